This is an optimization exercise on Yosys and OpenROAD, whose aim is small area, not a production implementation. RTL that was checked went through simulation tests only; none was proved equivalent to the original. Runs are listed by start time; runs that overlapped did not see each other's results, and the first one shown may already differ from the original design. Some runs may be left out. An edit can pass the tests and still lose a function that they never use. Only the layout flow was run in runs 1 to 5 and 8 to 10; the RTL was not checked for function there. Power figures rest on the tool's default switching activity, not on a simulated workload.

===== flow/run.sh =====
#!/bin/bash
# synth_recipe.tcl (not shown) runs the flow's synth.tcl, then flattens the netlist and writes it again
# the make line also repeats each setting of config.mk as NAME=value (left out here)
make -C /OpenROAD-flow-scripts/flow DESIGN_CONFIG=/design/flow/config.mk WORK_HOME=/design/flow/orfs CLKGATE_MAP_FILE= SYNTH_SCRIPT=/design/flow/synth_recipe.tcl finish

===== flow/config.mk =====
export PLATFORM = sky130hd
export DESIGN_NAME = bdi_core
export DESIGN_NICKNAME = bdi_core
export VERILOG_FILES = /design/flow/design.v
export SDC_FILE = /design/flow/constraint.sdc
export NUM_CORES = 4
export LEC_CHECK = 0
export CAP_MARGIN = 20
export CORE_MARGIN = 2
export CORE_UTILIZATION = 40
export SLEW_MARGIN = 40

===== flow/constraint.sdc =====
create_clock -name core_clock -period 10.0 [get_ports {clk}]
set_input_delay 2.0000 -clock core_clock [delete_from_list [all_inputs] [get_ports {clk}]]
set_output_delay 2.0000 -clock core_clock [all_outputs]
set_load 0.01 [all_outputs]

===== flow/design.v =====
module bdi_core #(
  parameter N_CELLS    = 16,
  parameter T_SETTLE   = 4,
  parameter T_ACTION   = 1000,
  parameter T_DEBOUNCE = 4000
) (
  input             clk,
  input             rst,
  input             cmd_valid,
  output            cmd_ready,
  input      [31:0] cmd_word,
  input             btn1_n,
  input             btn2_n,
  output reg        ser,
  output reg        srclk,
  output reg        clr_n,
  output reg        rclk,
  output reg        oe_n,
  output reg        ind1,
  output reg        ind2,
  output reg [2:0]  res,
  output reg [1:0]  ev,
  output reg        halted,
  output reg [2:0]  flt,
  output reg [15:0] finfo,
  output reg [31:0] fcmd
);
  localparam FRAME_BITS = 12 * N_CELLS;
  localparam IW = $clog2(FRAME_BITS);
  localparam TW = $clog2(T_DEBOUNCE + 1);
  localparam OP_NOP    = 6'h00, OP_ENC   = 6'h01, OP_DEC    = 6'h02, OP_BSD   = 6'h03,
             OP_LSD    = 6'h04, OP_MAPCLR= 6'h05, OP_MAPU   = 6'h06, OP_MAPD  = 6'h07,
             OP_BUILD  = 6'h08, OP_INIT  = 6'h09, OP_PUSH   = 6'h0A, OP_SAMPLE= 6'h0B,
             OP_IND    = 6'h0C, OP_INDCLR= 6'h0D, OP_WAIT   = 6'h0E, OP_CYCLE = 6'h0F,
             OP_RUN    = 6'h10;
  localparam F_LEN = 3'd1, F_STATE = 3'd2, F_CELL = 3'd3, F_DOT = 3'd4,
             F_NOINIT = 3'd5, F_ILLEGAL = 3'd6;
  localparam SRC_F = 2'd0, SRC_POS = 2'd1, SRC_NEG = 2'd2, SRC_ZERO = 2'd3;
  reg [FRAME_BITS-1:0] frame;             
  reg [255:0]          pm_present;        
  reg [17:0]           pm_tags [0:N_CELLS-1];  
  reg                  link_init;         
  reg [31:0]           cmd_q;             
  localparam S_IDLE     = 4'd0,
             S_EXEC     = 4'd1,
             S_LINK     = 4'd2,    
             S_WAIT     = 4'd3,    
             S_RUN_INIT = 4'd4,    
             S_SAMPLE   = 4'd5,    
             S_ACT_PUSH = 4'd6,    
             S_ACT_HOLD = 4'd7,    
             S_REV_PUSH = 4'd8,    
             S_COOL     = 4'd9,    
             S_STOP     = 4'd10;   
  reg [3:0]    state;
  reg          run_mode;       
  reg [TW-1:0] tmr;
  assign cmd_ready = (state == S_IDLE) && !halted;
  localparam L_IDLE  = 3'd0,
             L_CLR   = 3'd1,    
             L_REL   = 3'd2,    
             L_SER   = 3'd3,    
             L_HI    = 3'd4,    
             L_LO    = 3'd5,    
             L_LATCH = 3'd6;    
  reg [2:0]    l_state;
  reg [IW-1:0] l_idx;
  reg [1:0]    l_src;
  reg [7:0]    l_cnt;
  reg          l_start_init;
  reg          l_start_push;
  reg [1:0]    l_start_src;
  function push_bit;
    input [1:0]      src;
    input [IW-1:0]   i;
    input [FRAME_BITS-1:0] f;
    begin
      case (src)
        SRC_F:   push_bit = f[i];
        SRC_POS: push_bit = ~i[0];
        SRC_NEG: push_bit = i[0];
        default: push_bit = 1'b0;
      endcase
    end
  endfunction
  always @(posedge clk) begin
    if (rst) begin
      l_state   <= L_IDLE;
      l_idx     <= 0;
      l_src     <= SRC_ZERO;
      l_cnt     <= 0;
      ser       <= 1'b0;
      srclk     <= 1'b0;
      clr_n     <= 1'b1;
      rclk      <= 1'b0;
      oe_n      <= 1'b1;
      link_init <= 1'b0;
    end else begin
      case (l_state)
        L_IDLE: begin
          if (l_start_init) begin
            srclk   <= 1'b0;
            rclk    <= 1'b0;
            ser     <= 1'b0;
            clr_n   <= 1'b0;
            l_cnt   <= T_SETTLE - 1;
            l_state <= L_CLR;
          end else if (l_start_push) begin
            l_src   <= l_start_src;
            l_idx   <= FRAME_BITS - 1;
            ser     <= push_bit(l_start_src, FRAME_BITS - 1, frame);
            l_cnt   <= T_SETTLE - 1;
            l_state <= L_SER;
          end
        end
        L_CLR: begin
          if (l_cnt != 0) l_cnt <= l_cnt - 1;
          else begin
            clr_n   <= 1'b1;
            l_cnt   <= T_SETTLE - 1;
            l_state <= L_REL;
          end
        end
        L_REL: begin
          if (l_cnt != 0) l_cnt <= l_cnt - 1;
          else begin
            oe_n      <= 1'b0;
            link_init <= 1'b1;
            l_state   <= L_IDLE;
          end
        end
        L_SER: begin
          if (l_cnt != 0) l_cnt <= l_cnt - 1;
          else begin
            srclk   <= 1'b1;
            l_cnt   <= T_SETTLE - 1;
            l_state <= L_HI;
          end
        end
        L_HI: begin
          if (l_cnt != 0) l_cnt <= l_cnt - 1;
          else begin
            srclk   <= 1'b0;
            l_cnt   <= T_SETTLE - 1;
            l_state <= L_LO;
          end
        end
        L_LO: begin
          if (l_cnt != 0) l_cnt <= l_cnt - 1;
          else if (l_idx == 0) begin
            rclk    <= 1'b1;
            l_cnt   <= T_SETTLE - 1;
            l_state <= L_LATCH;
          end else begin
            l_idx   <= l_idx - 1;
            ser     <= push_bit(l_src, l_idx - 1, frame);
            l_cnt   <= T_SETTLE - 1;
            l_state <= L_SER;
          end
        end
        L_LATCH: begin
          if (l_cnt != 0) l_cnt <= l_cnt - 1;
          else begin
            rclk    <= 1'b0;
            l_state <= L_IDLE;
          end
        end
        default: l_state <= L_IDLE;
      endcase
    end
  end
  wire link_idle = (l_state == L_IDLE) && !l_start_init && !l_start_push;
  wire [5:0] op    = cmd_q[31:26];
  wire [7:0] cel   = cmd_q[25:18];
  wire [2:0] dot   = cmd_q[17:15];
  wire [2:0] tag   = cmd_q[2:0];
  wire [11:0] len  = cmd_q[11:0];
  reg illegal;
  always @* begin
    case (op)
      OP_NOP, OP_MAPCLR, OP_BUILD, OP_INIT, OP_SAMPLE, OP_INDCLR, OP_CYCLE, OP_RUN:
                       illegal = (cmd_q[25:0] != 0);
      OP_ENC:          illegal = (cmd_q[25:3] != 0);
      OP_DEC, OP_IND:  illegal = (cmd_q[25:2] != 0);
      OP_BSD, OP_LSD:  illegal = (cmd_q[14:3] != 0);
      OP_MAPU:         illegal = (cmd_q[17:3] != 0);
      OP_MAPD:         illegal = 1'b0;
      OP_PUSH:         illegal = (cmd_q[25:12] != 0);
      OP_WAIT:         illegal = (cmd_q[25:2] != 0) || (cmd_q[1:0] == 2'd3);
      default:         illegal = 1'b1;
    endcase
  end
  wire [2:0] sd_dot = (op == OP_LSD) ? dot - 3'd1 : dot;
  reg [FRAME_BITS-1:0] single_frame;
  integer k;
  always @* begin
    single_frame = {FRAME_BITS{1'b0}};
    for (k = 0; k < N_CELLS; k = k + 1)
      if ({24'd0, cel} == k) single_frame[12*k + 2*sd_dot +: 2] = tag[1:0];
  end
  reg                  bld_fault;
  reg [2:0]            bld_code;
  reg [15:0]           bld_info;
  reg [FRAME_BITS-1:0] bld_frame;
  integer c, d;
  always @* begin
    bld_fault = 1'b0;
    bld_code  = 3'd0;
    bld_info  = 16'd0;
    for (c = 0; c < 256; c = c + 1) begin
      if (!bld_fault && pm_present[c]) begin
        if (c >= N_CELLS) begin
          bld_fault = 1'b1;
          bld_code  = F_CELL;
          bld_info  = c[15:0];
        end else begin
          for (d = 0; d < 6; d = d + 1) begin
            if (!bld_fault && pm_tags[c % N_CELLS][3*d+2]) begin
              bld_fault = 1'b1;
              bld_code  = F_STATE;
              bld_info  = {13'd0, pm_tags[c % N_CELLS][3*d +: 3]};
            end
          end
        end
      end
    end
    bld_frame = {FRAME_BITS{1'b0}};
    for (c = 0; c < N_CELLS; c = c + 1)
      if (pm_present[c])
        for (d = 0; d < 6; d = d + 1)
          bld_frame[12*c + 2*d +: 2] = pm_tags[c][3*d +: 2];
  end
  wire [1:0] btn_ev = !btn1_n ? 2'd1 : !btn2_n ? 2'd2 : 2'd0;
  integer i;
  always @(posedge clk) begin
    l_start_init <= 1'b0;
    l_start_push <= 1'b0;
    if (rst) begin
      state       <= S_IDLE;
      run_mode    <= 1'b0;
      tmr         <= 0;
      cmd_q       <= 32'd0;
      frame       <= {FRAME_BITS{1'b0}};
      pm_present  <= 256'd0;
      for (i = 0; i < N_CELLS; i = i + 1) pm_tags[i] <= 18'd0;
      res         <= 3'd0;
      ev          <= 2'd0;
      halted      <= 1'b0;
      flt         <= 3'd0;
      finfo       <= 16'd0;
      fcmd        <= 32'd0;
      ind1        <= 1'b0;
      ind2        <= 1'b0;
      l_start_src <= SRC_ZERO;
      l_start_init <= 1'b0;
      l_start_push <= 1'b0;
    end else begin
      case (state)
        S_IDLE: begin
          if (cmd_valid && cmd_ready) begin
            cmd_q <= cmd_word;
            state <= S_EXEC;
          end
        end
        S_EXEC: begin
          state <= S_IDLE;
          if (illegal) begin
            halted <= 1'b1; flt <= F_ILLEGAL; finfo <= {10'd0, op}; fcmd <= cmd_q;
            state  <= S_STOP;
          end else begin
            case (op)
              OP_ENC: begin
                if (tag > 3) begin
                  halted <= 1'b1; flt <= F_STATE; finfo <= {13'd0, tag}; fcmd <= cmd_q;
                  state  <= S_STOP;
                end else res <= tag;
              end
              OP_DEC: res <= {1'b0, cmd_q[1], cmd_q[0]};
              OP_BSD, OP_LSD: begin
                if (cel >= N_CELLS) begin
                  halted <= 1'b1; flt <= F_CELL; finfo <= {8'd0, cel}; fcmd <= cmd_q;
                  state  <= S_STOP;
                end else if ((op == OP_BSD && dot > 5) ||
                             (op == OP_LSD && (dot == 0 || dot == 7))) begin
                  halted <= 1'b1; flt <= F_DOT; finfo <= {13'd0, dot}; fcmd <= cmd_q;
                  state  <= S_STOP;
                end else if (tag > 3) begin
                  halted <= 1'b1; flt <= F_STATE; finfo <= {13'd0, tag}; fcmd <= cmd_q;
                  state  <= S_STOP;
                end else frame <= single_frame;
              end
              OP_MAPCLR: pm_present <= 256'd0;
              OP_MAPU: begin
                pm_present[cel] <= 1'b1;
                for (i = 0; i < N_CELLS; i = i + 1)
                  if ({24'd0, cel} == i) pm_tags[i] <= {6{tag}};
              end
              OP_MAPD: begin
                pm_present[cel] <= 1'b1;
                for (i = 0; i < N_CELLS; i = i + 1)
                  if ({24'd0, cel} == i) pm_tags[i] <= cmd_q[17:0];
              end
              OP_BUILD: begin
                if (bld_fault) begin
                  halted <= 1'b1; flt <= bld_code; finfo <= bld_info; fcmd <= cmd_q;
                  state  <= S_STOP;
                end else frame <= bld_frame;
              end
              OP_INIT: begin
                l_start_init <= 1'b1;
                state        <= S_LINK;
              end
              OP_PUSH: begin
                if (len != FRAME_BITS) begin
                  halted <= 1'b1; flt <= F_LEN; finfo <= {4'd0, len}; fcmd <= cmd_q;
                  state  <= S_STOP;
                end else if (!link_init) begin
                  halted <= 1'b1; flt <= F_NOINIT; finfo <= 16'd0; fcmd <= cmd_q;
                  state  <= S_STOP;
                end else begin
                  l_start_push <= 1'b1;
                  l_start_src  <= SRC_F;
                  state        <= S_LINK;
                end
              end
              OP_SAMPLE: ev <= btn_ev;
              OP_IND: begin
                if (cmd_q[1]) ind2 <= cmd_q[0];
                else          ind1 <= cmd_q[0];
              end
              OP_INDCLR: begin
                ind1 <= 1'b0;
                ind2 <= 1'b0;
              end
              OP_WAIT: begin
                case (cmd_q[1:0])
                  2'd0:    tmr <= T_SETTLE - 1;
                  2'd1:    tmr <= T_ACTION - 1;
                  default: tmr <= T_DEBOUNCE - 1;
                endcase
                state <= S_WAIT;
              end
              OP_CYCLE: begin
                if (!link_init) begin
                  halted <= 1'b1; flt <= F_NOINIT; finfo <= 16'd0; fcmd <= cmd_q;
                  state  <= S_STOP;
                end else begin
                  run_mode <= 1'b0;
                  state    <= S_SAMPLE;
                end
              end
              OP_RUN: begin
                run_mode     <= 1'b1;
                l_start_init <= 1'b1;
                state        <= S_RUN_INIT;
              end
              default: ;   
            endcase
          end
        end
        S_LINK: if (link_idle) state <= S_IDLE;
        S_WAIT: begin
          if (tmr != 0) tmr <= tmr - 1;
          else          state <= S_IDLE;
        end
        S_RUN_INIT: if (link_idle) state <= S_SAMPLE;
        S_SAMPLE: begin
          if (!run_mode) ev <= btn_ev;
          if (btn_ev == 2'd1) begin
            ind1         <= 1'b1;
            l_start_push <= 1'b1;
            l_start_src  <= SRC_POS;
            state        <= S_ACT_PUSH;
          end else if (btn_ev == 2'd2) begin
            ind2         <= 1'b1;
            l_start_push <= 1'b1;
            l_start_src  <= SRC_NEG;
            state        <= S_ACT_PUSH;
          end else if (!run_mode) begin
            state <= S_IDLE;
          end
        end
        S_ACT_PUSH: begin
          if (link_idle) begin
            tmr   <= T_ACTION - 1;
            state <= S_ACT_HOLD;
          end
        end
        S_ACT_HOLD: begin
          if (tmr != 0) tmr <= tmr - 1;
          else begin
            l_start_push <= 1'b1;
            l_start_src  <= SRC_ZERO;
            state        <= S_REV_PUSH;
          end
        end
        S_REV_PUSH: begin
          if (link_idle) begin
            ind1  <= 1'b0;
            ind2  <= 1'b0;
            tmr   <= T_DEBOUNCE - 1;
            state <= S_COOL;
          end
        end
        S_COOL: begin
          if (tmr != 0) tmr <= tmr - 1;
          else state <= run_mode ? S_SAMPLE : S_IDLE;
        end
        S_STOP: ;
        default: state <= S_IDLE;
      endcase
    end
  end
endmodule

==> results_dict.tcl, run 1 <==
set metrics [dict create \
    worst-path-max-fanout 33 \
    io_pins 102 \
    worst_setup_path_end_kind "flip-flop" \
    synth_edf_count 0 \
    drv_cap 0 \
    setup_tns_ns 0 \
    dp_hpwl_um 201000 \
    area_growth_pct 14.2 \
    worst_slew_pin_slew_ns 1.01 \
    gp_congestion 1.15 \
    crit_path_frequent_cell "nor2_1" \
    vdd_drop_max_uv 175 \
    synth_comb_area_leader "compound AO/OA/AOI/OAI gates" \
    slew_viol_final 0 \
    clockBufferDepth 3 \
    fin_util 0.462 \
    viasPerCell 6.80 \
    dieArea_um2 123000 \
    synth_cell_types 104 \
    initial_core_util 0.405 \
    critPathBufInv 2 \
    reg2reg_slack_ns 3.74 \
    wl_met3_um 24900 \
    clk_pin_slew_ns 0.07 \
    first_iter_violations 8043 \
    stdcell_count 7834 \
    place_area_um2 51200 \
    min_period_over_period 0.626 \
    clk_latency_ns 0.78 \
    power.static_leakage_nw 18.4 \
    htree_num_levels 3 \
    holdPathStages 2 \
    clock_skew_ns 0.0840 \
    combPwrFrac 0.323 \
    fmaxAchievable_mhz 160 \
    top_layer "met5" \
    totalWireLength_um 278000 \
    ys_ff_latch 875 \
    synth.area.mux_share 0.0464 \
    max_stage_delay_ns 0.80 \
    power_density_nw_per_um2 207 \
    slew_headroom 0.320 \
    vias 53200 \
    finalHoldViolCount 0 \
    seq_power_share 0.338 \
    worstPathArrival_ns 6.87 \
    grt-ovfl-total 0 \
    path_cells "inv_1 > ha_1 > nor3b_1 > nand4_1 > o41ai_1 > o311ai_1 > a211o_1 > nor2_1 > nand3_2 > buf_4 > nor2_4 > nor2_1 > a211oi_1" \
    synth_fa_ha_area_frac 0.00522 \
    synthArstFlopShare 0 \
    cts_root_buffer "clkbuf_16" \
    crit_family "simple AND/OR/NAND/NOR gates" \
    grt_util_all_layers 0.440 \
    grt_max_degree 172 \
    wirelength_met1_um 103000 \
    grt_pass1_vias 48600 \
    syn_inst 6293 \
    clock-sinks 875 \
    critical_path_class "flip-flop to flip-flop" \
    min_period_ns 6.26 \
    drc_errors 0 \
    worst_path_max_delay_cell "nor3b_1" \
    fin_area_um2 54700 \
    wire_per_inst_um 35.5 \
    wl_met2_um 121000 \
    coreArea_um2 118000 \
    synthXorXnorAreaFrac 0.00373 \
    fin_nets 6207 \
    hold_ws_ns 0.456 \
    r2r_end "pm_tags[6][9]" \
    cp-startpoint "cmd_q[18]" \
    synth_compound_area_frac 0.268 \
    syn_area_per_cell_um2 7.61 \
    yosys_warnings 2 \
    fin_ws_ns 3.74 \
    min_path_type "flip-flop to flip-flop" \
    firstDrtPassIters 8 \
    dp_worst_setup_slack_ns 4.04 \
    startpoint_type "flip-flop" \
    crit_end "pm_tags[6][9]" \
    p_sw_frac 0.415 \
    yosys.area_share.simple 0.259 \
    clockPowerShare 0.339 \
    intPower_mw 6.64 \
    rows 126 \
    finalSetupViolations 0 \
    die_y_um 350 \
    io_buffers 101 \
    grt_pass1_wl_um 384000 \
    synth_ff_type "dfxtp_1" \
    path_depth 13 \
    dp.cells 7647 \
    r2r_cells 13 \
    worstPathRequired_ns 10.61 \
    cts_made_buffers 99 \
    die_w_um 350 \
    antenna_found_initial 19 \
    cts_tree "built" \
    finalPower_mw 11.3 \
    status "no timing/DRC/antenna violations" \
    layout-drive-gt1-share 0.102 \
    synth-seq-area-share 0.366 \
    rsz0062_at_grt "false" \
    post_cts_buffers 0 \
    ant_nets 0 \
    cts_resized 0 \
    postCtsHoldBufs 0 \
    synth.cell_area_um2 47900 \
    power.switching_mw 4.70 \
    rr_startpoint "cmd_q[18]" \
]
[synthesized netlist by cell type, types with 15 or more instances]
| cell | n | share of area |
|---|---|---|
| mux4_2 | 63 | 0.030 |
| nor2_1 | 1183 | 0.093 |
| or3_1 | 46 | 0.0060 |
| a211oi_1 | 358 | 0.056 |
| o21ai_0 | 173 | 0.018 |
| dfxtp_1 | 875 | 0.37 |
| buf_2 | 42 | 0.0044 |
| o31ai_1 | 27 | 0.0042 |
| nand4b_1 | 18 | 0.0033 |
| nor3b_1 | 16 | 0.0025 |
| o32ai_1 | 20 | 0.0037 |
| a32oi_1 | 34 | 0.0062 |
| or2_2 | 23 | 0.0030 |
| clkbuf_1 | 436 | 0.034 |
| ha_1 | 20 | 0.0052 |
| and3_1 | 56 | 0.0073 |
| a21oi_1 | 679 | 0.071 |
| a22o_1 | 19 | 0.0035 |
| a222oi_1 | 45 | 0.0094 |
| buf_1 | 24 | 0.0019 |
| clkbuf_2 | 26 | 0.0027 |
| a31oi_1 | 74 | 0.0097 |
| nor3_1 | 282 | 0.029 |
| a2111oi_0 | 17 | 0.0031 |
| a22oi_1 | 65 | 0.010 |
| a221oi_1 | 119 | 0.022 |
| nand4_1 | 80 | 0.010 |
| nand2b_1 | 46 | 0.0060 |
| a311oi_1 | 29 | 0.0053 |
| o22ai_1 | 81 | 0.011 |
| nand3b_1 | 27 | 0.0042 |
| nand3_1 | 130 | 0.014 |
| o221ai_1 | 19 | 0.0035 |
| and2_1 | 68 | 0.0089 |
| nand2_1 | 446 | 0.035 |
| a211o_1 | 15 | 0.0027 |
| or4_1 | 30 | 0.0047 |
| o211ai_1 | 23 | 0.0036 |
| mux2i_1 | 75 | 0.016 |
| nor2b_1 | 37 | 0.0048 |
| inv_1 | 109 | 0.0085 |
| nor4_1 | 123 | 0.016 |
[power by group through the flow]
stage	sequential (mW)	combinational, mW	clock (mW)
2_1_floorplan	3.76	1.90	0
4_1_cts	3.82	3.49	3.87
6_report	3.83	3.67	3.85
5_1_grt	3.84	3.72	4.01
3_3_place_gp	3.89	3.45	0
3_5_place_dp	3.90	3.47	0
[state kept, by name (all words and copies together) (netlist names), 8 cells and up]
register	count
cmd_q	32
fcmd	32
finfo	16
frame	192
l_cnt	8
l_idx	8
pm_present	256
pm_tags	288
tmr	12
[worst min-delay path by stage]
stage               from        end
6_report        fcmd[11]   fcmd[11]
5_1_grt         fcmd[21]   fcmd[21]
4_1_cts         fcmd[21]   fcmd[21]
3_5_place_dp    fcmd[21]   fcmd[21]
3_3_place_gp   frame[44]  frame[44]
2_1_floorplan  frame[45]  frame[45]
[cell usage in the layout (no fill, tap or decap), types with 100 or more instances in the layout]
master / n
nor2_1: 1132
nand3_1: 129
nand2_1: 446
clkdlybuf4s50_1: 100
buf_4: 161
inv_1: 109
nor3_1: 259
a221oi_1: 118
o21ai_0: 172
a21oi_1: 660
nor4_1: 101
dfxtp_1: 871
a211oi_1: 355
[cell families after synthesis]
family | count (synthesis)
AOI/OAI and AO/OA | 1933
muxes | 143
buffers and inverters | 643
and+or+nand+nor | 2661
xor gates and xnor gates | 18
DFF | 875
adders and majority gates | 20
[worst min-delay path: cells and delay by family (launching register included)]
kind | cells | cell delay (ns)
AND/OR/NAND/NOR | 1 | 0.05
flip-flops | 1 | 0.31
AO/OA/AOI/OAI | 1 | 0.05
[layout make-up]
cell class | count | area, µm²
antenna | 6 | 15.0
clock buffer | 139 | 2770
clock inverter | 40 | 632
fill | 11900 | 63700
inverter | 112 | 420
multi-input combinational | 4775 | 28800
sequential | 875 | 17500
tap | 1600 | 2000
timing repair buffer | 287 | 2600
[layer usage]
metal	vias to the layer above	GRT usage
met5	-	0
met4	24	0.383
met3	1045	0.103
met2	3201	0.671
met1	25900	0.519
li1	23100	-
==> run 2: changes to the inputs <==
==> flow/design.v (replaced) <==
module bdi_core #(
  parameter N_CELLS    = 16,
  parameter T_SETTLE   = 4,
  parameter T_ACTION   = 1000,
  parameter T_DEBOUNCE = 4000
) (
  input             clk,
  input             rst,
  input             cmd_valid,
  output            cmd_ready,
  input      [31:0] cmd_word,
  input             btn1_n,
  input             btn2_n,
  output reg        ser,
  output            srclk,
  output            clr_n,
  output            rclk,
  output            oe_n,
  output reg        ind1,
  output reg        ind2,
  output     [2:0]  res,
  output reg [1:0]  ev,
  output            halted,
  output     [2:0]  flt,
  output     [15:0] finfo,
  output     [31:0] fcmd
);
  localparam OP_NOP    = 6'h00, OP_ENC   = 6'h01, OP_DEC    = 6'h02, OP_BSD   = 6'h03,
             OP_LSD    = 6'h04, OP_MAPCLR= 6'h05, OP_MAPU   = 6'h06, OP_MAPD  = 6'h07,
             OP_BUILD  = 6'h08, OP_INIT  = 6'h09, OP_PUSH   = 6'h0A, OP_SAMPLE= 6'h0B,
             OP_IND    = 6'h0C, OP_INDCLR= 6'h0D, OP_WAIT   = 6'h0E, OP_CYCLE = 6'h0F,
             OP_RUN    = 6'h10;
  localparam F_LEN = 3'd1, F_STATE = 3'd2, F_CELL = 3'd3, F_DOT = 3'd4,
             F_NOINIT = 3'd5, F_ILLEGAL = 3'd6;
  localparam S_IDLE   = 4'd0,
             S_EXEC   = 4'd1,
             S_STOP   = 4'd2,    
             S_WAIT   = 4'd3,    
             S_SAMPLE = 4'd4,    
             S_HOLD   = 4'd5,    
             S_COOL   = 4'd6,    
             S_LSTART = 4'd7,    
             S_CLR    = 4'd8,    
             S_REL    = 4'd9,    
             S_SER    = 4'd10,   
             S_HI     = 4'd11,   
             S_LO     = 4'd12,   
             S_LATCH  = 4'd13,   
             S_LDONE  = 4'd14;   
  localparam L_INIT = 3'b000, L_RUNINIT = 3'b001,
             L_PF   = 3'b100, L_POS = 3'b101, L_NEG = 3'b110, L_ZERO = 3'b111;
  reg [3:0]  st;
  reg [11:0] cnt;         
  reg [2:0]  lop;
  reg        run_mode;
  reg        link_init;
  reg [31:0] cmd_q;
  reg [1:0]  res_q;
  reg         f_built;      
  reg [3:0]   s_cell;
  reg [2:0]   s_dot;
  reg [1:0]   s_code;
  reg [191:0] fb;
  reg [11:0] pm_dat [0:15];
  reg [15:0] pm_flag;
  reg [7:0]  hi_min;      
  assign halted    = (st == S_STOP);
  assign cmd_ready = (st == S_IDLE);
  assign srclk     = (st == S_HI);
  assign rclk      = (st == S_LATCH);
  assign clr_n     = (st != S_CLR);
  assign oe_n      = ~link_init;
  assign res       = {1'b0, res_q};
  wire [5:0]  op  = cmd_q[31:26];
  wire [7:0]  cel = cmd_q[25:18];
  wire [2:0]  dot = cmd_q[17:15];
  wire [2:0]  tag = cmd_q[2:0];
  wire [11:0] len = cmd_q[11:0];
  reg illegal;
  always @* begin
    case (op)
      OP_NOP, OP_MAPCLR, OP_BUILD, OP_INIT, OP_SAMPLE, OP_INDCLR, OP_CYCLE, OP_RUN:
                       illegal = (cmd_q[25:0] != 0);
      OP_ENC:          illegal = (cmd_q[25:3] != 0);
      OP_DEC, OP_IND:  illegal = (cmd_q[25:2] != 0);
      OP_BSD, OP_LSD:  illegal = (cmd_q[14:3] != 0);
      OP_MAPU:         illegal = (cmd_q[17:3] != 0);
      OP_MAPD:         illegal = 1'b0;
      OP_PUSH:         illegal = (cmd_q[25:12] != 0);
      OP_WAIT:         illegal = (cmd_q[25:2] != 0) || (cmd_q[1:0] == 2'd3);
      default:         illegal = 1'b1;
    endcase
  end
  reg        bld_bad;
  reg [1:0]  bld_v;
  integer c;
  always @* begin
    bld_bad = 1'b0;
    bld_v   = 2'd0;
    for (c = 15; c >= 0; c = c - 1)
      if (pm_flag[c] && !pm_dat[c][2]) begin
        bld_bad = 1'b1;
        bld_v   = pm_dat[c][1:0];
      end
  end
  wire hi_any = (hi_min[7:4] != 4'd0);
  reg [2:0]  fc;
  reg [15:0] fi;
  always @* begin
    fc = 3'd0;
    fi = 16'd0;
    if (illegal) begin
      fc = F_ILLEGAL; fi = {10'd0, op};
    end else begin
      case (op)
        OP_ENC: if (tag[2]) begin fc = F_STATE; fi = {13'd0, tag}; end
        OP_BSD, OP_LSD: begin
          if (cel[7:4] != 4'd0) begin
            fc = F_CELL; fi = {8'd0, cel};
          end else if ((op == OP_BSD) ? (dot[2] & dot[1]) : (dot == 3'd0 || dot == 3'd7)) begin
            fc = F_DOT; fi = {13'd0, dot};
          end else if (tag[2]) begin
            fc = F_STATE; fi = {13'd0, tag};
          end
        end
        OP_BUILD: begin
          if (bld_bad) begin
            fc = F_STATE; fi = {13'd0, 1'b1, bld_v};
          end else if (hi_any) begin
            fc = F_CELL; fi = {8'd0, hi_min};
          end
        end
        OP_PUSH: begin
          if (len != 12'd192) begin
            fc = F_LEN; fi = {4'd0, len};
          end else if (!link_init) fc = F_NOINIT;
        end
        OP_CYCLE: if (!link_init) fc = F_NOINIT;
        default: ;
      endcase
    end
  end
  wire fault = (fc != 3'd0);
  assign flt   = halted ? fc : 3'd0;
  assign finfo = halted ? fi : 16'd0;
  assign fcmd  = halted ? cmd_q : 32'd0;
  wire exec_ok = (st == S_EXEC) && !fault;
  wire        is_mapu = (op == OP_MAPU);
  wire [17:0] mt = is_mapu ? {6{tag}} : cmd_q[17:0];
  wire        m_bad = mt[2] | mt[5] | mt[8] | mt[11] | mt[14] | mt[17];
  reg  [1:0]  m_v;        
  always @* begin
    m_v = mt[1:0];
    if      (mt[2])  m_v = mt[1:0];
    else if (mt[5])  m_v = mt[4:3];
    else if (mt[8])  m_v = mt[7:6];
    else if (mt[11]) m_v = mt[10:9];
    else if (mt[14]) m_v = mt[13:12];
    else if (mt[17]) m_v = mt[16:15];
  end
  wire [11:0] m_dat = {mt[16:15], mt[13:12], mt[10:9], mt[7:6], mt[4], mt[3] & ~m_bad, m_v};
  wire map_wr  = exec_ok && (op == OP_MAPU || op == OP_MAPD);
  wire map_clr = rst || (exec_ok && op == OP_MAPCLR);
  wire do_build = exec_ok && (op == OP_BUILD);
  wire [11:0] dec = cnt - 12'd1;
  wire        s0  = (cnt[1:0] == 2'd0);
  wire        idx0 = (cnt[9:2] == 8'd0);
  wire        c0  = (cnt == 12'd0);
  wire [11:0] dec_lo = {dec[11:6], (dec[5:3] == 3'd7) ? 3'd5 : dec[5:3], dec[2:0]};
  function pbit;
    input [2:0] src;
    input [3:0] pc;
    input [2:0] pd;
    input       po;
    reg   [11:0] cellbits;
    reg   [1:0]  dotbits;
    begin
      cellbits = fb[12*pc +: 12];
      dotbits  = cellbits[2*pd +: 2];
      case (src[1:0])
        2'd0: pbit = f_built ? dotbits[po] : ((pc == s_cell) && (pd == s_dot) && s_code[po]);
        2'd1: pbit = ~po;
        2'd2: pbit = po;
        default: pbit = 1'b0;
      endcase
    end
  endfunction
  wire [1:0] btn_ev = !btn1_n ? 2'd1 : !btn2_n ? 2'd2 : 2'd0;
  wire [2:0] sd_dot = (op == OP_LSD) ? dot - 3'd1 : dot;
  reg [11:0] cnt_n;
  reg        ser_ld;
  always @* begin
    cnt_n  = cnt;
    ser_ld = 1'b0;
    case (st)
      S_EXEC:
        if (op == OP_WAIT)
          cnt_n = (cmd_q[1:0] == 2'd0) ? T_SETTLE - 1 :
                  (cmd_q[1:0] == 2'd1) ? T_ACTION - 1 : T_DEBOUNCE - 1;
      S_WAIT, S_HOLD, S_COOL: cnt_n = dec;
      S_LSTART: begin
        cnt_n  = {2'b00, 4'd15, 3'd5, 1'b1, 2'd3};
        ser_ld = lop[2];
      end
      S_CLR, S_REL, S_SER, S_HI, S_LATCH: cnt_n = {cnt[11:2], dec[1:0]};
      S_LO: begin
        cnt_n  = dec_lo;
        ser_ld = s0 && !idx0;
      end
      S_LDONE: cnt_n = (lop == L_ZERO) ? T_DEBOUNCE - 1 : T_ACTION - 1;
      default: ;
    endcase
  end
  always @(posedge clk) begin
    cmd_q <= (st == S_IDLE) ? cmd_word : cmd_q;
    cnt   <= cnt_n;
    if (rst) begin
      st        <= S_IDLE;
      link_init <= 1'b0;
      ser       <= 1'b0;
      res_q     <= 2'd0;
      ev        <= 2'd0;
      ind1      <= 1'b0;
      ind2      <= 1'b0;
      f_built   <= 1'b0;
      s_code    <= 2'd0;
    end else begin
      if (ser_ld) ser <= pbit(lop, cnt_n[9:6], cnt_n[5:3], cnt_n[2]);
      case (st)
        S_IDLE: if (cmd_valid) st <= S_EXEC;
        S_EXEC: begin
          st <= S_IDLE;
          if (fault) st <= S_STOP;
          else begin
            case (op)
              OP_ENC: res_q <= tag[1:0];
              OP_DEC: res_q <= cmd_q[1:0];
              OP_BSD, OP_LSD: begin
                f_built <= 1'b0;
                s_cell  <= cel[3:0];
                s_dot   <= sd_dot;
                s_code  <= tag[1:0];
              end
              OP_BUILD: f_built <= 1'b1;
              OP_INIT: begin
                lop <= L_INIT;
                st  <= S_LSTART;
              end
              OP_PUSH: begin
                lop <= L_PF;
                st  <= S_LSTART;
              end
              OP_SAMPLE: ev <= btn_ev;
              OP_IND: begin
                if (cmd_q[1]) ind2 <= cmd_q[0];
                else          ind1 <= cmd_q[0];
              end
              OP_INDCLR: begin
                ind1 <= 1'b0;
                ind2 <= 1'b0;
              end
              OP_WAIT: st <= S_WAIT;
              OP_CYCLE: begin
                run_mode <= 1'b0;
                st       <= S_SAMPLE;
              end
              OP_RUN: begin
                run_mode <= 1'b1;
                lop      <= L_RUNINIT;
                st       <= S_LSTART;
              end
              default: ;
            endcase
          end
        end
        S_WAIT: if (c0) st <= S_IDLE;
        S_SAMPLE: begin
          if (!run_mode) ev <= btn_ev;
          if (!btn1_n) begin
            ind1 <= 1'b1;
            lop  <= L_POS;
            st   <= S_LSTART;
          end else if (!btn2_n) begin
            ind2 <= 1'b1;
            lop  <= L_NEG;
            st   <= S_LSTART;
          end else if (!run_mode) st <= S_IDLE;
        end
        S_HOLD: if (c0) begin
          lop <= L_ZERO;
          st  <= S_LSTART;
        end
        S_COOL: if (c0) st <= run_mode ? S_SAMPLE : S_IDLE;
        S_LSTART: begin
          if (!lop[2]) ser <= 1'b0;
          st <= lop[2] ? S_SER : S_CLR;
        end
        S_CLR: if (s0) st <= S_REL;
        S_REL: if (s0) begin
          link_init <= 1'b1;
          st        <= S_LDONE;
        end
        S_SER: if (s0) st <= S_HI;
        S_HI:  if (s0) st <= S_LO;
        S_LO:  if (s0) st <= idx0 ? S_LATCH : S_SER;
        S_LATCH: if (s0) st <= S_LDONE;
        S_LDONE: begin
          case (lop)
            L_RUNINIT: st <= S_SAMPLE;
            L_POS, L_NEG: st <= S_HOLD;
            L_ZERO: begin
              ind1 <= 1'b0;
              ind2 <= 1'b0;
              st   <= S_COOL;
            end
            default: st <= S_IDLE;
          endcase
        end
        default: ;
      endcase
    end
  end
  integer i;
  always @(posedge clk) begin
    for (i = 0; i < 16; i = i + 1) begin
      if (map_clr) begin
        pm_flag[i]   <= 1'b1;
        pm_dat[i][2] <= 1'b1;
      end else if (map_wr && cel == i) begin
        pm_flag[i] <= m_bad;
        pm_dat[i]  <= m_dat;
      end
      if (do_build) fb[12*i +: 12] <= pm_flag[i] ? 12'd0 : pm_dat[i];
    end
    if (map_clr) hi_min <= 8'd0;
    else if (map_wr && cel[7:4] != 4'd0 && (!hi_any || cel < hi_min)) hi_min <= cel;
  end
endmodule
==> results_dict.tcl, run 2 <==
set metrics [dict create \
    critical_path_class "flip-flop to primary output" \
    io_buffers 96 \
    power_density_nw_per_um2 240 \
    final_common_cell "edfxtp_1" \
    cts_resized 0 \
    yosys.cell_count.top_type "edfxtp_1" \
    die_w_um 237 \
    synth_cell_types 87 \
    critPathBufInv 1 \
    finalSetupViolations 0 \
    fin_nets 1943 \
    clk_latency_ns 0.61 \
    layout-drive-gt1-share 0.0903 \
    ant_nets 0 \
    antenna_found_initial 3 \
    viasPerCell 5.73 \
    worstPathArrival_ns 4.46 \
    synthTopCellsByCount "edfxtp_1, nor2b_1, nand2_1" \
    min_path_type "flip-flop to flip-flop" \
    crit_family "compound AO/OA/AOI/OAI gates" \
    rows 85 \
    synth_ff_type "edfxtp_1" \
    path_depth 12 \
    synthTopCellsByArea "edfxtp_1, nor2b_1, dfxtp_1, nand2_1, nor2_1" \
    stdcell_count 2635 \
    synth_edf_count 415 \
    yosysTopAreaCell "edfxtp_1" \
    coreArea_um2 53700 \
    gp_congestion 0.923 \
    clk_pin_slew_ns 0.06 \
    syn_inst 1819 \
    holdPathStages 2 \
    yosys_warnings 2 \
    crit_end "finfo[1]" \
    dieArea_um2 56100 \
    slew_viol_final 0 \
    rsz0062_at_grt "false" \
    worst_path_max_delay_cell "dfxtp_1" \
    slew_headroom 0.417 \
    dp_hpwl_um 41800 \
    fmaxAchievable_mhz 155 \
    vdd_drop_max_uv 137 \
    firstDrtPassIters 6 \
    worst_slew_pin_slew_ns 0.853 \
    grt_pass1_wl_um 94400 \
    ys_ff_latch 478 \
    cts_made_buffers 51 \
    die_y_um 237 \
    syn_area_per_cell_um2 11.9 \
    grt_max_degree 101 \
    status "no timing/DRC/antenna violations" \
    clock_skew_ns 0.0380 \
    clockBufferDepth 3 \
    post_cts_buffers 0 \
    rr_startpoint "st[1]" \
    power.static_leakage_nw 8.02 \
    grt-ovfl-total 0 \
    wire_per_inst_um 24.1 \
    drv_cap 0 \
    cts_root_buffer "clkbuf_16" \
    mostFrequentLayoutCells "edfxtp_1, nor2b_1, nand2_1" \
    fin_util 0.467 \
    setup_tns_ns 0 \
    initial_core_util 0.404 \
    grt_util_all_layers 0.226 \
    io_pins 102 \
    top_regs "fb x192, pm_dat x192, cmd_q x32" \
    min_period_over_period 0.646 \
    area_growth_pct 15.5 \
    finalHoldViolCount 0 \
    startpoint_type "flip-flop" \
    htree_num_levels 2 \
    r2r_end "ser" \
    dp.cells 2538 \
    clock-sinks 478 \
    reg2reg_slack_ns 4.68 \
    drc_errors 0 \
    cts_tree "built" \
    synth_top_area_share 0.574 \
    worstPathRequired_ns 8.00 \
    path_cells "nor2b_1 > nand2_1 > a311oi_1 > a211oi_1 > o31ai_1 > nand3_1 > a311o_1 > a311oi_1 > o221ai_1 > a31oi_1 > o221a_2 > clkdlybuf4s50_1" \
    max_stage_delay_ns 0.69 \
    worst_setup_path_end_kind "primary output" \
    synth.cell_area_um2 21700 \
    r2r_cells 11 \
    totalWireLength_um 63500 \
    synth-seq-area-share 0.633 \
    hold_ws_ns 0.493 \
    worst-path-max-fanout 15 \
    vias 15100 \
    first_iter_violations 1656 \
    postCtsHoldBufs 0 \
    cp-startpoint "pm_flag[14]" \
    synthArstFlopShare 0 \
    grt_pass1_vias 14500 \
    min_period_ns 6.46 \
    crit_path_frequent_cell "a311oi_1" \
]
-- run 2: tightest hold or removal path, stage by stage (launching register included) --
cell	delay (ns)
dfxtp_1	0.32
nand2_1	0.06
nand3_1	0.06
-- run 2: through the flow --
stage	area, µm²	power (mW)	worst slack, ns
CTS	25100	6.02	3.54
floorplan	21700	3.50	2.19
global placement	23300	4.18	4.26
detailed placement	23400	4.19	4.19
finish	25100	6.02	3.54
global route	25100	6.25	3.34
-- run 2: area by class of cell --
class                           instances  area [µm²]
Fill cell                            4781       28600
Inverter                               43         161
Multi-Input combinational cell       1194        7440
Timing Repair Buffer                  127        1230
Sequential cell                       478       13700
Clock buffer                           62        1350
Tap cell                              696         871
Antenna cell                            2        5.00
Clock inverter                         33         284
-- run 2: cell families (layout without fill, tap and decap cells) --
kind of cell	Yosys count	in the layout	share of synthesized area
fa+ha+maj	12	12	0.00681
mux	53	53	0.0308
simple gates	783	783	0.191
compound gates	329	329	0.103
xor+xnor	12	12	0.00484
flops	478	478	0.633
buf+inv	151	265	0.0306
other cells	1	7	0.000173
-- run 2: report_power, final --
group	leakage, nW	switching [mW]	internal [mW]
combinational	3.37	1.08	0.493
clock	0.781	0.792	1.04
sequential	3.87	0.201	2.40
-- run 2: how the worst min path moves through the flow --
stage / startpoint / to / slack (ns)
finish: pm_dat[3][2] / pm_dat[3][2] / 0.49
global route: pm_dat[3][2] / pm_dat[3][2] / 0.52
CTS: pm_dat[3][2] / pm_dat[3][2] / 0.49
detailed placement: pm_dat[3][2] / pm_dat[3][2] / 0.48
global placement: ev[0] / ev[0] / 0.47
floorplan: pm_dat[7][2] / pm_dat[7][2] / 0.44
-- run 2: routing by layer --
layer / GRT usage / up-vias / routed length [µm]
met5: 0 / - / 0
met4: 0.0783 / 0 / 1780
met3: 0.0267 / 104 / 4500
met2: 0.359 / 662 / 29500
met1: 0.321 / 7483 / 27700
li1: - / 6846 / -
==> run 3: changes to the inputs <==
--- a/flow/design.v
+++ b/flow/design.v
@@ -168,26 +168,26 @@
   wire        c0  = (cnt == 12'd0);
   wire [11:0] dec_lo = {dec[11:6], (dec[5:3] == 3'd7) ? 3'd5 : dec[5:3], dec[2:0]};
-  function pbit;
-    input [2:0] src;
-    input [3:0] pc;
-    input [2:0] pd;
-    input       po;
-    reg   [11:0] cellbits;
-    reg   [1:0]  dotbits;
-    begin
-      cellbits = fb[12*pc +: 12];
-      dotbits  = cellbits[2*pd +: 2];
-      case (src[1:0])
-        2'd0: pbit = f_built ? dotbits[po] : ((pc == s_cell) && (pd == s_dot) && s_code[po]);
-        2'd1: pbit = ~po;
-        2'd2: pbit = po;
-        default: pbit = 1'b0;
-      endcase
-    end
-  endfunction
-  wire [1:0] btn_ev = !btn1_n ? 2'd1 : !btn2_n ? 2'd2 : 2'd0;
-  wire [2:0] sd_dot = (op == OP_LSD) ? dot - 3'd1 : dot;
   reg [11:0] cnt_n;
   reg        ser_ld;
+  wire [3:0] pc = cnt_n[9:6];
+  wire [2:0] pd = cnt_n[5:3];
+  wire       po = cnt_n[2];
+  reg [11:0] sel_do;
+  reg [15:0] sel_c;
+  reg [15:0] cbit;
+  reg        fbit;
+  integer j;
+  always @* begin
+    for (j = 0; j < 12; j = j + 1) sel_do[j] = ({pd, po} == j);
+    for (j = 0; j < 16; j = j + 1) sel_c[j] = (pc == j);
+    for (j = 0; j < 16; j = j + 1) cbit[j] = |(fb[12*j +: 12] & sel_do);
+    fbit = |(cbit & sel_c);
+  end
+  wire sbit = (pc == s_cell) && (pd == s_dot) && s_code[po];
+  wire pbit = (lop[1:0] == 2'd0) ? (f_built ? fbit : sbit) :
+              (lop[1:0] == 2'd1) ? ~po :
+              (lop[1:0] == 2'd2) ? po : 1'b0;
+  wire [1:0] btn_ev = !btn1_n ? 2'd1 : !btn2_n ? 2'd2 : 2'd0;
+  wire [2:0] sd_dot = (op == OP_LSD) ? dot - 3'd1 : dot;
   always @* begin
     cnt_n  = cnt;
@@ -213,5 +213,5 @@
   end
   always @(posedge clk) begin
-    cmd_q <= (st == S_IDLE) ? cmd_word : cmd_q;
+    cmd_q <= ({32{cmd_ready}} & cmd_word) | ({32{~cmd_ready}} & cmd_q);
     cnt   <= cnt_n;
     if (rst) begin
@@ -226,5 +226,5 @@
       s_code    <= 2'd0;
     end else begin
-      if (ser_ld) ser <= pbit(lop, cnt_n[9:6], cnt_n[5:3], cnt_n[2]);
+      if (ser_ld) ser <= pbit;
       case (st)
         S_IDLE: if (cmd_valid) st <= S_EXEC;
@@ -321,16 +321,25 @@
     end
   end
+  wire        nbuild = ~do_build;
+  reg  [15:0] we_c, nwe_c, ld_c;
+  reg  [11:0] pm_dat_n [0:15];
+  reg  [15:0] pm_flag_n;
+  reg  [191:0] fb_n;
   integer i;
-  always @(posedge clk) begin
+  always @* begin
     for (i = 0; i < 16; i = i + 1) begin
-      if (map_clr) begin
-        pm_flag[i]   <= 1'b1;
-        pm_dat[i][2] <= 1'b1;
-      end else if (map_wr && cel == i) begin
-        pm_flag[i] <= m_bad;
-        pm_dat[i]  <= m_dat;
-      end
-      if (do_build) fb[12*i +: 12] <= pm_flag[i] ? 12'd0 : pm_dat[i];
+      we_c[i]  = map_wr && (cel == i);
+      nwe_c[i] = ~we_c[i];
+      ld_c[i]  = do_build & ~pm_flag[i];
+      pm_dat_n[i]  = ({12{we_c[i]}} & m_dat) | ({12{nwe_c[i]}} & pm_dat[i]);
+      pm_dat_n[i][2] = pm_dat_n[i][2] | map_clr;
+      pm_flag_n[i] = (we_c[i] & m_bad) | (nwe_c[i] & pm_flag[i]) | map_clr;
+      fb_n[12*i +: 12] = ({12{ld_c[i]}} & pm_dat[i]) | ({12{nbuild}} & fb[12*i +: 12]);
     end
+  end
+  always @(posedge clk) begin
+    for (i = 0; i < 16; i = i + 1) pm_dat[i] <= pm_dat_n[i];
+    pm_flag <= pm_flag_n;
+    fb      <= fb_n;
     if (map_clr) hi_min <= 8'd0;
     else if (map_wr && cel[7:4] != 4'd0 && (!hi_any || cel < hi_min)) hi_min <= cel;
--- a/flow/config.mk
+++ b/flow/config.mk
@@ -6,6 +6,8 @@
 export NUM_CORES = 4
 export LEC_CHECK = 0
+export ABC_AREA = 1
 export CAP_MARGIN = 20
 export CORE_MARGIN = 2
 export CORE_UTILIZATION = 40
+export CTS_BUF_LIST = sky130_fd_sc_hd__clkbuf_4
 export SLEW_MARGIN = 40
==> results_dict.tcl, run 3 <==
set metrics [dict create \
    power.static_leakage_nw 10.6 \
    clk_latency_ns 0.88 \
    gp_congestion 0.940 \
    htree_num_levels 3 \
    io_pins 102 \
    slew_viol_final 0 \
    layout-drive-gt1-share 0.110 \
    worst_slew_pin_slew_ns 0.853 \
    holdPathStages 2 \
    cts_root_buffer "clkbuf_4" \
    syn_inst 2515 \
    die_y_um 233 \
    clockBufferDepth 3 \
    area_growth_pct 16.3 \
    min_period_over_period 0.633 \
    worst-path-max-fanout 13 \
    wl_met3_um 5540 \
    slew_headroom 0.431 \
    synthTopCellsByCount "nand2_1, nand3_1, dfxtp_1" \
    synth.cell_area_um2 20900 \
    path_cells "inv_1 > nor2_1 > a31oi_1 > o22ai_1 > a21oi_1 > o21ai_0 > nand2_1 > nand2_1 > nand2_1 > nand2_1 > nand2_1 > nand2_1 > nand2_1 > nand2_1 > nand2_1 > nand2_1 > nand2_1 > nand2_1 > nand2_1 > nand3_1 > nand2_1 > inv_1 > clkdlybuf4s50_1" \
    post_cts_buffers 0 \
    viasPerCell 5.26 \
    synth_edf_count 223 \
    final_common_cell "nand2_1" \
    drc_errors 0 \
    totalWireLength_um 65300 \
    critical_path_class "flip-flop to primary output" \
    place_area_um2 22600 \
    dieArea_um2 54100 \
    vias 18100 \
    dp_worst_setup_slack_ns 4.68 \
    fin_nets 2711 \
    clock-sinks 478 \
    synth-seq-area-share 0.565 \
    coreArea_um2 51500 \
    syn_area_per_cell_um2 8.31 \
    min_to "fb[52]" \
    top_layer "met4" \
    worst_setup_path_end_kind "primary output" \
    worstPathRequired_ns 8.00 \
    dp_hpwl_um 42300 \
    wl_met2_um 29200 \
    io_buffers 96 \
    cts_made_buffers 119 \
    rows 83 \
    mostFrequentLayoutCells "nand2_1, nand3_1, dfxtp_1" \
    max_stage_delay_ns 0.53 \
    status "no timing/DRC/antenna violations" \
    synthArstFlopShare 0 \
    die_w_um 233 \
    synthTopCellsByArea "edfxtp_1, dfxtp_1, nand2_1, nand3_1, nor2_1" \
    startpoint_type "flip-flop" \
    ys_ff_latch 478 \
    clock_skew_ns 0.0741 \
    power_density_nw_per_um2 217 \
    finalPower_mw 5.26 \
    ant_nets 0 \
    first_iter_violations 1822 \
    yosys_warnings 3 \
    synth_top_area_share 0.320 \
    reg2reg_slack_ns 4.54 \
    wirelength_met1_um 28700 \
    vdd_drop_max_uv 132 \
    min_path_type "flip-flop to flip-flop" \
    crit_path_frequent_cell "nand2_1" \
    setup_tns_ns 0 \
    r2r_end "fb[132]" \
    clk_pin_slew_ns 0.07 \
    grt_pass1_vias 17200 \
    fin_ws_ns 3.67 \
    fmaxAchievable_mhz 158 \
    grt_pass1_wl_um 99700 \
    drv_cap 0 \
    wire_per_inst_um 19.0 \
    antenna_found_initial 3 \
    synth_ff_type "dfxtp_1" \
    yosysTopAreaCell "edfxtp_1" \
    grt-ovfl-total 0 \
    postCtsHoldBufs 0 \
    initial_core_util 0.406 \
    cts_tree "built" \
    r2r_cells 17 \
    worst_path_max_delay_cell "clkdlybuf4s50_1" \
    worstPathArrival_ns 4.33 \
    finalHoldViolCount 0 \
    cts_resized 0 \
    firstDrtPassIters 9 \
    grt_util_all_layers 0.242 \
    synth_cell_types 61 \
    rsz0062_at_grt "false" \
    fin_area_um2 24300 \
    finalSetupViolations 0 \
    min_period_ns 6.33 \
    yosys.cell_count.top_type "nand2_1" \
    grt_max_degree 83 \
]
run 3: metrics by stage:
step,utilization,std cells,hold WS [ns]
final,0.472,3447,0.425
after global routing,0.472,3447,0.463
after CTS,0.471,3446,0.426
after detailed placement,0.440,3222,0.439
after global placement,0.437,3219,0.436
after floorplan,-,2519,0.426
run 3: per-layer routing:
| metal | vias to the layer above | GRT usage |
|---|---|---|
| met2 | 824 | 0.376 |
| met5 | - | 0 |
| li1 | 8702 | - |
| met1 | 8470 | 0.330 |
| met3 | 129 | 0.0484 |
| met4 | 0 | 0.0971 |
run 3: layout make-up:
cell class                 count  area [µm²]
antenna                        1        2.50
multi-input combinational   1705        7890
inverter                     233         878
fill                        5038       27200
clock inverter                35         219
timing repair buffer         126        1240
clock buffer                 189        1420
tap                          680         851
sequential                   478       11800
run 3: critical path: cells and delay by family, from the launching register on:
kind | cells | cell delay [ns]
flops | 1 | 0.34
simple gates | 16 | 1.49
buf+inv | 3 | 0.80
compound gates | 4 | 0.83
run 3: cell families after synthesis:
group	synth area share
flip-flops	0.565
AO/OA/AOI/OAI	0.0709
other	0.000179
XOR/XNOR	0.00461
buffers and inverters	0.0650
adder cells (fa/ha/maj)	0.00659
multiplexers	0.00150
AND/OR/NAND/NOR	0.286
run 3: worst max path at each step:
stage                            to   startpoint  slack (ns)
final                      finfo[1]  pm_flag[15]        3.67
after CTS                  finfo[7]        st[1]        3.72
after detailed placement    fb[120]    flip-flop        4.68
after global placement     finfo[6]        st[1]        4.43
after global routing       finfo[1]  pm_flag[15]        3.38
after floorplan           cmd_ready        st[3]        5.84
run 3: power by group:
part           switching, mW  internal, mW
Combinational          0.974         0.279
Clock                  0.802         0.912
Sequential            0.0899          2.21
==> run 4: changes to the inputs <==
--- a/flow/config.mk
+++ b/flow/config.mk
@@ -10,4 +10,6 @@
 export CORE_MARGIN = 2
 export CORE_UTILIZATION = 40
-export CTS_BUF_LIST = sky130_fd_sc_hd__clkbuf_4
+export CTS_BUF_LIST = sky130_fd_sc_hd__clkbuf_8
+export CTS_CLUSTER_DIAMETER = 45
+export CTS_CLUSTER_SIZE = 20
 export SLEW_MARGIN = 40
==> results_dict.tcl, run 4 <==
set metrics [dict create \
    clock-sinks 478 \
    power.static_leakage_nw 10.3 \
    clockPowerShare 0.310 \
    setup_tns_ns 0 \
    cts_root_buffer "clkbuf_8" \
    power.switching_mw 1.94 \
    vdd_drop_max_uv 126 \
    yosys.area_share.simple 0.286 \
    ys_ff_latch 478 \
    antenna_cells 0 \
    dp.cells 3222 \
    seq_power_share 0.447 \
    synth_top_area_share 0.320 \
    synth.cell_area_um2 20900 \
    intPower_mw 3.20 \
    initial_core_util 0.406 \
    clock_skew_ns 0.0583 \
    grt_pass1_vias 16600 \
    synth_fa_ha_area_frac 0.00659 \
    yosys.cell_count.top_type "nand2_1" \
    clk_pin_slew_ns 0.10 \
    combPwrFrac 0.243 \
    post_cts_buffers 0 \
    final_common_cell "nand2_1" \
    io_pins 102 \
    seq_area_um2 11800 \
    synth_edf_count 223 \
    fin_area_um2 24000 \
    clk_latency_ns 0.72 \
    slew_viol_final 0 \
    synthTopCellsByCount "nand2_1, nand3_1, dfxtp_1" \
    grt-ovfl-total 0 \
    status "no timing/DRC/antenna violations" \
    die_w_um 233 \
    worst_slew_pin_slew_ns 0.865 \
    synth_ff_type "dfxtp_1" \
    syn_inst 2515 \
    layout-drive-gt1-share 0.0790 \
    critical_path_class "flip-flop to primary output" \
    rsz0062_at_grt "false" \
    startpoint_type "flip-flop" \
    rows 83 \
    slew_headroom 0.423 \
    grt_pass1_wl_um 98700 \
    finalHoldViolCount 0 \
    min_path_type "flip-flop to flip-flop" \
    first_iter_violations 1786 \
    min_period_ns 6.15 \
    yosys_warnings 3 \
    area_growth_pct 14.9 \
    worst_setup_path_end_kind "primary output" \
    cts_resized 0 \
    synth_comb_area_leader "simple AND/OR/NAND/NOR gates" \
    drv_cap 0 \
    mostFrequentLayoutCells "nand2_1, nand3_1, dfxtp_1" \
    multi_input_area_um2 7890 \
    cts_made_buffers 55 \
    synthTopCellsByArea "edfxtp_1, dfxtp_1, nand2_1, nand3_1, nor2_1" \
    die_y_um 233 \
    worstPathArrival_ns 4.15 \
    fin_nets 2647 \
    synth_cell_types 61 \
    dieArea_um2 54100 \
    gp_congestion 0.940 \
    htree_num_levels 2 \
    fmaxAchievable_mhz 163 \
    totalWireLength_um 64800 \
    dp_hpwl_um 42300 \
    finalSetupViolations 0 \
    io_buffers 96 \
    fill_cells 5026 \
    grt_max_degree 83 \
    worstPathRequired_ns 8.00 \
    p_sw_frac 0.378 \
    stdcell_count 3326 \
    synth_compound_area_frac 0.0709 \
    ant_nets 0 \
    power_density_nw_per_um2 214 \
    postCtsHoldBufs 0 \
    wire_per_inst_um 19.5 \
    viasPerCell 5.29 \
    syn_area_per_cell_um2 8.31 \
    cts_tree "built" \
    grt_util_all_layers 0.239 \
    synthArstFlopShare 0 \
    clockBufferDepth 3 \
    synth.area.mux_share 0.00150 \
    vias 17600 \
    place_area_um2 22600 \
    yosysTopAreaCell "edfxtp_1" \
    coreArea_um2 51500 \
    antenna_found_initial 2 \
    synthXorXnorAreaFrac 0.00461 \
    drc_errors 0 \
    min_period_over_period 0.615 \
    worst-path-max-fanout 13 \
    firstDrtPassIters 6 \
    synth-seq-area-share 0.565 \
]
[run 4: final timing paths]
check,depth (start not counted),endpoint,slack (ns),startpoint
min reg2reg,2,fb[66],0.45,fb[66]
max reg2reg,17,fb[145],4.55,flip-flop
min,2,fb[66],0.45,fb[66]
max,23,finfo[1],3.85,pm_flag[15]
[run 4: critical path, cell delays in order (launching register included)]
cell and delay [ns]:
dfxtp_1 0.35, inv_1 0.21, nor2_1 0.37, a31oi_1 0.17, o22ai_1 0.22, a21oi_1 0.10, o21ai_0 0.34, nand2_1 0.10
nand2_1 0.10, nand2_1 0.05, nand2_1 0.06, nand2_1 0.05, nand2_1 0.05, nand2_1 0.05, nand2_1 0.05, nand2_1 0.06
nand2_1 0.06, nand2_1 0.10, nand2_1 0.09, nand2_1 0.07, nand3_1 0.13, nand2_1 0.07, inv_1 0.05, clkdlybuf4s50_1 0.53
[run 4: layer usage]
layer  vias to the layer above  GRT usage  part of all wire
met3                       136     0.0433             0.076
met2                       720      0.373              0.45
met4                         0     0.0814             0.034
met1                      8262      0.333              0.44
met5                         -          0                 0
li1                       8483          -                 -
[run 4: layout make-up]
class / instances / share of cell area
multi-input cells: 1705 / 0.328
repair buffers: 126 / 0.0517
inverters: 233 / 0.0366
clock inverters: 47 / 0.0236
clock buffers: 57 / 0.0327
well taps: 680 / 0.0354
flip-flops and latches: 478 / 0.492
[run 4: logic make-up after synthesis]
family | Yosys count
and+or+nand+nor | 1410
AOI/OAI and AO/OA | 265
xor gates and xnor gates | 11
muxes | 3
adders and majority gates | 11
buffers and inverters | 336
DFF | 478
other | 1
[run 4: stage by stage]
stage | power (mW) | setup slack (ns) | hold WS (ns) | util
after floorplan | 2.94 | 5.84 | 0.426 | -
after global placement | 3.52 | 4.43 | 0.436 | 0.437
after detailed placement | 3.57 | 4.68 | 0.439 | 0.440
after CTS | 5.15 | 3.93 | 0.445 | 0.466
after global routing | 5.33 | 3.56 | 0.468 | 0.466
final | 5.14 | 3.85 | 0.455 | 0.466
[run 4: power groups by stage]
stage | Sequential (mW) | Combinational (mW) | Clock, mW
floorplan | 2.30 | 0.642 | 0
global placement | 2.34 | 1.18 | 0
detailed placement | 2.34 | 1.23 | 0
CTS | 2.29 | 1.23 | 1.62
global route | 2.31 | 1.32 | 1.70
finish | 2.30 | 1.25 | 1.60
==> run 5: changes to the inputs <==
--- a/flow/config.mk
+++ b/flow/config.mk
@@ -10,6 +10,6 @@
 export CORE_MARGIN = 2
 export CORE_UTILIZATION = 40
-export CTS_BUF_LIST = sky130_fd_sc_hd__clkbuf_8
-export CTS_CLUSTER_DIAMETER = 45
-export CTS_CLUSTER_SIZE = 20
+export CTS_BUF_LIST = sky130_fd_sc_hd__clkbuf_16
+export CTS_CLUSTER_DIAMETER = 60
+export CTS_CLUSTER_SIZE = 30
 export SLEW_MARGIN = 40
==> results_dict.tcl, run 5 <==
set metrics [dict create \
    max_stage_delay_ns 0.54 \
    antenna_cells 0 \
    area_growth_pct 15.1 \
    cts_resized 0 \
    worst-path-max-fanout 10 \
    postCtsHoldBufs 0 \
    clockBufferDepth 3 \
    grt_util_all_layers 0.237 \
    synthTopCellsByCount "nand2_1, nand3_1, dfxtp_1" \
    power.switching_mw 1.89 \
    min_period_ns 6.02 \
    synth_top_area_share 0.320 \
    clk_pin_slew_ns 0.07 \
    synth_edf_count 223 \
    vdd_drop_max_uv 131 \
    dieArea_um2 54100 \
    synthArstFlopShare 0 \
    layout-drive-gt1-share 0.0670 \
    die_y_um 233 \
    worst_setup_path_end_kind "primary output" \
    synthTopCellsByArea "edfxtp_1, dfxtp_1, nand2_1, nand3_1, nor2_1" \
    startpoint_type "flip-flop" \
    ys_ff_latch 478 \
    crit_path_frequent_cell "nor2_1" \
    drv_cap 0 \
    slew_viol_final 0 \
    power_density_nw_per_um2 216 \
    htree_num_levels 2 \
    syn_area_per_cell_um2 8.31 \
    post_cts_buffers 0 \
    synth-seq-area-share 0.565 \
    finalHoldViolCount 0 \
    yosysTopAreaCell "edfxtp_1" \
    clockPowerShare 0.319 \
    vias 17600 \
    syn_inst 2515 \
    synth_cell_types 61 \
    seq_power_share 0.441 \
    die_w_um 233 \
    first_iter_violations 1804 \
    antenna_found_initial 1 \
    grt_pass1_vias 16400 \
    finalPower_mw 5.21 \
    worst_slew_pin_slew_ns 0.861 \
    hold_ws_ns 0.454 \
    slew_headroom 0.426 \
    synth.cell_area_um2 20900 \
    cts_root_buffer "clkbuf_16" \
    clk_latency_ns 0.60 \
    io_pins 102 \
    holdPathStages 2 \
    worst_path_max_delay_cell "clkdlybuf4s50_1" \
    min_period_over_period 0.602 \
    ant_nets 0 \
    grt_max_degree 83 \
    dp_hpwl_um 42300 \
    clock-sinks 478 \
    intPower_mw 3.31 \
    status "no timing/DRC/antenna violations" \
    grt-ovfl-total 0 \
    grt_pass1_wl_um 98000 \
    rsz0062_at_grt "false" \
    fmaxAchievable_mhz 166 \
    worstPathRequired_ns 8.00 \
    reg2reg_slack_ns 4.54 \
    finalSetupViolations 0 \
    fin_nets 2630 \
    cts_tree "built" \
    coreArea_um2 51500 \
    yosys.cell_count.top_type "nand2_1" \
    fill_cells 4988 \
    r2r_cells 17 \
    clock_skew_ns 0.0407 \
    min_from "fb[6]" \
    initial_core_util 0.406 \
    min_to "fb[6]" \
    critical_path_class "flip-flop to primary output" \
    path_cells "nor2_4 > nand3_1 > nor2_1 > clkinv_1 > nor2_1 > o41ai_1 > nand2_2 > inv_2 > o21ai_0 > a41oi_1 > clkdlybuf4s50_1" \
    gp_congestion 0.940 \
    power.static_leakage_nw 10.3 \
    dp.cells 3222 \
    p_sw_frac 0.364 \
    firstDrtPassIters 6 \
    setup_tns_ns 0 \
    viasPerCell 5.34 \
    final_common_cell "nand2_1" \
    wire_per_inst_um 19.6 \
    mostFrequentLayoutCells "nand2_1, nand3_1, dfxtp_1" \
    synth_ff_type "dfxtp_1" \
    drc_errors 0 \
    min_path_type "flip-flop to flip-flop" \
    rows 83 \
    totalWireLength_um 64500 \
    r2r_end "fb[120]" \
    worstPathArrival_ns 4.02 \
    stdcell_count 3292 \
    io_buffers 96 \
    cts_made_buffers 38 \
    combPwrFrac 0.240 \
    yosys_warnings 3 \
]
[run 5: layout make-up]
| type | count | area, µm² | share of cell area |
|---|---|---|---|
| Clock buffer | 39 | 976 | 0.0406 |
| Clock inverter | 31 | 415 | 0.0173 |
| Inverter | 233 | 878 | 0.0365 |
| Multi-Input combinational cell | 1705 | 7890 | 0.328 |
| Sequential cell | 478 | 11800 | 0.491 |
| Tap cell | 680 | 851 | 0.0354 |
| Timing Repair Buffer | 126 | 1240 | 0.0516 |
[run 5: cells by family (layout without fill, tap and decap cells)]
logic type / Yosys count / count (layout) / synth area share
and+or+nand+nor: 1410 / 1410 / 0.286
DFF: 478 / 478 / 0.565
buffers and inverters: 336 / 429 / 0.0650
AOI/OAI and AO/OA: 265 / 265 / 0.0709
adders and majority gates: 11 / 11 / 0.00659
xor gates and xnor gates: 11 / 11 / 0.00461
muxes: 3 / 3 / 0.00150
other: 1 / 5 / 0.000179
[run 5: routing by layer]
metal | vias to the layer above | wire length, µm | track usage
met5 | - | 0 | 0
met4 | 0 | 2150 | 0.0834
met3 | 120 | 4920 | 0.0417
met2 | 718 | 28600 | 0.369
met1 | 8307 | 28800 | 0.333
li1 | 8450 | - | -
[run 5: stage by stage]
step / util / setup WS, ns / instance area [µm²]
after global routing: 0.467 / 3.71 / 24000
after detailed placement: 0.440 / 4.68 / 22600
after floorplan: - / 5.84 / 20900
after CTS: 0.467 / 4.06 / 24000
final: 0.467 / 3.98 / 24000
after global placement: 0.437 / 4.43 / 22500
[run 5: how the worst max path moves through the flow]
stage,from,endpoint,slack (ns),cells after the start
after floorplan,st[3],cmd_ready,5.84,4
after global placement,st[1],finfo[6],4.43,9
after detailed placement,flip-flop,fb[120],4.68,17
after CTS,flip-flop,finfo[2],4.06,11
after global routing,pm_flag[15],finfo[1],3.71,23
final,flip-flop,finfo[2],3.98,11
[run 5: power groups by stage]
stage          sequential (mW)  clock (mW)  combinational (mW)
5_1_grt                   2.31        1.76                1.32
6_report                  2.30        1.66                1.25
3_5_place_dp              2.34           0                1.23
2_1_floorplan             2.30           0               0.642
4_1_cts                   2.29        1.69                1.23
3_3_place_gp              2.34           0                1.18
[run 5: worst max-delay path: cells and delay by family (launching register included)]
kind | cells | cell delay, ns
simple gates | 5 | 1.31
compound gates | 3 | 0.51
flops | 1 | 0.48
buf+inv | 3 | 1.15
==> run 6: changes to the inputs <==
--- a/flow/design.v
+++ b/flow/design.v
@@ -62,5 +62,5 @@
   reg [1:0]   s_code;
   reg [191:0] fb;
-  reg [11:0] pm_dat [0:15];
+  reg [191:0] pm_d;       
   reg [15:0] pm_flag;
   reg [7:0]  hi_min;      
@@ -99,7 +99,7 @@
     bld_v   = 2'd0;
     for (c = 15; c >= 0; c = c - 1)
-      if (pm_flag[c] && !pm_dat[c][2]) begin
+      if (pm_flag[c] && pm_d[12*c+2]) begin
         bld_bad = 1'b1;
-        bld_v   = pm_dat[c][1:0];
+        bld_v   = pm_d[12*c +: 2];
       end
   end
@@ -146,4 +146,5 @@
   assign fcmd  = halted ? cmd_q : 32'd0;
   wire exec_ok = (st == S_EXEC) && !fault;
+  wire cmd_keep = (st == S_EXEC) || (st == S_STOP);
   wire        is_mapu = (op == OP_MAPU);
   wire [17:0] mt = is_mapu ? {6{tag}} : cmd_q[17:0];
@@ -159,6 +160,6 @@
     else if (mt[17]) m_v = mt[16:15];
   end
-  wire [11:0] m_dat = {mt[16:15], mt[13:12], mt[10:9], mt[7:6], mt[4], mt[3] & ~m_bad, m_v};
-  wire map_wr  = exec_ok && (op == OP_MAPU || op == OP_MAPD);
+  wire [11:0] m_dat = {mt[16:15], mt[13:12], mt[10:9], mt[7:6], mt[4], mt[3] | m_bad, m_v};
+  wire map_wr  = exec_ok && !rst && (op == OP_MAPU || op == OP_MAPD);
   wire map_clr = rst || (exec_ok && op == OP_MAPCLR);
   wire do_build = exec_ok && (op == OP_BUILD);
@@ -213,5 +214,5 @@
   end
   always @(posedge clk) begin
-    cmd_q <= ({32{cmd_ready}} & cmd_word) | ({32{~cmd_ready}} & cmd_q);
+    cmd_q <= ({32{cmd_ready}} & cmd_word) | ({32{cmd_keep}} & cmd_q);
     cnt   <= cnt_n;
     if (rst) begin
@@ -323,5 +324,5 @@
   wire        nbuild = ~do_build;
   reg  [15:0] we_c, nwe_c, ld_c;
-  reg  [11:0] pm_dat_n [0:15];
+  reg  [191:0] pm_d_n;
   reg  [15:0] pm_flag_n;
   reg  [191:0] fb_n;
@@ -330,14 +331,13 @@
     for (i = 0; i < 16; i = i + 1) begin
       we_c[i]  = map_wr && (cel == i);
-      nwe_c[i] = ~we_c[i];
+      nwe_c[i] = ~we_c[i] & ~map_clr;    
       ld_c[i]  = do_build & ~pm_flag[i];
-      pm_dat_n[i]  = ({12{we_c[i]}} & m_dat) | ({12{nwe_c[i]}} & pm_dat[i]);
-      pm_dat_n[i][2] = pm_dat_n[i][2] | map_clr;
-      pm_flag_n[i] = (we_c[i] & m_bad) | (nwe_c[i] & pm_flag[i]) | map_clr;
-      fb_n[12*i +: 12] = ({12{ld_c[i]}} & pm_dat[i]) | ({12{nbuild}} & fb[12*i +: 12]);
+      pm_d_n[12*i +: 12] = ({12{we_c[i]}} & m_dat) | ({12{nwe_c[i]}} & pm_d[12*i +: 12]);
+      pm_flag_n[i] = (we_c[i] & m_bad) | (~we_c[i] & pm_flag[i]) | map_clr;
+      fb_n[12*i +: 12] = ({12{ld_c[i]}} & pm_d[12*i +: 12]) | ({12{nbuild}} & fb[12*i +: 12]);
     end
   end
   always @(posedge clk) begin
-    for (i = 0; i < 16; i = i + 1) pm_dat[i] <= pm_dat_n[i];
+    pm_d    <= pm_d_n;
     pm_flag <= pm_flag_n;
     fb      <= fb_n;
--- a/flow/config.mk
+++ b/flow/config.mk
@@ -10,6 +10,6 @@
 export CORE_MARGIN = 2
 export CORE_UTILIZATION = 40
-export CTS_BUF_LIST = sky130_fd_sc_hd__clkbuf_16
-export CTS_CLUSTER_DIAMETER = 60
-export CTS_CLUSTER_SIZE = 30
+export CTS_BUF_LIST = sky130_fd_sc_hd__clkbuf_8
+export CTS_CLUSTER_DIAMETER = 45
+export CTS_CLUSTER_SIZE = 20
 export SLEW_MARGIN = 40
==> results_dict.tcl, run 6 <==
set metrics [dict create \
    coreArea_um2 51200 \
    firstDrtPassIters 6 \
    yosys.cell_count.top_type "nand2_1" \
    r2r_cells 21 \
    ant_nets 0 \
    synth.cell_area_um2 20700 \
    holdPathStages 2 \
    clock-sinks 478 \
    dieArea_um2 53500 \
    synth_ff_type "dfxtp_1" \
    syn_area_per_cell_um2 7.45 \
    die_w_um 231 \
    min_path_type "flip-flop to flip-flop" \
    power_density_nw_per_um2 212 \
    place_area_um2 21900 \
    wire_per_inst_um 19.1 \
    cts_root_buffer "clkbuf_8" \
    synth_cell_types 54 \
    gp_congestion 0.953 \
    viasPerCell 5.41 \
    top_regs "fb x192, pm_d x192, cmd_q x32" \
    drc_errors 0 \
    fin_area_um2 23100 \
    antenna_found_initial 2 \
    synth-seq-area-share 0.470 \
    fmaxAchievable_mhz 173 \
    grt-ovfl-total 0 \
    clock_skew_ns 0.0489 \
    min_period_ns 5.79 \
    r2r_end "ser" \
    setup_tns_ns 0 \
    final_common_cell "nand2_1" \
    synthArstFlopShare 0 \
    slew_viol_final 0 \
    mostFrequentLayoutCells "nand2_1, dfxtp_1, inv_1" \
    htree_num_levels 2 \
    cts_made_buffers 52 \
    hold_ws_ns 0.454 \
    vdd_drop_max_uv 135 \
    clk_pin_slew_ns 0.07 \
    rsz0062_at_grt "false" \
    cts_resized 0 \
    finalHoldViolCount 0 \
    worst_slew_pin_slew_ns 0.854 \
    totalWireLength_um 67600 \
    drv_cap 0 \
    grt_util_all_layers 0.249 \
    multi_input_area_um2 8760 \
    initial_core_util 0.404 \
    min_from "ind2" \
    first_iter_violations 2020 \
    cts_tree "built" \
    worstPathRequired_ns 8.00 \
    io_buffers 96 \
    grt_pass1_wl_um 104000 \
    grt_max_degree 85 \
    layout-drive-gt1-share 0.0694 \
    vias 19100 \
    startpoint_type "flip-flop" \
    yosysTopAreaCell "dfxtp_1" \
    io_pins 102 \
    synth_edf_count 15 \
    yosys_warnings 1 \
    power.static_leakage_nw 9.30 \
    post_cts_buffers 0 \
    min_period_over_period 0.579 \
    clk_latency_ns 0.69 \
    clockBufferDepth 3 \
    worstPathArrival_ns 3.79 \
    dp_hpwl_um 43600 \
    die_y_um 231 \
    worst_setup_path_end_kind "primary output" \
    grt_pass1_vias 18100 \
    syn_inst 2777 \
    rr_startpoint "cmd_q[27]" \
    area_growth_pct 11.9 \
    critical_path_class "flip-flop to primary output" \
    synthTopCellsByCount "nand2_1, dfxtp_1, inv_1" \
    finalSetupViolations 0 \
    synthTopCellsByArea "dfxtp_1, nand2_1, o21ai_0, inv_1, o22ai_1" \
    synth_top_area_share 0.448 \
    seq_area_um2 9720 \
    fill_cells 5171 \
    status "no timing/DRC/antenna violations" \
    worst-path-max-fanout 19 \
    ys_ff_latch 478 \
    rows 83 \
    min_to "ind2" \
    fin_nets 2857 \
    reg2reg_slack_ns 5.13 \
    postCtsHoldBufs 0 \
    slew_headroom 0.430 \
]
==> run 6: cell count changes in the layout (fill, tap and decap cells not counted), sizes merged, moves of 9 or more <==
cell / previous run / this run
nand4: 57 / 16
inv: 246 / 397
nor2: 242 / 211
dfxtp: 255 / 463
o22ai: 5 / 221
edfxtp: 223 / 15
nor3: 28 / 37
o21ai: 152 / 319
nand2: 793 / 596
clkbuf: 39 / 55
nand3: 273 / 208
or2: 1 / 16
==> run 6: layout make-up <==
cell class	count	area share
diodes	2	0.000216
clock buffers	55	0.0327
clock inverters	42	0.0191
inverters	386	0.0629
multi-input cells	1772	0.379
flip-flops and latches	478	0.420
well taps	680	0.0368
repair buffers	119	0.0495
==> run 6: cells by family after synthesis <==
kind of cell / Yosys count / share of synthesized area
xor gates and xnor gates: 8 / 0.00339
DFF: 478 / 0.470
buffers and inverters: 531 / 0.110
adders and majority gates: 11 / 0.00666
AOI/OAI and AO/OA: 655 / 0.183
other: 1 / 0.000181
and+or+nand+nor: 1093 / 0.226
==> run 6: worst max-delay path, cell delays in order, from the launching register on <==
cell and delay [ns]:
dfxtp_1 0.40, inv_1 0.11, nor2_1 0.25, inv_1 0.09, nor2_1 0.12, inv_2 0.08
nor2_2 0.46, inv_1 0.17, nor2_1 0.12, nor2_1 0.06, nand3_1 0.08, nor2_1 0.06
nand2_2 0.20, inv_2 0.13, a41oi_1 0.21, clkdlybuf4s50_1 0.58
==> run 6: how the worst max path moves through the flow <==
stage / from / end / slack, ns / cells past startpoint
final: cmd_q[28] / finfo[2] / 4.21 / 15
after detailed placement: cmd_q[28] / finfo[2] / 4.98 / 15
after global placement: cmd_q[28] / finfo[2] / 5.11 / 15
after global routing: cmd_q[28] / finfo[2] / 3.97 / 15
after floorplan: st[1] / finfo[6] / 6.03 / 9
after CTS: cmd_q[28] / finfo[2] / 4.21 / 15
==> run 6: power by group <==
part	internal [mW]	switching (mW)	total (mW)
Sequential	1.99	0.0886	2.08
Clock	0.643	0.816	1.46
Combinational	0.287	1.08	1.37
Total	2.92	1.99	4.91
==> run 6: routing by layer <==
layer	share of wire	up-vias	routed length [µm]	global-route usage
met3	0.065	130	4410	0.0412
met2	0.45	661	30500	0.394
met4	0.030	0	2030	0.0851
li1	-	9230	-	-
met5	0	-	0	0
met1	0.45	9091	30600	0.344
==> run 6: metrics by stage <==
step | power (mW) | util | setup WS (ns) | std cells
2_1_floorplan | 2.86 | - | 6.03 | 2781
3_3_place_gp | 3.45 | 0.428 | 5.11 | 3434
3_5_place_dp | 3.47 | 0.428 | 4.98 | 3435
4_1_cts | 4.92 | 0.452 | 4.21 | 3532
5_1_grt | 5.11 | 0.452 | 3.97 | 3534
6_report | 4.91 | 0.452 | 4.21 | 3534
==> run 7: changes to the inputs <==
==> flow/flow/run.sh (new file) <==
#!/bin/bash
# Own layout flow: the standard synthesis, then the combinational logic between the
# (unchanged) registers is re-mapped by ABC for area, then the standard layout from the
# floorplan on, with smaller port buffers and a clock tree without dummy loads.
# Each tool's output goes to a log file of its own in the work folder.
set -uo pipefail
W=$(pwd)
F=$W/flow
R=$W/orfs/results/${FLOW_PLATFORM}/bdi_core/base
L=$W/orfs/logs/${FLOW_PLATFORM}/bdi_core/base
LIB=$FLOW_HOME/platforms/${FLOW_PLATFORM}/lib/sky130_fd_sc_hd__tt_025C_1v80.lib
YOSYS=$FLOW_HOME/../tools/install/yosys/bin/yosys
[[ -x $YOSYS ]] || YOSYS=yosys

# 1. standard synthesis
bash standard.sh synth > $W/run_1_synth.log 2>&1 || { echo "standard synth failed"; exit 1; }
cp $R/1_2_yosys.v $W/std_1_2_yosys.v

# 2. re-map the logic between the registers
DONTUSE=$(grep -m1 -o '^abc .*' $L/1_2_yosys.log | grep -o '\-dont_use [A-Za-z0-9_]*' | tr '\n' ' ')
SEQ=$(grep -o '^ *sky130_fd_sc_hd__\(df\|edf\|sdf\|dl\)[a-z0-9_]* ' $W/std_1_2_yosys.v | sort -u | tr -d ' ' | tr '\n' ' ')
cat > $W/remap.ys <<EOC
read_liberty -ignore_miss_func $LIB
blackbox $SEQ
read_verilog $W/std_1_2_yosys.v
hierarchy -top $FLOW_TOP
flatten
rename -hide w:*.*
opt -purge
abc -script $F/area.abc -liberty $LIB $DONTUSE
opt_clean -purge
setundef -zero
hilomap -singleton -hicell sky130_fd_sc_hd__conb_1 HI -locell sky130_fd_sc_hd__conb_1 LO
insbuf -buf sky130_fd_sc_hd__buf_4 A X
splitnets
opt_clean -purge
stat -liberty $LIB
write_verilog -noattr -nohex -nodec $W/remap_1_2_yosys.v
EOC
if timeout 1200 $YOSYS -s $W/remap.ys > $W/run_2_remap.log 2>&1 \
   && python3 $F/check_regs.py $W/std_1_2_yosys.v $W/remap_1_2_yosys.v > $W/run_2_check_regs.log 2>&1; then
  cp $W/remap_1_2_yosys.v $R/1_2_yosys.v
  echo "using the re-mapped netlist"
else
  echo "re-map refused; keeping the standard netlist"
fi
touch $R/1_2_yosys.v

# 3. layout from the floorplan on
CTS_OPTS="-buf_list sky130_fd_sc_hd__clkbuf_8 -sink_clustering_size 20 -sink_clustering_max_diameter 45"
bash standard.sh \
  "BUFFER_PORTS_ARGS=-buffer_cell sky130_fd_sc_hd__buf_1" \
  "CTS_ARGS=-sink_clustering_enable -repair_clock_nets -dont_use_dummy_load ${CTS_OPTS}" \
  finish > $W/run_3_layout.log 2>&1 || { echo "layout failed"; exit 1; }
ls -l $W/out/final.def
==> flow/flow/area.abc (new file) <==
&get -n; &st; &deepsyn -T 120; &synch2; &nf -R 1000; &put
==> flow/flow/check_regs.py (new file) <==
# Checks that two netlists hold the same registers: same instance names, same cell types.
import re, sys
def regs(path):
    out = {}
    for m in re.finditer(r'^\s*(sky130_fd_sc_hd__(?:df|edf|sdf|dl)\w*)\s+(\S+)\s*\(', open(path).read(), re.M):
        out[m.group(2)] = m.group(1)
    return out
a, b = regs(sys.argv[1]), regs(sys.argv[2])
print(len(a), "registers in", sys.argv[1]); print(len(b), "registers in", sys.argv[2])
if a != b or not a:
    print("registers differ"); sys.exit(1)
print("registers match")
==> flow/standard.sh (new file) <==
#!/bin/bash
# synth_recipe.tcl (not shown) runs the flow's synth.tcl, then flattens the netlist and writes it again
# the make line also repeats each setting of config.mk as NAME=value (left out here)
make -C /OpenROAD-flow-scripts/flow DESIGN_CONFIG=/design/flow/config.mk WORK_HOME=/design/flow/orfs CLKGATE_MAP_FILE= SYNTH_SCRIPT=/design/flow/synth_recipe.tcl "${@:-finish}"
removed: flow/run.sh
==> results_dict.tcl, run 7 <==
set metrics [dict create \
    status "no timing/DRC/antenna violations" \
    mostFrequentLayoutCells "dfxtp_1, nand2_1, a22o_1" \
    syn_area_per_cell_um2 9.47 \
    io_buffers 96 \
    first_iter_violations 1418 \
    ant_nets 0 \
    fin_nets 2089 \
    antenna_cells 0 \
    cts_tree "built" \
    dp.cells 2594 \
    dieArea_um2 45900 \
    syn_inst 1868 \
    htree_num_levels 2 \
    layout-drive-gt1-share 0.0644 \
    die_y_um 214 \
    setup_tns_ns 0 \
    power.switching_mw 1.88 \
    finalHoldViolCount 0 \
    antenna_found_initial 1 \
    grt_pass1_vias 14700 \
    holdPathStages 1 \
    final_common_cell "dfxtp_1" \
    critical_path_class "flip-flop to flip-flop" \
    firstDrtPassIters 6 \
    min_from "pm_d[33]" \
    grt-ovfl-total 0 \
    die_w_um 214 \
    grt_max_degree 106 \
    rows 77 \
    fmaxAchievable_mhz 159 \
    min_period_ns 6.27 \
    vdd_drop_max_uv 182 \
    r2r_end "pm_d[93]" \
    clockPowerShare 0.225 \
    grt_pass1_wl_um 89400 \
    synth.cell_area_um2 17700 \
    r2r_cells 16 \
    worst_slew_pin_slew_ns 0.899 \
    worstPathRequired_ns 10.51 \
    cts_root_buffer "clkbuf_8" \
    top_regs "fb x192, pm_d x192, cmd_q x32" \
    dp_worst_setup_slack_ns 3.84 \
    slew_headroom 0.398 \
    cts_made_buffers 48 \
    crit_path_frequent_cell "nor2_1" \
    drc_errors 0 \
    yosys_warnings 1 \
    power_density_nw_per_um2 234 \
    area_growth_pct 13.5 \
    grt_util_all_layers 0.251 \
    max_stage_delay_ns 0.71 \
    reg2reg_slack_ns 3.73 \
    min_path_type "flip-flop to flip-flop" \
    worst-path-max-fanout 13 \
    gp_congestion 0.887 \
    combPwrFrac 0.301 \
    slew_viol_final 0 \
    initial_core_util 0.403 \
    clock_skew_ns 0.119 \
    postCtsHoldBufs 0 \
    post_cts_buffers 0 \
    stdcell_count 2642 \
    clockBufferDepth 3 \
    p_sw_frac 0.399 \
    dp_hpwl_um 39200 \
    fin_util 0.457 \
    critPathBufInv 0 \
    cts_resized 0 \
    crit_family "simple AND/OR/NAND/NOR gates" \
    path_cells "nor2_1 > nand3_1 > nor2_1 > nand2_1 > a222oi_1 > o221ai_1 > nor2_1 > nand2_1 > nor4_1 > and3_1 > nand2b_1 > or3_1 > or2_0 > nor2_1 > nand2_1 > o21ai_0" \
    wire_per_inst_um 22.5 \
    finalSetupViolations 0 \
    rsz0062_at_grt "false" \
    power.static_leakage_nw 7.19 \
    rr_startpoint "cmd_q[19]" \
    worst_setup_path_end_kind "flip-flop" \
    worst_path_max_delay_cell "nor2_1" \
    io_pins 102 \
    coreArea_um2 43900 \
    fin_ws_ns 3.73 \
    vias 15500 \
    min_period_over_period 0.627 \
    clock-sinks 478 \
    seq_power_share 0.474 \
    fin_area_um2 20100 \
    intPower_mw 2.82 \
    viasPerCell 5.88 \
    clk_latency_ns 0.69 \
    hold_ws_ns 0.378 \
    finalPower_mw 4.70 \
    drv_cap 0 \
    worstPathArrival_ns 6.78 \
    clk_pin_slew_ns 0.09 \
    min_to "fb[33]" \
    startpoint_type "flip-flop" \
    totalWireLength_um 59500 \
    place_area_um2 19400 \
]
-- run 7: worst reg2reg max path: stages (launching register included) --
cell      delay [ns]
dfxtp_1         0.52
nor2_1          0.72
nand3_1         0.27
nor2_1          0.14
nand2_1         0.08
a222oi_1        0.53
o221ai_1        0.33
nor2_1          0.21
nand2_1         0.09
nor4_1          0.50
and3_1          0.37
nand2b_1        0.19
or3_1           0.51
or2_0           0.31
nor2_1          0.57
nand2_1         0.44
o21ai_0         0.33
-- run 7: area by class of cell --
cell class,instances,area [µm²]
clock buffers,48,661
fillers,4356,23900
inverters,35,131
multi-input cells,1354,8050
flip-flops and latches,478,9720
well taps,592,741
repair buffers,135,777
-- run 7: how the worst max path moves through the flow --
stage / cells past startpoint / endpoint / slack (ns) / from
2_1_floorplan: 14 / fb[0] / 3.26 / cmd_q[27]
5_1_grt: 16 / pm_d[93] / 3.33 / cmd_q[19]
6_report: 16 / pm_d[93] / 3.73 / cmd_q[19]
3_5_place_dp: 17 / pm_flag[14] / 3.84 / cmd_q[19]
4_1_cts: 16 / pm_d[176] / 3.79 / cmd_q[19]
3_3_place_gp: 17 / pm_d[171] / 4.09 / cmd_q[19]
-- run 7: power groups by stage --
stage	combinational, mW	sequential (mW)	clock (mW)
6_report	1.41	2.23	1.06
5_1_grt	1.46	2.24	1.15
4_1_cts	1.38	2.22	1.08
3_5_place_dp	1.38	2.26	0
3_3_place_gp	1.28	2.26	0
2_1_floorplan	0.616	2.17	0
-- run 7: layer usage --
metal  vias up  GRT usage  routed length (µm)
met4         2      0.107                2320
met5         -          0                  18
met3       134     0.0365                4200
li1       7291          -                   -
met1      7514      0.347               26300
met2       581      0.392               26600
==> run 8: changes to the inputs <==
--- a/flow/design.v
+++ b/flow/design.v
@@ -35,5 +35,4 @@
   localparam S_IDLE   = 4'd0,
              S_EXEC   = 4'd1,
-             S_STOP   = 4'd2,    
              S_WAIT   = 4'd3,    
              S_SAMPLE = 4'd4,    
@@ -50,24 +49,25 @@
   localparam L_INIT = 3'b000, L_RUNINIT = 3'b001,
              L_PF   = 3'b100, L_POS = 3'b101, L_NEG = 3'b110, L_ZERO = 3'b111;
-  reg [3:0]  st;
+  reg [4:0]  st;
   reg [11:0] cnt;         
   reg [2:0]  lop;
   reg        run_mode;
   reg        link_init;
-  reg [31:0] cmd_q;
+  reg [31:0] cmd_qn;       
+  wire [31:0] cmd_q = ~cmd_qn;
   reg [1:0]  res_q;
   reg         f_built;      
-  reg [3:0]   s_cell;
-  reg [2:0]   s_dot;
-  reg [1:0]   s_code;
   reg [191:0] fb;
+  wire [3:0]  s_cell = fb[3:0];
+  wire [2:0]  s_dot  = fb[6:4];
+  wire [1:0]  s_code = fb[8:7];
   reg [191:0] pm_d;       
   reg [15:0] pm_flag;
   reg [7:0]  hi_min;      
-  assign halted    = (st == S_STOP);
-  assign cmd_ready = (st == S_IDLE);
-  assign srclk     = (st == S_HI);
-  assign rclk      = (st == S_LATCH);
-  assign clr_n     = (st != S_CLR);
+  assign halted    = st[4];
+  assign cmd_ready = (st == {1'b0, S_IDLE});
+  assign srclk     = (st == {1'b0, S_HI});
+  assign rclk      = (st == {1'b0, S_LATCH});
+  assign clr_n     = (st != {1'b0, S_CLR});
   assign oe_n      = ~link_init;
   assign res       = {1'b0, res_q};
@@ -142,11 +142,20 @@
   end
   wire fault = (fc != 3'd0);
-  assign flt   = halted ? fc : 3'd0;
-  assign finfo = halted ? fi : 16'd0;
-  assign fcmd  = halted ? cmd_q : 32'd0;
-  wire exec_ok = (st == S_EXEC) && !fault;
-  wire cmd_keep = (st == S_EXEC) || (st == S_STOP);
+  wire [2:0] hc = st[2:0];
+  wire       hb = st[3];
+  assign flt   = {3{halted}} & hc;
+  assign finfo = ({16{halted && hc == F_LEN}}              & {4'd0, len}) |
+                 ({16{halted && hc == F_STATE && !hb}}     & {13'd0, tag}) |
+                 ({16{halted && hc == F_STATE && hb}}      & {13'd0, 1'b1, bld_v}) |
+                 ({16{halted && hc == F_CELL && !hb}}      & {8'd0, cel}) |
+                 ({16{halted && hc == F_CELL && hb}}       & {8'd0, hi_min}) |
+                 ({16{halted && hc == F_DOT}}              & {13'd0, dot}) |
+                 ({16{halted && hc == F_ILLEGAL}}          & {10'd0, op});
+  assign fcmd  = ~({32{~halted}} | cmd_qn);
+  wire in_exec  = (st == {1'b0, S_EXEC});
+  wire exec_ok  = in_exec && !fault;
+  wire cmd_keep = in_exec || halted;
   wire        is_mapu = (op == OP_MAPU);
-  wire [17:0] mt = is_mapu ? {6{tag}} : cmd_q[17:0];
+  wire [17:0] mt = cmd_q[17:0] | {{5{tag & {3{is_mapu}}}}, 3'd0};
   wire        m_bad = mt[2] | mt[5] | mt[8] | mt[11] | mt[14] | mt[17];
   reg  [1:0]  m_v;        
@@ -164,14 +173,14 @@
   wire map_clr = rst || (exec_ok && op == OP_MAPCLR);
   wire do_build = exec_ok && (op == OP_BUILD);
+  wire do_bsd   = exec_ok && (op == OP_BSD || op == OP_LSD);
   wire [11:0] dec = cnt - 12'd1;
   wire        s0  = (cnt[1:0] == 2'd0);
-  wire        idx0 = (cnt[9:2] == 8'd0);
+  wire        idx_end = (cnt[9:2] == {4'd15, 3'd5, 1'b1});    
   wire        c0  = (cnt == 12'd0);
   wire [11:0] dec_lo = {dec[11:6], (dec[5:3] == 3'd7) ? 3'd5 : dec[5:3], dec[2:0]};
   reg [11:0] cnt_n;
-  reg        ser_ld;
-  wire [3:0] pc = cnt_n[9:6];
-  wire [2:0] pd = cnt_n[5:3];
-  wire       po = cnt_n[2];
+  wire [3:0] pc = cnt[9:6];
+  wire [2:0] pd = cnt[5:3];
+  wire       po = cnt[2];
   reg [11:0] sel_do;
   reg [15:0] sel_c;
@@ -189,30 +198,26 @@
               (lop[1:0] == 2'd1) ? ~po :
               (lop[1:0] == 2'd2) ? po : 1'b0;
+  wire pbit0 = (lop[1:0] == 2'd0) ? (f_built ? fb[191] : (s_cell == 4'd15 && s_dot == 3'd5 && s_code[1])) :
+               (lop[1:0] == 2'd2);
   wire [1:0] btn_ev = !btn1_n ? 2'd1 : !btn2_n ? 2'd2 : 2'd0;
   wire [2:0] sd_dot = (op == OP_LSD) ? dot - 3'd1 : dot;
   always @* begin
     cnt_n  = cnt;
-    ser_ld = 1'b0;
     case (st)
-      S_EXEC:
+      {1'b0, S_EXEC}:
         if (op == OP_WAIT)
           cnt_n = (cmd_q[1:0] == 2'd0) ? T_SETTLE - 1 :
                   (cmd_q[1:0] == 2'd1) ? T_ACTION - 1 : T_DEBOUNCE - 1;
-      S_WAIT, S_HOLD, S_COOL: cnt_n = dec;
-      S_LSTART: begin
-        cnt_n  = {2'b00, 4'd15, 3'd5, 1'b1, 2'd3};
-        ser_ld = lop[2];
-      end
-      S_CLR, S_REL, S_SER, S_HI, S_LATCH: cnt_n = {cnt[11:2], dec[1:0]};
-      S_LO: begin
-        cnt_n  = dec_lo;
-        ser_ld = s0 && !idx0;
-      end
-      S_LDONE: cnt_n = (lop == L_ZERO) ? T_DEBOUNCE - 1 : T_ACTION - 1;
+      {1'b0, S_WAIT}, {1'b0, S_HOLD}, {1'b0, S_COOL}: cnt_n = dec;
+      {1'b0, S_LSTART}: cnt_n = {2'b00, 4'd15, 3'd5, 1'b1, 2'd3};
+      {1'b0, S_CLR}, {1'b0, S_REL}, {1'b0, S_SER}, {1'b0, S_LO}, {1'b0, S_LATCH}:
+        cnt_n = {cnt[11:2], dec[1:0]};
+      {1'b0, S_HI}: cnt_n = dec_lo;
+      {1'b0, S_LDONE}: cnt_n = (lop == L_ZERO) ? T_DEBOUNCE - 1 : T_ACTION - 1;
       default: ;
     endcase
   end
   always @(posedge clk) begin
-    cmd_q <= ({32{cmd_ready}} & cmd_word) | ({32{cmd_keep}} & cmd_q);
+    cmd_qn <= ~(({32{cmd_ready}} & cmd_word) | ({32{cmd_keep}} & cmd_q));
     cnt   <= cnt_n;
     if (rst) begin
@@ -225,22 +230,15 @@
       ind2      <= 1'b0;
       f_built   <= 1'b0;
-      s_code    <= 2'd0;
     end else begin
-      if (ser_ld) ser <= pbit;
       case (st)
-        S_IDLE: if (cmd_valid) st <= S_EXEC;
-        S_EXEC: begin
+        {1'b0, S_IDLE}: if (cmd_valid) st <= S_EXEC;
+        {1'b0, S_EXEC}: begin
           st <= S_IDLE;
-          if (fault) st <= S_STOP;
+          if (fault) st <= {1'b1, op == OP_BUILD, fc};
           else begin
             case (op)
               OP_ENC: res_q <= tag[1:0];
               OP_DEC: res_q <= cmd_q[1:0];
-              OP_BSD, OP_LSD: begin
-                f_built <= 1'b0;
-                s_cell  <= cel[3:0];
-                s_dot   <= sd_dot;
-                s_code  <= tag[1:0];
-              end
+              OP_BSD, OP_LSD: f_built <= 1'b0;
               OP_BUILD: f_built <= 1'b1;
               OP_INIT: begin
@@ -275,6 +273,6 @@
           end
         end
-        S_WAIT: if (c0) st <= S_IDLE;
-        S_SAMPLE: begin
+        {1'b0, S_WAIT}: if (c0) st <= S_IDLE;
+        {1'b0, S_SAMPLE}: begin
           if (!run_mode) ev <= btn_ev;
           if (!btn1_n) begin
@@ -288,23 +286,29 @@
           end else if (!run_mode) st <= S_IDLE;
         end
-        S_HOLD: if (c0) begin
+        {1'b0, S_HOLD}: if (c0) begin
           lop <= L_ZERO;
           st  <= S_LSTART;
         end
-        S_COOL: if (c0) st <= run_mode ? S_SAMPLE : S_IDLE;
-        S_LSTART: begin
-          if (!lop[2]) ser <= 1'b0;
-          st <= lop[2] ? S_SER : S_CLR;
+        {1'b0, S_COOL}: if (c0) st <= run_mode ? S_SAMPLE : S_IDLE;
+        {1'b0, S_LSTART}: begin
+          ser <= lop[2] & pbit0;
+          st  <= lop[2] ? S_SER : S_CLR;
         end
-        S_CLR: if (s0) st <= S_REL;
-        S_REL: if (s0) begin
+        {1'b0, S_CLR}: if (s0) st <= S_REL;
+        {1'b0, S_REL}: if (s0) begin
           link_init <= 1'b1;
           st        <= S_LDONE;
         end
-        S_SER: if (s0) st <= S_HI;
-        S_HI:  if (s0) st <= S_LO;
-        S_LO:  if (s0) st <= idx0 ? S_LATCH : S_SER;
-        S_LATCH: if (s0) st <= S_LDONE;
-        S_LDONE: begin
+        {1'b0, S_SER}: if (s0) st <= S_HI;
+        {1'b0, S_HI}: if (s0) st <= S_LO;
+        {1'b0, S_LO}: if (s0) begin
+          if (idx_end) st <= S_LATCH;
+          else begin
+            ser <= pbit;
+            st  <= S_SER;
+          end
+        end
+        {1'b0, S_LATCH}: if (s0) st <= S_LDONE;
+        {1'b0, S_LDONE}: begin
           case (lop)
             L_RUNINIT: st <= S_SAMPLE;
@@ -337,4 +341,7 @@
       fb_n[12*i +: 12] = ({12{ld_c[i]}} & pm_d[12*i +: 12]) | ({12{nbuild}} & fb[12*i +: 12]);
     end
+    fb_n[8:0] = ({9{ld_c[0]}} & pm_d[8:0]) | ({9{do_bsd}} & {tag[1:0], sd_dot, cel[3:0]}) |
+                ({9{nbuild & ~do_bsd}} & fb[8:0]);
+    fb_n[8:7] = fb_n[8:7] & {2{~rst}};
   end
   always @(posedge clk) begin
--- a/flow/flow/run.sh
+++ b/flow/flow/run.sh
@@ -48,5 +48,5 @@
 
 # 3. layout from the floorplan on
-CTS_OPTS="-buf_list sky130_fd_sc_hd__clkbuf_8 -sink_clustering_size 20 -sink_clustering_max_diameter 45"
+CTS_OPTS="-buf_list sky130_fd_sc_hd__clkbuf_16 -sink_clustering_size 30 -sink_clustering_max_diameter 60"
 bash standard.sh \
   "BUFFER_PORTS_ARGS=-buffer_cell sky130_fd_sc_hd__buf_1" \
--- a/flow/config.mk
+++ b/flow/config.mk
@@ -10,6 +10,3 @@
 export CORE_MARGIN = 2
 export CORE_UTILIZATION = 40
-export CTS_BUF_LIST = sky130_fd_sc_hd__clkbuf_8
-export CTS_CLUSTER_DIAMETER = 45
-export CTS_CLUSTER_SIZE = 20
 export SLEW_MARGIN = 40
==> results_dict.tcl, run 8 <==
set metrics [dict create \
    status "no timing/DRC/antenna violations" \
    clock_skew_ns 0.0661 \
    clk_latency_ns 0.59 \
    finalSetupViolations 0 \
    fill_cells 4212 \
    slew_viol_final 0 \
    die_w_um 213 \
    fin_nets 2055 \
    clockBufferDepth 3 \
    vias 15400 \
    dp_hpwl_um 37600 \
    clock-sinks 470 \
    rows 76 \
    grt.busiest_layer "met2" \
    cts_root_buffer "clkbuf_16" \
    stdcell_count 2601 \
    gp_congestion 0.946 \
    first_iter_violations 1624 \
    dp.cells 2566 \
    grt_util_met3 0.0365 \
    ant_nets 0 \
    rsz0062_at_grt "false" \
    multi_input_area_um2 8020 \
    grt_max_degree 116 \
    worstPathRequired_ns 8.00 \
    worst_setup_path_end_kind "primary output" \
    min_path_type "flip-flop to flip-flop" \
    post_cts_buffers 0 \
    r2r_cells 11 \
    die_y_um 213 \
    power_density_nw_per_um2 240 \
    mostFrequentLayoutCells "dfxtp_1, nand2_1, o21ai_0" \
    min_from "pm_d[70]" \
    firstDrtPassIters 8 \
    syn_inst 1850 \
    startpoint_type "flip-flop" \
    postCtsHoldBufs 0 \
    final_common_cell "dfxtp_1" \
    use_met2 0.415 \
    antenna_found_initial 1 \
    io_pins 102 \
    coreArea_um2 43200 \
    grtUsageMet1 0.344 \
    drc_errors 0 \
    clk_pin_slew_ns 0.10 \
    cts_tree "built" \
    fmaxAchievable_mhz 191 \
    cts_made_buffers 35 \
    rr_startpoint "cmd_qn[28]" \
    htree_num_levels 2 \
    power.static_leakage_nw 7.03 \
    worst_slew_pin_slew_ns 0.907 \
    min_period_ns 5.24 \
    reg2reg_slack_ns 4.85 \
    viasPerCell 5.91 \
    r2r_end "pm_d[113]" \
    finalHoldViolCount 0 \
    wire_per_inst_um 22.4 \
    setup_tns_ns 0 \
    dieArea_um2 45500 \
    finalPower_mw 4.79 \
    grt_pass1_vias 14500 \
    worstPathArrival_ns 3.24 \
    min_to "fb[70]" \
    vdd_drop_max_uv 162 \
    syn_area_per_cell_um2 9.47 \
    io_buffers 96 \
    totalWireLength_um 58300 \
    slew_headroom 0.392 \
    antenna_cells 0 \
    top_regs "fb x192, pm_d x192, cmd_qn x32" \
    drv_cap 0 \
    hold_ws_ns 0.452 \
    cts_resized 0 \
    grt-ovfl-total 0 \
    synth.cell_area_um2 17500 \
    worst-path-max-fanout 5 \
    initial_core_util 0.406 \
    area_growth_pct 14.0 \
    layout-drive-gt1-share 0.0570 \
    seq_area_um2 9570 \
    grt_util_all_layers 0.255 \
    critical_path_class "flip-flop to primary output" \
    holdPathStages 1 \
    yosys_warnings 1 \
    grt_pass1_wl_um 88500 \
    min_period_over_period 0.524 \
]
[run 8: changes by cell type in the layout (fill, tap and decap cells not counted), moves of 13 or more]
cell       delta
nor4_1       -15
a21oi_1      +31
mux2_1       +16
a222oi_1     +21
clkbuf_16    +35
nand2_1      -51
a22o_1       -71
nor2b_1      +32
and2_0       -18
nor2_1       +16
clkbuf_8     -48
nand3_1      +13
[run 8: worst max-delay path by stage]
| stage | from | endpoint | depth (start not counted) |
|---|---|---|---|
| global route | cmd_qn[28] | pm_d[51] | 11 |
| floorplan | cmd_qn[26] | fb[0] | 11 |
| detailed placement | cmd_qn[28] | pm_flag[4] | 12 |
| CTS | pm_d[182] | finfo[0] | 13 |
| finish | pm_d[182] | finfo[0] | 13 |
| global placement | cmd_qn[28] | pm_d[109] | 12 |
[run 8: cell type report]
class,instances,share of cell area
Clock buffer,35,0.0438
Inverter,28,0.00526
Multi-Input combinational cell,1351,0.401
Sequential cell,470,0.479
Tap cell,585,0.0366
Timing Repair Buffer,132,0.0342
[run 8: worst max-delay path, cell delays in order (launching register included)]
cell	delay [ns]
dfxtp_1	0.44
nand3_1	0.11
a21oi_1	0.14
a311oi_1	0.06
o21ai_0	0.15
o21ai_0	0.09
a211oi_1	0.39
a221oi_1	0.15
nand2_1	0.09
o21ai_0	0.11
o211ai_1	0.27
o2111ai_1	0.31
nand3_1	0.19
buf_1	0.16
[run 8: power breakdown]
group	switching, mW	internal, mW	leakage, nW
logic	0.854	0.351	2.78
registers	0.284	2.04	3.82
clock network	0.638	0.621	0.431
[run 8: through the flow]
stage	instance area [µm²]	worst slack, ns	util
5_1_grt	20000	4.47	0.463
2_1_floorplan	17500	3.29	-
4_1_cts	20000	4.77	0.463
3_3_place_gp	19000	4.82	0.439
3_5_place_dp	19100	5.02	0.442
6_report	20000	4.76	0.463
[run 8: layer usage]
layer | vias to the layer above | part of all wire
met5 | - | 0
met4 | 0 | 0.037
met3 | 118 | 0.066
met2 | 587 | 0.46
met1 | 7443 | 0.44
li1 | 7228 | -
==> run 9: changes to the inputs <==
--- a/flow/config.mk
+++ b/flow/config.mk
@@ -7,6 +7,6 @@
 export LEC_CHECK = 0
 export ABC_AREA = 1
-export CAP_MARGIN = 20
+export CAP_MARGIN = 10
 export CORE_MARGIN = 2
 export CORE_UTILIZATION = 40
-export SLEW_MARGIN = 40
+export SLEW_MARGIN = 10
==> results_dict.tcl, run 9 <==
set metrics [dict create \
    top_regs "fb x192, pm_d x192, cmd_qn x32" \
    io_buffers 96 \
    min_to "fb[136]" \
    worst-path-max-fanout 16 \
    first_iter_violations 1525 \
    clk_pin_slew_ns 0.09 \
    min_period_ns 5.57 \
    startpoint_type "flip-flop" \
    viasPerCell 5.91 \
    status "no timing/DRC/antenna violations" \
    coreArea_um2 43200 \
    dp_worst_setup_slack_ns 4.54 \
    r2r_cells 12 \
    grt_pass1_wl_um 88100 \
    worstPathRequired_ns 10.39 \
    gp_congestion 0.946 \
    min_period_over_period 0.557 \
    min_from "pm_d[136]" \
    dp_hpwl_um 37200 \
    layout-drive-gt1-share 0.0442 \
    slew_viol_final 0 \
    vias 15400 \
    clock_skew_ns 0.0594 \
    cts_resized 0 \
    grt-ovfl-total 0 \
    syn_inst 1850 \
    wire_per_inst_um 22.4 \
    worst_slew_pin_slew_ns 1.26 \
    finalSetupViolations 0 \
    dieArea_um2 45500 \
    clockBufferDepth 3 \
    yosys_warnings 1 \
    cts_made_buffers 35 \
    post_cts_buffers 0 \
    dp.cells 2564 \
    fin_area_um2 19800 \
    power.static_leakage_nw 6.99 \
    initial_core_util 0.406 \
    cts_root_buffer "clkbuf_16" \
    clock-sinks 470 \
    die_y_um 213 \
    place_area_um2 19000 \
    antenna_cells 0 \
    final_common_cell "dfxtp_1" \
    fin_nets 2053 \
    fin_util 0.459 \
    io_pins 102 \
    area_growth_pct 13.2 \
    vdd_drop_max_uv 153 \
    grt_pass1_vias 14500 \
    drv_cap 0 \
    syn_area_per_cell_um2 9.47 \
    critical_path_class "flip-flop to flip-flop" \
    grt_max_degree 203 \
    fin_ws_ns 4.43 \
    min_path_type "flip-flop to flip-flop" \
    rr_startpoint "cmd_qn[28]" \
    antenna_found_initial 0 \
    clk_latency_ns 0.58 \
    holdPathStages 1 \
    totalWireLength_um 58300 \
    worstPathArrival_ns 5.96 \
    die_w_um 213 \
    mostFrequentLayoutCells "dfxtp_1, nand2_1, o21ai_0" \
    rows 76 \
    slew_headroom 0.158 \
    rsz0062_at_grt "false" \
    r2r_end "pm_d[157]" \
    grt_util_all_layers 0.254 \
    finalHoldViolCount 0 \
    reg2reg_slack_ns 4.43 \
    htree_num_levels 2 \
    grt_util_met3 0.0409 \
    drc_errors 0 \
    use_met2 0.403 \
    stdcell_count 2599 \
    cts_tree "built" \
    power_density_nw_per_um2 240 \
    ant_nets 0 \
    setup_tns_ns 0 \
    synth.cell_area_um2 17500 \
    grtUsageMet1 0.339 \
    firstDrtPassIters 5 \
    grt.busiest_layer "met2" \
    postCtsHoldBufs 0 \
    fmaxAchievable_mhz 180 \
    worst_setup_path_end_kind "flip-flop" \
]
run 9: through the flow:
stage          hold slack [ns]  total power, mW
2_1_floorplan            0.425             2.87
3_3_place_gp             0.434             3.50
6_report                 0.451             4.77
4_1_cts                  0.447             4.76
5_1_grt                  0.463             4.95
3_5_place_dp             0.443             3.52
run 9: routing by layer:
metal  vias up  share of wire
met3       139          0.062
met4         2          0.043
met5         -         0.0016
met2       584           0.45
met1      7404           0.44
li1       7238              -
run 9: worst max-delay path: stages (launching register included):
cell and delay [ns]:
dfxtp_1 0.74, o21ai_0 0.32, or4b_1 0.65, a211oi_1 0.26, o21ai_0 0.18, a221oi_1 0.35
and3_1 0.40, nand2_1 0.14, or4_1 0.50, nor3_1 0.93, a21oi_1 0.63, nand2_1 0.19
o21ai_0 0.11
run 9: cell type report:
class	count	area, µm²
fillers	4251	23300
well taps	585	732
flip-flops and latches	470	9570
inverters	28	105
clock buffers	35	876
multi-input cells	1351	7930
repair buffers	130	628
run 9: worst max-delay path by stage:
stage | startpoint | to | slack (ns) | cells after the start
after floorplan | cmd_qn[26] | fb[0] | 3.29 | 11
after global placement | cmd_qn[28] | pm_d[109] | 4.82 | 12
after detailed placement | cmd_qn[28] | pm_d[108] | 4.54 | 12
after CTS | cmd_qn[28] | pm_d[108] | 4.55 | 12
after global routing | cmd_qn[28] | pm_d[108] | 4.02 | 12
final | cmd_qn[28] | pm_d[157] | 4.43 | 12
run 9: power by group:
group          switching (mW)  total, mW  internal (mW)
Clock                   0.644       1.27          0.621
Sequential              0.279       2.32           2.04
Combinational           0.846       1.18          0.336
==> run 10: changes to the inputs <==
--- a/flow/flow/run.sh
+++ b/flow/flow/run.sh
@@ -48,5 +48,5 @@
 
 # 3. layout from the floorplan on
-CTS_OPTS="-buf_list sky130_fd_sc_hd__clkbuf_16 -sink_clustering_size 30 -sink_clustering_max_diameter 60"
+CTS_OPTS="-buf_list sky130_fd_sc_hd__clkbuf_8 -sink_clustering_size 20 -sink_clustering_max_diameter 45"
 bash standard.sh \
   "BUFFER_PORTS_ARGS=-buffer_cell sky130_fd_sc_hd__buf_1" \
==> flow/flow/area.abc (replaced) <==
&get -n; &st; &deepsyn -T 60; &dch -f; &nf -R 2000; &put
==> results_dict.tcl, run 10 <==
set metrics [dict create \
    status "no timing/DRC/antenna violations" \
    gp_congestion 0.907 \
    power_density_nw_per_um2 222 \
    clock_skew_ns 0.135 \
    crit_path_frequent_cell "nor2_1" \
    min_from "pm_d[141]" \
    clockBufferDepth 3 \
    critical_path_class "flip-flop to flip-flop" \
    coreArea_um2 43200 \
    initial_core_util 0.405 \
    dp_hpwl_um 38600 \
    drc_errors 0 \
    fill_cells 4237 \
    grt_pass1_vias 14400 \
    finalHoldViolCount 0 \
    rr_startpoint "cmd_qn[21]" \
    clk_latency_ns 0.69 \
    worstPathRequired_ns 10.51 \
    syn_area_per_cell_um2 10.2 \
    finalSetupViolations 0 \
    worst_path_max_delay_cell "nor2_1" \
    worst-path-max-fanout 15 \
    cts_made_buffers 45 \
    worst_setup_path_end_kind "flip-flop" \
    min_path_type "flip-flop to flip-flop" \
    min_period_ns 6.84 \
    grt_max_degree 79 \
    slew_headroom 0.209 \
    die_w_um 213 \
    post_cts_buffers 0 \
    ant_nets 0 \
    io_pins 102 \
    clock-sinks 470 \
    slew_viol_final 0 \
    cts_tree "built" \
    final_common_cell "dfxtp_1" \
    fmaxAchievable_mhz 146 \
    r2r_cells 15 \
    top_regs "fb x192, pm_d x192, cmd_qn x32" \
    postCtsHoldBufs 0 \
    drv_cap 0 \
    totalWireLength_um 60200 \
    antenna_found_initial 0 \
    startpoint_type "flip-flop" \
    holdPathStages 1 \
    rsz0062_at_grt "false" \
    vias 15400 \
    multi_input_area_um2 7880 \
    rows 76 \
    mostFrequentLayoutCells "dfxtp_1, a22o_1, nand2_1" \
    die_y_um 213 \
    reg2reg_slack_ns 3.16 \
    path_cells "nand2_1 > nor4_1 > o22ai_1 > a2111oi_0 > clkinv_1 > a211oi_1 > nand3_1 > nor2_1 > nand2_1 > nor4_1 > and2_0 > nand3b_1 > nor2_1 > nor2_1 > a22o_1" \
    grt-ovfl-total 0 \
    firstDrtPassIters 6 \
    seq_area_um2 9570 \
    cts_resized 0 \
    power.static_leakage_nw 6.98 \
    syn_inst 1720 \
    clk_pin_slew_ns 0.12 \
    fin_nets 1933 \
    synth.cell_area_um2 17500 \
    grt_pass1_wl_um 90400 \
    yosys_warnings 1 \
    io_buffers 96 \
    vdd_drop_max_uv 179 \
    min_period_over_period 0.684 \
    fin_ws_ns 3.16 \
    viasPerCell 6.22 \
    setup_tns_ns 0 \
    fin_util 0.452 \
    first_iter_violations 1760 \
    finalPower_mw 4.34 \
    htree_num_levels 2 \
    hold_ws_ns 0.434 \
    dp_worst_setup_slack_ns 3.38 \
    wire_per_inst_um 24.3 \
    grt_util_all_layers 0.262 \
    dieArea_um2 45400 \
    area_growth_pct 11.4 \
    layout-drive-gt1-share 0.0470 \
    min_to "fb[141]" \
    worst_slew_pin_slew_ns 1.18 \
    worstPathArrival_ns 7.35 \
    r2r_end "pm_d[15]" \
    cts_root_buffer "clkbuf_8" \
    max_stage_delay_ns 0.97 \
]
[run 10: changes by cell type in the layout (fill, tap and decap cells not counted), moves of 7 or more]
cell       change
a21oi_1       -17
a22o_1       +137
a31oi_1        +9
and3_1         -8
clkbuf_16     -35
clkbuf_8      +45
clkinv_1       -7
nand2_1      -116
nand3_1        -8
nand4_1       +11
nor3_1        +16
o21ai_0      -132
[run 10: metrics by stage]
step	std cells	area (µm²)
final	2480	19500
after global routing	2479	19500
after CTS	2479	19500
after detailed placement	2434	18900
after global placement	2434	18900
after floorplan	1724	17500
[run 10: critical path: cells and delay by family (launching register included)]
kind                   cells  cell delay [ns]
buffers and inverters      1             0.18
and+or+nand+nor           10             4.34
DFF                        1             0.72
AOI/OAI and AO/OA          4             1.46
[run 10: worst max-delay path by stage]
stage,slack [ns],startpoint,depth (start not counted),to
6_report,3.16,cmd_qn[21],15,pm_d[15]
5_1_grt,2.63,cmd_qn[21],15,pm_d[18]
4_1_cts,3.30,cmd_qn[21],15,pm_d[23]
3_5_place_dp,3.38,cmd_qn[21],15,pm_d[14]
3_3_place_gp,3.61,cmd_qn[28],15,pm_d[22]
2_1_floorplan,2.99,cmd_qn[28],12,fb[7]
[run 10: area by class of cell]
class | instances | area share
Antenna cell | 1 | 0.000128
Clock buffer | 45 | 0.0318
Inverter | 21 | 0.00404
Multi-Input combinational cell | 1228 | 0.404
Sequential cell | 470 | 0.491
Tap cell | 585 | 0.0375
Timing Repair Buffer | 130 | 0.0316
[run 10: metal layers]
metal	track usage	part of all wire
met1	0.363	0.43
met2	0.417	0.46
met3	0.0350	0.078
met4	0.101	0.036
met5	0	0
[run 10: power by group]
part,internal (mW),switching (mW)
registers,1.99,0.209
logic,0.297,0.827
clock network,0.401,0.618
total,2.68,1.65
==> run 11: changes to the inputs <==
--- a/flow/design.v
+++ b/flow/design.v
@@ -183,21 +183,12 @@
   wire [2:0] pd = cnt[5:3];
   wire       po = cnt[2];
-  reg [11:0] sel_do;
-  reg [15:0] sel_c;
-  reg [15:0] cbit;
-  reg        fbit;
-  integer j;
-  always @* begin
-    for (j = 0; j < 12; j = j + 1) sel_do[j] = ({pd, po} == j);
-    for (j = 0; j < 16; j = j + 1) sel_c[j] = (pc == j);
-    for (j = 0; j < 16; j = j + 1) cbit[j] = |(fb[12*j +: 12] & sel_do);
-    fbit = |(cbit & sel_c);
-  end
   wire sbit = (pc == s_cell) && (pd == s_dot) && s_code[po];
-  wire pbit = (lop[1:0] == 2'd0) ? (f_built ? fbit : sbit) :
+  wire pbit = (lop[1:0] == 2'd0) ? (f_built ? fb[191] : sbit) :
               (lop[1:0] == 2'd1) ? ~po :
               (lop[1:0] == 2'd2) ? po : 1'b0;
   wire pbit0 = (lop[1:0] == 2'd0) ? (f_built ? fb[191] : (s_cell == 4'd15 && s_dot == 3'd5 && s_code[1])) :
                (lop[1:0] == 2'd2);
+  wire fb_sh = f_built && (lop == L_PF) &&
+               (st == {1'b0, S_LSTART} || (st == {1'b0, S_LO} && s0 && !idx_end));
   wire [1:0] btn_ev = !btn1_n ? 2'd1 : !btn2_n ? 2'd2 : 2'd0;
   wire [2:0] sd_dot = (op == OP_LSD) ? dot - 3'd1 : dot;
@@ -326,5 +317,5 @@
     end
   end
-  wire        nbuild = ~do_build;
+  wire        fb_hold = ~do_build & ~fb_sh;
   reg  [15:0] we_c, nwe_c, ld_c;
   reg  [191:0] pm_d_n;
@@ -339,8 +330,9 @@
       pm_d_n[12*i +: 12] = ({12{we_c[i]}} & m_dat) | ({12{nwe_c[i]}} & pm_d[12*i +: 12]);
       pm_flag_n[i] = (we_c[i] & m_bad) | (~we_c[i] & pm_flag[i]) | map_clr;
-      fb_n[12*i +: 12] = ({12{ld_c[i]}} & pm_d[12*i +: 12]) | ({12{nbuild}} & fb[12*i +: 12]);
+      fb_n[12*i +: 12] = ({12{ld_c[i]}} & pm_d[12*i +: 12]) | ({12{fb_hold}} & fb[12*i +: 12]) |
+                         ({12{fb_sh}} & {fb[12*i +: 11], (i == 0) ? fb[191] : fb[12*i-1]});
     end
     fb_n[8:0] = ({9{ld_c[0]}} & pm_d[8:0]) | ({9{do_bsd}} & {tag[1:0], sd_dot, cel[3:0]}) |
-                ({9{nbuild & ~do_bsd}} & fb[8:0]);
+                ({9{fb_hold & ~do_bsd}} & fb[8:0]) | ({9{fb_sh}} & {fb[7:0], fb[191]});
     fb_n[8:7] = fb_n[8:7] & {2{~rst}};
   end
--- a/flow/flow/run.sh
+++ b/flow/flow/run.sh
@@ -48,5 +48,5 @@
 
 # 3. layout from the floorplan on
-CTS_OPTS="-buf_list sky130_fd_sc_hd__clkbuf_8 -sink_clustering_size 20 -sink_clustering_max_diameter 45"
+CTS_OPTS="-buf_list sky130_fd_sc_hd__clkbuf_8 -sink_clustering_size 18 -sink_clustering_max_diameter 40"
 bash standard.sh \
   "BUFFER_PORTS_ARGS=-buffer_cell sky130_fd_sc_hd__buf_1" \
==> results_dict.tcl, run 11 <==
set metrics [dict create \
    combPwrFrac 0.221 \
    seq_power_share 0.508 \
    critical_path_class "flip-flop to primary output" \
    clock-sinks 470 \
    dp_hpwl_um 33800 \
    slew_headroom 0.140 \
    status "no timing/DRC/antenna violations" \
    cts_resized 0 \
    mostFrequentLayoutCells "dfxtp_1, nand2_1, nor2_1" \
    die_y_um 212 \
    viasPerCell 5.84 \
    first_iter_violations 1845 \
    rows 76 \
    top_regs "fb x192, pm_d x192, cmd_qn x32" \
    synth.cell_area_um2 17300 \
    syn_area_per_cell_um2 9.49 \
    grt_pass1_vias 14100 \
    top_layer "met4" \
    wl_met3_um 3890 \
    firstDrtPassIters 10 \
    antenna_found_initial 1 \
    fin_nets 2047 \
    wl_met2_um 23000 \
    antenna_cells 0 \
    power.switching_mw 1.53 \
    slew_viol_final 0 \
    clockPowerShare 0.271 \
    dieArea_um2 44900 \
    fill_cells 4204 \
    gp_congestion 0.907 \
    worst_setup_path_end_kind "primary output" \
    drc_errors 0 \
    setup_tns_ns 0 \
    initial_core_util 0.403 \
    post_cts_buffers 0 \
    grt_util_all_layers 0.230 \
    yosys_warnings 1 \
    min_from "fb[170]" \
    min_period_ns 5.33 \
    rsz0062_at_grt "false" \
    place_area_um2 18700 \
    worst_path_max_delay_cell "dfxtp_1" \
    finalSetupViolations 0 \
    cts_tree "built" \
    intPower_mw 2.82 \
    min_period_over_period 0.533 \
    wire_per_inst_um 20.3 \
    clk_latency_ns 0.70 \
    critPathBufInv 1 \
    cts_made_buffers 61 \
    totalWireLength_um 52500 \
    rr_startpoint "cmd_qn[26]" \
    p_sw_frac 0.351 \
    grt_pass1_wl_um 81300 \
    crit_family "compound AO/OA/AOI/OAI gates" \
    drv_cap 0 \
    min_path_type "flip-flop to flip-flop" \
    dp.cells 2532 \
    htree_num_levels 2 \
    worst_slew_pin_slew_ns 1.29 \
    cp-startpoint "pm_d[110]" \
    clk_pin_slew_ns 0.09 \
    die_w_um 212 \
    fin_area_um2 19500 \
    syn_inst 1824 \
    finalPower_mw 4.35 \
    vias 15100 \
    layout-drive-gt1-share 0.0518 \
    clockBufferDepth 3 \
    postCtsHoldBufs 0 \
    seq_area_um2 9580 \
    area_growth_pct 12.7 \
    worstPathRequired_ns 8.00 \
    stdcell_count 2593 \
    path_cells "a22oi_1 > o221ai_1 > or3_1 > a21oi_1 > o221ai_1 > a31oi_1 > o221ai_1 > o311ai_0 > buf_1" \
    vdd_drop_max_uv 184 \
    final_common_cell "dfxtp_1" \
    wirelength_met1_um 24300 \
    worstPathArrival_ns 3.33 \
    io_buffers 96 \
    finalHoldViolCount 0 \
    ant_nets 0 \
    io_pins 102 \
    power.static_leakage_nw 6.95 \
    worst-path-max-fanout 6 \
    cts_root_buffer "clkbuf_8" \
    coreArea_um2 42900 \
    power_density_nw_per_um2 223 \
    multi_input_area_um2 7030 \
    crit_path_frequent_cell "o221ai_1" \
    clock_skew_ns 0.110 \
    max_stage_delay_ns 0.37 \
    grt_max_degree 194 \
    grt-ovfl-total 0 \
    fmaxAchievable_mhz 188 \
    startpoint_type "flip-flop" \
]
[run 11: cell type report]
cell class | instances | share of cell area
clock buffer | 61 | 0.0430
multi-input combinational | 1156 | 0.361
timing repair buffer | 124 | 0.0299
tap | 585 | 0.0375
sequential | 470 | 0.491
inverter | 197 | 0.0379
[run 11: worst paths after layout]
kind               end  depth (start not counted)  slack (ns)
max           finfo[1]                          9        4.67
min            fb[170]                          2        0.44
max reg2reg  pm_d[176]                         13        5.01
min reg2reg    fb[170]                          2        0.44
[run 11: metrics by stage]
stage	hold WS, ns	util	setup WS, ns
after global routing	0.459	0.455	4.44
after detailed placement	0.431	0.435	5.06
after global placement	0.428	0.435	5.08
final	0.439	0.455	4.67
after floorplan	0.414	-	-3.78
after CTS	0.430	0.455	4.60
[run 11: worst reg2reg max path, delay by kind of cell (launching register included)]
kind | cells | cell delay (ns)
and+or+nand+nor | 10 | 3.34
DFF | 1 | 0.72
AOI/OAI and AO/OA | 2 | 0.61
buffers and inverters | 1 | 0.21
[run 11: power by group through the flow]
stage | logic, mW | clock network, mW | registers [mW]
4_1_cts | 0.949 | 1.21 | 2.21
5_1_grt | 1.04 | 1.28 | 2.23
3_5_place_dp | 0.946 | 0 | 2.25
6_report | 0.961 | 1.18 | 2.21
3_3_place_gp | 0.946 | 0 | 2.24
2_1_floorplan | 0.547 | 0 | 2.18
[run 11: layer usage]
metal	track usage	vias up
met5	0	-
met1	0.333	7250
li1	-	7183
met3	0.0384	85
met4	0.0748	0
met2	0.348	622
==> run 12: changes to the inputs <==
--- a/flow/config.mk
+++ b/flow/config.mk
@@ -9,4 +9,4 @@
 export CAP_MARGIN = 10
 export CORE_MARGIN = 2
-export CORE_UTILIZATION = 40
+export CORE_UTILIZATION = 65
 export SLEW_MARGIN = 10
==> results_dict.tcl, run 12 <==
set metrics [dict create \
    status "no timing/DRC/antenna violations" \
    final_common_cell "dfxtp_1" \
    finalPower_mw 4.14 \
    dp.cells 2278 \
    critPathBufInv 0 \
    gp_congestion 0.926 \
    place_area_um2 18300 \
    cts_made_buffers 46 \
    grt-ovfl-total 0 \
    critical_path_class "flip-flop to flip-flop" \
    area_growth_pct 9.49 \
    startpoint_type "flip-flop" \
    min_period_ns 5.82 \
    die_w_um 167 \
    fill_cells 2002 \
    antenna_found_initial 1 \
    coreArea_um2 26100 \
    hold_ws_ns 0.403 \
    slew_headroom 0.184 \
    grt_max_degree 105 \
    drc_errors 0 \
    vdd_drop_max_uv 232 \
    io_pins 102 \
    firstDrtPassIters 10 \
    dieArea_um2 27900 \
    wire_per_inst_um 21.2 \
    vias 15500 \
    rsz0062_at_grt "false" \
    post_cts_buffers 0 \
    grt_pass1_wl_um 77900 \
    yosys_warnings 1 \
    syn_inst 1824 \
    totalWireLength_um 49400 \
    antenna_cells 0 \
    mostFrequentLayoutCells "dfxtp_1, nand2_1, nor2_1" \
    syn_area_per_cell_um2 9.49 \
    clockBufferDepth 3 \
    fin_nets 2028 \
    worstPathRequired_ns 10.47 \
    ant_nets 0 \
    grt_util_all_layers 0.345 \
    fin_ws_ns 4.18 \
    top_regs "fb x192, pm_d x192, cmd_qn x32" \
    max_stage_delay_ns 1.01 \
    rows 59 \
    power.static_leakage_nw 6.82 \
    fmaxAchievable_mhz 172 \
    cts_root_buffer "clkbuf_8" \
    synth.cell_area_um2 17300 \
    power_density_nw_per_um2 218 \
    seq_area_um2 9580 \
    finalHoldViolCount 0 \
    fin_area_um2 18900 \
    grt_pass1_vias 14300 \
    min_period_over_period 0.582 \
    multi_input_area_um2 7040 \
    initial_core_util 0.662 \
    clk_pin_slew_ns 0.10 \
    crit_family "simple AND/OR/NAND/NOR gates" \
    dp_worst_setup_slack_ns 4.51 \
    io_buffers 96 \
    worst_path_max_delay_cell "nor2_1" \
    postCtsHoldBufs 0 \
    clk_latency_ns 0.62 \
    cts_resized 0 \
    worst_slew_pin_slew_ns 1.22 \
    worstPathArrival_ns 6.30 \
    first_iter_violations 2550 \
    viasPerCell 6.67 \
    die_y_um 167 \
    clock_skew_ns 0.0979 \
    worst-path-max-fanout 14 \
    htree_num_levels 2 \
    min_path_type "flip-flop to flip-flop" \
    clock-sinks 470 \
    path_cells "nand2_1 > and2_0 > nand3_1 > nor4_1 > a21oi_1 > a21o_1 > or2_0 > nor2b_1 > nand2_1 > nor4_1 > nand4b_1 > nor2_1 > nor2_1 > a22o_1" \
    finalSetupViolations 0 \
    slew_viol_final 0 \
    drv_cap 0 \
    stdcell_count 2324 \
    dp_hpwl_um 32000 \
    cts_tree "built" \
    worst_setup_path_end_kind "flip-flop" \
    layout-drive-gt1-share 0.0432 \
]
[run 12: final timing paths]
path | to | cells after the start | startpoint | slack [ns]
max | pm_d[69] | 14 | pm_flag[4] | 4.18
min reg2reg | fb[87] | 2 | fb[86] | 0.40
max reg2reg | pm_d[69] | 14 | pm_flag[4] | 4.18
min | fb[87] | 2 | fb[86] | 0.40
[run 12: cell type report]
type | count | area share
Sequential cell | 470 | 0.505
Multi-Input combinational cell | 1156 | 0.371
Inverter | 197 | 0.0390
Clock buffer | 46 | 0.0334
Timing Repair Buffer | 120 | 0.0285
Tap cell | 335 | 0.0221
[run 12: stage by stage]
step,TNS (ns),util
global placement,0,0.700
floorplan,-678.20,-
detailed placement,0,0.700
finish,0,0.725
global route,0,0.725
CTS,0,0.725
[run 12: routing by layer]
metal / share of wire / vias to the layer above / track usage
met5: 0 / - / 0
met4: 0.034 / 0 / 0.121
met3: 0.10 / 118 / 0.0641
met2: 0.44 / 874 / 0.534
met1: 0.42 / 7362 / 0.487
li1: - / 7156 / -
[run 12: worst register-to-register path, stage by stage, from the launching register on]
cell	delay (ns)
dfxtp_1	0.37
nand2_1	0.20
and2_0	0.19
nand3_1	0.08
nor4_1	0.83
a21oi_1	0.20
a21o_1	0.23
or2_0	0.21
nor2b_1	0.16
nand2_1	0.17
nor4_1	0.83
nand4b_1	0.38
nor2_1	1.01
nor2_1	0.50
a22o_1	0.31
[run 12: power by group]
part	switching (mW)	internal (mW)	total, mW	leakage, nW
Combinational	0.662	0.273	0.935	2.67
Clock	0.586	0.409	0.995	0.331
Sequential	0.197	2.01	2.21	3.82
Total	1.44	2.69	4.14	6.82
==> run 13: changes to the inputs <==
--- a/flow/flow/run.sh
+++ b/flow/flow/run.sh
@@ -52,4 +52,5 @@
   "BUFFER_PORTS_ARGS=-buffer_cell sky130_fd_sc_hd__buf_1" \
   "CTS_ARGS=-sink_clustering_enable -repair_clock_nets -dont_use_dummy_load ${CTS_OPTS}" \
+  "RECOVER_POWER=100" \
   finish > $W/run_3_layout.log 2>&1 || { echo "layout failed"; exit 1; }
 ls -l $W/out/final.def
--- a/flow/config.mk
+++ b/flow/config.mk
@@ -9,4 +9,5 @@
 export CAP_MARGIN = 10
 export CORE_MARGIN = 2
-export CORE_UTILIZATION = 65
+export CORE_UTILIZATION = 75
+export GPL_TIMING_DRIVEN = 0
 export SLEW_MARGIN = 10
==> results_dict.tcl, run 13 <==
set metrics [dict create \
    critical_path_class "flip-flop to flip-flop" \
    finalHoldViolCount 0 \
    syn_inst 1824 \
    worstPathRequired_ns 10.42 \
    grt-ovfl-total 0 \
    startpoint_type "flip-flop" \
    drv_cap 4 \
    yosys_warnings 1 \
    io_pins 102 \
    ant_nets 0 \
    area_growth_pct 9.55 \
    coreArea_um2 22600 \
    worst_slew_pin_slew_ns 1.84 \
    firstDrtPassIters 13 \
    rsz0062_at_grt "false" \
    setup_tns_ns 0 \
    clk_latency_ns 0.60 \
    dp_hpwl_um 33600 \
    totalWireLength_um 51600 \
    dieArea_um2 24300 \
    power.static_leakage_nw 6.84 \
    power_density_nw_per_um2 219 \
    status "finished with violations" \
    io_buffers 96 \
    htree_num_levels 2 \
    dp.cells 2235 \
    die_w_um 156 \
    wire_per_inst_um 22.6 \
    synth.cell_area_um2 17300 \
    postCtsHoldBufs 0 \
    layout-drive-gt1-share 0.0396 \
    finalSetupViolations 0 \
    cts_root_buffer "clkbuf_8" \
    slew_headroom -0.225 \
    initial_core_util 0.764 \
    rows 55 \
    cts_made_buffers 45 \
    so_faults "capacitance limit, slew limit" \
    finalPower_mw 4.14 \
    viasPerCell 7.18 \
    mostFrequentLayoutCells "dfxtp_1, nor2_1, nand2_1" \
    gp_congestion 0.952 \
    clock-sinks 470 \
    antenna_found_initial 0 \
    die_y_um 156 \
    worst-path-max-fanout 37 \
    grt_pass1_wl_um 80200 \
    top_regs "fb x192, pm_d x192, cmd_qn x32" \
    min_period_ns 7.53 \
    syn_area_per_cell_um2 9.49 \
    first_iter_violations 3002 \
    worst_setup_path_end_kind "flip-flop" \
    post_cts_buffers 0 \
    min_period_over_period 0.753 \
    slew_viol_final 154 \
    cts_tree "built" \
    use_met2 0.666 \
    grtUsageMet1 0.530 \
    hold_ws_ns 0.421 \
    grt.busiest_layer "met2" \
    drc_errors 0 \
    stdcell_count 2280 \
    worstPathArrival_ns 7.95 \
    place_area_um2 18500 \
    vdd_drop_max_uv 220 \
    fin_area_um2 19000 \
    vias 16400 \
    cts_resized 0 \
    fmaxAchievable_mhz 133 \
    clock_skew_ns 0.0923 \
    clk_pin_slew_ns 0.09 \
    antenna_cells 0 \
    grt_util_met3 0.0750 \
    final_common_cell "dfxtp_1" \
    grt_max_degree 43 \
    clockBufferDepth 3 \
    fin_nets 2034 \
    grt_pass1_vias 15500 \
    grt_util_all_layers 0.412 \
    min_path_type "flip-flop to flip-flop" \
]
## run 13: stage by stage
stage | utilization | setup slack, ns
finish | 0.837 | 2.47
global route | 0.837 | 2.14
global placement | 0.799 | -16.34
detailed placement | 0.815 | 3.79
CTS | 0.842 | 3.74
floorplan | - | -3.78
## run 13: layout make-up
class / instances / area, µm²
flip-flops and latches: 470 / 9570
inverters: 197 / 739
fillers: 1291 / 3690
well taps: 285 / 357
clock buffers: 45 / 619
repair buffers: 122 / 601
multi-input cells: 1156 / 7030
plain buffers: 5 / 37.5
## run 13: routing by layer
metal,part of all wire,routed length (µm)
met1,0.38,19400
met5,0,0
met2,0.45,23500
met3,0.12,6150
met4,0.051,2640
## run 13: where the power goes
group / total, mW / internal (mW) / switching [mW]
logic: 0.910 / 0.258 / 0.652
clock network: 0.989 / 0.401 / 0.588
registers: 2.24 / 2.01 / 0.234
total: 4.14 / 2.67 / 1.47
## run 13: critical path, cell delays in order, from the launching register on
cell	delay (ns)
dfxtp_1	0.74
nand3_1	0.36
or3_1	0.56
a221oi_1	0.29
nand4_1	0.25
nor3_1	0.27
nor2b_1	0.23
nand2_1	0.19
nor2_1	1.04
nor2_1	0.33
clkbuf_1	0.62
clkbuf_1	0.85
clkbuf_1	0.84
a222oi_1	0.62
clkinv_1	0.12
## run 13: final timing paths
path,start,end,slack [ns],cells past startpoint
max,cmd_qn[26],fb[80],2.47,14
min,pm_d[9],fb[9],0.42,2
max reg2reg,cmd_qn[26],fb[80],2.47,14
min reg2reg,pm_d[9],fb[9],0.42,2
==> run 14: changes to the inputs <==
--- a/flow/flow/run.sh
+++ b/flow/flow/run.sh
@@ -31,6 +31,5 @@
 opt_clean -purge
 setundef -zero
-hilomap -singleton -hicell sky130_fd_sc_hd__conb_1 HI -locell sky130_fd_sc_hd__conb_1 LO
-insbuf -buf sky130_fd_sc_hd__buf_4 A X
+hilomap -hicell sky130_fd_sc_hd__conb_1 HI -locell sky130_fd_sc_hd__conb_1 LO
 splitnets
 opt_clean -purge
@@ -39,4 +38,5 @@
 EOC
 if timeout 1200 $YOSYS -s $W/remap.ys > $W/run_2_remap.log 2>&1 \
+   && ! grep -q '^ *assign ' $W/remap_1_2_yosys.v \
    && python3 $F/check_regs.py $W/std_1_2_yosys.v $W/remap_1_2_yosys.v > $W/run_2_check_regs.log 2>&1; then
   cp $W/remap_1_2_yosys.v $R/1_2_yosys.v
@@ -52,5 +52,4 @@
   "BUFFER_PORTS_ARGS=-buffer_cell sky130_fd_sc_hd__buf_1" \
   "CTS_ARGS=-sink_clustering_enable -repair_clock_nets -dont_use_dummy_load ${CTS_OPTS}" \
-  "RECOVER_POWER=100" \
   finish > $W/run_3_layout.log 2>&1 || { echo "layout failed"; exit 1; }
 ls -l $W/out/final.def
--- a/flow/config.mk
+++ b/flow/config.mk
@@ -9,5 +9,5 @@
 export CAP_MARGIN = 10
 export CORE_MARGIN = 2
-export CORE_UTILIZATION = 75
+export CORE_UTILIZATION = 65
 export GPL_TIMING_DRIVEN = 0
 export SLEW_MARGIN = 10
==> results_dict.tcl, run 14 <==
set metrics [dict create \
    ant_nets 0 \
    grt_util_all_layers 0.340 \
    min_from "pm_d[9]" \
    synth.cell_area_um2 17300 \
    startpoint_type "flip-flop" \
    cts_resized 0 \
    clock-sinks 470 \
    firstDrtPassIters 9 \
    cts_made_buffers 47 \
    r2r_end "pm_d[63]" \
    die_y_um 167 \
    worst_path_max_delay_cell "nor2_1" \
    io_buffers 96 \
    rows 59 \
    critical_path_class "flip-flop to flip-flop" \
    finalHoldViolCount 0 \
    antenna_found_initial 0 \
    slew_viol_final 0 \
    clk_latency_ns 0.60 \
    worstPathArrival_ns 6.58 \
    cp-startpoint "cmd_qn[26]" \
    postCtsHoldBufs 0 \
    holdPathStages 2 \
    layout-drive-gt1-share 0.0456 \
    die_w_um 167 \
    grt_pass1_wl_um 77400 \
    drv_cap 0 \
    r2r_cells 12 \
    yosys_warnings 1 \
    post_cts_buffers 0 \
    fin_util 0.735 \
    status "no timing/DRC/antenna violations" \
    min_to "fb[9]" \
    area_growth_pct 10.8 \
    path_cells "nand3_1 > or3_1 > a221oi_1 > nand4_1 > nor3_1 > nor2b_1 > nand2_1 > nor4_1 > nand4b_1 > nor2_1 > nor2_1 > a22o_1" \
    worstPathRequired_ns 10.45 \
    grt_max_degree 42 \
    dp_hpwl_um 32600 \
    clock_skew_ns 0.0881 \
    vias 15600 \
    dieArea_um2 27900 \
    top_regs "fb x192, pm_d x192, cmd_qn x32" \
    initial_core_util 0.663 \
    max_stage_delay_ns 1.00 \
    slew_headroom 0.136 \
    clockBufferDepth 3 \
    rsz0062_at_grt "false" \
    first_iter_violations 2394 \
    min_period_over_period 0.613 \
    htree_num_levels 2 \
    final_common_cell "dfxtp_1" \
    fin_area_um2 19100 \
    cts_tree "built" \
    worst-path-max-fanout 15 \
    syn_area_per_cell_um2 9.48 \
    crit_family "simple AND/OR/NAND/NOR gates" \
    min_path_type "flip-flop to flip-flop" \
    cts_root_buffer "clkbuf_8" \
    critPathBufInv 0 \
    finalSetupViolations 0 \
    worst_slew_pin_slew_ns 1.30 \
    syn_inst 1823 \
    fin_nets 2033 \
    viasPerCell 6.68 \
    fmaxAchievable_mhz 163 \
    drc_errors 0 \
    power.static_leakage_nw 6.91 \
    min_period_ns 6.13 \
    clk_pin_slew_ns 0.07 \
    crit_path_frequent_cell "nor2_1" \
    vdd_drop_max_uv 211 \
    worst_setup_path_end_kind "flip-flop" \
    rr_startpoint "cmd_qn[26]" \
    gp_congestion 0.936 \
    grt_pass1_vias 14300 \
    wire_per_inst_um 21.2 \
    setup_tns_ns 0 \
    grt-ovfl-total 0 \
    reg2reg_slack_ns 3.87 \
    mostFrequentLayoutCells "dfxtp_1, nand2_1, nor2_1" \
    coreArea_um2 26100 \
    io_pins 102 \
    place_area_um2 18500 \
    finalPower_mw 4.15 \
    power_density_nw_per_um2 217 \
    totalWireLength_um 49400 \
]
-- run 14: metrics by stage --
step / instances / setup WS [ns] / hold WS (ns)
global route: 2329 / 3.35 / 0.426
detailed placement: 2281 / 4.06 / 0.429
CTS: 2328 / 4.06 / 0.399
floorplan: 1823 / -3.78 / 0.414
finish: 2330 / 3.87 / 0.411
global placement: 2254 / -17.40 / 0.426
-- run 14: per-layer routing --
metal,routed length (µm),track usage
met3,4750,0.0532
met2,22400,0.536
met1,20800,0.480
met4,1490,0.115
met5,0,0
-- run 14: layout make-up --
cell class / count / area (µm²)
Antenna cell: 1 / 2.50
Clock buffer: 47 / 647
Fill cell: 2015 / 6920
Inverter: 197 / 739
Multi-Input combinational cell: 1156 / 7040
Sequential cell: 470 / 9580
Tap cell: 335 / 419
Timing Repair Buffer: 124 / 721
-- run 14: power by group --
group	leakage (nW)	switching (mW)	total, mW	internal [mW]
logic	2.75	0.641	0.910	0.269
clock network	0.338	0.586	1.00	0.418
registers	3.82	0.226	2.24	2.01
-- run 14: worst reg2reg max path, cell delays in order (launching register included) --
cell      delay (ns)
dfxtp_1         0.75
nand3_1         0.28
or3_1           0.54
a221oi_1        0.32
nand4_1         0.24
nor3_1          0.28
nor2b_1         0.21
nand2_1         0.19
nor4_1          0.85
nand4b_1        0.59
nor2_1          1.00
nor2_1          0.50
a22o_1          0.32
-- run 14: how the worst max path moves through the flow --
stage / end / slack, ns / depth (start not counted)
2_1_floorplan: fb[101] / -3.78 / 8
3_5_place_dp: pm_d[69] / 4.06 / 12
3_3_place_gp: fb[64] / -17.40 / 6
5_1_grt: pm_d[71] / 3.35 / 16
6_report: pm_d[63] / 3.87 / 12
4_1_cts: pm_d[63] / 4.06 / 13
==> run 15: changes to the inputs <==
--- a/flow/flow/run.sh
+++ b/flow/flow/run.sh
@@ -48,5 +48,5 @@
 
 # 3. layout from the floorplan on
-CTS_OPTS="-buf_list sky130_fd_sc_hd__clkbuf_8 -sink_clustering_size 18 -sink_clustering_max_diameter 40"
+CTS_OPTS="-buf_list sky130_fd_sc_hd__clkbuf_8 -sink_clustering_size 24 -sink_clustering_max_diameter 35"
 bash standard.sh \
   "BUFFER_PORTS_ARGS=-buffer_cell sky130_fd_sc_hd__buf_1" \
--- a/flow/config.mk
+++ b/flow/config.mk
@@ -10,4 +10,3 @@
 export CORE_MARGIN = 2
 export CORE_UTILIZATION = 65
-export GPL_TIMING_DRIVEN = 0
 export SLEW_MARGIN = 10
==> results_dict.tcl, run 15 <==
set metrics [dict create \
    status "no timing/DRC/antenna violations" \
    slew_headroom 0.127 \
    rows 59 \
    syn_inst 1823 \
    yosys_warnings 1 \
    crit_path_frequent_cell "nand2_1" \
    hold_ws_ns 0.388 \
    fmaxAchievable_mhz 180 \
    place_area_um2 18300 \
    vdd_drop_max_uv 201 \
    die_w_um 167 \
    worst-path-max-fanout 17 \
    power_density_nw_per_um2 223 \
    gp_congestion 0.931 \
    slew_viol_final 0 \
    io_pins 102 \
    finalPower_mw 4.27 \
    clockBufferDepth 3 \
    cts_resized 0 \
    clock-sinks 470 \
    startpoint_type "flip-flop" \
    path_cells "a22oi_1 > nand3_1 > nor4_1 > a21oi_1 > a21o_1 > or2_0 > nor2b_1 > nand2_1 > nor4_1 > nand2_1 > nor3_1 > nor2_1 > nand2_1 > o21ai_0" \
    layout-drive-gt1-share 0.0495 \
    min_period_ns 5.57 \
    min_path_type "flip-flop to flip-flop" \
    ant_nets 0 \
    min_period_over_period 0.557 \
    cts_made_buffers 59 \
    worst_slew_pin_slew_ns 1.31 \
    setup_tns_ns 0 \
    mostFrequentLayoutCells "dfxtp_1, nand2_1, nor2_1" \
    grt-ovfl-total 0 \
    initial_core_util 0.663 \
    stdcell_count 2337 \
    antenna_cells 0 \
    first_iter_violations 2284 \
    firstDrtPassIters 13 \
    worst_setup_path_end_kind "flip-flop" \
    antenna_found_initial 0 \
    drv_cap 0 \
    viasPerCell 6.72 \
    synth.cell_area_um2 17300 \
    drc_errors 0 \
    clk_pin_slew_ns 0.08 \
    dp_hpwl_um 32600 \
    cts_tree "built" \
    grt_util_all_layers 0.351 \
    final_common_cell "dfxtp_1" \
    worstPathArrival_ns 5.96 \
    finalSetupViolations 0 \
    rsz0062_at_grt "false" \
    coreArea_um2 26100 \
    cts_root_buffer "clkbuf_8" \
    die_y_um 167 \
    postCtsHoldBufs 0 \
    vias 15700 \
    clk_latency_ns 0.65 \
    grt_pass1_vias 14800 \
    worst_path_max_delay_cell "nor3_1" \
    dieArea_um2 27900 \
    fin_area_um2 19100 \
    critical_path_class "flip-flop to flip-flop" \
    worstPathRequired_ns 10.40 \
    top_regs "fb x192, pm_d x192, cmd_qn x32" \
    post_cts_buffers 0 \
    dp.cells 2278 \
    wire_per_inst_um 21.4 \
    power.static_leakage_nw 6.92 \
    grt_max_degree 103 \
    io_buffers 96 \
    fin_nets 2041 \
    grt_pass1_wl_um 79800 \
    area_growth_pct 10.7 \
    totalWireLength_um 50000 \
    htree_num_levels 2 \
    finalHoldViolCount 0 \
    max_stage_delay_ns 0.97 \
    clock_skew_ns 0.108 \
    syn_area_per_cell_um2 9.48 \
]
[run 15: changes by cell type in the layout (fill, tap and decap cells not counted), moves of 4 or more]
cell	delta
buf_12	-4
buf_4	+19
clkbuf_8	+12
buf_6	-12
buf_8	-5
[run 15: layer usage]
metal,part of all wire,global-route usage,up-vias
met5,0,0,-
met4,0.030,0.119,0
met3,0.093,0.0547,142
met2,0.46,0.566,895
met1,0.42,0.484,7496
li1,-,-,7177
[run 15: per-stage QoR]
step | util | setup WS (ns)
3_3_place_gp | 0.702 | 4.80
2_1_floorplan | - | -3.78
4_1_cts | 0.734 | 4.54
5_1_grt | 0.734 | 4.00
3_5_place_dp | 0.702 | 4.63
6_report | 0.734 | 4.43
[run 15: critical path, delay by kind of cell (launching register included)]
kind,cells,cell delay [ns]
flops,1,0.34
compound gates,4,0.85
simple gates,10,4.15
[run 15: path summary, 6_finish.rpt]
kind,start,endpoint,slack (ns),cells after the start
hold / removal,fb[33],fb[34],0.39,2
hold reg to reg,fb[33],fb[34],0.39,2
setup reg to reg,pm_d[38],pm_d[33],4.43,14
setup / recovery,pm_d[38],pm_d[33],4.43,14
[run 15: final cells by class]
type	count	area [µm²]
clock buffers	59	812
fillers	1991	6940
inverters	197	739
multi-input cells	1156	7040
flip-flops and latches	470	9580
well taps	335	419
repair buffers	120	541
[run 15: power breakdown]
part	switching, mW	internal, mW
Clock	0.617	0.518
Sequential	0.192	2.01
Combinational	0.662	0.270
==> run 16: changes to the inputs <==
--- a/flow/flow/run.sh
+++ b/flow/flow/run.sh
@@ -48,5 +48,5 @@
 
 # 3. layout from the floorplan on
-CTS_OPTS="-buf_list sky130_fd_sc_hd__clkbuf_8 -sink_clustering_size 24 -sink_clustering_max_diameter 35"
+CTS_OPTS="-buf_list sky130_fd_sc_hd__clkbuf_8 -sink_clustering_size 20 -sink_clustering_max_diameter 45"
 bash standard.sh \
   "BUFFER_PORTS_ARGS=-buffer_cell sky130_fd_sc_hd__buf_1" \
==> results_dict.tcl, run 16 <==
set metrics [dict create \
    status "no timing/DRC/antenna violations" \
    seq_power_share 0.540 \
    coreArea_um2 26100 \
    grt_pass1_vias 14600 \
    power_density_nw_per_um2 216 \
    final_common_cell "dfxtp_1" \
    first_iter_violations 2171 \
    fmaxAchievable_mhz 182 \
    min_period_over_period 0.548 \
    clock_skew_ns 0.0900 \
    min_path_type "flip-flop to flip-flop" \
    grt_util_all_layers 0.347 \
    cts_root_buffer "clkbuf_8" \
    fin_util 0.725 \
    worst_slew_pin_slew_ns 1.24 \
    hold_ws_ns 0.439 \
    yosys_warnings 1 \
    dp_hpwl_um 32600 \
    postCtsHoldBufs 0 \
    clockBufferDepth 3 \
    drc_errors 0 \
    rsz0062_at_grt "false" \
    slew_headroom 0.169 \
    dp.cells 2278 \
    drv_cap 0 \
    combPwrFrac 0.229 \
    fill_cells 2011 \
    intPower_mw 2.65 \
    worst_setup_path_end_kind "flip-flop" \
    cts_resized 0 \
    min_period_ns 5.48 \
    grt_pass1_wl_um 78900 \
    finalPower_mw 4.08 \
    finalSetupViolations 0 \
    vdd_drop_max_uv 198 \
    grt_util_met3 0.0587 \
    power.switching_mw 1.43 \
    grt_max_degree 103 \
    worst-path-max-fanout 14 \
    clockPowerShare 0.231 \
    die_y_um 167 \
    grtUsageMet1 0.480 \
    grt.busiest_layer "met2" \
    area_growth_pct 9.39 \
    cts_tree "built" \
    setup_tns_ns 0 \
    worstPathRequired_ns 10.46 \
    synth.cell_area_um2 17300 \
    top_regs "fb x192, pm_d x192, cmd_qn x32" \
    startpoint_type "flip-flop" \
    vias 15500 \
    power.static_leakage_nw 6.80 \
    mostFrequentLayoutCells "dfxtp_1, nand2_1, nor2_1" \
    p_sw_frac 0.351 \
    clk_latency_ns 0.60 \
    stdcell_count 2322 \
    grt-ovfl-total 0 \
    gp_congestion 0.931 \
    syn_inst 1823 \
    io_buffers 96 \
    fin_nets 2026 \
    htree_num_levels 2 \
    slew_viol_final 0 \
    syn_area_per_cell_um2 9.48 \
    wire_per_inst_um 21.4 \
    firstDrtPassIters 12 \
    clk_pin_slew_ns 0.11 \
    use_met2 0.561 \
    io_pins 102 \
    layout-drive-gt1-share 0.0418 \
    dieArea_um2 27900 \
    worstPathArrival_ns 5.95 \
    initial_core_util 0.663 \
    clock-sinks 470 \
    critical_path_class "flip-flop to flip-flop" \
    post_cts_buffers 0 \
    finalHoldViolCount 0 \
    ant_nets 0 \
    cts_made_buffers 41 \
    antenna_found_initial 0 \
    die_w_um 167 \
    totalWireLength_um 49800 \
    viasPerCell 6.69 \
    rows 59 \
    antenna_cells 0 \
]
run 16: worst paths after layout:
path	depth (start not counted)	startpoint	to	slack, ns
max	13	pm_d[38]	pm_d[64]	4.52
min	2	fb[21]	fb[22]	0.44
max reg2reg	13	pm_d[38]	pm_d[64]	4.52
min reg2reg	2	fb[21]	fb[22]	0.44
run 16: stage by stage:
step	instance area (µm²)	setup slack [ns]
after floorplan	17300	-3.78
after global placement	18300	4.80
after detailed placement	18300	4.63
after CTS	18900	4.62
after global routing	18900	4.02
final	18900	4.52
run 16: layer usage:
layer	wire (µm)	vias up	part of all wire
li1	-	7155	-
met1	21000	7435	0.42
met2	22600	826	0.45
met3	4760	123	0.096
met4	1440	0	0.029
met5	0	-	0
run 16: area by class of cell:
type | count | area (µm²) | area share
Timing Repair Buffer | 123 | 571 | 0.0302
Sequential cell | 470 | 9580 | 0.507
Multi-Input combinational cell | 1156 | 7030 | 0.372
Inverter | 197 | 739 | 0.0391
Tap cell | 335 | 419 | 0.0222
Clock buffer | 41 | 564 | 0.0299
run 16: power by group through the flow:
stage | registers, mW | logic [mW] | clock network, mW
floorplan | 2.18 | 0.546 | 0
global placement | 2.24 | 0.896 | 0
detailed placement | 2.24 | 0.903 | 0
CTS | 2.20 | 0.908 | 0.952
global route | 2.22 | 1.00 | 1.02
finish | 2.20 | 0.932 | 0.943
run 16: worst max-delay path, cell delays in order (launching register included):
cell and delay [ns]:
dfxtp_1 0.36, a22oi_1 0.33, nand3_1 0.13, nor4_1 0.77, a21oi_1 0.19, a21o_1 0.22, or2_0 0.22, nor2b_1 0.16
nand2_1 0.17, nor4_1 0.76, nand4b_1 0.31, nor2_1 0.93, nor2_1 0.48, a22o_1 0.31
==> run 17: changes to the inputs <==
--- a/flow/config.mk
+++ b/flow/config.mk
@@ -9,4 +9,4 @@
 export CAP_MARGIN = 10
 export CORE_MARGIN = 2
-export CORE_UTILIZATION = 65
+export CORE_UTILIZATION = 70
 export SLEW_MARGIN = 10
==> results_dict.tcl, run 17 <==
set metrics [dict create \
    cts_made_buffers 39 \
    firstDrtPassIters 10 \
    synth.cell_area_um2 17300 \
    syn_inst 1823 \
    status "no timing/DRC/antenna violations" \
    power.static_leakage_nw 6.77 \
    reg2reg_slack_ns 4.58 \
    slew_viol_final 0 \
    dp.cells 2265 \
    rows 57 \
    min_period_ns 5.42 \
    min_period_over_period 0.542 \
    yosys_warnings 1 \
    vdd_drop_max_uv 225 \
    grt_max_degree 108 \
    fin_nets 2020 \
    slew_headroom 0.173 \
    area_growth_pct 8.97 \
    viasPerCell 6.78 \
    die_w_um 161 \
    worstPathRequired_ns 10.42 \
    worst-path-max-fanout 15 \
    antenna_cells 0 \
    grt-ovfl-total 0 \
    stdcell_count 2305 \
    finalSetupViolations 0 \
    gp_congestion 0.989 \
    worstPathArrival_ns 5.84 \
    post_cts_buffers 0 \
    r2r_end "pm_d[83]" \
    worst_slew_pin_slew_ns 1.24 \
    rr_startpoint "cmd_qn[26]" \
    dieArea_um2 26000 \
    drc_errors 0 \
    crit_end "pm_d[83]" \
    power_density_nw_per_um2 216 \
    coreArea_um2 24200 \
    place_area_um2 18300 \
    min_path_type "flip-flop to flip-flop" \
    finalHoldViolCount 0 \
    dp_hpwl_um 32200 \
    dp_worst_setup_slack_ns 4.30 \
    grt_pass1_vias 14600 \
    fmaxAchievable_mhz 184 \
    fin_util 0.777 \
    htree_num_levels 2 \
    cts_resized 0 \
    finalPower_mw 4.07 \
    vias 15600 \
    drv_cap 0 \
    clockBufferDepth 3 \
    rsz0062_at_grt "false" \
    startpoint_type "flip-flop" \
    path_cells "nand3_1 > or3_1 > a221oi_1 > nand4_1 > nor3_1 > nor2b_1 > nand2_1 > nor4_2 > nand4b_1 > nor2_1 > nor2_1 > nand2_1 > o21ai_0" \
    syn_area_per_cell_um2 9.48 \
    cts_tree "built" \
    io_buffers 96 \
    fin_area_um2 18800 \
    mostFrequentLayoutCells "dfxtp_1, nand2_1, nor2_1" \
    grt_util_all_layers 0.373 \
    clock_skew_ns 0.0874 \
    max_stage_delay_ns 0.91 \
    postCtsHoldBufs 0 \
    grt_pass1_wl_um 78100 \
    clock-sinks 470 \
    ant_nets 0 \
    clk_latency_ns 0.60 \
    first_iter_violations 2736 \
    cts_root_buffer "clkbuf_8" \
    final_common_cell "dfxtp_1" \
    io_pins 102 \
    totalWireLength_um 49700 \
    die_y_um 161 \
    antenna_found_initial 0 \
    worst_setup_path_end_kind "flip-flop" \
    top_regs "fb x192, pm_d x192, cmd_qn x32" \
    fin_ws_ns 4.58 \
    wire_per_inst_um 21.6 \
    r2r_cells 13 \
    cp-startpoint "cmd_qn[26]" \
    critical_path_class "flip-flop to flip-flop" \
    clk_pin_slew_ns 0.11 \
    initial_core_util 0.713 \
    layout-drive-gt1-share 0.0394 \
    worst_path_max_delay_cell "nor2_1" \
]
==> run 17: cell types whose count changed in the layout (fill, tap and decap cells not counted), sizes merged <==
| cell | previous run | this run |
|---|---|---|
| buf | 123 | 119 |
| clkbuf | 41 | 39 |
==> run 17: stage by stage <==
stage	hold slack (ns)	setup TNS, ns
3_5_place_dp	0.429	0
5_1_grt	0.454	0
2_1_floorplan	0.414	-678.20
3_3_place_gp	0.426	0
4_1_cts	0.431	0
6_report	0.440	0
==> run 17: layer usage <==
layer / global-route usage / wire length (µm) / vias up
met2: 0.598 / 22500 / 943
met4: 0.154 / 2010 / 0
met5: 0 / 0 / -
met1: 0.502 / 20200 / 7386
met3: 0.0711 / 4990 / 165
li1: - / - / 7135
==> run 17: cell type report <==
type                    count  area (µm²)
clock buffers              39         537
fillers                  1685        5420
inverters                 197         739
multi-input cells        1156        7040
flip-flops and latches    470        9580
well taps                 324         405
repair buffers            119         533
==> run 17: power by group <==
group	switching (mW)	internal [mW]	total [mW]
Sequential	0.190	2.01	2.20
Combinational	0.678	0.272	0.950
Clock	0.570	0.350	0.920
Total	1.44	2.63	4.07
==> run 17: critical path, delay by kind of cell, from the launching register on <==
| kind | cells | cell delay, ns |
|---|---|---|
| simple gates | 11 | 4.19 |
| flops | 1 | 0.71 |
| compound gates | 2 | 0.38 |
==> run 17: worst min path at each step <==
stage,from,to,slack (ns),cells after the start
global placement,fb[98],fb[98],0.43,2
detailed placement,fb[86],fb[86],0.43,2
global route,pm_d[153],fb[153],0.45,2
finish,pm_d[153],fb[153],0.44,2
floorplan,fb[110],fb[110],0.41,2
CTS,pm_d[153],fb[153],0.43,2
==> run 18: changes to the inputs <==
--- a/flow/config.mk
+++ b/flow/config.mk
@@ -7,6 +7,6 @@
 export LEC_CHECK = 0
 export ABC_AREA = 1
-export CAP_MARGIN = 10
+export CAP_MARGIN = 0
 export CORE_MARGIN = 2
-export CORE_UTILIZATION = 70
-export SLEW_MARGIN = 10
+export CORE_UTILIZATION = 65
+export SLEW_MARGIN = 0
==> results_dict.tcl, run 18 <==
set metrics [dict create \
    rsz0062_at_grt "false" \
    critPathBufInv 0 \
    grt_util_met3 0.0587 \
    min_period_over_period 0.545 \
    path_cells "nand3_1 > or3_1 > a221oi_1 > nand4_1 > nor3_1 > nor2b_1 > nand2_1 > nor4_1 > nand2_1 > nor3_1 > nor2_1 > nand2_1 > o21ai_0" \
    worst-path-max-fanout 17 \
    wire_per_inst_um 21.4 \
    clock-sinks 470 \
    worst_slew_pin_slew_ns 1.28 \
    syn_inst 1823 \
    power_density_nw_per_um2 216 \
    critical_path_class "flip-flop to flip-flop" \
    status "no timing/DRC/antenna violations" \
    coreArea_um2 26100 \
    startpoint_type "flip-flop" \
    seq_area_um2 9580 \
    drv_cap 0 \
    initial_core_util 0.663 \
    clk_pin_slew_ns 0.11 \
    clockPowerShare 0.232 \
    top_regs "fb x192, pm_d x192, cmd_qn x32" \
    cts_made_buffers 41 \
    postCtsHoldBufs 0 \
    crit_family "simple AND/OR/NAND/NOR gates" \
    clk_latency_ns 0.60 \
    vias 15500 \
    grt-ovfl-total 0 \
    dieArea_um2 27900 \
    gp_congestion 0.931 \
    clock_skew_ns 0.0906 \
    layout-drive-gt1-share 0.0398 \
    clockBufferDepth 3 \
    seq_power_share 0.540 \
    worstPathArrival_ns 5.87 \
    totalWireLength_um 49700 \
    yosys_warnings 1 \
    min_period_ns 5.45 \
    dp_hpwl_um 32600 \
    min_path_type "flip-flop to flip-flop" \
    slew_headroom 0.141 \
    first_iter_violations 2207 \
    power.switching_mw 1.43 \
    die_w_um 167 \
    finalSetupViolations 0 \
    die_y_um 167 \
    finalHoldViolCount 0 \
    synth.cell_area_um2 17300 \
    drc_errors 0 \
    worst_setup_path_end_kind "flip-flop" \
    grt.busiest_layer "met2" \
    io_buffers 96 \
    antenna_cells 0 \
    hold_ws_ns 0.437 \
    slew_viol_final 0 \
    viasPerCell 6.70 \
    combPwrFrac 0.228 \
    firstDrtPassIters 10 \
    max_stage_delay_ns 0.94 \
    fmaxAchievable_mhz 183 \
    antenna_found_initial 0 \
    vdd_drop_max_uv 199 \
    grt_pass1_wl_um 78900 \
    htree_num_levels 2 \
    intPower_mw 2.65 \
    mostFrequentLayoutCells "dfxtp_1, nand2_1, nor2_1" \
    p_sw_frac 0.351 \
    fill_cells 2014 \
    grt_max_degree 103 \
    syn_area_per_cell_um2 9.48 \
    cts_resized 0 \
    io_pins 102 \
    grt_pass1_vias 14600 \
    use_met2 0.561 \
    grtUsageMet1 0.480 \
    post_cts_buffers 0 \
    worst_path_max_delay_cell "nor3_1" \
    grt_util_all_layers 0.347 \
    fin_nets 2023 \
    fin_util 0.724 \
    ant_nets 0 \
    crit_path_frequent_cell "nand2_1" \
    worstPathRequired_ns 10.42 \
    area_growth_pct 9.20 \
    multi_input_area_um2 7030 \
    rows 59 \
    cts_tree "built" \
    final_common_cell "dfxtp_1" \
    power.static_leakage_nw 6.79 \
    cts_root_buffer "clkbuf_8" \
]
[run 18: per-stage QoR]
step | setup WS (ns) | power [mW] | instance area [µm²] | TNS (ns) | cells
after floorplan | -3.78 | 2.73 | 17300 | -678.20 | 1823
after global placement | 4.80 | 3.13 | 18300 | 0 | 2278
after detailed placement | 4.63 | 3.14 | 18300 | 0 | 2278
after CTS | 4.62 | 4.06 | 18900 | 0 | 2319
after global routing | 4.02 | 4.24 | 18900 | 0 | 2319
final | 4.55 | 4.08 | 18900 | 0 | 2319
[run 18: path summary, 6_finish.rpt]
kind | endpoint | cells past startpoint | slack [ns] | from
worst max-delay path | pm_d[27] | 13 | 4.55 | cmd_qn[26]
worst max register to register | pm_d[27] | 13 | 4.55 | cmd_qn[26]
worst min-delay path | fb[22] | 2 | 0.44 | fb[21]
worst min register to register | fb[22] | 2 | 0.44 | fb[21]
[run 18: cell type report]
class | count | share of cell area
sequential | 470 | 0.507
timing repair buffer | 120 | 0.0286
tap | 335 | 0.0222
inverter | 197 | 0.0392
clock buffer | 41 | 0.0299
multi-input combinational | 1156 | 0.373
[run 18: power groups by stage]
stage	logic, mW	clock network [mW]	registers, mW
6_report	0.931	0.945	2.20
5_1_grt	1.00	1.02	2.22
4_1_cts	0.908	0.952	2.20
3_5_place_dp	0.903	0	2.24
3_3_place_gp	0.896	0	2.24
2_1_floorplan	0.546	0	2.18
[run 18: worst reg2reg max path, stage by stage (launching register included)]
cell and delay, ns:
dfxtp_1 0.73, nand3_1 0.26, or3_1 0.49, a221oi_1 0.26, nand4_1 0.19, nor3_1 0.25
nor2b_1 0.20, nand2_1 0.16, nor4_1 0.75, nand2_1 0.26, nor3_1 0.94, nor2_1 0.51
nand2_1 0.19, o21ai_0 0.11
[run 18: metal layers]
| layer | routed length [µm] | up-vias | share of wire |
|---|---|---|---|
| li1 | - | 7147 | - |
| met4 | 1370 | 0 | 0.027 |
| met5 | 0 | - | 0 |
| met3 | 4960 | 119 | 0.10 |
| met1 | 20700 | 7415 | 0.42 |
| met2 | 22600 | 847 | 0.46 |
==> run 19: changes to the inputs <==
--- a/flow/flow/run.sh
+++ b/flow/flow/run.sh
@@ -48,5 +48,5 @@
 
 # 3. layout from the floorplan on
-CTS_OPTS="-buf_list sky130_fd_sc_hd__clkbuf_8 -sink_clustering_size 20 -sink_clustering_max_diameter 45"
+CTS_OPTS="-buf_list {sky130_fd_sc_hd__clkbuf_4 sky130_fd_sc_hd__clkbuf_8} -sink_clustering_size 20 -sink_clustering_max_diameter 45"
 bash standard.sh \
   "BUFFER_PORTS_ARGS=-buffer_cell sky130_fd_sc_hd__buf_1" \
--- a/flow/config.mk
+++ b/flow/config.mk
@@ -7,6 +7,6 @@
 export LEC_CHECK = 0
 export ABC_AREA = 1
-export CAP_MARGIN = 0
+export CAP_MARGIN = 10
 export CORE_MARGIN = 2
 export CORE_UTILIZATION = 65
-export SLEW_MARGIN = 0
+export SLEW_MARGIN = 10
==> results_dict.tcl, run 19 <==
set metrics [dict create \
    clk_pin_slew_ns 0.11 \
    power_density_nw_per_um2 216 \
    first_iter_violations 2171 \
    cts_root_buffer "clkbuf_8" \
    finalSetupViolations 0 \
    area_growth_pct 9.39 \
    antenna_found_initial 0 \
    min_period_over_period 0.548 \
    coreArea_um2 26100 \
    antenna_cells 0 \
    cts_tree "built" \
    slew_headroom 0.169 \
    finalHoldViolCount 0 \
    firstDrtPassIters 12 \
    seq_area_um2 9580 \
    worst_setup_path_end_kind "flip-flop" \
    multi_input_area_um2 7030 \
    post_cts_buffers 0 \
    totalWireLength_um 49800 \
    vdd_drop_max_uv 198 \
    status "no timing/DRC/antenna violations" \
    grt-ovfl-total 0 \
    clock-sinks 470 \
    grt_util_all_layers 0.347 \
    fin_nets 2026 \
    yosys_warnings 1 \
    cts_resized 0 \
    viasPerCell 6.69 \
    grt_pass1_wl_um 78900 \
    fmaxAchievable_mhz 182 \
    place_area_um2 18300 \
    worst-path-max-fanout 14 \
    postCtsHoldBufs 0 \
    gp_congestion 0.931 \
    synth.cell_area_um2 17300 \
    io_buffers 96 \
    dp_worst_setup_slack_ns 4.63 \
    dp.cells 2278 \
    syn_inst 1823 \
    clockBufferDepth 3 \
    vias 15500 \
    htree_num_levels 2 \
    initial_core_util 0.663 \
    wire_per_inst_um 21.4 \
    min_path_type "flip-flop to flip-flop" \
    cts_made_buffers 41 \
    grt_max_degree 103 \
    startpoint_type "flip-flop" \
    syn_area_per_cell_um2 9.48 \
    ant_nets 0 \
    die_w_um 167 \
    io_pins 102 \
    min_period_ns 5.48 \
    layout-drive-gt1-share 0.0418 \
    clock_skew_ns 0.0900 \
    rsz0062_at_grt "false" \
    fin_ws_ns 4.52 \
    fin_area_um2 18900 \
    rows 59 \
    worstPathRequired_ns 10.46 \
    mostFrequentLayoutCells "dfxtp_1, nand2_1, nor2_1" \
    worst_slew_pin_slew_ns 1.24 \
    top_regs "fb x192, pm_d x192, cmd_qn x32" \
    finalPower_mw 4.08 \
    drc_errors 0 \
    final_common_cell "dfxtp_1" \
    dieArea_um2 27900 \
    dp_hpwl_um 32600 \
    worstPathArrival_ns 5.95 \
    grt_pass1_vias 14600 \
    fill_cells 2011 \
    drv_cap 0 \
    clk_latency_ns 0.60 \
    stdcell_count 2322 \
    power.static_leakage_nw 6.80 \
    slew_viol_final 0 \
    critical_path_class "flip-flop to flip-flop" \
    die_y_um 167 \
]
==> run 19: per-layer routing <==
metal | wire length, µm | share of wire | track usage | up-vias
met5 | 0 | 0 | 0 | -
met4 | 1440 | 0.029 | 0.107 | 0
met3 | 4760 | 0.096 | 0.0587 | 123
met2 | 22600 | 0.45 | 0.561 | 826
met1 | 21000 | 0.42 | 0.480 | 7435
li1 | - | - | - | 7155
==> run 19: where the power goes <==
group	switching (mW)	internal [mW]
Combinational	0.662	0.271
Clock	0.576	0.367
Sequential	0.193	2.01
==> run 19: stage by stage <==
| stage | util | hold slack, ns | setup TNS (ns) |
|---|---|---|---|
| final | 0.725 | 0.439 | 0 |
| after global routing | 0.725 | 0.458 | 0 |
| after CTS | 0.724 | 0.435 | 0 |
| after detailed placement | 0.702 | 0.434 | 0 |
| after global placement | 0.702 | 0.425 | 0 |
| after floorplan | - | 0.414 | -678.20 |
==> run 19: worst paths after layout <==
check	from	to	slack (ns)	depth (start not counted)
setup / recovery	pm_d[38]	pm_d[64]	4.52	13
hold / removal	fb[21]	fb[22]	0.44	2
setup reg to reg	pm_d[38]	pm_d[64]	4.52	13
hold reg to reg	fb[21]	fb[22]	0.44	2
==> run 19: cell type report <==
cell class | instances | share of cell area
clock buffer | 41 | 0.0299
inverter | 197 | 0.0391
multi-input combinational | 1156 | 0.372
sequential | 470 | 0.507
tap | 335 | 0.0222
timing repair buffer | 123 | 0.0302
==> run 19: critical path: stages, from the launching register on <==
cell	delay [ns]
dfxtp_1	0.36
a22oi_1	0.33
nand3_1	0.13
nor4_1	0.77
a21oi_1	0.19
a21o_1	0.22
or2_0	0.22
nor2b_1	0.16
nand2_1	0.17
nor4_1	0.76
nand4b_1	0.31
nor2_1	0.93
nor2_1	0.48
a22o_1	0.31
==> run 20: changes to the inputs <==
--- a/flow/design.v
+++ b/flow/design.v
@@ -50,10 +50,11 @@
              L_PF   = 3'b100, L_POS = 3'b101, L_NEG = 3'b110, L_ZERO = 3'b111;
   reg [4:0]  st;
-  reg [11:0] cnt;         
-  reg [2:0]  lop;
-  reg        run_mode;
   reg        link_init;
-  reg [31:0] cmd_qn;       
-  wire [31:0] cmd_q = ~cmd_qn;
+  reg  [15:0] rlo;
+  reg  [15:0] rhin;         
+  wire [31:0] cmd_q    = {~rhin, rlo};
+  wire [11:0] cnt      = rlo[11:0];    
+  wire [2:0]  lop      = rlo[14:12];
+  wire        run_mode = rlo[15];
   reg [1:0]  res_q;
   reg         f_built;      
@@ -152,5 +153,5 @@
                  ({16{halted && hc == F_DOT}}              & {13'd0, dot}) |
                  ({16{halted && hc == F_ILLEGAL}}          & {10'd0, op});
-  assign fcmd  = ~({32{~halted}} | cmd_qn);
+  assign fcmd  = {~({16{~halted}} | rhin), {16{halted}} & rlo};
   wire in_exec  = (st == {1'b0, S_EXEC});
   wire exec_ok  = in_exec && !fault;
@@ -209,7 +210,33 @@
     endcase
   end
+  reg [2:0]  lop_n;
+  reg        run_mode_n;
+  always @* begin
+    lop_n      = lop;
+    run_mode_n = run_mode;
+    case (st)
+      {1'b0, S_EXEC}:
+        case (op)
+          OP_INIT:  lop_n = L_INIT;
+          OP_PUSH:  lop_n = L_PF;
+          OP_CYCLE: run_mode_n = 1'b0;
+          OP_RUN: begin
+            run_mode_n = 1'b1;
+            lop_n      = L_RUNINIT;
+          end
+          default: ;
+        endcase
+      {1'b0, S_SAMPLE}:
+        if (!btn1_n)      lop_n = L_POS;
+        else if (!btn2_n) lop_n = L_NEG;
+      {1'b0, S_HOLD}: if (c0) lop_n = L_ZERO;
+      default: ;
+    endcase
+  end
+  wire        r_keep = (in_exec && fault) || halted;
+  wire [15:0] rlo_n  = cmd_ready ? cmd_word[15:0] : r_keep ? rlo : {run_mode_n, lop_n, cnt_n};
   always @(posedge clk) begin
-    cmd_qn <= ~(({32{cmd_ready}} & cmd_word) | ({32{cmd_keep}} & cmd_q));
-    cnt   <= cnt_n;
+    rhin <= ~(({16{cmd_ready}} & cmd_word[31:16]) | ({16{cmd_keep}} & cmd_q[31:16]));
+    rlo  <= rlo_n;
     if (rst) begin
       st        <= S_IDLE;
@@ -233,12 +260,5 @@
               OP_BSD, OP_LSD: f_built <= 1'b0;
               OP_BUILD: f_built <= 1'b1;
-              OP_INIT: begin
-                lop <= L_INIT;
-                st  <= S_LSTART;
-              end
-              OP_PUSH: begin
-                lop <= L_PF;
-                st  <= S_LSTART;
-              end
+              OP_INIT, OP_PUSH: st <= S_LSTART;
               OP_SAMPLE: ev <= btn_ev;
               OP_IND: begin
@@ -251,13 +271,6 @@
               end
               OP_WAIT: st <= S_WAIT;
-              OP_CYCLE: begin
-                run_mode <= 1'b0;
-                st       <= S_SAMPLE;
-              end
-              OP_RUN: begin
-                run_mode <= 1'b1;
-                lop      <= L_RUNINIT;
-                st       <= S_LSTART;
-              end
+              OP_CYCLE: st <= S_SAMPLE;
+              OP_RUN:   st <= S_LSTART;
               default: ;
             endcase
@@ -269,14 +282,11 @@
           if (!btn1_n) begin
             ind1 <= 1'b1;
-            lop  <= L_POS;
             st   <= S_LSTART;
           end else if (!btn2_n) begin
             ind2 <= 1'b1;
-            lop  <= L_NEG;
             st   <= S_LSTART;
           end else if (!run_mode) st <= S_IDLE;
         end
         {1'b0, S_HOLD}: if (c0) begin
-          lop <= L_ZERO;
           st  <= S_LSTART;
         end
--- a/flow/flow/run.sh
+++ b/flow/flow/run.sh
@@ -48,5 +48,5 @@
 
 # 3. layout from the floorplan on
-CTS_OPTS="-buf_list {sky130_fd_sc_hd__clkbuf_4 sky130_fd_sc_hd__clkbuf_8} -sink_clustering_size 20 -sink_clustering_max_diameter 45"
+CTS_OPTS="-buf_list sky130_fd_sc_hd__clkbuf_8 -sink_clustering_size 20 -sink_clustering_max_diameter 45"
 bash standard.sh \
   "BUFFER_PORTS_ARGS=-buffer_cell sky130_fd_sc_hd__buf_1" \
==> results_dict.tcl, run 20 <==
set metrics [dict create \
    slew_headroom 0.168 \
    rr_startpoint "rhin[10]" \
    postCtsHoldBufs 0 \
    reg2reg_slack_ns 3.40 \
    io_buffers 96 \
    stdcell_count 2380 \
    r2r_cells 13 \
    initial_core_util 0.657 \
    cts_root_buffer "clkbuf_8" \
    final_common_cell "dfxtp_1" \
    grt_util_met3 0.0508 \
    grtUsageMet1 0.476 \
    power.static_leakage_nw 6.58 \
    setup_tns_ns 0 \
    clock_skew_ns 0.0730 \
    grt_pass1_vias 14700 \
    antenna_cells 0 \
    min_path_type "flip-flop to flip-flop" \
    synth.cell_area_um2 17000 \
    totalWireLength_um 50300 \
    yosys_warnings 1 \
    fmaxAchievable_mhz 152 \
    coreArea_um2 25900 \
    clk_pin_slew_ns 0.12 \
    place_area_um2 18000 \
    worstPathRequired_ns 10.43 \
    post_cts_buffers 0 \
    grt_pass1_wl_um 79300 \
    fin_ws_ns 3.40 \
    layout-drive-gt1-share 0.0347 \
    htree_num_levels 2 \
    crit_end "pm_d[149]" \
    dieArea_um2 27500 \
    r2r_end "pm_d[149]" \
    drv_cap 0 \
    wire_per_inst_um 21.2 \
    rsz0062_at_grt "false" \
    worstPathArrival_ns 7.03 \
    worst-path-max-fanout 16 \
    dp_worst_setup_slack_ns 3.63 \
    vdd_drop_max_uv 219 \
    die_w_um 166 \
    use_met2 0.580 \
    vias 15600 \
    die_y_um 166 \
    mostFrequentLayoutCells "dfxtp_1, nand2_1, o21ai_0" \
    clockBufferDepth 3 \
    syn_area_per_cell_um2 9.01 \
    finalHoldViolCount 0 \
    worst_slew_pin_slew_ns 1.24 \
    fin_util 0.718 \
    clk_latency_ns 0.59 \
    grt-ovfl-total 0 \
    dp_hpwl_um 32500 \
    gp_congestion 0.977 \
    rows 59 \
    ant_nets 0 \
    min_period_ns 6.60 \
    top_regs "fb x192, pm_d x192" \
    clock-sinks 454 \
    power_density_nw_per_um2 224 \
    io_pins 102 \
    critical_path_class "flip-flop to flip-flop" \
    syn_inst 1888 \
    dp.cells 2340 \
    slew_viol_final 0 \
    area_growth_pct 9.29 \
    grt_max_degree 99 \
    fin_area_um2 18600 \
    startpoint_type "flip-flop" \
    firstDrtPassIters 12 \
    fill_cells 2085 \
    antenna_found_initial 0 \
    cts_resized 0 \
    cts_tree "built" \
    status "no timing/DRC/antenna violations" \
    min_period_over_period 0.660 \
    fin_nets 2084 \
    viasPerCell 6.54 \
    worst_setup_path_end_kind "flip-flop" \
    finalSetupViolations 0 \
    grt_util_all_layers 0.354 \
    holdPathStages 2 \
    grt.busiest_layer "met2" \
    drc_errors 0 \
    first_iter_violations 2275 \
    cp-startpoint "rhin[10]" \
    cts_made_buffers 40 \
]
[run 20: changes by cell type in the layout (fill, tap and decap cells not counted), moves of 10 or more]
cell | before | now
o21ai_0 | 110 | 237
nand2_1 | 209 | 326
a22o_1 | 98 | 1
nor2_1 | 207 | 126
and2_0 | 6 | 40
nor2b_1 | 3 | 25
a21oi_1 | 90 | 72
dfxtp_1 | 451 | 438
nor3_1 | 31 | 18
a22oi_1 | 31 | 20
nand3_1 | 29 | 19
[run 20: worst min path at each step]
stage	slack [ns]	to	start
2_1_floorplan	0.41	fb[110]	fb[110]
3_3_place_gp	0.43	fb[74]	fb[74]
3_5_place_dp	0.43	fb[158]	fb[158]
4_1_cts	0.44	fb[154]	pm_d[154]
5_1_grt	0.47	fb[86]	fb[86]
6_report	0.44	fb[86]	fb[86]
[run 20: critical path, cell delays in order (launching register included)]
cell	delay [ns]
dfxtp_1	0.79
nand2_1	0.27
a221oi_1	0.48
nand3_1	0.24
a2111oi_0	0.86
nand4_1	0.27
nor3_1	0.41
nand2_1	0.21
or4_1	0.58
nor4_1	0.98
nand3_1	0.57
and2_0	0.54
nand2_1	0.16
o21ai_0	0.12
[run 20: area by class of cell]
type                       count  area [µm²]  area share
sequential                   454        9250       0.497
multi-input combinational   1234        7110       0.382
inverter                     200         751      0.0404
clock buffer                  40         551      0.0296
timing repair buffer         117         518      0.0279
tap                          335         419      0.0225
[run 20: power breakdown]
| group | leakage, nW | switching, mW | internal [mW] |
|---|---|---|---|
| sequential | 3.69 | 0.242 | 1.93 |
| combinational | 2.61 | 0.789 | 0.286 |
| clock | 0.288 | 0.560 | 0.358 |
[run 20: per-layer routing]
metal	part of all wire	up-vias	routed length, µm
li1	-	7225	-
met1	0.41	7358	20400
met2	0.46	821	23300
met3	0.090	154	4510
met4	0.042	0	2090
met5	0	-	0
[run 20: metrics by stage]
stage          power [mW]  hold slack, ns
2_1_floorplan        2.66           0.414
3_3_place_gp         3.22           0.426
3_5_place_dp         3.23           0.432
4_1_cts              4.11           0.437
5_1_grt              4.30           0.465
6_report             4.16           0.441
==> run 21: changes to the inputs <==
--- a/flow/config.mk
+++ b/flow/config.mk
@@ -7,6 +7,6 @@
 export LEC_CHECK = 0
 export ABC_AREA = 1
-export CAP_MARGIN = 10
+export CAP_MARGIN = 0
 export CORE_MARGIN = 2
-export CORE_UTILIZATION = 65
-export SLEW_MARGIN = 10
+export CORE_UTILIZATION = 70
+export SLEW_MARGIN = 0
==> results_dict.tcl, run 21 <==
set metrics [dict create \
    viasPerCell 6.69 \
    cts_tree "built" \
    r2r_end "pm_d[109]" \
    post_cts_buffers 0 \
    fin_util 0.770 \
    ant_nets 0 \
    fin_nets 2052 \
    drc_errors 0 \
    hold_ws_ns 0.437 \
    io_buffers 96 \
    finalHoldViolCount 0 \
    fmaxAchievable_mhz 170 \
    power_density_nw_per_um2 225 \
    grt_util_all_layers 0.365 \
    reg2reg_slack_ns 4.12 \
    rsz0062_at_grt "false" \
    area_growth_pct 8.64 \
    slew_headroom 0.177 \
    setup_tns_ns 0 \
    rr_startpoint "rhin[3]" \
    syn_inst 1860 \
    rows 57 \
    clock-sinks 454 \
    power.static_leakage_nw 6.59 \
    clockBufferDepth 3 \
    grt-ovfl-total 0 \
    r2r_cells 15 \
    min_path_type "flip-flop to flip-flop" \
    antenna_cells 0 \
    first_iter_violations 2605 \
    min_period_over_period 0.588 \
    startpoint_type "flip-flop" \
    gp_congestion 0.963 \
    final_common_cell "dfxtp_1" \
    layout-drive-gt1-share 0.0333 \
    min_period_ns 5.88 \
    cts_resized 0 \
    clk_latency_ns 0.60 \
    firstDrtPassIters 12 \
    cts_root_buffer "clkbuf_8" \
    min_to "fb[91]" \
    finalPower_mw 4.18 \
    min_from "pm_d[91]" \
    finalSetupViolations 0 \
    wire_per_inst_um 20.7 \
    die_w_um 160 \
    vdd_drop_max_uv 181 \
    status "no timing/DRC/antenna violations" \
    totalWireLength_um 48300 \
    clk_pin_slew_ns 0.10 \
    htree_num_levels 2 \
    worst_slew_pin_slew_ns 1.23 \
    worst-path-max-fanout 20 \
    slew_viol_final 0 \
    worstPathRequired_ns 10.37 \
    dp_hpwl_um 31300 \
    grt_max_degree 109 \
    fill_cells 1751 \
    initial_core_util 0.708 \
    synth.cell_area_um2 17100 \
    clock_skew_ns 0.0917 \
    coreArea_um2 24200 \
    seq_area_um2 9250 \
    drv_cap 0 \
    mostFrequentLayoutCells "dfxtp_1, nand2_1, clkinv_1" \
    io_pins 102 \
    multi_input_area_um2 7190 \
    syn_area_per_cell_um2 9.21 \
    vias 15600 \
    top_regs "fb x192, pm_d x192" \
    place_area_um2 18100 \
    grt_pass1_wl_um 76500 \
    grt_pass1_vias 14800 \
    postCtsHoldBufs 0 \
    antenna_found_initial 0 \
    yosys_warnings 1 \
    worst_setup_path_end_kind "flip-flop" \
    dieArea_um2 25700 \
    die_y_um 160 \
    critical_path_class "flip-flop to flip-flop" \
    holdPathStages 2 \
    fin_area_um2 18600 \
    worstPathArrival_ns 6.25 \
    cts_made_buffers 39 \
]
[run 21: area by class of cell]
type	instances	share of cell area
flip-flops and latches	454	0.497
clock buffers	39	0.0288
multi-input cells	1210	0.386
inverters	196	0.0395
repair buffers	114	0.0266
well taps	324	0.0218
[run 21: stage by stage]
step	worst slack, ns	instances
final	4.12	2337
after global routing	3.75	2337
after CTS	4.28	2337
after detailed placement	4.32	2298
after global placement	4.40	2298
after floorplan	1.02	1860
[run 21: worst max path at each step]
stage	start	end	slack, ns
after floorplan	st[4]	fb[101]	1.02
after global placement	rhin[3]	pm_d[115]	4.40
after detailed placement	rhin[2]	pm_d[117]	4.32
after CTS	rhin[2]	pm_d[117]	4.28
after global routing	rhin[3]	pm_d[109]	3.75
final	rhin[3]	pm_d[109]	4.12
[run 21: worst max-delay path, cell delays in order (launching register included)]
cell and delay (ns):
dfxtp_1 0.89, nand3_1 0.24, or4_1 0.48, o311ai_0 0.12, nand4b_1 0.13, o21ai_0 0.09, and3_1 0.20, nor4b_1 0.42
and3_1 0.29, nand2_1 0.28, nor4_1 0.74, nand2b_1 0.40, nor2_1 0.75, nor2_1 0.40, nand2_1 0.19, o31ai_1 0.08
[run 21: where the power goes]
part | switching [mW] | internal, mW | total (mW) | leakage, nW
combinational | 0.782 | 0.295 | 1.08 | 2.62
clock | 0.549 | 0.350 | 0.899 | 0.280
sequential | 0.271 | 1.93 | 2.20 | 3.69
total | 1.60 | 2.58 | 4.18 | 6.59
[run 21: layer usage]
layer | vias to the layer above | GRT usage | part of all wire
li1 | 7209 | - | -
met1 | 7450 | 0.500 | 0.41
met2 | 842 | 0.593 | 0.47
met3 | 131 | 0.0568 | 0.094
met4 | 0 | 0.129 | 0.028
met5 | - | 0 | 0

==> separate check: timing with driven ports <==
The results above use ideal ports. As a check the final layouts listed here were re-extracted and re-timed, cells and wires unchanged.
Step 1 sets driving cells, clkbuf_16 on the clock port and buf_2 on the other inputs (assumed; they add their load-dependent delay and slew).
Step 2 also shifts input and output timing later by t, the mid clock arrival at the registers, as if the neighbouring blocks saw the same clock.
a / b / c = no drivers / after step 1 / after step 2; a / b = the first two.
run	shift t [ns]	setup WS [ns]	hold slack, ns
run 1	0.820	3.738 / 3.738 / 3.738	0.456 / 0.456 / 0.456
run 2	0.647	3.544 / 3.488 / 4.135	0.493 / 0.493 / 0.493
run 3	0.903	3.667 / 3.611 / 4.515	0.425 / 0.425 / 0.425
run 4	0.745	3.847 / 3.791 / 4.536	0.455 / 0.455 / 0.455
run 5	0.645	3.978 / 3.915 / 4.542	0.454 / 0.454 / 0.454
run 6	0.719	4.212 / 4.158 / 4.877	0.454 / 0.454 / 0.454
run 7	0.690	3.726 / 3.713 / 3.726	0.378 / 0.378 / 0.378
run 8	0.608	4.755 / 4.700 / 4.850	0.452 / 0.452 / 0.452
run 9	0.605	4.430 / 4.430 / 4.430	0.451 / 0.451 / 0.451
run 10	0.673	3.156 / 3.156 / 3.156	0.434 / 0.434 / 0.434
run 11	0.697	4.674 / 4.621 / 5.008	0.439 / 0.439 / 0.439
run 12	0.615	4.179 / 4.179 / 4.179	0.403 / 0.403 / 0.403
run 13	0.606	2.467 / 2.467 / 2.467	0.421 / 0.421 / 0.421
run 14	0.604	3.869 / 3.869 / 3.869	0.411 / 0.411 / 0.411
run 15	0.640	4.434 / 4.434 / 4.434	0.388 / 0.388 / 0.388
run 16	0.598	4.515 / 4.515 / 4.515	0.439 / 0.439 / 0.439
run 17	0.602	4.578 / 4.578 / 4.578	0.440 / 0.440 / 0.440
run 18	0.598	4.548 / 4.548 / 4.548	0.437 / 0.437 / 0.437
run 19	0.598	4.515 / 4.515 / 4.515	0.439 / 0.439 / 0.439
run 20	0.599	3.401 / 3.401 / 3.401	0.441 / 0.441 / 0.441
run 21	0.602	4.122 / 4.122 / 4.122	0.437 / 0.437 / 0.437
